This is an optimization exercise on Yosys and OpenROAD, whose aim is a short achievable clock period and few clock cycles per item, not a production implementation. At most, simulation tests tie the RTL to the original design; equivalence was not proved. Order is by start time. A run may have started before the one above it ended, and the first run may already hold edits. Not every run is shown, and edits may drop behaviour that the tests do not exercise. No functional check of the RTL was part of runs 1, 2, 4 and 5.

`design.v`:
```
module jbc_cc (
    input  wire        clk,
    input  wire        rst,
    input  wire        ev_valid,
    input  wire [31:0] ev_word,
    output wire        ev_ready,
    output reg         ev_done,
    output reg         heater,
    output reg         adc_start,
    output reg         enc_wr,
    output reg  [15:0] enc_wr_val,
    output wire [15:0] rd_data
);
    localparam [1:0] M_ACTIVE = 2'd0, M_HOLDER = 2'd1, M_REMOVED = 2'd2, M_DISC = 2'd3;
    function f_zcm;  input [31:0] w; f_zcm  = (w[31:28] == 4'd1) && (w[27:15] == 13'd0); endfunction
    function f_zcd;  input [31:0] w; f_zcd  = (w == 32'h2000_0000); endfunction
    function f_tick; input [31:0] w; f_tick = (w == 32'h3000_0000); endfunction
    function f_rfr;  input [31:0] w; f_rfr  = (w[31:28] == 4'd4) && (w[27:18] == 10'd0); endfunction
    function f_wrg;  input [31:0] w; f_wrg  = (w[31:28] == 4'd5) && (w[27:20] == 8'd0); endfunction
    function f_rds;  input [31:0] w; f_rds  = (w[31:28] == 4'd6) && (w[27:20] == 8'd0) && (w[15:0] == 16'd0); endfunction
    function f_rst;  input [31:0] w; f_rst  = (w == 32'h7000_0000); endfunction
    function drive;
        input       en;
        input [3:0] s;
        input [3:0] dq;
        begin
            drive = en && (s != 4'd0) && (s <= dq);
        end
    endfunction
    function [3:0] inc11;
        input [3:0] s;
        begin
            inc11 = (s == 4'd10) ? 4'd0 : s + 4'd1;
        end
    endfunction
    reg         ready_r;     
    reg         hold_r;      
    reg         p_r;         
    reg  [31:0] W;           
    reg         rst_r;       
    assign ev_ready = ready_r;
    wire accept = ev_valid & ready_r & ~rst;
    reg  [3:0]  slot;
    reg  [3:0]  dq;              
    reg  [3:0]  dqf;             
    reg         out_en;
    reg  [1:0]  warmup;
    reg  [6:0]  qf;              
    reg  [4:0]  qa;              
    reg  [2:0]  qb;              
    reg  signed [11:0] err0;
    reg  signed [7:0]  integ;
    reg         tip_removed;
    reg         iron_disc;
    reg         iron_holder;
    reg         runaway;
    reg         blink_phase;
    reg  [1:0]  mode_state;
    reg  [8:0]  setpoint;
    reg  [8:0]  backup_sp;
    reg  [2:0]  hold_periods;
    reg  [8:0]  disp_sp;
    reg  [6:0]  disp_q;          
    reg  [3:0]  disp_dq;         
    reg  [31:0] ms_clock;
    reg  [8:0]  blink_ms;
    reg  [15:0] kp100, ki100, kd100;
    reg  [26:0] pc_N;
    reg  [19:0] pc_K5, pc_KM;
    reg  signed [31:0] pc_AH [1:10];
    reg  signed [31:0] pc_AL [1:10];
    reg  signed [31:0] pc_AM [1:10];
    reg  signed [11:0] pc_HI, pc_LO, pc_E0, pc_I10;
    reg  signed [13:0] pc_RW;
    wire [16:0] c_kpd = {1'b0, kp100} + {1'b0, kd100};
    wire signed [11:0] c_e0  = $signed({3'd0, setpoint}) - $signed({3'd0, qa, 3'd0}) - $signed({6'd0, qa, 1'b0});
    wire signed [11:0] c_i10 = c_e0 + {{4{integ[7]}}, integ};
    wire signed [31:0] c_c0  = $signed({15'd0, c_kpd}) * c_e0 - $signed({16'd0, kd100}) * err0;
    wire signed [31:0] c_ch  = c_c0 + $signed({16'd0, ki100}) * 32'sd100;
    wire signed [31:0] c_cl  = c_c0 - $signed({16'd0, ki100}) * 32'sd100;
    wire signed [31:0] c_cm  = c_c0 + $signed({16'd0, ki100}) * c_i10;
    integer j;
    always @(posedge clk) begin
        case (qb)
            3'd0:    pc_N <= 27'd12163930;
            3'd1:    pc_N <= 27'd13842050;
            3'd2:    pc_N <= 27'd15519149;
            3'd3:    pc_N <= 27'd17196945;
            default: pc_N <= 27'd18874742;
        endcase
        pc_K5 <= c_kpd * 20'd5;
        pc_KM <= (c_kpd + {1'b0, ki100}) * 20'd5;
        for (j = 1; j <= 10; j = j + 1) begin
            pc_AH[j] <= c_ch - j * 1000;
            pc_AL[j] <= c_cl - j * 1000;
            pc_AM[j] <= c_cm - j * 1000;
        end
        pc_E0  <= c_e0;
        pc_I10 <= c_i10;
        pc_HI  <= c_i10 - 12'sd101;
        pc_LO  <= c_i10 + 12'sd100;
        pc_RW  <= $signed({5'd0, setpoint}) * 14'sd11 - $signed({9'd0, qa}) * 14'sd100;
    end
    wire w_zcm  = f_zcm(W);
    wire w_zcd  = f_zcd(W);
    wire w_tick = f_tick(W);
    wire w_rfr  = f_rfr(W);
    wire w_wrg  = f_wrg(W);
    wire w_rst  = f_rst(W);
    wire w_eval = p_r & w_zcm & (slot == 4'd0);
    wire [11:0] z_s      = W[11:0];
    wire        z_ok     = W[12];
    wire        z_disc   = W[13];
    wire        z_holder = W[14];
    wire        acq_fail = ~z_ok | (z_s > 12'd3500);
    wire [28:0] r_prod = z_s * 17'd70349 + pc_N;
    wire [5:0]  r      = r_prod[27:22];
    wire [8:0]  r5     = r * 9'd5;
    wire [25:0] p_k5   = pc_K5 * r;
    wire [25:0] p_km   = pc_KM * r;
    wire        is_hi  = $signed({3'd0, r5}) <= pc_HI;
    wire        is_lo  = $signed({3'd0, r5}) >  pc_LO;
    reg  [10:1] t_h, t_l, t_m, t_sel;
    integer jt;
    always @(*) begin
        for (jt = 1; jt <= 10; jt = jt + 1) begin
            t_h[jt] = pc_AH[jt] >= $signed({6'd0, p_k5});
            t_l[jt] = pc_AL[jt] >= $signed({6'd0, p_k5});
            t_m[jt] = pc_AM[jt] >= $signed({6'd0, p_km});
        end
        t_sel = is_hi ? t_h : is_lo ? t_l : t_m;
    end
    reg [3:0] dq_eval;
    integer jd;
    always @(*) begin
        dq_eval = 4'd0;
        for (jd = 1; jd <= 10; jd = jd + 1)
            if (t_sel[jd]) dq_eval = jd;
    end
    wire        warm        = (warmup == 2'd3);
    wire [11:0] r50         = r * 12'd50;
    wire        runaway_new = $signed({2'd0, r50}) > pc_RW;
    wire        en_eval     = ~acq_fail & ~z_disc & warm & ~runaway_new;
    wire [6:0]  q_new       = {qa, 1'b0} + {1'b0, r};
    wire signed [11:0] err_new   = pc_E0 - $signed({3'd0, r5});
    wire signed [11:0] isum_new  = pc_I10 - $signed({3'd0, r5});
    wire signed [7:0]  integ_new = is_hi ? 8'sd100 : is_lo ? -8'sd100 : isum_new[7:0];
    wire [4:0]  d_sum       = {1'b0, dq_eval} + {1'b0, dqf};
    wire signed [15:0] r_enc = W[15:0];
    wire        r_holder = W[16];
    wire        r_disc   = W[17];
    wire        r_neg    = W[15];
    wire        r_big    = ~W[15] & (W[14:0] > 15'd4500);
    wire [12:0] r_in     = W[12:0];
    wire [8:0]  r_div    = (r_in * 26'd6554) >> 16;
    wire [8:0]  r_raw    = r_neg ? 9'd0 : r_big ? 9'd450 : r_div;
    wire        r_change = (r_raw != backup_sp);
    wire [8:0]  r_reduced = (r_raw > 9'd150) ? 9'd150 : r_raw;
    wire [1:0]  r_mode   = tip_removed ? M_REMOVED :
                           r_disc      ? M_DISC    :
                           r_holder    ? M_HOLDER  : M_ACTIVE;
    wire        r_recent = r_change | (hold_periods != 3'd0);
    reg  [3:0]  n_slot, n_dq, n_dqf;
    reg         n_en;
    reg  [1:0]  n_warmup;
    reg  [6:0]  n_qf;
    reg  [4:0]  n_qa;
    reg  [2:0]  n_qb;
    reg  signed [11:0] n_err0;
    reg  signed [7:0]  n_integ;
    reg         n_tip, n_disc, n_holder, n_runaway, n_phase;
    reg  [1:0]  n_mode;
    reg  [8:0]  n_sp, n_bsp, n_dsp;
    reg  [2:0]  n_hold;
    reg  [6:0]  n_dispq;
    reg  [3:0]  n_dispdq;
    reg  [31:0] n_ms;
    reg  [8:0]  n_bms;
    reg  [15:0] n_kp, n_ki, n_kd;
    always @(*) begin
        n_slot = slot; n_dq = dq; n_dqf = dqf; n_en = out_en; n_warmup = warmup;
        n_qf = qf; n_qa = qa; n_qb = qb; n_err0 = err0; n_integ = integ;
        n_tip = tip_removed; n_disc = iron_disc; n_holder = iron_holder;
        n_runaway = runaway; n_phase = blink_phase; n_mode = mode_state;
        n_sp = setpoint; n_bsp = backup_sp; n_dsp = disp_sp; n_hold = hold_periods;
        n_dispq = disp_q; n_dispdq = disp_dq; n_ms = ms_clock; n_bms = blink_ms;
        n_kp = kp100; n_ki = ki100; n_kd = kd100;
        if (rst_r || (p_r && w_rst)) begin
            n_slot = 4'd0; n_dq = 4'd0; n_dqf = 4'd0; n_en = 1'b0; n_warmup = 2'd0;
            n_qf = 7'd0; n_qa = 5'd0; n_qb = 3'd0; n_err0 = 12'sd0; n_integ = 8'sd0;
            n_tip = 1'b0; n_disc = 1'b0; n_holder = 1'b0;
            n_runaway = 1'b0; n_phase = 1'b0; n_mode = M_ACTIVE;
            n_sp = 9'd0; n_bsp = 9'd0; n_dsp = 9'd0; n_hold = 3'd0;
            n_dispq = 7'd0; n_dispdq = 4'd0; n_ms = 32'd0; n_bms = 9'd0;
            n_kp = 16'd170; n_ki = 16'd15; n_kd = 16'd50;
        end else if (p_r) begin
            if (w_eval) begin
                n_disc   = z_disc;
                n_holder = z_holder;
                if (acq_fail) begin
                    n_tip = 1'b1; n_runaway = 1'b0; n_en = 1'b0; n_dq = 4'd0; n_dqf = 4'd0;
                end else begin
                    n_tip     = 1'b0;
                    n_qf      = q_new;
                    n_qa      = q_new / 7'd5;
                    n_qb      = q_new % 7'd5;
                    n_runaway = runaway_new;
                    if (!warm) n_warmup = warmup + 2'd1;
                    n_err0    = err_new;
                    n_integ   = integ_new;
                    if (z_disc) begin
                        n_en = 1'b0; n_dq = 4'd0; n_dqf = 4'd0;
                    end else begin
                        n_en  = warm & ~runaway_new;
                        n_dq  = dq_eval;
                        n_dqf = d_sum[4:1];
                    end
                end
            end
            if (w_zcd) n_slot = inc11(slot);
            if (w_tick) begin
                n_ms = ms_clock + 32'd1;
                if (blink_ms == 9'd499) begin
                    n_bms   = 9'd0;
                    n_phase = ~blink_phase;
                    if (hold_periods != 3'd0) n_hold = hold_periods - 3'd1;
                end else begin
                    n_bms = blink_ms + 9'd1;
                end
            end
            if (w_rfr) begin
                if (r_change) n_hold = 3'd4;
                n_bsp    = r_raw;
                n_sp     = r_holder ? r_reduced : r_raw;
                n_mode   = r_mode;
                n_dsp    = (r_mode == M_HOLDER && !r_recent) ? r_reduced : r_raw;
                n_dispq  = qf;
                n_dispdq = r_mode[1] ? 4'd0 : dqf;
            end
            if (w_wrg) begin
                case (W[19:16])
                    4'd0:  n_kp = W[15:0];
                    4'd1:  n_ki = W[15:0];
                    4'd2:  n_kd = W[15:0];
                    4'd14: n_ms[15:0]  = W[15:0];
                    4'd15: n_ms[31:16] = W[15:0];
                    default: ;
                endcase
            end
        end
    end
    wire [3:0] s1 = inc11(slot);
    wire [3:0] s2 = inc11(s1);
    wire d0 = drive(out_en, slot, dq);
    wire d1 = drive(out_en, s1, dq);
    wire d2 = drive(out_en, s2, dq);
    reg  pin_a, pin_b;
    always @(*) begin
        if (rst_r || (p_r && w_rst)) begin
            pin_a = 1'b0; pin_b = 1'b0;
        end else if (w_eval) begin
            pin_a = 1'b0; pin_b = en_eval & t_sel[1];
        end else if (p_r && w_zcd) begin
            pin_a = d1; pin_b = d2;
        end else begin
            pin_a = d0; pin_b = d1;
        end
    end
    wire n_slot0 = (n_slot == 4'd0);
    wire stale = rst_r | (p_r & (w_rst | w_rfr | w_eval | (w_wrg & (W[19:18] == 2'd0) & (W[17:16] != 2'd3))));
    wire [15:0] n_status = {3'd0, (n_hold != 3'd0), n_mode, n_warmup,
                            n_phase, 1'b0, n_runaway, n_holder, n_disc,
                            n_tip, n_en, heater};
    wire [15:0] view [0:15];
    assign view[0]  = n_kp;
    assign view[1]  = n_ki;
    assign view[2]  = n_kd;
    assign view[3]  = {12'd0, n_slot};
    assign view[4]  = n_status;
    assign view[5]  = {9'd0, n_dq * 7'd10};
    assign view[6]  = {9'd0, n_dqf * 7'd10};
    assign view[7]  = {6'd0, n_qf * 10'd5};
    assign view[8]  = {7'd0, n_sp};
    assign view[9]  = {7'd0, n_bsp};
    assign view[10] = {7'd0, n_dsp};
    assign view[11] = {6'd0, n_dispq * 10'd5};
    assign view[12] = {9'd0, n_dispdq * 7'd10};
    assign view[13] = {13'd0, n_hold};
    assign view[14] = n_ms[15:0];
    assign view[15] = n_ms[31:16];
    reg [15:0] rd_pre [0:3];
    reg [3:0]  rd_sel;
    assign rd_data = ({16{rd_sel[0]}} & rd_pre[0]) | ({16{rd_sel[1]}} & rd_pre[1]) |
                     ({16{rd_sel[2]}} & rd_pre[2]) | ({16{rd_sel[3]}} & rd_pre[3]);
    wire i_zcm = f_zcm(ev_word);
    wire i_zcd = f_zcd(ev_word);
    wire i_rfr = f_rfr(ev_word);
    wire i_rst = f_rst(ev_word);
    wire i_hold = i_zcm & n_slot0 & stale;
    integer k;
    always @(posedge clk) begin
        rst_r <= rst;
        if (rst) begin
            ready_r <= 1'b1;
            hold_r  <= 1'b0;
            p_r     <= 1'b0;
            ev_done <= 1'b0;
            heater  <= 1'b0;
        end else begin
            ready_r <= ~(accept & i_hold);
            hold_r  <= accept & i_hold;
            p_r     <= hold_r | (accept & ~i_hold);
            ev_done <= hold_r | (accept & ~i_hold);
            if (hold_r)
                heater <= 1'b0;
            else if (accept) begin
                if (i_rst)
                    heater <= 1'b0;
                else if (i_zcm)
                    heater <= n_slot0 ? 1'b0 : pin_a;
                else if (i_zcd)
                    heater <= pin_b;
            end
        end
        if (!hold_r)
            W <= ev_word;
        adc_start  <= hold_r | (i_zcm & n_slot0);
        enc_wr     <= ~hold_r & i_rfr & (ev_word[15] | (ev_word[14:0] > 15'd4500));
        enc_wr_val <= ev_word[15] ? 16'd0 : 16'd4500;
        for (k = 0; k < 4; k = k + 1)
            rd_pre[k] <= view[{ev_word[19:18], k[1:0]}];
        rd_sel <= 4'd1 << ev_word[17:16];
        slot <= n_slot; dq <= n_dq; dqf <= n_dqf; out_en <= n_en; warmup <= n_warmup;
        qf <= n_qf; qa <= n_qa; qb <= n_qb; err0 <= n_err0; integ <= n_integ;
        tip_removed <= n_tip; iron_disc <= n_disc; iron_holder <= n_holder;
        runaway <= n_runaway; blink_phase <= n_phase; mode_state <= n_mode;
        setpoint <= n_sp; backup_sp <= n_bsp; disp_sp <= n_dsp; hold_periods <= n_hold;
        disp_q <= n_dispq; disp_dq <= n_dispdq; ms_clock <= n_ms; blink_ms <= n_bms;
        kp100 <= n_kp; ki100 <= n_ki; kd100 <= n_kd;
    end
endmodule
```
`run.sh`:
```
#!/bin/bash
# synth_recipe.tcl (not shown) runs the flow's synth.tcl, then flattens the netlist and writes it again
# the make line also repeats each setting of config.mk as NAME=value (left out here)
make -C /OpenROAD-flow-scripts/flow DESIGN_CONFIG=/design/flow/config.mk WORK_HOME=/design/flow/orfs CLKGATE_MAP_FILE= SYNTH_SCRIPT=/design/flow/synth_recipe.tcl finish
```
`config.mk`:
```
export PLATFORM = sky130hd
export DESIGN_NAME = jbc_cc
export DESIGN_NICKNAME = jbc_cc
export VERILOG_FILES = /design/flow/design.v
export SDC_FILE = /design/flow/constraint.sdc
export NUM_CORES = 4
export LEC_CHECK = 0
export CAP_MARGIN = 20
export CORE_MARGIN = 2
export CORE_UTILIZATION = 40
export SLEW_MARGIN = 20
```
`constraint.sdc`:
```
create_clock -name core_clock -period 48.0 [get_ports {clk}]
set_input_delay 9.6000 -clock core_clock [delete_from_list [all_inputs] [get_ports {clk}]]
set_output_delay 9.6000 -clock core_clock [all_outputs]
set_load 0.01 [all_outputs]
```
==> run_results.csv, run 1 <==
group,metric,value,unit
floorplan,core_region_area,0.264,mm2
yosys,synth_top_cells_by_count,"sky130_fd_sc_hd__ha_1 (1584), sky130_fd_sc_hd__inv_1 (1407), sky130_fd_sc_hd__dfxtp_1 (1200)",
timing,min_period_over_period,37.9,%
timing,final_max_slew_viol_count,0,
final_layout,layout-drive-gt1-share,6.17,%
clocking,cts.sink_count,1232,
critical_path,max_stage_delay_on_crit_path,0.86,ns
yosys,ys_seq_area_share,23.6,%
yosys,synth.top_cells.by_area,"sky130_fd_sc_hd__dfxtp_1 (23%), sky130_fd_sc_hd__ha_1 (19%), sky130_fd_sc_hd__fa_1 (15%), sky130_fd_sc_hd__xnor2_1 (5.5%), sky130_fd_sc_hd__inv_1 (5.0%)",
timing,fin_skew,0.0577,ns
place,post-place-ws,29.91,ns
drt,routed_wire_length_per_instance,22.5,um
outcome,status,"finished clean",
final_layout,fill_cells,26100,
critical_path,most_frequent_cell_on_the_critical_path,"sky130_fd_sc_hd__fa_1",
hold_path,hold_worst_path_end,"disp_sp[3]",
timing,slew-limit-headroom,20.7,%
critical_path,rrSetupSlack,29.83,ns
timing,totalNegativeSetupSlack,0,ns
floorplan,dieHeight,519,um
yosys,synth.avg_cell_area,8.95,um2
floorplan,boundaryPins,72,
clocking,clk_transition_reported_paths,0.07,ns
clocking,root_buffer,"sky130_fd_sc_hd__clkbuf_16",
hold_path,min-delay-path-class,"reg -> reg",
place,dp_hpwl,271,mm
global_route,global_route.overflow_total,0,
hold_path,hold_depth,2,
yosys,mappedNetlistArea,0.106,mm2
yosys,flip_flop_and_latch_count_after_synthesis,1232,
place,place.port_buffers,60,
drt,via_count,85300,
drt,drt_first_pass_iters,6,
yosys,synth_edf_count,32,
drt,detail-route-antenna-nets,0,
yosys,yosysMostFrequentCell,"sky130_fd_sc_hd__ha_1",
critical_path,worst_r2r_endpoint,"rd_pre[2][5]",
timing,min_period,18.17,ns
critical_path,cp_endpoint_kind,"register",
clocking,number_of_cells_upsized_or_downsized_after_cts,0,
final_layout,fin_nets,14400,
timing,fin_ws,29.83,ns
timing,tightestPinTransition,1.19,ns
critical_path,crit_slowest_cell,"sky130_fd_sc_hd__edfxtp_1",
timing,hold_ws,0.464,ns
yosys,synth.top_cell.area_share,22.6,%
global_route,first_global_vias,83300,
yosys,synthArstFlopShare,0,%
yosys,ys_warn_count,5,
critical_path,cp.required,48.75,ns
critical_path,startpoint_type_of_the_worst_setup_path,"register",
yosys,yosys.cell_types.count,111,
timing,timing.final.setup_violations,0,
floorplan,dieWidth,519,um
timing,max_freq,55.0,MHz
global_route,number_of_antenna_violations_at_the_first_check_in_global_routing,18,
critical_path,worst-endpoint-arrival,18.92,ns
global_route,grt_util_all_layers,25.6,%
critical_path,critPathMaxFanout,41,
critical_path,setup.worst_path.class,"reg -> reg",
global_route,grt_max_degree,58,
clocking,post_cts_buffers,0,
timing,rsz_0062_raised_after_global_routing,"no",
yosys,postSynthCellCount,11900,
drt,wl,350,mm
clocking,worst_skew_pair.late_latency,0.83,ns
drt,drc,0,
yosys,synthDominantAreaCellType,"sky130_fd_sc_hd__dfxtp_1",
drt,post_drt_via_cell_ratio,5.46,
critical_path,worst_r2r_startpoint,"W[11]",
floorplan,num_rows,189,
timing,report.final.hold_viol_count,0,
floorplan,die-area,0.269,mm2
clocking,cts_tree,"built",
hold_path,hold_start,"disp_sp[3]",
drt,detail_route.iter0.violations,7853,
clocking,max-clock-path-buffers,3,
yosys,synth_ff_type,"sky130_fd_sc_hd__dfxtp_1",
final_layout,area.growth.synth_to_final,10.9,%
place,routability_congestion_estimate,0.984,
floorplan,initial_utilization,40.1,%
clocking,cts_hold_buf,0,
critical_path,r2r_cells,62,
clocking,cts_htree_levels,4,
global_route,grt_first_pass_wirelength,527,mm
clocking,cts_buffers,145,
run,max_cap_violations,0,
## placed cells by master, fill, tap and decap left out, types with 285 or more instances in the layout
master and count:
sky130_fd_sc_hd__ha_1 1584, sky130_fd_sc_hd__inv_1 1407, sky130_fd_sc_hd__dfxtp_1 1199, sky130_fd_sc_hd__nand2_1 1070, sky130_fd_sc_hd__fa_1 796, sky130_fd_sc_hd__nor2_1 756, sky130_fd_sc_hd__a21oi_1 605, sky130_fd_sc_hd__xnor2_1 599
sky130_fd_sc_hd__and2_1 466, sky130_fd_sc_hd__o21ai_0 380, sky130_fd_sc_hd__xor2_1 325, sky130_fd_sc_hd__buf_4 285
## through the flow
stage	area (um2)	std cells	utilization, %
floorplan	106000	11900	-
global placement	113000	15300	42.6
detailed placement	113000	15300	42.6
CTS	118000	15600	44.5
global route	118000	15600	44.5
finish	118000	15600	44.5
## layer usage
layer	track usage (%)	vias to the layer above	part of all wire [%]
met2	40.0	3429	44
met5	0	-	0.018
met1	35.3	41300	44
li1	-	39800	-
met4	10.2	8	4.6
met3	4.03	693	7.9
## critical path: cells and delay by family (launching register included)
kind                     cells  cell delay [ns]
flip-flops                   1             0.86
XOR/XNOR                     2             0.91
AO/OA/AOI/OAI               28             6.68
AND/OR/NAND/NOR             10             2.10
buffers and inverters        7             1.15
adder cells (fa/ha/maj)     15             6.37
## how the worst max path moves through the flow
stage | startpoint | endpoint | slack, ns | cells past startpoint
CTS | W[11] | rd_pre[2][5] | 29.85 | 62
finish | W[11] | rd_pre[2][5] | 29.83 | 62
floorplan | W[10] | rd_pre[2][5] | 32.96 | 64
global placement | W[11] | rd_pre[2][5] | 30.23 | 62
global route | W[11] | rd_pre[2][5] | 28.81 | 65
detailed placement | W[11] | rd_pre[2][5] | 29.91 | 62
## flip-flops by register name (all words and copies together), names as in the netlist, 8 cells and up
signal,cells
rd_pre,64
pc_RW,14
W,32
blink_ms,9
pc_K5,20
pc_E0,10
disp_sp,9
pc_AH,275
err0,12
pc_AL,276
pc_AM,277
ms_clock,32
integ,8
kp100,16
pc_LO,10
pc_N,15
ki100,16
pc_HI,12
setpoint,9
pc_KM,20
kd100,16
pc_I10,8
backup_sp,9
## kinds of logic after synthesis
logic type,count (synthesis),synth area share [%]
flip-flops,1232,23.6
other,1,0.00353
buffers and inverters,1814,6.49
multiplexers,36,0.400
AO/OA/AOI/OAI,1971,11.8
adder cells (fa/ha/maj),2380,33.7
XOR/XNOR,1017,8.44
AND/OR/NAND/NOR,3401,15.6
## final cells by class
class | instances | area (um2) | area share (%)
antenna | 4 | 10.0 | 0.00850
clock buffer | 190 | 4070 | 3.46
clock inverter | 68 | 1020 | 0.865
inverter | 1414 | 5310 | 4.51
multi-input combinational | 8816 | 75100 | 63.8
sequential | 1232 | 25000 | 21.2
tap | 3533 | 4420 | 3.76
timing repair buffer | 347 | 2750 | 2.33
Power of run 1 is not shown: the default activity estimate is doubtful for this run.
==> run 2: changes to the inputs <==
==> design.v (replaced) <==
module jbc_cc (
    input  wire        clk,
    input  wire        rst,
    input  wire        ev_valid,
    input  wire [31:0] ev_word,
    output wire        ev_ready,
    output reg         ev_done,
    output reg         heater,
    output reg         adc_start,
    output reg         enc_wr,
    output reg  [15:0] enc_wr_val,
    output wire [15:0] rd_data
);
    localparam [1:0] M_ACTIVE = 2'd0, M_HOLDER = 2'd1, M_REMOVED = 2'd2, M_DISC = 2'd3;
    function f_zcm;  input [31:0] w; f_zcm  = (w[31:28] == 4'd1) && (w[27:15] == 13'd0); endfunction
    function f_zcd;  input [31:0] w; f_zcd  = (w == 32'h2000_0000); endfunction
    function f_tick; input [31:0] w; f_tick = (w == 32'h3000_0000); endfunction
    function f_rfr;  input [31:0] w; f_rfr  = (w[31:28] == 4'd4) && (w[27:18] == 10'd0); endfunction
    function f_wrg;  input [31:0] w; f_wrg  = (w[31:28] == 4'd5) && (w[27:20] == 8'd0); endfunction
    function f_rds;  input [31:0] w; f_rds  = (w[31:28] == 4'd6) && (w[27:20] == 8'd0) && (w[15:0] == 16'd0); endfunction
    function f_rst;  input [31:0] w; f_rst  = (w == 32'h7000_0000); endfunction
    function drive;
        input       en;
        input [3:0] s;
        input [3:0] dq;
        begin
            drive = en && (s != 4'd0) && (s <= dq);
        end
    endfunction
    function [3:0] inc11;
        input [3:0] s;
        begin
            inc11 = (s == 4'd10) ? 4'd0 : s + 4'd1;
        end
    endfunction
    reg         ready_r;     
    reg  [1:0]  hcnt;        
    reg         p_r;         
    reg  [31:0] W;           
    reg         rst_r;       
    assign ev_ready = ready_r;
    wire accept = ev_valid & ready_r & ~rst;
    wire rel    = (hcnt == 2'd1);    
    reg  [3:0]  slot;
    reg  [3:0]  dq;              
    reg  [3:0]  dqf;             
    reg         out_en;
    reg  [1:0]  warmup;
    reg  [6:0]  qf;              
    reg  [4:0]  qa;              
    reg  [2:0]  qb;              
    reg  signed [11:0] err0;
    reg  signed [7:0]  integ;
    reg         tip_removed;
    reg         iron_disc;
    reg         iron_holder;
    reg         runaway;
    reg         blink_phase;
    reg  [1:0]  mode_state;
    reg  [8:0]  setpoint;
    reg  [8:0]  backup_sp;
    reg  [2:0]  hold_periods;
    reg  [8:0]  disp_sp;
    reg  [6:0]  disp_q;          
    reg  [3:0]  disp_dq;         
    reg  [31:0] ms_clock;
    reg  [8:0]  blink_ms;
    reg  [15:0] kp100, ki100, kd100;
    reg         s2_v;
    reg  [5:0]  s2_r;
    reg         s2_disc;
    reg  [26:0] pc_N;
    reg  [19:0] pc_K5, pc_KM;
    reg  signed [29:0] pc_AH, pc_AL, pc_AM;
    reg  signed [11:0] pc_HI, pc_LO, pc_E0, pc_I10;
    reg  signed [13:0] pc_RW;
    reg  signed [27:0] pa_kp_e0, pa_kd_e0, pa_kd_err, pa_ki_i10;
    reg  [15:0] pa_ki;
    wire signed [11:0] c_e0  = $signed({3'd0, setpoint}) - $signed({3'd0, qa, 3'd0}) - $signed({6'd0, qa, 1'b0});
    wire signed [11:0] c_i10 = c_e0 + {{4{integ[7]}}, integ};
    wire [16:0] c_kpd = {1'b0, kp100} + {1'b0, kd100};
    always @(posedge clk) begin
        case (qb)
            3'd0:    pc_N <= 27'd12163930;
            3'd1:    pc_N <= 27'd13842050;
            3'd2:    pc_N <= 27'd15519149;
            3'd3:    pc_N <= 27'd17196945;
            default: pc_N <= 27'd18874742;
        endcase
        pa_kp_e0  <= $signed({12'd0, kp100}) * c_e0;
        pa_kd_e0  <= $signed({12'd0, kd100}) * c_e0;
        pa_kd_err <= $signed({12'd0, kd100}) * err0;
        pa_ki_i10 <= $signed({12'd0, ki100}) * c_i10;
        pa_ki     <= ki100;
        pc_K5  <= c_kpd * 20'd5;
        pc_KM  <= (c_kpd + {1'b0, ki100}) * 20'd5;
        pc_E0  <= c_e0;
        pc_I10 <= c_i10;
        pc_HI  <= c_i10 - 12'sd101;
        pc_LO  <= c_i10 + 12'sd100;
        pc_RW  <= $signed({5'd0, setpoint}) * 14'sd11 - $signed({9'd0, qa}) * 14'sd100;
    end
    wire signed [29:0] c_c0 = pa_kp_e0 + pa_kd_e0 - pa_kd_err;
    always @(posedge clk) begin
        pc_AH <= c_c0 + $signed({14'd0, pa_ki}) * 30'sd100;
        pc_AL <= c_c0 - $signed({14'd0, pa_ki}) * 30'sd100;
        pc_AM <= c_c0 + pa_ki_i10;
    end
    wire w_zcm  = f_zcm(W);
    wire w_zcd  = f_zcd(W);
    wire w_tick = f_tick(W);
    wire w_rfr  = f_rfr(W);
    wire w_wrg  = f_wrg(W);
    wire w_rst  = f_rst(W);
    wire w_eval = p_r & w_zcm & (slot == 4'd0);
    wire rst_any = rst_r | (p_r & w_rst);
    wire [11:0] z_s      = W[11:0];
    wire        z_ok     = W[12];
    wire        z_disc   = W[13];
    wire        z_holder = W[14];
    wire        acq_fail = ~z_ok | (z_s > 12'd3500);
    wire [28:0] r_prod = z_s * 17'd70349 + pc_N;
    wire [5:0]  r1     = r_prod[27:22];
    wire [8:0]  r5     = s2_r * 9'd5;
    wire        is_hi  = $signed({3'd0, r5}) <= pc_HI;
    wire        is_lo  = $signed({3'd0, r5}) >  pc_LO;
    wire signed [29:0] k5s = $signed({10'd0, pc_K5});
    wire signed [29:0] kms = $signed({10'd0, pc_KM});
    wire signed [29:0] rs  = $signed({24'd0, s2_r});
    reg  [10:1] t_h, t_l, t_m, t_sel;
    reg  signed [29:0] dh, dl, dm;
    integer jt;
    always @(*) begin
        for (jt = 1; jt <= 10; jt = jt + 1) begin
            dh = pc_AH - k5s * rs - jt * 1000;
            dl = pc_AL - k5s * rs - jt * 1000;
            dm = pc_AM - kms * rs - jt * 1000;
            t_h[jt] = ~dh[29];
            t_l[jt] = ~dl[29];
            t_m[jt] = ~dm[29];
        end
        t_sel = is_hi ? t_h : is_lo ? t_l : t_m;
    end
    reg [3:0] dq_eval;
    integer jd;
    always @(*) begin
        dq_eval = 4'd0;
        for (jd = 1; jd <= 10; jd = jd + 1)
            if (t_sel[jd]) dq_eval = jd;
    end
    wire        warm        = (warmup == 2'd3);
    wire [11:0] r50         = s2_r * 12'd50;
    wire        runaway_new = $signed({2'd0, r50}) > pc_RW;
    wire [6:0]  q_new       = {qa, 1'b0} + {1'b0, s2_r};
    wire [16:0] q_x205      = q_new * 10'd205;
    wire [4:0]  qa_new      = q_x205[14:10];
    wire [2:0]  qb_new      = q_new - qa_new * 3'd5;
    wire signed [11:0] err_new   = pc_E0 - $signed({3'd0, r5});
    wire signed [11:0] isum_new  = pc_I10 - $signed({3'd0, r5});
    wire signed [7:0]  integ_new = is_hi ? 8'sd100 : is_lo ? -8'sd100 : isum_new[7:0];
    wire [4:0]  d_sum       = {1'b0, dq_eval} + {1'b0, dqf};
    wire        r_holder = W[16];
    wire        r_disc   = W[17];
    wire        r_neg    = W[15];
    wire        r_big    = ~W[15] & (W[14:0] > 15'd4500);
    wire [12:0] r_in     = W[12:0];
    wire [25:0] r_x      = r_in * 13'd6554;
    wire [8:0]  r_div    = r_x[24:16];
    wire [8:0]  r_raw    = r_neg ? 9'd0 : r_big ? 9'd450 : r_div;
    wire        r_change = (r_raw != backup_sp);
    wire [8:0]  r_reduced = (r_raw > 9'd150) ? 9'd150 : r_raw;
    wire [1:0]  r_mode   = tip_removed ? M_REMOVED :
                           r_disc      ? M_DISC    :
                           r_holder    ? M_HOLDER  : M_ACTIVE;
    wire        r_recent = r_change | (hold_periods != 3'd0);
    reg  [3:0]  n_slot, n_dq, n_dqf;
    reg         n_en;
    reg  [1:0]  n_warmup;
    reg  [6:0]  n_qf;
    reg  [4:0]  n_qa;
    reg  [2:0]  n_qb;
    reg  signed [11:0] n_err0;
    reg  signed [7:0]  n_integ;
    reg         n_tip, n_disc, n_holder, n_runaway, n_phase;
    reg  [1:0]  n_mode;
    reg  [8:0]  n_sp, n_bsp, n_dsp;
    reg  [2:0]  n_hold;
    reg  [6:0]  n_dispq;
    reg  [3:0]  n_dispdq;
    reg  [31:0] n_ms;
    reg  [8:0]  n_bms;
    reg  [15:0] n_kp, n_ki, n_kd;
    wire [3:0]  f_dq      = rst_any ? 4'd0 : dq;
    wire [3:0]  f_dqf     = rst_any ? 4'd0 : dqf;
    wire        f_en      = rst_any ? 1'b0 : out_en;
    wire [1:0]  f_warmup  = rst_any ? 2'd0 : warmup;
    wire [6:0]  f_qf      = rst_any ? 7'd0 : qf;
    wire        f_tip     = rst_any ? 1'b0 : tip_removed;
    wire        f_disc    = rst_any ? 1'b0 : iron_disc;
    wire        f_holder  = rst_any ? 1'b0 : iron_holder;
    wire        f_runaway = rst_any ? 1'b0 : runaway;
    always @(*) begin
        n_slot = slot; n_dq = dq; n_dqf = dqf; n_en = out_en; n_warmup = warmup;
        n_qf = qf; n_qa = qa; n_qb = qb; n_err0 = err0; n_integ = integ;
        n_tip = tip_removed; n_disc = iron_disc; n_holder = iron_holder;
        n_runaway = runaway; n_phase = blink_phase; n_mode = mode_state;
        n_sp = setpoint; n_bsp = backup_sp; n_dsp = disp_sp; n_hold = hold_periods;
        n_dispq = disp_q; n_dispdq = disp_dq; n_ms = ms_clock; n_bms = blink_ms;
        n_kp = kp100; n_ki = ki100; n_kd = kd100;
        if (rst_any) begin
            n_slot = 4'd0; n_dq = 4'd0; n_dqf = 4'd0; n_en = 1'b0; n_warmup = 2'd0;
            n_qf = 7'd0; n_qa = 5'd0; n_qb = 3'd0; n_err0 = 12'sd0; n_integ = 8'sd0;
            n_tip = 1'b0; n_disc = 1'b0; n_holder = 1'b0;
            n_runaway = 1'b0; n_phase = 1'b0; n_mode = M_ACTIVE;
            n_sp = 9'd0; n_bsp = 9'd0; n_dsp = 9'd0; n_hold = 3'd0;
            n_dispq = 7'd0; n_dispdq = 4'd0; n_ms = 32'd0; n_bms = 9'd0;
            n_kp = 16'd170; n_ki = 16'd15; n_kd = 16'd50;
        end else begin
            if (p_r) begin
                if (w_eval) begin
                    n_disc   = z_disc;
                    n_holder = z_holder;
                    n_tip    = acq_fail;
                    if (acq_fail) begin
                        n_runaway = 1'b0; n_en = 1'b0; n_dq = 4'd0; n_dqf = 4'd0;
                    end
                end
                if (w_zcd) n_slot = inc11(slot);
                if (w_tick) begin
                    n_ms = ms_clock + 32'd1;
                    if (blink_ms == 9'd499) begin
                        n_bms   = 9'd0;
                        n_phase = ~blink_phase;
                        if (hold_periods != 3'd0) n_hold = hold_periods - 3'd1;
                    end else begin
                        n_bms = blink_ms + 9'd1;
                    end
                end
                if (w_rfr) begin
                    if (r_change) n_hold = 3'd4;
                    n_bsp    = r_raw;
                    n_sp     = r_holder ? r_reduced : r_raw;
                    n_mode   = r_mode;
                    n_dsp    = (r_mode == M_HOLDER && !r_recent) ? r_reduced : r_raw;
                    n_dispq  = qf;
                    n_dispdq = r_mode[1] ? 4'd0 : dqf;
                end
                if (w_wrg) begin
                    case (W[19:16])
                        4'd0:  n_kp = W[15:0];
                        4'd1:  n_ki = W[15:0];
                        4'd2:  n_kd = W[15:0];
                        4'd14: n_ms[15:0]  = W[15:0];
                        4'd15: n_ms[31:16] = W[15:0];
                        default: ;
                    endcase
                end
            end
            if (s2_v) begin
                n_qf      = q_new;
                n_qa      = qa_new;
                n_qb      = qb_new;
                n_runaway = runaway_new;
                if (!warm) n_warmup = warmup + 2'd1;
                n_err0    = err_new;
                n_integ   = integ_new;
                if (s2_disc) begin
                    n_en = 1'b0; n_dq = 4'd0; n_dqf = 4'd0;
                end else begin
                    n_en  = warm & ~runaway_new;
                    n_dq  = dq_eval;
                    n_dqf = d_sum[4:1];
                end
            end
        end
    end
    wire [3:0] s1 = inc11(slot);
    wire [3:0] s2 = inc11(s1);
    wire d0 = drive(out_en, slot, dq);
    wire d1 = drive(out_en, s1, dq);
    wire d2 = drive(out_en, s2, dq);
    wire w_step = p_r & w_zcd;
    wire pin_a  = ~rst_any & (w_step ? d1 : d0);
    wire pin_b  = ~rst_any & (s2_v ? (~s2_disc & warm & ~runaway_new & t_sel[1]) : w_step ? d2 : d1);
    wire n_slot0 = (n_slot == 4'd0);
    wire stale = rst_any | s2_v | (p_r & (w_rfr | w_eval | (w_wrg & (W[19:18] == 2'd0) & (W[17:16] != 2'd3))));
    wire [15:0] f_status = {3'd0, (n_hold != 3'd0), n_mode, f_warmup,
                            n_phase, 1'b0, f_runaway, f_holder, f_disc,
                            f_tip, f_en, heater};
    wire [15:0] view [0:15];
    assign view[0]  = n_kp;
    assign view[1]  = n_ki;
    assign view[2]  = n_kd;
    assign view[3]  = {12'd0, n_slot};
    assign view[4]  = f_status;
    assign view[5]  = {9'd0, f_dq * 7'd10};
    assign view[6]  = {9'd0, f_dqf * 7'd10};
    assign view[7]  = {6'd0, f_qf * 10'd5};
    assign view[8]  = {7'd0, n_sp};
    assign view[9]  = {7'd0, n_bsp};
    assign view[10] = {7'd0, n_dsp};
    assign view[11] = {6'd0, n_dispq * 10'd5};
    assign view[12] = {9'd0, n_dispdq * 7'd10};
    assign view[13] = {13'd0, n_hold};
    assign view[14] = n_ms[15:0];
    assign view[15] = n_ms[31:16];
    reg [15:0] rd_pre [0:3];
    reg [3:0]  rd_sel;
    assign rd_data = ({16{rd_sel[0]}} & rd_pre[0]) | ({16{rd_sel[1]}} & rd_pre[1]) |
                     ({16{rd_sel[2]}} & rd_pre[2]) | ({16{rd_sel[3]}} & rd_pre[3]);
    wire i_zcm = f_zcm(ev_word);
    wire i_zcd = f_zcd(ev_word);
    wire i_rfr = f_rfr(ev_word);
    wire i_rds = f_rds(ev_word);
    wire i_rst = f_rst(ev_word);
    wire s1_now = w_eval;
    wire i_rdv = i_rds & (ev_word[19:18] == 2'd1);    
    wire [1:0] i_h = ((i_zcm | i_rdv) & s1_now) ? 2'd2 :
                     (((i_zcd | i_rfr) & s1_now) | (i_rdv & s2_v) | (i_zcm & n_slot0 & stale)) ? 2'd1 : 2'd0;
    wire go = accept & (i_h == 2'd0);
    wire hw_zcm = w_zcm;
    wire h_heater = w_rst ? 1'b0 : w_zcm ? ((slot == 4'd0) ? 1'b0 : pin_a) : w_zcd ? pin_b : heater;
    wire [1:0] rsel = rel ? W[19:18] : ev_word[19:18];
    wire [1:0] rlo  = rel ? W[17:16] : ev_word[17:16];
    wire [31:0] ow  = rel ? W : ev_word;
    integer k;
    always @(posedge clk) begin
        rst_r <= rst;
        if (rst) begin
            ready_r <= 1'b1;
            hcnt    <= 2'd0;
            p_r     <= 1'b0;
            ev_done <= 1'b0;
            heater  <= 1'b0;
            s2_v    <= 1'b0;
        end else begin
            if (hcnt != 2'd0) begin
                hcnt    <= hcnt - 2'd1;
                ready_r <= rel;
            end else begin
                hcnt    <= accept ? i_h : 2'd0;
                ready_r <= ~(accept & (i_h != 2'd0));
            end
            p_r     <= rel | go;
            ev_done <= rel | go;
            if (rel)
                heater <= h_heater;
            else if (go) begin
                if (i_rst)
                    heater <= 1'b0;
                else if (i_zcm)
                    heater <= n_slot0 ? 1'b0 : pin_a;
                else if (i_zcd)
                    heater <= pin_b;
            end
            s2_v <= w_eval & ~acq_fail & ~rst_r;
        end
        if (hcnt == 2'd0)
            W <= ev_word;
        s2_r    <= r1;
        s2_disc <= z_disc;
        adc_start  <= rel ? (hw_zcm & (slot == 4'd0)) : (i_zcm & n_slot0);
        enc_wr     <= f_rfr(ow) & (ow[15] | (ow[14:0] > 15'd4500));
        enc_wr_val <= ow[15] ? 16'd0 : 16'd4500;
        for (k = 0; k < 4; k = k + 1)
            rd_pre[k] <= view[{rsel, k[1:0]}];
        rd_sel <= 4'd1 << rlo;
        slot <= n_slot; dq <= n_dq; dqf <= n_dqf; out_en <= n_en; warmup <= n_warmup;
        qf <= n_qf; qa <= n_qa; qb <= n_qb; err0 <= n_err0; integ <= n_integ;
        tip_removed <= n_tip; iron_disc <= n_disc; iron_holder <= n_holder;
        runaway <= n_runaway; blink_phase <= n_phase; mode_state <= n_mode;
        setpoint <= n_sp; backup_sp <= n_bsp; disp_sp <= n_dsp; hold_periods <= n_hold;
        disp_q <= n_dispq; disp_dq <= n_dispdq; ms_clock <= n_ms; blink_ms <= n_bms;
        kp100 <= n_kp; ki100 <= n_ki; kd100 <= n_kd;
    end
endmodule
==> flow/run.sh (new file) <==
#!/bin/bash
# Standard ORFS layout (standard.sh), with the timing repair steps asked to
# leave setup slack of SETUP_MARGIN ns at the design's own clock period and SDC.
set -euo pipefail
MARGIN=$(cat flow/margin.txt)
bash standard.sh synth > log_synth.txt 2>&1
bash standard.sh SETUP_SLACK_MARGIN=$MARGIN finish > log_layout.txt 2>&1
==> flow/margin.txt (new file) <==
37.0
==> standard.sh (new file) <==
#!/bin/bash
# synth_recipe.tcl (not shown) runs the flow's synth.tcl, then flattens the netlist and writes it again
# the make line also repeats each setting of config.mk as NAME=value (left out here)
make -C /OpenROAD-flow-scripts/flow DESIGN_CONFIG=/design/flow/config.mk WORK_HOME=/design/flow/orfs CLKGATE_MAP_FILE= SYNTH_SCRIPT=/design/flow/synth_recipe.tcl "${@:-finish}"
removed: run.sh
==> run_results.csv, run 2 <==
group,metric,value,unit
place,routability_congestion_estimate,0.932,
clocking,cts_htree_levels,3,
critical_path,rrSetupSlack,37.36,ns
hold_path,hold_depth,2,
timing,tightestPinTransition,1.21,ns
final_layout,layout.cells.most_common_list,"sky130_fd_sc_hd__inv_1 (1593), sky130_fd_sc_hd__ha_1 (1095), sky130_fd_sc_hd__fa_1 (873)",
timing,max_freq,88.0,MHz
hold_path,min-delay-path-class,"reg -> reg",
critical_path,setup.worst_path.class,"in -> reg",
yosys,synth.top_cells.by_area,"sky130_fd_sc_hd__fa_1 (22%), sky130_fd_sc_hd__ha_1 (18%), sky130_fd_sc_hd__dfxtp_1 (15%), sky130_fd_sc_hd__inv_1 (7.6%), sky130_fd_sc_hd__and2_1 (4.1%)",
drt,wl,232,mm
critical_path,startpoint_type_of_the_worst_setup_path,"primary input",
timing,report.final.hold_viol_count,0,
yosys,mappedNetlistArea,0.0783,mm2
yosys,yosys.cell_types.count,108,
critical_path,worst-endpoint-arrival,11.92,ns
final_layout,fin_nets,11000,
floorplan,boundaryPins,72,
final_layout,finish.utilization,44.2,%
timing,fin_skew,0.0397,ns
final_layout,multi_input_area,0.0590,mm2
timing,min_period,11.37,ns
drt,via_count,61600,
global_route,grt_max_degree,78,
yosys,synth.avg_cell_area,8.72,um2
global_route,global_route.overflow_total,0,
critical_path,cp.required,48.55,ns
critical_path,worst_r2r_endpoint,"dqf[3]",
final_layout,biggestRegsByFlops,"rd_pre (64), W (32), ms_clock (32)",
yosys,synth_top_cells_by_count,"sky130_fd_sc_hd__inv_1 (1595), sky130_fd_sc_hd__ha_1 (1095), sky130_fd_sc_hd__fa_1 (873)",
place,dp_hpwl,181,mm
floorplan,dieHeight,446,um
yosys,synth_edf_count,32,
yosys,synth.top_cell.area_share,22.3,%
timing,totalNegativeSetupSlack,0,ns
critical_path,r2r_cells,47,
floorplan,dieWidth,446,um
drt,detail_route.iter0.violations,3789,
global_route,grt_util_all_layers,23.2,%
critical_path,critPathMaxFanout,2,
yosys,synthDominantAreaCellType,"sky130_fd_sc_hd__fa_1",
drt,drt_first_pass_iters,8,
global_route,grt_first_pass_wirelength,358,mm
clocking,max-clock-path-buffers,3,
global_route,first_global_vias,62300,
yosys,ys_warn_count,2,
hold_path,hold_start,"disp_sp[0]",
timing,final_max_slew_viol_count,0,
final_layout,final_common_cell,"sky130_fd_sc_hd__inv_1",
global_route,number_of_antenna_violations_at_the_first_check_in_global_routing,8,
timing,rsz_0062_raised_after_global_routing,"yes",
drt,post_drt_via_cell_ratio,5.31,
yosys,flip_flop_and_latch_count_after_synthesis,628,
timing,slew-limit-headroom,19.4,%
clocking,clk_transition_reported_paths,0.06,ns
yosys,ys_seq_area_share,16.5,%
critical_path,cp_endpoint_kind,"register",
yosys,synthArstFlopShare,0,%
final_layout,fill_cells,18900,
outcome,status,"finished clean",
drt,detail-route-antenna-nets,0,
clocking,worst_skew_pair.late_latency,0.71,ns
final_layout,layout-drive-gt1-share,6.09,%
floorplan,core_region_area,0.195,mm2
floorplan,num_rows,162,
final_layout,largest_register_ff_count,64,
yosys,postSynthCellCount,8979,
floorplan,initial_utilization,40.2,%
final_layout,sequential_cell_area,0.0129,mm2
clocking,cts_hold_buf,0,
hold_path,hold_worst_path_end,"disp_sp[0]",
clocking,cts.sink_count,628,
drt,drc,0,
yosys,synth_ff_type,"sky130_fd_sc_hd__dfxtp_1",
yosys,yosysMostFrequentCell,"sky130_fd_sc_hd__inv_1",
clocking,cts_buffers,78,
floorplan,die-area,0.199,mm2
final_layout,registers.top_by_ff_count,"rd_pre",
clocking,root_buffer,"sky130_fd_sc_hd__clkbuf_16",
timing,min_period_over_period,23.7,%
drt,routed_wire_length_per_instance,20.0,um
final_layout,area.growth.synth_to_final,9.85,%
run,max_cap_violations,0,
clocking,cts_tree,"built",
timing,timing.final.setup_violations,0,
critical_path,worst_r2r_startpoint,"s2_r[4]",
place,place.port_buffers,60,
==> run 2: cell types whose count changed in the layout (fill, tap and decap cells not counted), sizes merged, moves of 115 or more <==
cell   delta
nand2   -285
nand3   -115
dfxtp   -604
o21ai   -125
nor2    -339
xnor2   -330
xor2    -197
inv     +181
a21o    -115
ha      -489
a21oi   -156
==> run 2: metrics by stage <==
stage	area (um2)	setup slack, ns	hold slack, ns	cells
after floorplan	78300	36.34	0.354	8989
after global placement	82100	35.35	0.444	11400
after detailed placement	82100	35.37	0.461	11400
after CTS	85200	36.64	0.470	11600
after global routing	86000	36.48	0.494	11600
final	86000	36.63	0.475	11600
==> run 2: layer usage <==
| metal | track usage [%] | share of wire (%) |
|---|---|---|
| met1 | 30.2 | 43 |
| met2 | 38.1 | 46 |
| met3 | 3.69 | 6.1 |
| met4 | 9.72 | 4.7 |
| met5 | 0 | 0.015 |
==> run 2: cell families (layout without fill, tap and decap cells) <==
kind of cell | after synthesis | count (layout) | synth area share, %
AND/OR/NAND/NOR | 2420 | 2420 | 15.4
other | 1 | 14 | 0.00479
XOR/XNOR | 494 | 494 | 5.63
multiplexers | 87 | 87 | 1.13
flip-flops | 628 | 628 | 16.5
buffers and inverters | 1908 | 1982 | 9.24
adder cells (fa/ha/maj) | 1981 | 1981 | 40.0
AO/OA/AOI/OAI | 1460 | 1460 | 12.1
==> run 2: cell type report <==
type	count	area share (%)
antenna	3	0.00873
clock buffer	97	2.51
clock inverter	45	0.668
inverter	1595	6.97
multi-input combinational	6453	68.6
sequential	628	15.0
tap	2542	3.70
timing repair buffer	245	2.50
==> run 2: worst max path at each step <==
stage                           start          to  depth (start not counted)
after floorplan           ev_word[24]      heater                         11
after global placement    ev_word[18]      heater                         12
after detailed placement  ev_word[18]      heater                         12
after CTS                   rd_sel[1]  rd_data[6]                          5
after global routing      ev_word[27]      heater                         12
final                     ev_word[27]      heater                         12
==> run 2: timing repair <==
item / CTS / global route
endpoints found under the setup margin: 48 / 31
gates cloned: 0 / 3
setup buffers: 25 / 27
pin swaps: 45 / 41
gates resized for setup: 200 / 104
==> run 2: critical path, stage by stage <==
cell and delay [ns]:
sky130_fd_sc_hd__buf_6 0.09, sky130_fd_sc_hd__or4_4 0.55, sky130_fd_sc_hd__nor4_4 0.23, sky130_fd_sc_hd__nand4b_1 0.20, sky130_fd_sc_hd__nor4_2 0.25, sky130_fd_sc_hd__a21oi_1 0.13, sky130_fd_sc_hd__o22ai_2 0.25, sky130_fd_sc_hd__nor4_2 0.07
sky130_fd_sc_hd__nor2_1 0.19, sky130_fd_sc_hd__a311oi_2 0.07, sky130_fd_sc_hd__mux2i_1 0.21, sky130_fd_sc_hd__nor2_1 0.08
Power of run 2 is not shown: the default activity estimate is doubtful for this run.
==> run 3: changes to the inputs <==
--- a/design.v
+++ b/design.v
@@ -284,5 +284,8 @@
     wire pin_b  = ~rst_any & (s2_v ? (~s2_disc & warm & ~runaway_new & t_sel[1]) : w_step ? d2 : d1);
     wire n_slot0 = (n_slot == 4'd0);
-    wire stale = rst_any | s2_v | (p_r & (w_rfr | w_eval | (w_wrg & (W[19:18] == 2'd0) & (W[17:16] != 2'd3))));
+    wire gain_chg = ((W[19:16] == 4'd0) & (W[15:0] != kp100)) |
+                    ((W[19:16] == 4'd1) & (W[15:0] != ki100)) |
+                    ((W[19:16] == 4'd2) & (W[15:0] != kd100));
+    wire stale = rst_any | s2_v | (p_r & ((w_rfr & (n_sp != setpoint)) | w_eval | (w_wrg & gain_chg)));
     wire [15:0] f_status = {3'd0, (n_hold != 3'd0), n_mode, f_warmup,
                             n_phase, 1'b0, f_runaway, f_holder, f_disc,
==> run_results.csv, run 3 <==
group,metric,value,unit
critical_path,path_delay_family,"flip-flops",
hold_path,min-delay-path-class,"reg -> reg",
yosys,flip_flop_and_latch_count_after_synthesis,628,
floorplan,boundaryPins,72,
critical_path,crit_path_cell_trace,"buf_4 > a22oi_2 > nand2_1 > buf_2",
drt,detail-route-antenna-nets,0,
final_layout,biggestRegsByFlops,"rd_pre (64), W (32), ms_clock (32)",
floorplan,num_rows,164,
yosys,synth_ff_type,"sky130_fd_sc_hd__dfxtp_1",
floorplan,core_region_area,0.199,mm2
timing,fin_skew,0.0570,ns
clocking,max-clock-path-buffers,3,
final_layout,fin_nets,11200,
clocking,cts_buffers,79,
timing,report.final.hold_viol_count,0,
final_layout,final_common_cell,"sky130_fd_sc_hd__inv_1",
drt,routed_wire_length_per_instance,20.5,um
place,dp_hpwl,190,mm
yosys,synth.top_cells.by_area,"sky130_fd_sc_hd__fa_1 (22%), sky130_fd_sc_hd__ha_1 (17%), sky130_fd_sc_hd__dfxtp_1 (15%), sky130_fd_sc_hd__inv_1 (7.4%), sky130_fd_sc_hd__and2_1 (4.2%)",
clocking,worst_skew_pair.late_latency,0.74,ns
place,place.port_buffers,60,
global_route,grt_max_degree,67,
drt,via_count,63400,
yosys,mappedNetlistArea,0.0799,mm2
critical_path,startpoint_type_of_the_worst_setup_path,"register",
final_layout,area.growth.synth_to_final,9.82,%
critical_path,setup.worst_path.class,"reg -> out",
timing,slew-limit-headroom,16.8,%
drt,drt_first_pass_iters,6,
critical_path,cp.required,38.40,ns
final_layout,layout.cell_area.non_filler,0.0877,mm2
timing,tightestPinTransition,1.24,ns
timing,totalNegativeSetupSlack,0,ns
yosys,yosys.cell_types.count,111,
run,max_cap_violations,0,
yosys,synth.top_cell.area_share,21.9,%
outcome,status,"finished clean",
final_layout,largest_register_ff_count,64,
critical_path,cp_endpoint_kind,"output pin",
place,placed_cell_area,0.0837,mm2
timing,final_max_slew_viol_count,0,
yosys,ys_warn_count,2,
floorplan,initial_utilization,40.1,%
yosys,synthDominantAreaCellType,"sky130_fd_sc_hd__fa_1",
yosys,ys_seq_area_share,16.1,%
timing,min_period,11.36,ns
global_route,global_route.overflow_total,0,
clocking,root_buffer,"sky130_fd_sc_hd__clkbuf_16",
critical_path,max_stage_delay_on_crit_path,0.39,ns
place,routability_congestion_estimate,0.950,
global_route,number_of_antenna_violations_at_the_first_check_in_global_routing,5,
critical_path,crit_slowest_cell,"sky130_fd_sc_hd__dfxtp_4",
critical_path,critPathMaxFanout,7,
timing,min_period_over_period,23.7,%
floorplan,die-area,0.203,mm2
critical_path,buffers_and_inverters_on_the_worst_path,2,
global_route,first_global_vias,63900,
clocking,cts_htree_levels,3,
timing,timing.final.setup_violations,0,
final_layout,layout.cells.most_common_list,"sky130_fd_sc_hd__inv_1 (1582), sky130_fd_sc_hd__ha_1 (1094), sky130_fd_sc_hd__fa_1 (873)",
yosys,synth.avg_cell_area,8.70,um2
floorplan,dieHeight,451,um
global_route,grt_util_all_layers,23.6,%
yosys,yosysMostFrequentCell,"sky130_fd_sc_hd__inv_1",
yosys,synthArstFlopShare,0,%
final_layout,registers.top_by_ff_count,"rd_pre",
critical_path,worst-endpoint-arrival,1.76,ns
clocking,cts.sink_count,628,
drt,detail_route.iter0.violations,4577,
drt,wl,244,mm
drt,drc,0,
timing,max_freq,88.0,MHz
timing,rsz_0062_raised_after_global_routing,"yes",
clocking,cts_tree,"built",
yosys,synth_edf_count,32,
final_layout,layout-drive-gt1-share,6.50,%
global_route,grt_first_pass_wirelength,373,mm
drt,post_drt_via_cell_ratio,5.33,
yosys,synth_top_cells_by_count,"sky130_fd_sc_hd__inv_1 (1582), sky130_fd_sc_hd__ha_1 (1095), sky130_fd_sc_hd__fa_1 (873)",
floorplan,dieWidth,451,um
yosys,postSynthCellCount,9185,
clocking,cts_hold_buf,0,
clocking,clk_transition_reported_paths,0.07,ns
run 3: changes by cell type in the layout (fill, tap and decap cells not counted), moves of 13 or more:
cell / before / now
sky130_fd_sc_hd__nor4_1: 24 / 43
sky130_fd_sc_hd__a211oi_1: 32 / 55
sky130_fd_sc_hd__xor2_1: 140 / 162
sky130_fd_sc_hd__nor2_1: 416 / 402
sky130_fd_sc_hd__nand2_1: 776 / 793
sky130_fd_sc_hd__o211ai_1: 17 / 30
sky130_fd_sc_hd__nand2b_1: 106 / 122
sky130_fd_sc_hd__a21oi_1: 438 / 461
sky130_fd_sc_hd__xnor2_1: 324 / 355
run 3: repair_timing:
| item | 4_1_cts | 5_1_grt |
|---|---|---|
| setup buffers | 32 | 16 |
| setup endpoints to repair | 56 | 33 |
| pin swaps | 47 | 57 |
| gates resized for setup | 246 | 107 |
| cloned | 2 | 4 |
run 3: final timing paths:
check / start / end / slack [ns] / cells past startpoint
max: rd_sel[1] / rd_data[14] / 36.64 / 4
min: runaway / runaway / 0.46 / 2
max reg2reg: s2_r[2] / dqf[2] / 37.48 / 49
min reg2reg: runaway / runaway / 0.46 / 2
run 3: metrics by stage:
stage | hold WS, ns | std cells | worst slack [ns] | utilization, %
after floorplan | 0.346 | 9195 | 36.33 | -
after global placement | 0.445 | 11700 | 35.51 | 42.1
after detailed placement | 0.450 | 11700 | 35.60 | 42.1
after CTS | 0.461 | 11900 | 36.59 | 43.8
after global routing | 0.479 | 11900 | 36.60 | 44.1
final | 0.464 | 11900 | 36.64 | 44.1
run 3: cell type report:
class,count,area [um2]
Multi-Input combinational cell,6637,60600
Sequential cell,628,12900
Timing Repair Buffer,234,2180
Clock buffer,99,2190
Tap cell,2656,3320
Fill cell,19500,111000
Inverter,1583,5940
Clock inverter,48,578
Antenna cell,3,7.51
run 3: logic make-up (layout without fill, tap and decap cells):
family                   Yosys count  after routing  synth area share [%]
multiplexers                      81             81                  1.09
AO/OA/AOI/OAI                   1529           1529                  12.5
buffers and inverters           1930           1964                  9.16
XOR/XNOR                         559            559                  6.35
AND/OR/NAND/NOR                 2468           2468                  15.5
adder cells (fa/ha/maj)         1989           1989                  39.3
flip-flops                       628            628                  16.1
other                              1             14               0.00470
run 3: per-layer routing:
| metal | track usage [%] | vias up | wire, um |
|---|---|---|---|
| li1 | - | 29700 | - |
| met1 | 31.3 | 31400 | 106000 |
| met2 | 39.4 | 1858 | 113000 |
| met3 | 3.05 | 381 | 14800 |
| met4 | 8.50 | 0 | 9910 |
| met5 | 0 | - | 0 |
run 3: worst reg2reg max path: cells and delay by family, from the launching register on:
kind / cells / cell delay (ns)
XOR/XNOR: 1 / 0.19
AND/OR/NAND/NOR: 10 / 2.14
AO/OA/AOI/OAI: 26 / 4.66
adder cells (fa/ha/maj): 6 / 2.44
multiplexers: 1 / 0.10
buffers and inverters: 5 / 0.60
flip-flops: 1 / 0.33
Testbench counts for the RTL of run 3, summed over its fixed seeds: cycles 814,214, items 800,000.
Power of run 3 is not shown: the default activity estimate is doubtful for this run.
==> run 4: changes to the inputs <==
--- a/design.v
+++ b/design.v
@@ -10,5 +10,5 @@
     output reg         enc_wr,
     output reg  [15:0] enc_wr_val,
-    output wire [15:0] rd_data
+    output reg  [15:0] rd_data
 );
     localparam [1:0] M_ACTIVE = 2'd0, M_HOLDER = 2'd1, M_REMOVED = 2'd2, M_DISC = 2'd3;
@@ -18,5 +18,4 @@
     function f_rfr;  input [31:0] w; f_rfr  = (w[31:28] == 4'd4) && (w[27:18] == 10'd0); endfunction
     function f_wrg;  input [31:0] w; f_wrg  = (w[31:28] == 4'd5) && (w[27:20] == 8'd0); endfunction
-    function f_rds;  input [31:0] w; f_rds  = (w[31:28] == 4'd6) && (w[27:20] == 8'd0) && (w[15:0] == 16'd0); endfunction
     function f_rst;  input [31:0] w; f_rst  = (w == 32'h7000_0000); endfunction
     function drive;
@@ -308,65 +307,52 @@
     assign view[14] = n_ms[15:0];
     assign view[15] = n_ms[31:16];
-    reg [15:0] rd_pre [0:3];
-    reg [3:0]  rd_sel;
-    assign rd_data = ({16{rd_sel[0]}} & rd_pre[0]) | ({16{rd_sel[1]}} & rd_pre[1]) |
-                     ({16{rd_sel[2]}} & rd_pre[2]) | ({16{rd_sel[3]}} & rd_pre[3]);
-    wire i_zcm = f_zcm(ev_word);
-    wire i_zcd = f_zcd(ev_word);
-    wire i_rfr = f_rfr(ev_word);
-    wire i_rds = f_rds(ev_word);
-    wire i_rst = f_rst(ev_word);
-    wire s1_now = w_eval;
-    wire i_rdv = i_rds & (ev_word[19:18] == 2'd1);    
-    wire [1:0] i_h = ((i_zcm | i_rdv) & s1_now) ? 2'd2 :
-                     (((i_zcd | i_rfr) & s1_now) | (i_rdv & s2_v) | (i_zcm & n_slot0 & stale)) ? 2'd1 : 2'd0;
-    wire go = accept & (i_h == 2'd0);
-    wire hw_zcm = w_zcm;
+    wire i_zcm, i_zcd, i_rfr, i_rdv, i_rst, i_enc;
+    jbc_dec dec (.w(ev_word), .zcm(i_zcm), .zcd(i_zcd), .rfr(i_rfr), .rdv(i_rdv), .rst(i_rst), .enc(i_enc));
+    wire s1_now    = w_eval;
+    wire zcm_stale = n_slot0 & stale;
+    wire zcm_hold  = s1_now | zcm_stale;
+    wire z_a = zcm_hold ? heater : (n_slot0 ? 1'b0 : pin_a);
+    wire z_b = s1_now   ? heater : pin_b;
     wire h_heater = w_rst ? 1'b0 : w_zcm ? ((slot == 4'd0) ? 1'b0 : pin_a) : w_zcd ? pin_b : heater;
-    wire [1:0] rsel = rel ? W[19:18] : ev_word[19:18];
-    wire [1:0] rlo  = rel ? W[17:16] : ev_word[17:16];
-    wire [31:0] ow  = rel ? W : ev_word;
-    integer k;
+    wire h_adc    = w_zcm & (slot == 4'd0);
+    wire h_enc    = w_rfr & (W[15] | (W[14:0] > 15'd4500));
+    wire       d_ready, d_p, d_done, d_heater, d_adc, d_enc;
+    wire [1:0] d_hcnt;
+    jbc_ctl ctl (
+        .ev_valid(ev_valid), .rst(rst),
+        .i_zcm(i_zcm), .i_zcd(i_zcd), .i_rfr(i_rfr), .i_rdv(i_rdv), .i_rst(i_rst), .i_enc(i_enc),
+        .ready_r(ready_r), .hcnt(hcnt), .heater(heater), .s1_now(s1_now), .s2_v(s2_v),
+        .zcm_stale(zcm_stale), .n_slot0(n_slot0), .z_a(z_a), .z_b(z_b),
+        .h_heater(h_heater), .h_adc(h_adc), .h_enc(h_enc),
+        .d_ready(d_ready), .d_hcnt(d_hcnt), .d_p(d_p), .d_done(d_done),
+        .d_heater(d_heater), .d_adc(d_adc), .d_enc(d_enc)
+    );
+    wire [15:0] d_rd;
+    jbc_rdmux rdm (
+        .v0(view[0]), .v1(view[1]), .v2(view[2]), .v3(view[3]),
+        .v4(view[4]), .v5(view[5]), .v6(view[6]), .v7(view[7]),
+        .v8(view[8]), .v9(view[9]), .v10(view[10]), .v11(view[11]),
+        .v12(view[12]), .v13(view[13]), .v14(view[14]), .v15(view[15]),
+        .sel_ev(ev_word[19:16]), .sel_w(W[19:16]), .rel(rel), .y(d_rd)
+    );
     always @(posedge clk) begin
-        rst_r <= rst;
-        if (rst) begin
-            ready_r <= 1'b1;
-            hcnt    <= 2'd0;
-            p_r     <= 1'b0;
-            ev_done <= 1'b0;
-            heater  <= 1'b0;
-            s2_v    <= 1'b0;
-        end else begin
-            if (hcnt != 2'd0) begin
-                hcnt    <= hcnt - 2'd1;
-                ready_r <= rel;
-            end else begin
-                hcnt    <= accept ? i_h : 2'd0;
-                ready_r <= ~(accept & (i_h != 2'd0));
-            end
-            p_r     <= rel | go;
-            ev_done <= rel | go;
-            if (rel)
-                heater <= h_heater;
-            else if (go) begin
-                if (i_rst)
-                    heater <= 1'b0;
-                else if (i_zcm)
-                    heater <= n_slot0 ? 1'b0 : pin_a;
-                else if (i_zcd)
-                    heater <= pin_b;
-            end
+        rst_r   <= rst;
+        ready_r <= d_ready;
+        hcnt    <= d_hcnt;
+        p_r     <= d_p;
+        ev_done <= d_done;
+        heater  <= d_heater;
+        if (rst)
+            s2_v <= 1'b0;
+        else
             s2_v <= w_eval & ~acq_fail & ~rst_r;
-        end
         if (hcnt == 2'd0)
             W <= ev_word;
         s2_r    <= r1;
         s2_disc <= z_disc;
-        adc_start  <= rel ? (hw_zcm & (slot == 4'd0)) : (i_zcm & n_slot0);
-        enc_wr     <= f_rfr(ow) & (ow[15] | (ow[14:0] > 15'd4500));
-        enc_wr_val <= ow[15] ? 16'd0 : 16'd4500;
-        for (k = 0; k < 4; k = k + 1)
-            rd_pre[k] <= view[{rsel, k[1:0]}];
-        rd_sel <= 4'd1 << rlo;
+        adc_start  <= d_adc;
+        enc_wr     <= d_enc;
+        enc_wr_val <= (rel ? W[15] : ev_word[15]) ? 16'd0 : 16'd4500;
+        rd_data    <= d_rd;
         slot <= n_slot; dq <= n_dq; dqf <= n_dqf; out_en <= n_en; warmup <= n_warmup;
         qf <= n_qf; qa <= n_qa; qb <= n_qb; err0 <= n_err0; integ <= n_integ;
@@ -378,2 +364,98 @@
     end
 endmodule
+module jbc_dec (
+    input  wire [31:0] w,
+    output wire        zcm,
+    output wire        zcd,
+    output wire        rfr,
+    output wire        rdv,
+    output wire        rst,
+    output wire        enc
+);
+    wire z27_15 = (w[27:15] == 13'd0);
+    wire z14_0  = (w[14:0] == 15'd0);
+    assign zcm = (w[31:28] == 4'd1) & z27_15;
+    assign zcd = (w[31:28] == 4'd2) & z27_15 & z14_0;
+    assign rst = (w[31:28] == 4'd7) & z27_15 & z14_0;
+    assign rfr = (w[31:28] == 4'd4) & (w[27:18] == 10'd0);
+    assign rdv = (w[31:28] == 4'd6) & (w[27:20] == 8'd0) & (w[19:18] == 2'd1) & (w[15:0] == 16'd0);
+    assign enc = rfr & (w[15] | (w[14:0] > 15'd4500));
+endmodule
+module jbc_ctl (
+    input  wire       ev_valid,
+    input  wire       rst,
+    input  wire       i_zcm,
+    input  wire       i_zcd,
+    input  wire       i_rfr,
+    input  wire       i_rdv,
+    input  wire       i_rst,
+    input  wire       i_enc,
+    input  wire       ready_r,
+    input  wire [1:0] hcnt,
+    input  wire       heater,
+    input  wire       s1_now,
+    input  wire       s2_v,
+    input  wire       zcm_stale,
+    input  wire       n_slot0,
+    input  wire       z_a,
+    input  wire       z_b,
+    input  wire       h_heater,
+    input  wire       h_adc,
+    input  wire       h_enc,
+    output wire       d_ready,
+    output wire [1:0] d_hcnt,
+    output wire       d_p,
+    output wire       d_done,
+    output wire       d_heater,
+    output wire       d_adc,
+    output wire       d_enc
+);
+    wire rel   = (hcnt == 2'd1);
+    wire offer = ev_valid & ready_r;
+    wire hold2 = (i_zcm | i_rdv) & s1_now;
+    wire hold1 = ((i_zcd | i_rfr) & s1_now) | (i_rdv & s2_v) | (i_zcm & zcm_stale);
+    wire hold  = hold2 | hold1;
+    wire go    = offer & ~hold;
+    assign d_ready  = rst | ((hcnt != 2'd0) ? rel : ~(offer & hold));
+    assign d_hcnt   = rst ? 2'd0 :
+                      (hcnt != 2'd0) ? hcnt - 2'd1 :
+                      ~offer ? 2'd0 : hold2 ? 2'd2 : hold1 ? 2'd1 : 2'd0;
+    assign d_p      = ~rst & (rel | go);
+    assign d_done   = ~rst & (rel | go);
+    assign d_heater = rst ? 1'b0 :
+                      rel ? h_heater :
+                      ~offer ? heater :
+                      i_rst ? 1'b0 : i_zcm ? z_a : i_zcd ? z_b : heater;
+    assign d_adc    = rel ? h_adc : (i_zcm & n_slot0);
+    assign d_enc    = rel ? h_enc : i_enc;
+endmodule
+module jbc_rdmux (
+    input  wire [15:0] v0, v1, v2, v3, v4, v5, v6, v7,
+    input  wire [15:0] v8, v9, v10, v11, v12, v13, v14, v15,
+    input  wire [3:0]  sel_ev,
+    input  wire [3:0]  sel_w,
+    input  wire        rel,
+    output reg  [15:0] y
+);
+    wire [3:0] sel = rel ? sel_w : sel_ev;
+    always @(*) begin
+        case (sel)
+            4'd0:  y = v0;
+            4'd1:  y = v1;
+            4'd2:  y = v2;
+            4'd3:  y = v3;
+            4'd4:  y = v4;
+            4'd5:  y = v5;
+            4'd6:  y = v6;
+            4'd7:  y = v7;
+            4'd8:  y = v8;
+            4'd9:  y = v9;
+            4'd10: y = v10;
+            4'd11: y = v11;
+            4'd12: y = v12;
+            4'd13: y = v13;
+            4'd14: y = v14;
+            default: y = v15;
+        endcase
+    end
+endmodule
==> flow/margin.txt (replaced) <==
37.4
--- a/config.mk
+++ b/config.mk
@@ -10,2 +10,4 @@
 export CORE_UTILIZATION = 40
 export SLEW_MARGIN = 20
+export SYNTH_HIERARCHICAL = 1
+export SYNTH_MINIMUM_KEEP_SIZE = 0
==> run_results.csv, run 4 <==
group,metric,value,unit
yosys,synth.top_cell.area_share,21.9,%
global_route,first_global_vias,65200,
clocking,clk_transition_reported_paths,0.06,ns
yosys,flip_flop_and_latch_count_after_synthesis,577,
final_layout,fin_nets,11400,
drt,routed_wire_length_per_instance,20.5,um
yosys,synth_edf_count,32,
yosys,synth.top_cells.by_area,"sky130_fd_sc_hd__fa_1 (22%), sky130_fd_sc_hd__ha_1 (17%), sky130_fd_sc_hd__dfxtp_1 (14%), sky130_fd_sc_hd__inv_1 (7.5%), sky130_fd_sc_hd__and2_1 (4.2%)",
critical_path,cp_endpoint_kind,"register",
place,routability_congestion_estimate,0.945,
floorplan,dieWidth,451,um
drt,drt_first_pass_iters,6,
final_layout,layout-drive-gt1-share,6.73,%
timing,totalNegativeSetupSlack,0,ns
place,placed_cell_area,0.0842,mm2
yosys,synthArstFlopShare,0,%
timing,min_period_over_period,22.9,%
timing,rsz_0062_raised_after_global_routing,"yes",
timing,fin_skew,0.0393,ns
final_layout,layout.cells.most_common_list,"sky130_fd_sc_hd__inv_1 (1587), sky130_fd_sc_hd__ha_1 (1093), sky130_fd_sc_hd__fa_1 (873)",
clocking,cts_htree_levels,3,
final_layout,biggestRegsByFlops,"W (32), ms_clock (32)",
clocking,max-clock-path-buffers,3,
clocking,cts.sink_count,577,
global_route,grt_max_degree,71,
place,post-place-ws,35.60,ns
timing,tightestPinTransition,1.19,ns
clocking,root_buffer,"sky130_fd_sc_hd__clkbuf_16",
place,dp_hpwl,193,mm
floorplan,initial_utilization,40.3,%
final_layout,area.growth.synth_to_final,10.5,%
timing,report.final.hold_viol_count,0,
yosys,synth.avg_cell_area,8.56,um2
global_route,grtUsageMet3,3.62,%
clocking,cts_buffers,74,
global_route,gr-usage-met1,31.1,%
place,place.port_buffers,60,
yosys,yosysMostFrequentCell,"sky130_fd_sc_hd__inv_1",
critical_path,setup.worst_path.class,"in -> reg",
drt,post_drt_via_cell_ratio,5.35,
drt,via_count,64800,
critical_path,cp.required,48.59,ns
place,dpl.cell_count,11900,
floorplan,num_rows,163,
yosys,synth_top_cells_by_count,"sky130_fd_sc_hd__inv_1 (1588), sky130_fd_sc_hd__ha_1 (1097), sky130_fd_sc_hd__fa_1 (873)",
run,max_cap_violations,0,
drt,detail-route-antenna-nets,0,
global_route,number_of_antenna_violations_at_the_first_check_in_global_routing,8,
drt,detail_route.iter0.violations,4713,
global_route,global_route.overflow_total,0,
timing,final_max_slew_viol_count,0,
yosys,yosys.cell_types.count,116,
floorplan,dieHeight,451,um
clocking,worst_skew_pair.late_latency,0.73,ns
yosys,mappedNetlistArea,0.0798,mm2
timing,fin_ws,37.01,ns
global_route,grt_util_all_layers,24.1,%
floorplan,die-area,0.203,mm2
final_layout,fill_cells,19400,
critical_path,crit_slowest_cell,"sky130_fd_sc_hd__or4_4",
hold_path,min-delay-path-class,"reg -> reg",
timing,min_period,10.99,ns
clocking,cts_hold_buf,0,
global_route,grt_first_pass_wirelength,381,mm
critical_path,critPathMaxFanout,2,
timing,slew-limit-headroom,20.7,%
drt,wl,248,mm
timing,timing.final.setup_violations,0,
critical_path,worst-endpoint-arrival,11.58,ns
critical_path,startpoint_type_of_the_worst_setup_path,"primary input",
yosys,ys_warn_count,8,
timing,max_freq,91.0,MHz
clocking,cts_tree,"built",
yosys,synthDominantAreaCellType,"sky130_fd_sc_hd__fa_1",
critical_path,max_stage_delay_on_crit_path,0.52,ns
final_layout,layout.cell_area.non_filler,0.0882,mm2
yosys,ys_seq_area_share,14.9,%
outcome,status,"finished clean",
global_route,grt_met2_use,39.6,%
drt,drc,0,
yosys,postSynthCellCount,9319,
floorplan,core_region_area,0.198,mm2
final_layout,final_common_cell,"sky130_fd_sc_hd__inv_1",
final_layout,final-instance-count-excl-fill,12100,
critical_path,crit_path_cell_trace,"buf_8 > or4_4 > or3_4 > nor4_4 > mux2_4 > o2111ai_4 > a311oi_2",
final_layout,sequential_cell_area,0.0119,mm2
floorplan,boundaryPins,72,
yosys,synth_ff_type,"sky130_fd_sc_hd__dfxtp_1",
global_route,top_usage_layer,"met2",
final_layout,multi_input_area,0.0619,mm2
==> run 4: critical path: cells and delay by family <==
family	cells	cell delay, ns
AO/OA/AOI/OAI	2	0.32
buffers and inverters	1	0.10
multiplexers	1	0.34
AND/OR/NAND/NOR	3	1.22
==> run 4: layer usage <==
layer  wire (um)  vias to the layer above
met5          60                        -
met4       14300                        6
met3       16000                      464
met2      113000                     1969
met1      105000                    31700
li1            -                    30600
==> run 4: layout make-up <==
| type | instances | share of cell area, % |
|---|---|---|
| antenna | 3 | 0.00851 |
| tap | 2640 | 3.74 |
| inverter | 1589 | 6.77 |
| sequential | 577 | 13.5 |
| timing repair buffer | 262 | 2.82 |
| multi-input combinational | 6909 | 70.2 |
| clock buffer | 97 | 2.38 |
| clock inverter | 38 | 0.570 |
==> run 4: through the flow <==
step	util (%)	hold WS, ns
floorplan	-	0.369
global placement	42.6	0.397
detailed placement	42.6	0.397
CTS	44.1	0.428
global route	44.6	0.436
finish	44.6	0.440
==> run 4: final timing paths <==
kind,from,end,slack [ns],cells past startpoint
min,ki100[10],pa_ki[10],0.44,0
max reg2reg,s2_r[5],dqf[2],37.76,35
min reg2reg,ki100[10],pa_ki[10],0.44,0
max,ev_word[17],heater,37.01,7
==> run 4: cells by family after synthesis <==
| kind of cell | count (synthesis) | share of synthesized area [%] |
|---|---|---|
| AND/OR/NAND/NOR | 2613 | 16.5 |
| adder cells (fa/ha/maj) | 1986 | 39.3 |
| buffers and inverters | 1945 | 9.29 |
| AO/OA/AOI/OAI | 1623 | 13.6 |
| flip-flops | 577 | 14.9 |
| XOR/XNOR | 524 | 5.75 |
| multiplexers | 50 | 0.643 |
| other | 1 | 0.00470 |
==> run 4: Yosys stat by module, one instance, submodules excluded <==
module | cells inside | area, um2 | flip-flops and latches | times used
jbc_rdmux | 304 | 2090 | 0 | 1
jbc_ctl | 29 | 188 | 0 | 1
jbc_cc | 8956 | 77300 | 577 | 1
jbc_dec | 30 | 201 | 0 | 1
==> run 4: repair_timing <==
item / in CTS / in global routing
endpoints found under the setup margin: 57 / 57
cloned: 0 / 5
gates resized for setup: 260 / 101
pin swaps: 26 / 47
setup buffers: 19 / 40
Power of run 4 is not shown: the default activity estimate is doubtful for this run.
==> run 5: changes to the inputs <==
--- a/design.v
+++ b/design.v
@@ -364,4 +364,13 @@
     end
 endmodule
+module jbc_nor4 (input wire [3:0] a, output wire y);
+    assign y = ~|a;
+endmodule
+module jbc_and4 (input wire [3:0] a, output wire y);
+    assign y = &a;
+endmodule
+module jbc_gt4500 (input wire [14:0] a, output wire y);
+    assign y = (a > 15'd4500);
+endmodule
 module jbc_dec (
     input  wire [31:0] w,
@@ -373,12 +382,31 @@
     output wire        enc
 );
-    wire z27_15 = (w[27:15] == 13'd0);
-    wire z14_0  = (w[14:0] == 15'd0);
-    assign zcm = (w[31:28] == 4'd1) & z27_15;
-    assign zcd = (w[31:28] == 4'd2) & z27_15 & z14_0;
-    assign rst = (w[31:28] == 4'd7) & z27_15 & z14_0;
-    assign rfr = (w[31:28] == 4'd4) & (w[27:18] == 10'd0);
-    assign rdv = (w[31:28] == 4'd6) & (w[27:20] == 8'd0) & (w[19:18] == 2'd1) & (w[15:0] == 16'd0);
-    assign enc = rfr & (w[15] | (w[14:0] > 15'd4500));
+    wire ga, gb, gc, ge, gf, gg, gh;
+    jbc_nor4 n_a (.a(w[27:24]), .y(ga));
+    jbc_nor4 n_b (.a(w[23:20]), .y(gb));
+    jbc_nor4 n_c (.a(w[19:16]), .y(gc));
+    jbc_nor4 n_e (.a(w[14:11]), .y(ge));
+    jbc_nor4 n_f (.a(w[10:7]),  .y(gf));
+    jbc_nor4 n_g (.a(w[6:3]),   .y(gg));
+    assign gh = ~|w[2:0];
+    wire op1, op2, op4, op6, op7;
+    jbc_and4 o_1 (.a({~w[31], ~w[30], ~w[29],  w[28]}), .y(op1));
+    jbc_and4 o_2 (.a({~w[31], ~w[30],  w[29], ~w[28]}), .y(op2));
+    jbc_and4 o_4 (.a({~w[31],  w[30], ~w[29], ~w[28]}), .y(op4));
+    jbc_and4 o_6 (.a({~w[31],  w[30],  w[29], ~w[28]}), .y(op6));
+    jbc_and4 o_7 (.a({~w[31],  w[30],  w[29],  w[28]}), .y(op7));
+    wire z_hi, z_lo, z_rfr, z_rds;
+    jbc_and4 a_hi  (.a({ga, gb, gc, ~w[15]}), .y(z_hi));
+    jbc_and4 a_lo  (.a({ge, gf, gg, gh}), .y(z_lo));
+    jbc_and4 a_rfr (.a({op4, ga, gb, ~(w[19] | w[18])}), .y(z_rfr));
+    jbc_and4 a_rds (.a({op6, ga, gb, ~w[15]}), .y(z_rds));
+    wire big;
+    jbc_gt4500 c_big (.a(w[14:0]), .y(big));
+    assign zcm = op1 & z_hi;
+    assign zcd = op2 & z_hi & z_lo;
+    assign rst = op7 & z_hi & z_lo;
+    assign rfr = z_rfr;
+    assign rdv = z_rds & ~w[19] & w[18] & z_lo;
+    assign enc = z_rfr & (w[15] | big);
 endmodule
 module jbc_ctl (
==> run_results.csv, run 5 <==
group,metric,value,unit
final_layout,layout.cells.most_common_list,"sky130_fd_sc_hd__inv_1 (1578), sky130_fd_sc_hd__ha_1 (1094), sky130_fd_sc_hd__fa_1 (872)",
yosys,yosysMostFrequentCell,"sky130_fd_sc_hd__inv_1",
drt,detail_route.iter0.violations,4580,
yosys,synth.top_cell.area_share,22.0,%
critical_path,crit_slowest_cell,"sky130_fd_sc_hd__dfxtp_4",
place,dp_hpwl,202,mm
drt,drt_first_pass_iters,9,
final_layout,layout.cell_area.non_filler,0.0880,mm2
clocking,cts_buffers,76,
place,post-place-ws,35.67,ns
place,routability_congestion_estimate,0.949,
timing,slew-limit-headroom,11.1,%
floorplan,num_rows,163,
floorplan,core_region_area,0.197,mm2
final_layout,fin_nets,11300,
drt,via_count,64300,
run,max_cap_violations,0,
critical_path,worst-endpoint-arrival,1.21,ns
clocking,cts_htree_levels,3,
critical_path,crit_path_cell_trace,"buf_6",
yosys,synth_top_cells_by_count,"sky130_fd_sc_hd__inv_1 (1582), sky130_fd_sc_hd__ha_1 (1097), sky130_fd_sc_hd__fa_1 (873)",
yosys,synthDominantAreaCellType,"sky130_fd_sc_hd__fa_1",
floorplan,dieWidth,450,um
place,place.port_buffers,60,
outcome,status,"finished clean",
global_route,grt_util_all_layers,25.3,%
global_route,grt_max_degree,75,
clocking,cts_tree,"built",
clocking,clk_transition_reported_paths,0.06,ns
global_route,number_of_antenna_violations_at_the_first_check_in_global_routing,14,
drt,routed_wire_length_per_instance,21.6,um
final_layout,area.growth.synth_to_final,10.7,%
drt,wl,259,mm
yosys,synthArstFlopShare,0,%
final_layout,layout-drive-gt1-share,7.35,%
yosys,synth.top_cells.by_area,"sky130_fd_sc_hd__fa_1 (22%), sky130_fd_sc_hd__ha_1 (17%), sky130_fd_sc_hd__dfxtp_1 (14%), sky130_fd_sc_hd__inv_1 (7.5%), sky130_fd_sc_hd__and2_1 (4.3%)",
critical_path,critPathMaxFanout,1,
timing,tightestPinTransition,1.32,ns
timing,timing.final.setup_violations,0,
critical_path,path_delay_family,"flip-flops",
floorplan,dieHeight,450,um
yosys,synth_ff_type,"sky130_fd_sc_hd__dfxtp_1",
critical_path,max_stage_delay_on_crit_path,0.39,ns
timing,totalNegativeSetupSlack,0,ns
clocking,root_buffer,"sky130_fd_sc_hd__clkbuf_16",
drt,drc,0,
timing,final_max_slew_viol_count,0,
final_layout,biggestRegsByFlops,"W (32), ms_clock (32)",
place,placed_cell_area,0.0839,mm2
final_layout,final_common_cell,"sky130_fd_sc_hd__inv_1",
floorplan,initial_utilization,40.3,%
drt,detail-route-antenna-nets,0,
global_route,global_route.overflow_total,0,
yosys,yosys.cell_types.count,122,
critical_path,buffers_and_inverters_on_the_worst_path,1,
hold_path,min-delay-path-class,"reg -> reg",
critical_path,cp_endpoint_kind,"output pin",
global_route,first_global_vias,65400,
yosys,synth.avg_cell_area,8.67,um2
yosys,mappedNetlistArea,0.0795,mm2
yosys,ys_warn_count,8,
global_route,grt_first_pass_wirelength,394,mm
critical_path,startpoint_type_of_the_worst_setup_path,"register",
yosys,synth_edf_count,32,
timing,min_period_over_period,22.5,%
yosys,ys_seq_area_share,14.9,%
critical_path,cp.required,38.40,ns
clocking,max-clock-path-buffers,3,
timing,fin_skew,0.0502,ns
clocking,worst_skew_pair.late_latency,0.71,ns
critical_path,setup.worst_path.class,"reg -> out",
yosys,flip_flop_and_latch_count_after_synthesis,577,
yosys,postSynthCellCount,9165,
timing,fin_ws,37.19,ns
clocking,cts.sink_count,577,
timing,min_period,10.81,ns
drt,post_drt_via_cell_ratio,5.36,
timing,rsz_0062_raised_after_global_routing,"yes",
timing,report.final.hold_viol_count,0,
timing,max_freq,92.5,MHz
floorplan,die-area,0.202,mm2
floorplan,boundaryPins,72,
run 5: cell types whose count changed after synthesis, sizes merged, moves of 16 or more:
cell	change
a21oi	-20
xnor2	-23
maj3	+16
nand2	-65
a22oi	+24
nor3	-19
xor2	+37
or3	-18
run 5: per-layer routing:
metal	track usage, %	up-vias	share of wire, %
met5	0	-	0.0050
met4	12.5	2	5.7
met3	3.16	492	5.8
met2	41.0	1980	45
met1	33.3	31600	43
li1	-	30200	-
run 5: cell type report:
type,count,area (um2)
fill,19300,109000
multi-input combinational,6764,61600
sequential,577,12000
inverter,1582,5950
tap,2640,3300
timing repair buffer,289,2590
clock buffer,98,2080
clock inverter,42,579
antenna,4,10.0
run 5: cells by family (layout without fill, tap and decap cells):
group / after synthesis / after routing / synth area share (%)
simple gates: 2465 / 2465 / 15.9
xor+xnor: 543 / 543 / 6.12
mux: 53 / 53 / 0.697
buf+inv: 1937 / 2011 / 9.30
other cells: 1 / 117 / 0.00472
compound gates: 1587 / 1588 / 13.4
flops: 577 / 577 / 14.9
fa+ha+maj: 2002 / 2002 / 39.7
run 5: modules after synthesis, one instance, submodules excluded:
module / flops+latches / cell area, um2 / times used / cells
jbc_cc: 577 / 76900 / 1 / 8797
jbc_ctl: 0 / 188 / 1 / 29
jbc_and4: 0 / 8.76 / 9 / 1
jbc_rdmux: 0 / 2090 / 1 / 304
jbc_dec: 0 / 63.8 / 1 / 12
jbc_nor4: 0 / 12.5 / 6 / 1
jbc_gt4500: 0 / 55.1 / 1 / 8
run 5: final timing paths:
kind / start / to / slack (ns) / cells after the start
max: rd_data[11] / rd_data[11] / 37.19 / 1
max reg2reg: s2_r[0] / dqf[3] / 37.85 / 52
min: iron_disc / iron_disc / 0.46 / 2
min reg2reg: iron_disc / iron_disc / 0.46 / 2
run 5: timing repair:
| action | in CTS | in global routing |
|---|---|---|
| hold buffers | 0 | 0 |
| setup endpoints to repair | 57 | 57 |
| setup buffers | 48 | 32 |
| cloned | 3 | 1 |
| resized for setup | 275 | 151 |
| pin swaps | 37 | 54 |
run 5: per-stage QoR:
stage | hold WS [ns] | utilization (%) | instances
4_1_cts | 0.455 | 44.3 | 12000
6_report | 0.457 | 44.6 | 12000
5_1_grt | 0.481 | 44.6 | 12000
3_3_place_gp | 0.438 | 42.5 | 11800
2_1_floorplan | 0.346 | - | 9277
3_5_place_dp | 0.445 | 42.5 | 11800
Power of run 5 is not shown: the default activity estimate is doubtful for this run.
==> run 6: changes to the inputs <==
--- a/design.v
+++ b/design.v
@@ -69,5 +69,5 @@
     reg  [5:0]  s2_r;
     reg         s2_disc;
-    reg  [26:0] pc_N;
+    reg  [25:0] s2_p5, s2_pm;
     reg  [19:0] pc_K5, pc_KM;
     reg  signed [29:0] pc_AH, pc_AL, pc_AM;
@@ -80,11 +80,4 @@
     wire [16:0] c_kpd = {1'b0, kp100} + {1'b0, kd100};
     always @(posedge clk) begin
-        case (qb)
-            3'd0:    pc_N <= 27'd12163930;
-            3'd1:    pc_N <= 27'd13842050;
-            3'd2:    pc_N <= 27'd15519149;
-            3'd3:    pc_N <= 27'd17196945;
-            default: pc_N <= 27'd18874742;
-        endcase
         pa_kp_e0  <= $signed({12'd0, kp100}) * c_e0;
         pa_kd_e0  <= $signed({12'd0, kd100}) * c_e0;
@@ -119,12 +112,336 @@
     wire        z_holder = W[14];
     wire        acq_fail = ~z_ok | (z_s > 12'd3500);
-    wire [28:0] r_prod = z_s * 17'd70349 + pc_N;
-    wire [5:0]  r1     = r_prod[27:22];
+    wire [63:1] rge0, rge1, rge2, rge3, rge4;
+    assign rge0[1] = 1'b1;
+    assign rge0[2] = 1'b1;
+    assign rge0[3] = (z_s >= 12'd6);
+    assign rge0[4] = (z_s >= 12'd66);
+    assign rge0[5] = (z_s >= 12'd126);
+    assign rge0[6] = (z_s >= 12'd185);
+    assign rge0[7] = (z_s >= 12'd245);
+    assign rge0[8] = (z_s >= 12'd305);
+    assign rge0[9] = (z_s >= 12'd364);
+    assign rge0[10] = (z_s >= 12'd424);
+    assign rge0[11] = (z_s >= 12'd483);
+    assign rge0[12] = (z_s >= 12'd543);
+    assign rge0[13] = (z_s >= 12'd603);
+    assign rge0[14] = (z_s >= 12'd662);
+    assign rge0[15] = (z_s >= 12'd722);
+    assign rge0[16] = (z_s >= 12'd782);
+    assign rge0[17] = (z_s >= 12'd841);
+    assign rge0[18] = (z_s >= 12'd901);
+    assign rge0[19] = (z_s >= 12'd960);
+    assign rge0[20] = (z_s >= 12'd1020);
+    assign rge0[21] = (z_s >= 12'd1080);
+    assign rge0[22] = (z_s >= 12'd1139);
+    assign rge0[23] = (z_s >= 12'd1199);
+    assign rge0[24] = (z_s >= 12'd1259);
+    assign rge0[25] = (z_s >= 12'd1318);
+    assign rge0[26] = (z_s >= 12'd1378);
+    assign rge0[27] = (z_s >= 12'd1437);
+    assign rge0[28] = (z_s >= 12'd1497);
+    assign rge0[29] = (z_s >= 12'd1557);
+    assign rge0[30] = (z_s >= 12'd1616);
+    assign rge0[31] = (z_s >= 12'd1676);
+    assign rge0[32] = (z_s >= 12'd1735);
+    assign rge0[33] = (z_s >= 12'd1795);
+    assign rge0[34] = (z_s >= 12'd1855);
+    assign rge0[35] = (z_s >= 12'd1914);
+    assign rge0[36] = (z_s >= 12'd1974);
+    assign rge0[37] = (z_s >= 12'd2034);
+    assign rge0[38] = (z_s >= 12'd2093);
+    assign rge0[39] = (z_s >= 12'd2153);
+    assign rge0[40] = (z_s >= 12'd2212);
+    assign rge0[41] = (z_s >= 12'd2272);
+    assign rge0[42] = (z_s >= 12'd2332);
+    assign rge0[43] = (z_s >= 12'd2391);
+    assign rge0[44] = (z_s >= 12'd2451);
+    assign rge0[45] = (z_s >= 12'd2511);
+    assign rge0[46] = (z_s >= 12'd2570);
+    assign rge0[47] = (z_s >= 12'd2630);
+    assign rge0[48] = (z_s >= 12'd2689);
+    assign rge0[49] = (z_s >= 12'd2749);
+    assign rge0[50] = (z_s >= 12'd2809);
+    assign rge0[51] = (z_s >= 12'd2868);
+    assign rge0[52] = (z_s >= 12'd2928);
+    assign rge0[53] = (z_s >= 12'd2988);
+    assign rge0[54] = (z_s >= 12'd3047);
+    assign rge0[55] = (z_s >= 12'd3107);
+    assign rge0[56] = (z_s >= 12'd3166);
+    assign rge0[57] = (z_s >= 12'd3226);
+    assign rge0[58] = (z_s >= 12'd3286);
+    assign rge0[59] = (z_s >= 12'd3345);
+    assign rge0[60] = (z_s >= 12'd3405);
+    assign rge0[61] = (z_s >= 12'd3464);
+    assign rge0[62] = (z_s >= 12'd3524);
+    assign rge0[63] = (z_s >= 12'd3584);
+    assign rge1[1] = 1'b1;
+    assign rge1[2] = 1'b1;
+    assign rge1[3] = 1'b1;
+    assign rge1[4] = (z_s >= 12'd42);
+    assign rge1[5] = (z_s >= 12'd102);
+    assign rge1[6] = (z_s >= 12'd161);
+    assign rge1[7] = (z_s >= 12'd221);
+    assign rge1[8] = (z_s >= 12'd281);
+    assign rge1[9] = (z_s >= 12'd340);
+    assign rge1[10] = (z_s >= 12'd400);
+    assign rge1[11] = (z_s >= 12'd460);
+    assign rge1[12] = (z_s >= 12'd519);
+    assign rge1[13] = (z_s >= 12'd579);
+    assign rge1[14] = (z_s >= 12'd638);
+    assign rge1[15] = (z_s >= 12'd698);
+    assign rge1[16] = (z_s >= 12'd758);
+    assign rge1[17] = (z_s >= 12'd817);
+    assign rge1[18] = (z_s >= 12'd877);
+    assign rge1[19] = (z_s >= 12'd937);
+    assign rge1[20] = (z_s >= 12'd996);
+    assign rge1[21] = (z_s >= 12'd1056);
+    assign rge1[22] = (z_s >= 12'd1115);
+    assign rge1[23] = (z_s >= 12'd1175);
+    assign rge1[24] = (z_s >= 12'd1235);
+    assign rge1[25] = (z_s >= 12'd1294);
+    assign rge1[26] = (z_s >= 12'd1354);
+    assign rge1[27] = (z_s >= 12'd1414);
+    assign rge1[28] = (z_s >= 12'd1473);
+    assign rge1[29] = (z_s >= 12'd1533);
+    assign rge1[30] = (z_s >= 12'd1592);
+    assign rge1[31] = (z_s >= 12'd1652);
+    assign rge1[32] = (z_s >= 12'd1712);
+    assign rge1[33] = (z_s >= 12'd1771);
+    assign rge1[34] = (z_s >= 12'd1831);
+    assign rge1[35] = (z_s >= 12'd1890);
+    assign rge1[36] = (z_s >= 12'd1950);
+    assign rge1[37] = (z_s >= 12'd2010);
+    assign rge1[38] = (z_s >= 12'd2069);
+    assign rge1[39] = (z_s >= 12'd2129);
+    assign rge1[40] = (z_s >= 12'd2189);
+    assign rge1[41] = (z_s >= 12'd2248);
+    assign rge1[42] = (z_s >= 12'd2308);
+    assign rge1[43] = (z_s >= 12'd2367);
+    assign rge1[44] = (z_s >= 12'd2427);
+    assign rge1[45] = (z_s >= 12'd2487);
+    assign rge1[46] = (z_s >= 12'd2546);
+    assign rge1[47] = (z_s >= 12'd2606);
+    assign rge1[48] = (z_s >= 12'd2666);
+    assign rge1[49] = (z_s >= 12'd2725);
+    assign rge1[50] = (z_s >= 12'd2785);
+    assign rge1[51] = (z_s >= 12'd2844);
+    assign rge1[52] = (z_s >= 12'd2904);
+    assign rge1[53] = (z_s >= 12'd2964);
+    assign rge1[54] = (z_s >= 12'd3023);
+    assign rge1[55] = (z_s >= 12'd3083);
+    assign rge1[56] = (z_s >= 12'd3143);
+    assign rge1[57] = (z_s >= 12'd3202);
+    assign rge1[58] = (z_s >= 12'd3262);
+    assign rge1[59] = (z_s >= 12'd3321);
+    assign rge1[60] = (z_s >= 12'd3381);
+    assign rge1[61] = (z_s >= 12'd3441);
+    assign rge1[62] = (z_s >= 12'd3500);
+    assign rge1[63] = (z_s >= 12'd3560);
+    assign rge2[1] = 1'b1;
+    assign rge2[2] = 1'b1;
+    assign rge2[3] = 1'b1;
+    assign rge2[4] = (z_s >= 12'd18);
+    assign rge2[5] = (z_s >= 12'd78);
+    assign rge2[6] = (z_s >= 12'd138);
+    assign rge2[7] = (z_s >= 12'd197);
+    assign rge2[8] = (z_s >= 12'd257);
+    assign rge2[9] = (z_s >= 12'd316);
+    assign rge2[10] = (z_s >= 12'd376);
+    assign rge2[11] = (z_s >= 12'd436);
+    assign rge2[12] = (z_s >= 12'd495);
+    assign rge2[13] = (z_s >= 12'd555);
+    assign rge2[14] = (z_s >= 12'd615);
+    assign rge2[15] = (z_s >= 12'd674);
+    assign rge2[16] = (z_s >= 12'd734);
+    assign rge2[17] = (z_s >= 12'd793);
+    assign rge2[18] = (z_s >= 12'd853);
+    assign rge2[19] = (z_s >= 12'd913);
+    assign rge2[20] = (z_s >= 12'd972);
+    assign rge2[21] = (z_s >= 12'd1032);
+    assign rge2[22] = (z_s >= 12'd1092);
+    assign rge2[23] = (z_s >= 12'd1151);
+    assign rge2[24] = (z_s >= 12'd1211);
+    assign rge2[25] = (z_s >= 12'd1270);
+    assign rge2[26] = (z_s >= 12'd1330);
+    assign rge2[27] = (z_s >= 12'd1390);
+    assign rge2[28] = (z_s >= 12'd1449);
+    assign rge2[29] = (z_s >= 12'd1509);
+    assign rge2[30] = (z_s >= 12'd1569);
+    assign rge2[31] = (z_s >= 12'd1628);
+    assign rge2[32] = (z_s >= 12'd1688);
+    assign rge2[33] = (z_s >= 12'd1747);
+    assign rge2[34] = (z_s >= 12'd1807);
+    assign rge2[35] = (z_s >= 12'd1867);
+    assign rge2[36] = (z_s >= 12'd1926);
+    assign rge2[37] = (z_s >= 12'd1986);
+    assign rge2[38] = (z_s >= 12'd2046);
+    assign rge2[39] = (z_s >= 12'd2105);
+    assign rge2[40] = (z_s >= 12'd2165);
+    assign rge2[41] = (z_s >= 12'd2224);
+    assign rge2[42] = (z_s >= 12'd2284);
+    assign rge2[43] = (z_s >= 12'd2344);
+    assign rge2[44] = (z_s >= 12'd2403);
+    assign rge2[45] = (z_s >= 12'd2463);
+    assign rge2[46] = (z_s >= 12'd2522);
+    assign rge2[47] = (z_s >= 12'd2582);
+    assign rge2[48] = (z_s >= 12'd2642);
+    assign rge2[49] = (z_s >= 12'd2701);
+    assign rge2[50] = (z_s >= 12'd2761);
+    assign rge2[51] = (z_s >= 12'd2821);
+    assign rge2[52] = (z_s >= 12'd2880);
+    assign rge2[53] = (z_s >= 12'd2940);
+    assign rge2[54] = (z_s >= 12'd2999);
+    assign rge2[55] = (z_s >= 12'd3059);
+    assign rge2[56] = (z_s >= 12'd3119);
+    assign rge2[57] = (z_s >= 12'd3178);
+    assign rge2[58] = (z_s >= 12'd3238);
+    assign rge2[59] = (z_s >= 12'd3298);
+    assign rge2[60] = (z_s >= 12'd3357);
+    assign rge2[61] = (z_s >= 12'd3417);
+    assign rge2[62] = (z_s >= 12'd3476);
+    assign rge2[63] = (z_s >= 12'd3536);
+    assign rge3[1] = 1'b1;
+    assign rge3[2] = 1'b1;
+    assign rge3[3] = 1'b1;
+    assign rge3[4] = 1'b1;
+    assign rge3[5] = (z_s >= 12'd54);
+    assign rge3[6] = (z_s >= 12'd114);
+    assign rge3[7] = (z_s >= 12'd173);
+    assign rge3[8] = (z_s >= 12'd233);
+    assign rge3[9] = (z_s >= 12'd293);
+    assign rge3[10] = (z_s >= 12'd352);
+    assign rge3[11] = (z_s >= 12'd412);
+    assign rge3[12] = (z_s >= 12'd472);
+    assign rge3[13] = (z_s >= 12'd531);
+    assign rge3[14] = (z_s >= 12'd591);
+    assign rge3[15] = (z_s >= 12'd650);
+    assign rge3[16] = (z_s >= 12'd710);
+    assign rge3[17] = (z_s >= 12'd770);
+    assign rge3[18] = (z_s >= 12'd829);
+    assign rge3[19] = (z_s >= 12'd889);
+    assign rge3[20] = (z_s >= 12'd948);
+    assign rge3[21] = (z_s >= 12'd1008);
+    assign rge3[22] = (z_s >= 12'd1068);
+    assign rge3[23] = (z_s >= 12'd1127);
+    assign rge3[24] = (z_s >= 12'd1187);
+    assign rge3[25] = (z_s >= 12'd1247);
+    assign rge3[26] = (z_s >= 12'd1306);
+    assign rge3[27] = (z_s >= 12'd1366);
+    assign rge3[28] = (z_s >= 12'd1425);
+    assign rge3[29] = (z_s >= 12'd1485);
+    assign rge3[30] = (z_s >= 12'd1545);
+    assign rge3[31] = (z_s >= 12'd1604);
+    assign rge3[32] = (z_s >= 12'd1664);
+    assign rge3[33] = (z_s >= 12'd1724);
+    assign rge3[34] = (z_s >= 12'd1783);
+    assign rge3[35] = (z_s >= 12'd1843);
+    assign rge3[36] = (z_s >= 12'd1902);
+    assign rge3[37] = (z_s >= 12'd1962);
+    assign rge3[38] = (z_s >= 12'd2022);
+    assign rge3[39] = (z_s >= 12'd2081);
+    assign rge3[40] = (z_s >= 12'd2141);
+    assign rge3[41] = (z_s >= 12'd2201);
+    assign rge3[42] = (z_s >= 12'd2260);
+    assign rge3[43] = (z_s >= 12'd2320);
+    assign rge3[44] = (z_s >= 12'd2379);
+    assign rge3[45] = (z_s >= 12'd2439);
+    assign rge3[46] = (z_s >= 12'd2499);
+    assign rge3[47] = (z_s >= 12'd2558);
+    assign rge3[48] = (z_s >= 12'd2618);
+    assign rge3[49] = (z_s >= 12'd2677);
+    assign rge3[50] = (z_s >= 12'd2737);
+    assign rge3[51] = (z_s >= 12'd2797);
+    assign rge3[52] = (z_s >= 12'd2856);
+    assign rge3[53] = (z_s >= 12'd2916);
+    assign rge3[54] = (z_s >= 12'd2976);
+    assign rge3[55] = (z_s >= 12'd3035);
+    assign rge3[56] = (z_s >= 12'd3095);
+    assign rge3[57] = (z_s >= 12'd3154);
+    assign rge3[58] = (z_s >= 12'd3214);
+    assign rge3[59] = (z_s >= 12'd3274);
+    assign rge3[60] = (z_s >= 12'd3333);
+    assign rge3[61] = (z_s >= 12'd3393);
+    assign rge3[62] = (z_s >= 12'd3453);
+    assign rge3[63] = (z_s >= 12'd3512);
+    assign rge4[1] = 1'b1;
+    assign rge4[2] = 1'b1;
+    assign rge4[3] = 1'b1;
+    assign rge4[4] = 1'b1;
+    assign rge4[5] = (z_s >= 12'd30);
+    assign rge4[6] = (z_s >= 12'd90);
+    assign rge4[7] = (z_s >= 12'd150);
+    assign rge4[8] = (z_s >= 12'd209);
+    assign rge4[9] = (z_s >= 12'd269);
+    assign rge4[10] = (z_s >= 12'd328);
+    assign rge4[11] = (z_s >= 12'd388);
+    assign rge4[12] = (z_s >= 12'd448);
+    assign rge4[13] = (z_s >= 12'd507);
+    assign rge4[14] = (z_s >= 12'd567);
+    assign rge4[15] = (z_s >= 12'd627);
+    assign rge4[16] = (z_s >= 12'd686);
+    assign rge4[17] = (z_s >= 12'd746);
+    assign rge4[18] = (z_s >= 12'd805);
+    assign rge4[19] = (z_s >= 12'd865);
+    assign rge4[20] = (z_s >= 12'd925);
+    assign rge4[21] = (z_s >= 12'd984);
+    assign rge4[22] = (z_s >= 12'd1044);
+    assign rge4[23] = (z_s >= 12'd1103);
+    assign rge4[24] = (z_s >= 12'd1163);
+    assign rge4[25] = (z_s >= 12'd1223);
+    assign rge4[26] = (z_s >= 12'd1282);
+    assign rge4[27] = (z_s >= 12'd1342);
+    assign rge4[28] = (z_s >= 12'd1402);
+    assign rge4[29] = (z_s >= 12'd1461);
+    assign rge4[30] = (z_s >= 12'd1521);
+    assign rge4[31] = (z_s >= 12'd1580);
+    assign rge4[32] = (z_s >= 12'd1640);
+    assign rge4[33] = (z_s >= 12'd1700);
+    assign rge4[34] = (z_s >= 12'd1759);
+    assign rge4[35] = (z_s >= 12'd1819);
+    assign rge4[36] = (z_s >= 12'd1879);
+    assign rge4[37] = (z_s >= 12'd1938);
+    assign rge4[38] = (z_s >= 12'd1998);
+    assign rge4[39] = (z_s >= 12'd2057);
+    assign rge4[40] = (z_s >= 12'd2117);
+    assign rge4[41] = (z_s >= 12'd2177);
+    assign rge4[42] = (z_s >= 12'd2236);
+    assign rge4[43] = (z_s >= 12'd2296);
+    assign rge4[44] = (z_s >= 12'd2356);
+    assign rge4[45] = (z_s >= 12'd2415);
+    assign rge4[46] = (z_s >= 12'd2475);
+    assign rge4[47] = (z_s >= 12'd2534);
+    assign rge4[48] = (z_s >= 12'd2594);
+    assign rge4[49] = (z_s >= 12'd2654);
+    assign rge4[50] = (z_s >= 12'd2713);
+    assign rge4[51] = (z_s >= 12'd2773);
+    assign rge4[52] = (z_s >= 12'd2833);
+    assign rge4[53] = (z_s >= 12'd2892);
+    assign rge4[54] = (z_s >= 12'd2952);
+    assign rge4[55] = (z_s >= 12'd3011);
+    assign rge4[56] = (z_s >= 12'd3071);
+    assign rge4[57] = (z_s >= 12'd3131);
+    assign rge4[58] = (z_s >= 12'd3190);
+    assign rge4[59] = (z_s >= 12'd3250);
+    assign rge4[60] = (z_s >= 12'd3309);
+    assign rge4[61] = (z_s >= 12'd3369);
+    assign rge4[62] = (z_s >= 12'd3429);
+    assign rge4[63] = (z_s >= 12'd3488);
+    wire [64:1] rge = {1'b0, (qb == 3'd0) ? rge0 : (qb == 3'd1) ? rge1 : (qb == 3'd2) ? rge2 :
+                             (qb == 3'd3) ? rge3 : rge4};
+    reg  [5:0]  r1;
+    integer kr, ir;
+    always @(*) begin
+        for (kr = 0; kr < 6; kr = kr + 1) begin
+            r1[kr] = 1'b0;
+            for (ir = 0; ir * (2 << kr) + (1 << kr) <= 63; ir = ir + 1)
+                r1[kr] = r1[kr] | (rge[ir * (2 << kr) + (1 << kr)] & ~rge[(ir + 1) * (2 << kr)]);
+        end
+    end
+    wire [25:0] p5_1 = pc_K5 * r1;
+    wire [25:0] pm_1 = pc_KM * r1;
     wire [8:0]  r5     = s2_r * 9'd5;
     wire        is_hi  = $signed({3'd0, r5}) <= pc_HI;
     wire        is_lo  = $signed({3'd0, r5}) >  pc_LO;
-    wire signed [29:0] k5s = $signed({10'd0, pc_K5});
-    wire signed [29:0] kms = $signed({10'd0, pc_KM});
-    wire signed [29:0] rs  = $signed({24'd0, s2_r});
     reg  [10:1] t_h, t_l, t_m, t_sel;
     reg  signed [29:0] dh, dl, dm;
@@ -132,7 +449,7 @@
     always @(*) begin
         for (jt = 1; jt <= 10; jt = jt + 1) begin
-            dh = pc_AH - k5s * rs - jt * 1000;
-            dl = pc_AL - k5s * rs - jt * 1000;
-            dm = pc_AM - kms * rs - jt * 1000;
+            dh = pc_AH - $signed({4'd0, s2_p5}) - jt * 1000;
+            dl = pc_AL - $signed({4'd0, s2_p5}) - jt * 1000;
+            dm = pc_AM - $signed({4'd0, s2_pm}) - jt * 1000;
             t_h[jt] = ~dh[29];
             t_l[jt] = ~dl[29];
@@ -242,6 +559,6 @@
                     n_mode   = r_mode;
                     n_dsp    = (r_mode == M_HOLDER && !r_recent) ? r_reduced : r_raw;
-                    n_dispq  = qf;
-                    n_dispdq = r_mode[1] ? 4'd0 : dqf;
+                    n_dispq  = s2_v ? q_new : qf;
+                    n_dispdq = r_mode[1] ? 4'd0 : s2_v ? (s2_disc ? 4'd0 : d_sum[4:1]) : dqf;
                 end
                 if (w_wrg) begin
@@ -280,6 +597,7 @@
     wire d2 = drive(out_en, s2, dq);
     wire w_step = p_r & w_zcd;
-    wire pin_a  = ~rst_any & (w_step ? d1 : d0);
-    wire pin_b  = ~rst_any & (s2_v ? (~s2_disc & warm & ~runaway_new & t_sel[1]) : w_step ? d2 : d1);
+    wire en2    = ~s2_disc & warm & ~runaway_new;
+    wire pin_a  = ~rst_any & (w_eval ? 1'b0 : s2_v ? (w_step & en2 & t_sel[1]) : w_step ? d1 : d0);
+    wire pin_b  = ~rst_any & (s2_v ? (en2 & (w_step ? t_sel[2] : t_sel[1])) : w_step ? d2 : d1);
     wire n_slot0 = (n_slot == 4'd0);
     wire gain_chg = ((W[19:16] == 4'd0) & (W[15:0] != kp100)) |
@@ -313,5 +631,6 @@
     wire zcm_hold  = s1_now | zcm_stale;
     wire z_a = zcm_hold ? heater : (n_slot0 ? 1'b0 : pin_a);
-    wire z_b = s1_now   ? heater : pin_b;
+    wire zcd_hold = s1_now;
+    wire z_b = zcd_hold ? heater : pin_b;
     wire h_heater = w_rst ? 1'b0 : w_zcm ? ((slot == 4'd0) ? 1'b0 : pin_a) : w_zcd ? pin_b : heater;
     wire h_adc    = w_zcm & (slot == 4'd0);
@@ -323,5 +642,5 @@
         .i_zcm(i_zcm), .i_zcd(i_zcd), .i_rfr(i_rfr), .i_rdv(i_rdv), .i_rst(i_rst), .i_enc(i_enc),
         .ready_r(ready_r), .hcnt(hcnt), .heater(heater), .s1_now(s1_now), .s2_v(s2_v),
-        .zcm_stale(zcm_stale), .n_slot0(n_slot0), .z_a(z_a), .z_b(z_b),
+        .zcm_stale(zcm_stale), .zcd_hold(zcd_hold), .n_slot0(n_slot0), .z_a(z_a), .z_b(z_b),
         .h_heater(h_heater), .h_adc(h_adc), .h_enc(h_enc),
         .d_ready(d_ready), .d_hcnt(d_hcnt), .d_p(d_p), .d_done(d_done),
@@ -350,4 +669,6 @@
             W <= ev_word;
         s2_r    <= r1;
+        s2_p5   <= p5_1;
+        s2_pm   <= pm_1;
         s2_disc <= z_disc;
         adc_start  <= d_adc;
@@ -425,4 +746,5 @@
     input  wire       s2_v,
     input  wire       zcm_stale,
+    input  wire       zcd_hold,
     input  wire       n_slot0,
     input  wire       z_a,
@@ -442,5 +764,5 @@
     wire offer = ev_valid & ready_r;
     wire hold2 = (i_zcm | i_rdv) & s1_now;
-    wire hold1 = ((i_zcd | i_rfr) & s1_now) | (i_rdv & s2_v) | (i_zcm & zcm_stale);
+    wire hold1 = (i_zcd & zcd_hold) | (i_rdv & s2_v) | (i_zcm & zcm_stale);
     wire hold  = hold2 | hold1;
     wire go    = offer & ~hold;
==> run_results.csv, run 6 <==
group,metric,value,unit
outcome,status,"finished clean",
yosys,synth_comb_area_leader,"adder cells",
yosys,yosys.cell_types.count,103,
global_route,global_route.overflow_total,0,
drt,routed_wire_length_per_instance,24.4,um
critical_path,cp_endpoint_kind,"output pin",
place,place.port_buffers,60,
place,placed_cell_area,0.0871,mm2
yosys,synth.top_cell.area_share,19.6,%
clocking,cts_buffers,79,
critical_path,setup.worst_path.class,"reg -> out",
clocking,cts_tree,"built",
critical_path,startpoint_type_of_the_worst_setup_path,"register",
global_route,grt_max_degree,63,
yosys,yosys-mux-area-fraction,0.654,%
final_layout,layout.cells.most_common_list,"sky130_fd_sc_hd__inv_1 (1432), sky130_fd_sc_hd__ha_1 (1062), sky130_fd_sc_hd__nand2_1 (1056)",
final_layout,area.growth.synth_to_final,10.1,%
timing,min_period_over_period,22.5,%
clocking,clk_transition_reported_paths,0.06,ns
yosys,yosysMostFrequentCell,"sky130_fd_sc_hd__inv_1",
yosys,synth.top_cells.by_area,"sky130_fd_sc_hd__fa_1 (20%), sky130_fd_sc_hd__ha_1 (16%), sky130_fd_sc_hd__dfxtp_1 (14%), sky130_fd_sc_hd__inv_1 (6.5%), sky130_fd_sc_hd__nand2_1 (4.9%)",
timing,hold_ws,0.453,ns
global_route,number_of_antenna_violations_at_the_first_check_in_global_routing,29,
hold_path,min-delay-path-class,"reg -> reg",
drt,detail_route.iter0.violations,7688,
critical_path,path_delay_family,"flip-flops",
timing,report.final.hold_viol_count,0,
floorplan,num_rows,166,
place,post-place-ws,35.59,ns
drt,drc,0,
floorplan,dieWidth,458,um
drt,post_drt_via_cell_ratio,5.80,
final_layout,layout.cell_area.non_filler,0.0909,mm2
drt,detail-route-antenna-nets,0,
timing,min_period,10.80,ns
clocking,cts_hold_buf,0,
drt,drt_first_pass_iters,12,
clocking,cts.sink_count,614,
timing,slew-limit-headroom,19.4,%
drt,wl,314,mm
critical_path,critPathMaxFanout,1,
timing,fin_skew,0.0461,ns
timing,rsz_0062_raised_after_global_routing,"yes",
timing,totalNegativeSetupSlack,0,ns
yosys,flip_flop_and_latch_count_after_synthesis,614,
yosys,synth_top_cells_by_count,"sky130_fd_sc_hd__inv_1 (1441), sky130_fd_sc_hd__nand2_1 (1078), sky130_fd_sc_hd__ha_1 (1069)",
critical_path,crit_path_cell_trace,"buf_6",
critical_path,max_stage_delay_on_crit_path,0.39,ns
yosys,postSynthCellCount,10000,
critical_path,worst-endpoint-arrival,1.20,ns
final_layout,fin_nets,12000,
place,dp_hpwl,239,mm
yosys,synthArstFlopShare,0,%
place,routability_congestion_estimate,0.984,
yosys,synth_simple_gate_area_share,17.0,%
yosys,synthDominantAreaCellType,"sky130_fd_sc_hd__fa_1",
timing,max_freq,92.6,MHz
floorplan,core_region_area,0.205,mm2
timing,tightestPinTransition,1.20,ns
clocking,root_buffer,"sky130_fd_sc_hd__clkbuf_16",
floorplan,die-area,0.210,mm2
floorplan,boundaryPins,72,
global_route,grt_first_pass_wirelength,469,mm
timing,fin_ws,37.20,ns
yosys,yosys.area_share.adder,35.8,%
yosys,ys_seq_area_share,15.3,%
clocking,worst_skew_pair.late_latency,0.72,ns
clocking,max-clock-path-buffers,3,
yosys,xor_and_xnor_area_share_after_synthesis,5.42,%
yosys,mappedNetlistArea,0.0826,mm2
clocking,cts_htree_levels,3,
floorplan,dieHeight,458,um
yosys,synth.avg_cell_area,8.24,um2
critical_path,cp.required,38.40,ns
yosys,synth_ff_type,"sky130_fd_sc_hd__dfxtp_1",
run,max_cap_violations,0,
drt,via_count,74400,
yosys,synth_compound_area_share,17.0,%
floorplan,initial_utilization,40.3,%
critical_path,crit_slowest_cell,"sky130_fd_sc_hd__dfxtp_4",
final_layout,fill_cells,20200,
final_layout,layout-drive-gt1-share,6.91,%
final_layout,biggestRegsByFlops,"W (32), ms_clock (32)",
global_route,grt_util_all_layers,29.4,%
timing,timing.final.setup_violations,0,
yosys,synth_edf_count,32,
critical_path,buffers_and_inverters_on_the_worst_path,1,
yosys,ys_warn_count,8,
global_route,first_global_vias,74200,
timing,final_max_slew_viol_count,0,
final_layout,final_common_cell,"sky130_fd_sc_hd__inv_1",
run 6: cell types whose count changed after synthesis, moves of 36 or more:
cell,delta
sky130_fd_sc_hd__clkbuf_1,+105
sky130_fd_sc_hd__a21oi_1,+231
sky130_fd_sc_hd__a31oi_1,+52
sky130_fd_sc_hd__fa_1,-66
sky130_fd_sc_hd__nand2_1,+325
sky130_fd_sc_hd__inv_1,-141
sky130_fd_sc_hd__nand4_1,+36
sky130_fd_sc_hd__and2_1,-76
sky130_fd_sc_hd__nor2_1,+39
sky130_fd_sc_hd__o21ai_0,+178
sky130_fd_sc_hd__dfxtp_1,+37
sky130_fd_sc_hd__a211oi_1,+39
run 6: logic make-up (layout without fill, tap and decap cells):
group	count (synthesis)	in the layout
compound gates	2178	2180
fa+ha+maj	1876	1876
other cells	1	125
simple gates	2874	2874
xor+xnor	510	510
flops	614	614
mux	53	53
buf+inv	1922	1904
run 6: routing by layer:
metal / GRT usage, % / wire (um) / part of all wire [%] / vias up
li1: - / - / - / 33500
met1: 39.9 / 135000 / 43 / 36500
met2: 44.9 / 133000 / 43 / 3500
met3: 7.24 / 30500 / 9.7 / 833
met4: 11.2 / 14400 / 4.6 / 14
met5: 0.299 / 138 / 0.044 / -
run 6: path summary, 6_finish.rpt:
check,from,to,slack [ns],cells after the start
max,rd_data[14],rd_data[14],37.20,1
min,iron_holder,iron_holder,0.45,2
max reg2reg,W[2],s2_pm[25],37.47,39
min reg2reg,iron_holder,iron_holder,0.45,2
run 6: timing repair:
action / CTS / global route
gates resized for setup: 295 / 112
setup buffers: 35 / 20
cloned: 2 / 0
setup endpoints to repair: 64 / 65
pin swaps: 27 / 26
run 6: area by class of cell:
class | instances | area (um2) | area share, %
clock buffer | 94 | 2130 | 2.34
inverter | 1446 | 5460 | 6.00
sequential | 614 | 12700 | 13.9
clock inverter | 48 | 627 | 0.689
timing repair buffer | 316 | 2710 | 2.98
tap | 2688 | 3360 | 3.70
multi-input combinational | 7606 | 64000 | 70.3
antenna | 12 | 30.0 | 0.0330
run 6: stage by stage:
step / std cells / util, %
2_1_floorplan: 10100 / -
3_3_place_gp: 12600 / 42.5
3_5_place_dp: 12600 / 42.5
4_1_cts: 12800 / 44.1
5_1_grt: 12800 / 44.3
6_report: 12800 / 44.4
run 6: modules after synthesis, one instance, submodules excluded:
module	copies in the design	flip-flops and latches	cells inside
jbc_cc	1	614	9662
jbc_nor4	6	0	1
jbc_gt4500	1	0	9
jbc_dec	1	0	12
jbc_rdmux	1	0	304
jbc_and4	9	0	1
jbc_ctl	1	0	26
Testbench counts for the RTL of run 6, summed over its fixed seeds: cycles 813,137, items 800,000.
Power of run 6 is not shown: the default activity estimate is doubtful for this run.
==> run 7: changes to the inputs <==
--- a/design.v
+++ b/design.v
@@ -439,4 +439,23 @@
         end
     end
+    reg  [3:0] e_cnt;
+    reg  [6:0] e_res;
+    wire [3:0] e_bit  = 4'd8 - e_cnt;
+    wire [6:0] e_cand = e_res | (7'd1 << e_bit[2:0]);
+    wire [6:0] e_rm   = e_cand - 7'd1;
+    wire [5:0] e_r    = e_rm[5:0];
+    wire [25:0] e_p5  = pc_K5 * e_r;
+    wire [25:0] e_pm  = pc_KM * e_r;
+    wire [8:0]  e_r5  = e_r * 9'd5;
+    wire [11:0] e_r50 = e_r * 12'd50;
+    wire signed [29:0] e_dh = pc_AH - $signed({4'd0, e_p5});
+    wire signed [29:0] e_dl = pc_AL - $signed({4'd0, e_p5});
+    wire signed [29:0] e_dm = pc_AM - $signed({4'd0, e_pm});
+    wire e_t1 = ($signed({3'd0, e_r5}) <= pc_HI) ? (e_dh >= 30'sd1000) :
+                ($signed({3'd0, e_r5}) >  pc_LO) ? (e_dl >= 30'sd1000) : (e_dm >= 30'sd1000);
+    wire e_g  = e_t1 & ~($signed({2'd0, e_r50}) > pc_RW);
+    wire e_ok = (e_cnt == 4'd9);
+    wire [64:0] rge_x = {rge, 1'b1};
+    wire fwd1 = ~acq_fail & ~z_disc & (warmup == 2'd3) & ~rge_x[e_res];
     wire [25:0] p5_1 = pc_K5 * r1;
     wire [25:0] pm_1 = pc_KM * r1;
@@ -599,5 +618,5 @@
     wire en2    = ~s2_disc & warm & ~runaway_new;
     wire pin_a  = ~rst_any & (w_eval ? 1'b0 : s2_v ? (w_step & en2 & t_sel[1]) : w_step ? d1 : d0);
-    wire pin_b  = ~rst_any & (s2_v ? (en2 & (w_step ? t_sel[2] : t_sel[1])) : w_step ? d2 : d1);
+    wire pin_b  = ~rst_any & (w_eval ? fwd1 : s2_v ? (en2 & (w_step ? t_sel[2] : t_sel[1])) : w_step ? d2 : d1);
     wire n_slot0 = (n_slot == 4'd0);
     wire gain_chg = ((W[19:16] == 4'd0) & (W[15:0] != kp100)) |
@@ -631,5 +650,5 @@
     wire zcm_hold  = s1_now | zcm_stale;
     wire z_a = zcm_hold ? heater : (n_slot0 ? 1'b0 : pin_a);
-    wire zcd_hold = s1_now;
+    wire zcd_hold = s1_now & ~e_ok;
     wire z_b = zcd_hold ? heater : pin_b;
     wire h_heater = w_rst ? 1'b0 : w_zcm ? ((slot == 4'd0) ? 1'b0 : pin_a) : w_zcd ? pin_b : heater;
@@ -670,4 +689,12 @@
         s2_r    <= r1;
         s2_p5   <= p5_1;
+        if (rst | stale)
+            e_cnt <= 4'd0;
+        else if (!e_ok)
+            e_cnt <= e_cnt + 4'd1;
+        if (e_cnt < 4'd2)
+            e_res <= 7'd0;
+        else if (!e_ok && (e_cand <= 7'd64) && e_g)
+            e_res <= e_cand;
         s2_pm   <= pm_1;
         s2_disc <= z_disc;
==> run_results.csv, run 7 <==
group,metric,value,unit
global_route,first_global_vias,84700,
clocking,worst_skew_pair.late_latency,0.74,ns
yosys,synth.avg_cell_area,8.15,um2
clocking,clk_transition_reported_paths,0.06,ns
global_route,global_route.overflow_total,0,
drt,detail_route.iter0.violations,7616,
critical_path,crit_path_cell_trace,"buf_6",
timing,report.final.hold_viol_count,0,
final_layout,layout-drive-gt1-share,6.74,%
global_route,grt_max_degree,83,
yosys,synth_top_cells_by_count,"sky130_fd_sc_hd__inv_1 (1615), sky130_fd_sc_hd__nand2_1 (1360), sky130_fd_sc_hd__ha_1 (1277)",
drt,detail-route-antenna-nets,0,
timing,totalNegativeSetupSlack,0,ns
yosys,synth.top_cells.by_area,"sky130_fd_sc_hd__fa_1 (20%), sky130_fd_sc_hd__ha_1 (17%), sky130_fd_sc_hd__dfxtp_1 (12%), sky130_fd_sc_hd__inv_1 (6.4%), sky130_fd_sc_hd__nand2_1 (5.4%)",
drt,drc,0,
timing,tightestPinTransition,1.32,ns
timing,fin_skew,0.0366,ns
critical_path,worst-endpoint-arrival,1.23,ns
final_layout,layout.cells.most_common_list,"sky130_fd_sc_hd__inv_1 (1604), sky130_fd_sc_hd__nand2_1 (1334), sky130_fd_sc_hd__ha_1 (1255)",
floorplan,num_rows,178,
run,max_cap_violations,0,
timing,rsz_0062_raised_after_global_routing,"yes",
critical_path,path_delay_family,"flip-flops",
clocking,max-clock-path-buffers,3,
yosys,yosys.cell_types.count,102,
yosys,ys_warn_count,8,
timing,min_period,10.83,ns
place,dp_hpwl,278,mm
global_route,grt_util_all_layers,29.1,%
final_layout,fill_cells,23500,
timing,max_freq,92.3,MHz
timing,hold_ws,0.461,ns
yosys,flip_flop_and_latch_count_after_synthesis,625,
final_layout,sequential_cell_area,0.0129,mm2
floorplan,die-area,0.241,mm2
floorplan,dieHeight,491,um
floorplan,initial_utilization,40.3,%
drt,drt_first_pass_iters,10,
place,routability_congestion_estimate,1.03,
clocking,cts_hold_buf,0,
critical_path,startpoint_type_of_the_worst_setup_path,"register",
floorplan,boundaryPins,72,
final_layout,area.growth.synth_to_final,9.87,%
clocking,cts_tree,"built",
critical_path,buffers_and_inverters_on_the_worst_path,1,
critical_path,setup.worst_path.class,"reg -> out",
critical_path,max_stage_delay_on_crit_path,0.37,ns
clocking,root_buffer,"sky130_fd_sc_hd__clkbuf_16",
clocking,cts_htree_levels,3,
global_route,grt_first_pass_wirelength,537,mm
outcome,status,"finished clean",
final_layout,final_common_cell,"sky130_fd_sc_hd__inv_1",
timing,final_max_slew_viol_count,0,
timing,min_period_over_period,22.6,%
drt,post_drt_via_cell_ratio,5.72,
critical_path,critPathMaxFanout,1,
timing,fin_ws,37.17,ns
timing,timing.final.setup_violations,0,
floorplan,core_region_area,0.236,mm2
floorplan,dieWidth,491,um
critical_path,crit_slowest_cell,"sky130_fd_sc_hd__dfxtp_4",
yosys,yosysMostFrequentCell,"sky130_fd_sc_hd__inv_1",
place,post-place-ws,35.64,ns
clocking,cts.sink_count,625,
final_layout,multi_input_area,0.0755,mm2
final_layout,fin_nets,13900,
drt,routed_wire_length_per_instance,24.2,um
hold_path,min-delay-path-class,"reg -> reg",
yosys,synthArstFlopShare,0,%
timing,slew-limit-headroom,10.7,%
yosys,mappedNetlistArea,0.0950,mm2
yosys,ys_seq_area_share,13.5,%
critical_path,cp.required,38.40,ns
global_route,number_of_antenna_violations_at_the_first_check_in_global_routing,13,
yosys,synth_ff_type,"sky130_fd_sc_hd__dfxtp_1",
final_layout,biggestRegsByFlops,"W (32), ms_clock (32)",
clocking,cts_buffers,81,
drt,via_count,85100,
yosys,postSynthCellCount,11700,
yosys,synthDominantAreaCellType,"sky130_fd_sc_hd__fa_1",
critical_path,cp_endpoint_kind,"output pin",
yosys,synth.top_cell.area_share,20.1,%
place,place.port_buffers,60,
drt,wl,359,mm
yosys,synth_edf_count,32,
==> run 7: cell count changes after synthesis, sizes merged, moves of 93 or more <==
cell,change
nand2,+281
ha,+208
inv,+174
fa,+148
a21oi,+104
nor2,+93
==> run 7: cell families after synthesis <==
logic type      count (synthesis)  synth area share, %
compound gates               2466                 16.6
fa+ha+maj                    2232                 36.9
xor+xnor                      589                 5.43
flops                         625                 13.5
buf+inv                      2178                 8.72
simple gates                 3479                 17.7
mux                            86                 1.06
other cells                     1              0.00395
==> run 7: path summary, 6_finish.rpt <==
| check | start | endpoint | slack [ns] | cells past startpoint |
|---|---|---|---|---|
| max | rd_data[7] | rd_data[7] | 37.17 | 1 |
| min | iron_disc | iron_disc | 0.46 | 2 |
| max reg2reg | s2_r[2] | rd_data[6] | 37.68 | 35 |
| min reg2reg | iron_disc | iron_disc | 0.46 | 2 |
==> run 7: metal layers <==
layer | up-vias | share of wire, % | global-route usage (%)
met4 | 8 | 5.6 | 14.1
met2 | 3480 | 44 | 46.1
met3 | 810 | 7.7 | 5.04
met1 | 41900 | 42 | 38.4
met5 | - | 0.070 | 0
li1 | 39000 | - | -
==> run 7: per-module statistics from Yosys (local to each module, per instance) <==
module / flip-flops and latches / cell area [um2]
jbc_and4: 0 / 8.76
jbc_gt4500: 0 / 55.1
jbc_rdmux: 0 / 2090
jbc_ctl: 0 / 176
jbc_nor4: 0 / 12.5
jbc_dec: 0 / 63.8
jbc_cc: 625 / 92500
==> run 7: area by class of cell <==
type                            count  area share [%]
Multi-Input combinational cell   8971            72.3
Sequential cell                   625            12.3
Inverter                         1626            5.88
Tap cell                         3150            3.77
Timing Repair Buffer              343            2.79
Clock buffer                       94            2.08
Clock inverter                     54           0.760
Antenna cell                       10          0.0240
==> run 7: through the flow <==
| stage | std cells | util (%) | cell area [um2] |
|---|---|---|---|
| after global placement | 14600 | 42.3 | 99800 |
| final | 14900 | 44.3 | 104000 |
| after CTS | 14800 | 43.9 | 103000 |
| after detailed placement | 14600 | 42.3 | 99800 |
| after floorplan | 11800 | - | 95800 |
| after global routing | 14900 | 44.3 | 104000 |
==> run 7: what timing repair did <==
| item | 4_1_cts | 5_1_grt |
|---|---|---|
| hold endpoints to repair | 0 | 0 |
| pin swaps | 36 | 27 |
| setup buffers | 46 | 44 |
| setup endpoints to repair | 61 | 62 |
| gates resized for setup | 290 | 169 |
| gates cloned | 5 | 1 |
Testbench counts for the RTL of run 7, summed over its fixed seeds: cycles 806,901, items 800,000.
Power of run 7 is not shown: the default activity estimate is doubtful for this run.
==> run 8: changes to the inputs <==
--- a/design.v
+++ b/design.v
@@ -439,21 +439,33 @@
         end
     end
-    reg  [3:0] e_cnt;
+    reg  [2:0] e_cnt;
     reg  [6:0] e_res;
-    wire [3:0] e_bit  = 4'd8 - e_cnt;
-    wire [6:0] e_cand = e_res | (7'd1 << e_bit[2:0]);
-    wire [6:0] e_rm   = e_cand - 7'd1;
-    wire [5:0] e_r    = e_rm[5:0];
-    wire [25:0] e_p5  = pc_K5 * e_r;
-    wire [25:0] e_pm  = pc_KM * e_r;
-    wire [8:0]  e_r5  = e_r * 9'd5;
-    wire [11:0] e_r50 = e_r * 12'd50;
-    wire signed [29:0] e_dh = pc_AH - $signed({4'd0, e_p5});
-    wire signed [29:0] e_dl = pc_AL - $signed({4'd0, e_p5});
-    wire signed [29:0] e_dm = pc_AM - $signed({4'd0, e_pm});
-    wire e_t1 = ($signed({3'd0, e_r5}) <= pc_HI) ? (e_dh >= 30'sd1000) :
-                ($signed({3'd0, e_r5}) >  pc_LO) ? (e_dl >= 30'sd1000) : (e_dm >= 30'sd1000);
-    wire e_g  = e_t1 & ~($signed({2'd0, e_r50}) > pc_RW);
-    wire e_ok = (e_cnt == 4'd9);
+    wire [6:0] e_step = (e_cnt == 3'd2) ? 7'd16 : (e_cnt == 3'd3) ? 7'd4 : 7'd1;
+    reg  [4:1] e_gk;
+    reg  [6:0] e_ck [1:4];
+    reg  [5:0] e_rk;
+    reg  [25:0] e_p5k, e_pmk;
+    reg  [8:0]  e_r5k;
+    reg  [11:0] e_r50k;
+    reg  signed [29:0] e_dhk, e_dlk, e_dmk;
+    reg  e_t1k;
+    integer ke;
+    always @(*) begin
+        for (ke = 1; ke <= 4; ke = ke + 1) begin
+            e_ck[ke] = e_res + ke * e_step;
+            e_rk     = e_ck[ke] - 7'd1;
+            e_p5k    = pc_K5 * e_rk;
+            e_pmk    = pc_KM * e_rk;
+            e_r5k    = e_rk * 9'd5;
+            e_r50k   = e_rk * 12'd50;
+            e_dhk    = pc_AH - $signed({4'd0, e_p5k});
+            e_dlk    = pc_AL - $signed({4'd0, e_p5k});
+            e_dmk    = pc_AM - $signed({4'd0, e_pmk});
+            e_t1k    = ($signed({3'd0, e_r5k}) <= pc_HI) ? (e_dhk >= 30'sd1000) :
+                       ($signed({3'd0, e_r5k}) >  pc_LO) ? (e_dlk >= 30'sd1000) : (e_dmk >= 30'sd1000);
+            e_gk[ke] = (e_ck[ke] <= 7'd64) & e_t1k & ~($signed({2'd0, e_r50k}) > pc_RW);
+        end
+    end
+    wire e_ok = (e_cnt == 3'd5);
     wire [64:0] rge_x = {rge, 1'b1};
     wire fwd1 = ~acq_fail & ~z_disc & (warmup == 2'd3) & ~rge_x[e_res];
@@ -624,7 +636,7 @@
                     ((W[19:16] == 4'd2) & (W[15:0] != kd100));
     wire stale = rst_any | s2_v | (p_r & ((w_rfr & (n_sp != setpoint)) | w_eval | (w_wrg & gain_chg)));
-    wire [15:0] f_status = {3'd0, (n_hold != 3'd0), n_mode, f_warmup,
-                            n_phase, 1'b0, f_runaway, f_holder, f_disc,
-                            f_tip, f_en, heater};
+    wire [15:0] f_status = {3'd0, (n_hold != 3'd0), n_mode, n_warmup,
+                            n_phase, 1'b0, n_runaway, n_holder, n_disc,
+                            n_tip, n_en, heater};
     wire [15:0] view [0:15];
     assign view[0]  = n_kp;
@@ -635,5 +647,5 @@
     assign view[5]  = {9'd0, f_dq * 7'd10};
     assign view[6]  = {9'd0, f_dqf * 7'd10};
-    assign view[7]  = {6'd0, f_qf * 10'd5};
+    assign view[7]  = {6'd0, n_qf * 10'd5};
     assign view[8]  = {7'd0, n_sp};
     assign view[9]  = {7'd0, n_bsp};
@@ -644,6 +656,6 @@
     assign view[14] = n_ms[15:0];
     assign view[15] = n_ms[31:16];
-    wire i_zcm, i_zcd, i_rfr, i_rdv, i_rst, i_enc;
-    jbc_dec dec (.w(ev_word), .zcm(i_zcm), .zcd(i_zcd), .rfr(i_rfr), .rdv(i_rdv), .rst(i_rst), .enc(i_enc));
+    wire i_zcm, i_zcd, i_rfr, i_rdv, i_rdw, i_rst, i_enc;
+    jbc_dec dec (.w(ev_word), .zcm(i_zcm), .zcd(i_zcd), .rfr(i_rfr), .rdv(i_rdv), .rdw(i_rdw), .rst(i_rst), .enc(i_enc));
     wire s1_now    = w_eval;
     wire zcm_stale = n_slot0 & stale;
@@ -659,5 +671,5 @@
     jbc_ctl ctl (
         .ev_valid(ev_valid), .rst(rst),
-        .i_zcm(i_zcm), .i_zcd(i_zcd), .i_rfr(i_rfr), .i_rdv(i_rdv), .i_rst(i_rst), .i_enc(i_enc),
+        .i_zcm(i_zcm), .i_zcd(i_zcd), .i_rfr(i_rfr), .i_rdv(i_rdv), .i_rdw(i_rdw), .i_rst(i_rst), .i_enc(i_enc),
         .ready_r(ready_r), .hcnt(hcnt), .heater(heater), .s1_now(s1_now), .s2_v(s2_v),
         .zcm_stale(zcm_stale), .zcd_hold(zcd_hold), .n_slot0(n_slot0), .z_a(z_a), .z_b(z_b),
@@ -690,11 +702,11 @@
         s2_p5   <= p5_1;
         if (rst | stale)
-            e_cnt <= 4'd0;
+            e_cnt <= 3'd0;
         else if (!e_ok)
-            e_cnt <= e_cnt + 4'd1;
-        if (e_cnt < 4'd2)
+            e_cnt <= e_cnt + 3'd1;
+        if (e_cnt < 3'd2)
             e_res <= 7'd0;
-        else if (!e_ok && (e_cand <= 7'd64) && e_g)
-            e_res <= e_cand;
+        else if (!e_ok)
+            e_res <= e_gk[4] ? e_ck[4] : e_gk[3] ? e_ck[3] : e_gk[2] ? e_ck[2] : e_gk[1] ? e_ck[1] : e_res;
         s2_pm   <= pm_1;
         s2_disc <= z_disc;
@@ -727,4 +739,5 @@
     output wire        rfr,
     output wire        rdv,
+    output wire        rdw,
     output wire        rst,
     output wire        enc
@@ -755,5 +768,6 @@
     assign rst = op7 & z_hi & z_lo;
     assign rfr = z_rfr;
-    assign rdv = z_rds & ~w[19] & w[18] & z_lo;
+    assign rdv = z_rds & ~w[19] & w[18] & (w[17] ^ w[16]) & z_lo;
+    assign rdw = z_rds & ~w[19] & w[18] & ~(w[17] ^ w[16]) & z_lo;
     assign enc = z_rfr & (w[15] | big);
 endmodule
@@ -765,4 +779,5 @@
     input  wire       i_rfr,
     input  wire       i_rdv,
+    input  wire       i_rdw,
     input  wire       i_rst,
     input  wire       i_enc,
@@ -791,5 +806,5 @@
     wire offer = ev_valid & ready_r;
     wire hold2 = (i_zcm | i_rdv) & s1_now;
-    wire hold1 = (i_zcd & zcd_hold) | (i_rdv & s2_v) | (i_zcm & zcm_stale);
+    wire hold1 = (i_zcd & zcd_hold) | (i_rdw & s1_now) | (i_rdv & s2_v) | (i_zcm & zcm_stale);
     wire hold  = hold2 | hold1;
     wire go    = offer & ~hold;
==> run_results.csv, run 8 <==
group,metric,value,unit
outcome,status,"finished clean",
global_route,global_route.overflow_total,0,
clocking,cts_tree,"built",
drt,drt_first_pass_iters,11,
clocking,root_buffer,"sky130_fd_sc_hd__clkbuf_16",
timing,timing.final.setup_violations,0,
timing,fin_skew,0.0484,ns
final_layout,layout-drive-gt1-share,9.00,%
floorplan,dieHeight,581,um
floorplan,initial_utilization,40.3,%
final_layout,final_common_cell,"sky130_fd_sc_hd__inv_1",
final_layout,layout.cells.most_common_list,"sky130_fd_sc_hd__inv_1 (2486), sky130_fd_sc_hd__ha_1 (1785), sky130_fd_sc_hd__fa_1 (1402)",
global_route,number_of_antenna_violations_at_the_first_check_in_global_routing,34,
clocking,cts_htree_levels,3,
yosys,synth.top_cell.area_share,21.1,%
hold_path,min-delay-path-class,"reg -> reg",
floorplan,boundaryPins,72,
yosys,flip_flop_and_latch_count_after_synthesis,624,
hold_path,hold_depth,1,
floorplan,dieWidth,581,um
place,dp_hpwl,376,mm
critical_path,setup.worst_path.class,"reg -> reg",
critical_path,max_stage_delay_on_crit_path,0.77,ns
floorplan,die-area,0.338,mm2
drt,post_drt_via_cell_ratio,5.74,
drt,via_count,122000,
yosys,synth_ff_type,"sky130_fd_sc_hd__dfxtp_1",
clocking,max-clock-path-buffers,3,
yosys,yosys.cell_types.count,120,
global_route,first_global_vias,119000,
run,max_cap_violations,0,
timing,tightestPinTransition,1.19,ns
timing,max_freq,91.6,MHz
yosys,synth_top_cells_by_count,"sky130_fd_sc_hd__inv_1 (2511), sky130_fd_sc_hd__ha_1 (1833), sky130_fd_sc_hd__nand2_1 (1422)",
clocking,cts.sink_count,624,
clocking,cts_buffers,82,
critical_path,startpoint_type_of_the_worst_setup_path,"register",
floorplan,num_rows,211,
yosys,yosysMostFrequentCell,"sky130_fd_sc_hd__inv_1",
hold_path,hold_start,"pa_ki_i10[0]",
critical_path,worst-endpoint-arrival,11.57,ns
drt,wl,503,mm
hold_path,hold_worst_path_end,"pc_AM[0]",
place,place.port_buffers,60,
yosys,synthArstFlopShare,0,%
critical_path,buffers_and_inverters_on_the_worst_path,11,
final_layout,biggestRegsByFlops,"W (32), ms_clock (32)",
critical_path,cp.required,48.66,ns
timing,report.final.hold_viol_count,0,
yosys,synth.top_cells.by_area,"sky130_fd_sc_hd__fa_1 (21%), sky130_fd_sc_hd__ha_1 (17%), sky130_fd_sc_hd__dfxtp_1 (8.9%), sky130_fd_sc_hd__inv_1 (7.1%), sky130_fd_sc_hd__and2_1 (4.5%)",
critical_path,crit_slowest_cell,"sky130_fd_sc_hd__nor4_4",
timing,slew-limit-headroom,20.7,%
drt,drc,0,
final_layout,fin_nets,20000,
drt,detail-route-antenna-nets,0,
global_route,grt_util_all_layers,29.1,%
timing,final_max_slew_viol_count,0,
yosys,ys_seq_area_share,9.62,%
timing,min_period_over_period,22.7,%
yosys,postSynthCellCount,16500,
clocking,worst_skew_pair.late_latency,0.75,ns
timing,rsz_0062_raised_after_global_routing,"yes",
drt,detail_route.iter0.violations,11400,
yosys,synth.avg_cell_area,8.05,um2
critical_path,worst_r2r_startpoint,"e_cnt[1]",
final_layout,area.growth.synth_to_final,11.7,%
drt,routed_wire_length_per_instance,23.8,um
global_route,grt_first_pass_wirelength,749,mm
critical_path,worst_r2r_endpoint,"e_res[4]",
yosys,synthDominantAreaCellType,"sky130_fd_sc_hd__fa_1",
floorplan,core_region_area,0.331,mm2
timing,totalNegativeSetupSlack,0,ns
timing,min_period,10.92,ns
yosys,ys_warn_count,10,
yosys,synth_edf_count,32,
yosys,mappedNetlistArea,0.133,mm2
clocking,clk_transition_reported_paths,0.06,ns
critical_path,critPathMaxFanout,7,
global_route,grt_max_degree,76,
critical_path,rrSetupSlack,37.08,ns
critical_path,cp_endpoint_kind,"register",
place,routability_congestion_estimate,1.03,
critical_path,r2r_cells,48,
critical_path,path_delay_family,"adder cells",
-- run 8: cell count changes in the layout (fill, tap and decap cells not counted), sizes merged, moves of 294 or more --
cell   delta
ha      +556
inv     +890
buf     +337
fa      +448
and2    +459
nor2b   +294
-- run 8: logic make-up (layout without fill, tap and decap cells) --
family	count (synthesis)	count (layout)	share of synthesized area [%]
and+or+nand+nor	4980	4981	18.9
AOI/OAI and AO/OA	3466	3469	17.1
adders and majority gates	3266	3266	38.5
buffers and inverters	3243	3354	9.22
xor gates and xnor gates	856	857	5.68
DFF	624	624	9.62
muxes	111	111	0.979
other	1	130	0.00282
-- run 8: cell type report --
type	instances	area (um2)
clock buffer	102	2260
tap	4366	5460
clock inverter	49	582
antenna	17	42.5
sequential	624	12900
multi-input combinational	12800	112000
fill	32800	182000
inverter	2521	9520
timing repair buffer	682	6320
-- run 8: worst max-delay path by stage --
stage	cells past startpoint	slack, ns	start	to
3_3_place_gp	51	33.10	e_cnt[1]	e_res[2]
3_5_place_dp	50	34.35	e_cnt[1]	e_res[2]
2_1_floorplan	7	37.01	ev_word[26]	hcnt[1]
4_1_cts	1	37.16	enc_wr_val[8]	enc_wr_val[8]
6_report	48	37.08	e_cnt[1]	e_res[4]
5_1_grt	53	36.61	e_cnt[1]	e_res[1]
-- run 8: Yosys stat by module (local to each module, per instance) --
module,copies in the design,cells inside,flops+latches
jbc_ctl,1,29,0
jbc_rdmux,1,304,0
jbc_nor4,6,1,0
jbc_gt4500,1,8,0
jbc_dec,1,15,0
jbc_cc,1,16200,624
jbc_and4,9,1,0
-- run 8: stage by stage --
stage	cells	instance area (um2)	utilization [%]	hold slack, ns	setup slack (ns)
floorplan	16700	134000	-	0.369	37.01
global placement	20700	140000	42.3	0.453	33.10
detailed placement	20700	140000	42.3	0.451	34.35
CTS	21000	147000	44.3	0.473	37.16
global route	21100	149000	45.0	0.490	36.61
finish	21200	149000	45.0	0.470	37.08
-- run 8: timing repair --
| action | CTS | global route |
|---|---|---|
| endpoints found under the setup margin | 73 | 68 |
| gates resized for setup | 690 | 320 |
| pin swaps | 244 | 184 |
| cloned | 14 | 7 |
| hold buffers | 0 | 0 |
| setup buffers | 184 | 106 |
| endpoints found under the hold margin | 0 | 0 |
-- run 8: routing by layer --
metal  vias to the layer above  track usage, %  wire, um
met5                         -               0       138
met1                     59200            37.1    203000
met4                        20            16.0     32700
met3                      1365            6.12     47200
li1                      55600               -         -
met2                      5310            46.0    220000
Testbench counts for the RTL of run 8, summed over its fixed seeds: cycles 804,651, items 800,000.
Power of run 8 is not shown: the default activity estimate is doubtful for this run.
==> run 9: changes to the inputs <==
--- a/design.v
+++ b/design.v
@@ -439,33 +439,21 @@
         end
     end
-    reg  [2:0] e_cnt;
+    reg  [3:0] e_cnt;
     reg  [6:0] e_res;
-    wire [6:0] e_step = (e_cnt == 3'd2) ? 7'd16 : (e_cnt == 3'd3) ? 7'd4 : 7'd1;
-    reg  [4:1] e_gk;
-    reg  [6:0] e_ck [1:4];
-    reg  [5:0] e_rk;
-    reg  [25:0] e_p5k, e_pmk;
-    reg  [8:0]  e_r5k;
-    reg  [11:0] e_r50k;
-    reg  signed [29:0] e_dhk, e_dlk, e_dmk;
-    reg  e_t1k;
-    integer ke;
-    always @(*) begin
-        for (ke = 1; ke <= 4; ke = ke + 1) begin
-            e_ck[ke] = e_res + ke * e_step;
-            e_rk     = e_ck[ke] - 7'd1;
-            e_p5k    = pc_K5 * e_rk;
-            e_pmk    = pc_KM * e_rk;
-            e_r5k    = e_rk * 9'd5;
-            e_r50k   = e_rk * 12'd50;
-            e_dhk    = pc_AH - $signed({4'd0, e_p5k});
-            e_dlk    = pc_AL - $signed({4'd0, e_p5k});
-            e_dmk    = pc_AM - $signed({4'd0, e_pmk});
-            e_t1k    = ($signed({3'd0, e_r5k}) <= pc_HI) ? (e_dhk >= 30'sd1000) :
-                       ($signed({3'd0, e_r5k}) >  pc_LO) ? (e_dlk >= 30'sd1000) : (e_dmk >= 30'sd1000);
-            e_gk[ke] = (e_ck[ke] <= 7'd64) & e_t1k & ~($signed({2'd0, e_r50k}) > pc_RW);
-        end
-    end
-    wire e_ok = (e_cnt == 3'd5);
+    wire [3:0] e_bit  = 4'd8 - e_cnt;
+    wire [6:0] e_cand = e_res | (7'd1 << e_bit[2:0]);
+    wire [6:0] e_rm   = e_cand - 7'd1;
+    wire [5:0] e_r    = e_rm[5:0];
+    wire [25:0] e_p5  = pc_K5 * e_r;
+    wire [25:0] e_pm  = pc_KM * e_r;
+    wire [8:0]  e_r5  = e_r * 9'd5;
+    wire [11:0] e_r50 = e_r * 12'd50;
+    wire signed [29:0] e_dh = pc_AH - $signed({4'd0, e_p5});
+    wire signed [29:0] e_dl = pc_AL - $signed({4'd0, e_p5});
+    wire signed [29:0] e_dm = pc_AM - $signed({4'd0, e_pm});
+    wire e_t1 = ($signed({3'd0, e_r5}) <= pc_HI) ? (e_dh >= 30'sd1000) :
+                ($signed({3'd0, e_r5}) >  pc_LO) ? (e_dl >= 30'sd1000) : (e_dm >= 30'sd1000);
+    wire e_g  = e_t1 & ~($signed({2'd0, e_r50}) > pc_RW);
+    wire e_ok = (e_cnt == 4'd9);
     wire [64:0] rge_x = {rge, 1'b1};
     wire fwd1 = ~acq_fail & ~z_disc & (warmup == 2'd3) & ~rge_x[e_res];
@@ -702,11 +690,11 @@
         s2_p5   <= p5_1;
         if (rst | stale)
-            e_cnt <= 3'd0;
+            e_cnt <= 4'd0;
         else if (!e_ok)
-            e_cnt <= e_cnt + 3'd1;
-        if (e_cnt < 3'd2)
+            e_cnt <= e_cnt + 4'd1;
+        if (e_cnt < 4'd2)
             e_res <= 7'd0;
-        else if (!e_ok)
-            e_res <= e_gk[4] ? e_ck[4] : e_gk[3] ? e_ck[3] : e_gk[2] ? e_ck[2] : e_gk[1] ? e_ck[1] : e_res;
+        else if (!e_ok && (e_cand <= 7'd64) && e_g)
+            e_res <= e_cand;
         s2_pm   <= pm_1;
         s2_disc <= z_disc;
==> run_results.csv, run 9 <==
group,metric,value,unit
yosys,flip_flop_and_latch_count_after_synthesis,625,
place,routability_congestion_estimate,1.01,
critical_path,crit_cells,1,
drt,drt_first_pass_iters,9,
final_layout,layout.cells.most_common_list,"sky130_fd_sc_hd__inv_1 (1660), sky130_fd_sc_hd__ha_1 (1259), sky130_fd_sc_hd__nand2_1 (1223)",
run,max_cap_violations,0,
yosys,yosysMostFrequentCell,"sky130_fd_sc_hd__inv_1",
timing,slew-limit-headroom,16.6,%
critical_path,worst_r2r_endpoint,"s2_p5[25]",
yosys,synth_edf_count,32,
drt,highest_layer,"met5",
global_route,grt_max_degree,71,
final_layout,biggestRegsByFlops,"W (32), ms_clock (32)",
drt,drc,0,
timing,min_period_over_period,22.6,%
floorplan,num_rows,178,
timing,final_max_slew_viol_count,0,
global_route,grt_first_pass_wirelength,527,mm
global_route,number_of_antenna_violations_at_the_first_check_in_global_routing,19,
global_route,grt_util_all_layers,29.1,%
drt,met3RoutedLength,27.0,mm
critical_path,endpoint,"rd_data[7]",
timing,min_period,10.85,ns
timing,report.final.hold_viol_count,0,
global_route,global_route.overflow_total,0,
yosys,ys_warn_count,8,
yosys,synth.top_cells.by_area,"sky130_fd_sc_hd__fa_1 (20%), sky130_fd_sc_hd__ha_1 (17%), sky130_fd_sc_hd__dfxtp_1 (13%), sky130_fd_sc_hd__inv_1 (6.7%), sky130_fd_sc_hd__nand2_1 (4.9%)",
critical_path,max_stage_delay_on_crit_path,0.36,ns
yosys,synthDominantAreaCellType,"sky130_fd_sc_hd__fa_1",
drt,post_drt_via_cell_ratio,5.74,
final_layout,layout-drive-gt1-share,6.73,%
timing,fin_ws,37.15,ns
timing,fin_skew,0.0651,ns
critical_path,worst-endpoint-arrival,1.25,ns
drt,detail-route-antenna-nets,0,
clocking,cts.sink_count,625,
drt,via_count,84100,
final_layout,area.growth.synth_to_final,9.92,%
clocking,cts_tree,"built",
timing,timing.final.setup_violations,0,
drt,detail_route.iter0.violations,7611,
drt,met1Wirelength,147,mm
final_layout,final_common_cell,"sky130_fd_sc_hd__inv_1",
critical_path,buffers_and_inverters_on_the_worst_path,1,
final_layout,finish.utilization,44.1,%
timing,max_freq,92.2,MHz
floorplan,core_region_area,0.235,mm2
hold_path,min-delay-path-class,"reg -> reg",
critical_path,crit_slowest_cell,"sky130_fd_sc_hd__dfxtp_4",
floorplan,initial_utilization,40.1,%
floorplan,dieHeight,489,um
critical_path,rrSetupSlack,37.82,ns
critical_path,startpoint_type_of_the_worst_setup_path,"register",
final_layout,fin_nets,13700,
clocking,worst_skew_pair.late_latency,0.77,ns
critical_path,r2r_cells,38,
timing,totalNegativeSetupSlack,0,ns
global_route,first_global_vias,84400,
drt,met2_length,158,mm
critical_path,critPathMaxFanout,1,
floorplan,die-area,0.239,mm2
drt,wl,352,mm
critical_path,path_delay_family,"flip-flops",
outcome,status,"finished clean",
yosys,mappedNetlistArea,0.0941,mm2
critical_path,setup.worst_path.start,"rd_data[7]",
critical_path,setup.worst_path.class,"reg -> out",
clocking,cts_buffers,84,
place,post-place-ws,35.68,ns
drt,routed_wire_length_per_instance,24.0,um
clocking,root_buffer,"sky130_fd_sc_hd__clkbuf_16",
final_layout,layout.cell_area.non_filler,0.103,mm2
critical_path,cp.required,38.40,ns
place,dp_hpwl,271,mm
yosys,synthArstFlopShare,0,%
yosys,ys_seq_area_share,13.6,%
floorplan,dieWidth,489,um
timing,tightestPinTransition,1.24,ns
clocking,max-clock-path-buffers,3,
critical_path,cp_endpoint_kind,"output pin",
timing,rsz_0062_raised_after_global_routing,"yes",
floorplan,boundaryPins,72,
clocking,clk_transition_reported_paths,0.07,ns
place,placed_cell_area,0.0989,mm2
critical_path,crit_path_cell_trace,"buf_6",
yosys,postSynthCellCount,11400,
place,place.port_buffers,60,
final_layout,fill_cells,23200,
yosys,synth.avg_cell_area,8.22,um2
clocking,cts_htree_levels,3,
yosys,synth.top_cell.area_share,20.3,%
yosys,yosys.cell_types.count,104,
yosys,synth_top_cells_by_count,"sky130_fd_sc_hd__inv_1 (1670), sky130_fd_sc_hd__ha_1 (1277), sky130_fd_sc_hd__nand2_1 (1237)",
yosys,synth_ff_type,"sky130_fd_sc_hd__dfxtp_1",
critical_path,worst_r2r_startpoint,"W[2]",
[run 9: worst min path at each step]
stage	start	end	slack [ns]	depth (start not counted)
after floorplan	ki100[1]	pa_ki[1]	0.35	0
after global placement	integ[0]	integ[0]	0.44	2
after detailed placement	integ[0]	integ[0]	0.45	2
after CTS	integ[0]	integ[0]	0.47	2
after global routing	integ[0]	integ[0]	0.50	2
final	integ[0]	integ[0]	0.47	2
[run 9: Yosys stat by module, one instance, submodules excluded]
module | flip-flops and latches | copies in the design
jbc_ctl | 0 | 1
jbc_and4 | 0 | 9
jbc_rdmux | 0 | 1
jbc_cc | 625 | 1
jbc_gt4500 | 0 | 1
jbc_nor4 | 0 | 6
jbc_dec | 0 | 1
[run 9: cells by family (layout without fill, tap and decap cells)]
family	Yosys count	after routing	synth area share, %
xor gates and xnor gates	604	605	5.62
muxes	84	84	1.03
adders and majority gates	2232	2232	37.3
buffers and inverters	2217	2167	8.96
other	1	120	0.00399
AOI/OAI and AO/OA	2384	2384	16.5
and+or+nand+nor	3296	3296	16.9
DFF	625	625	13.6
[run 9: per-layer routing]
layer | vias to the layer above | track usage [%]
li1 | 38200 | -
met1 | 41600 | 37.5
met2 | 3509 | 46.9
met3 | 879 | 5.10
met4 | 6 | 14.2
met5 | - | 0
[run 9: timing repair]
item,in CTS,in global routing
resized for setup,312,145
setup buffers,53,32
setup endpoints to repair,73,74
hold buffers,0,0
gates cloned,2,1
pin swaps,32,39
[run 9: through the flow]
step / std cells / hold WS, ns
floorplan: 11600 / 0.354
global placement: 14400 / 0.440
detailed placement: 14400 / 0.453
CTS: 14600 / 0.467
global route: 14700 / 0.500
finish: 14700 / 0.471
[run 9: cell type report]
class / instances / area [um2] / share of cell area, %
diodes: 7 / 17.5 / 0.0169
clock buffers: 106 / 2270 / 2.20
clock inverters: 47 / 607 / 0.587
inverters: 1673 / 6310 / 6.10
multi-input cells: 8714 / 74400 / 71.9
flip-flops and latches: 625 / 12900 / 12.5
well taps: 3150 / 3940 / 3.81
repair buffers: 341 / 2970 / 2.87
Testbench counts for the RTL of run 9, summed over its fixed seeds: cycles 806,054, items 800,000.
Power of run 9 is not shown: the default activity estimate is doubtful for this run.

==> what the ideal ports hide <==
Ports are ideal in the flow. The routed layouts listed here were re-timed in OpenROAD.
Step 1, drivers: a clkbuf_16 drives clk and a buf_2 each remaining input, both assumed.
Step 2, shift: input delay + t, output delay - t, t = (earliest + latest rising clock arrival at the registers) / 2. This alone moves slack from input paths to output paths.
Three values: no drivers, after step 1, after step 2; two values: the first two.
run | t, ns | slack for setup (ns) | hold slack, ns | clock arrival spread, ns
run 1 | 0.889 | 29.831 / 29.831 / 29.831 | 0.464 / 0.464 / 0.464 | 0.064 / 0.065
run 2 | 0.774 | 36.631 / 36.560 / 35.906 | 0.475 / 0.475 / 0.475 | 0.041 / 0.041
run 3 | 0.793 | 36.639 / 36.553 / 36.083 | 0.464 / 0.464 / 0.464 | 0.064 / 0.064
run 4 | 0.806 | 37.006 / 37.055 / 36.249 | 0.440 / 0.440 / 0.440 | 0.040 / 0.040
run 5 | 0.772 | 37.190 / 37.102 / 36.637 | 0.457 / 0.457 / 0.457 | 0.050 / 0.051
run 6 | 0.791 | 37.197 / 37.103 / 36.555 | 0.453 / 0.453 / 0.453 | 0.050 / 0.050
run 7 | 0.818 | 37.171 / 37.078 / 36.634 | 0.461 / 0.461 / 0.461 | 0.036 / 0.037
run 8 | 0.827 | 37.084 / 37.084 / 36.432 | 0.470 / 0.470 / 0.470 | 0.050 / 0.049
run 9 | 0.827 | 37.149 / 37.059 / 36.541 | 0.471 / 0.471 / 0.471 | 0.065 / 0.066
After both steps setup and hold are still met in every run listed. The setup slack of run 4, which loses most, moves by +0.049 ns with the drivers and by -0.757 ns with both steps.
